This design comes from an exercise in tuning for a short achievable clock period and few clock cycles on the open sky130 flow, not from production work.
The RTL was checked by simulation tests, not by an equivalence proof against the original design.
Runs are listed by start time; runs that overlapped did not see each other's results, and the first one shown may already differ from the original design.
The series may have gaps, and a smaller design here may also do less where the tests do not look.
Power figures rest on the tool's default switching activity, not on a simulated workload.

==> design/flow/design.v <==
module lj372_core (
    input  wire        clk,
    input  wire        rst,             
    output reg         mem_req,
    output reg         mem_we,
    output reg  [11:0] mem_addr,
    output reg  [15:0] mem_wdata,
    input  wire        mem_ready,
    input  wire [15:0] mem_rdata,
    input  wire        con_in_valid,
    input  wire [7:0]  con_in_data,
    output reg         con_in_ready,
    output reg         con_out_valid,
    output reg  [7:0]  con_out_data,
    input  wire        con_out_ready,
    output wire        halted,
    output wire        faulted,
    input  wire [3:0]  dbg_sel,
    output reg  [15:0] dbg_data
);
    localparam [15:0] LOAD_BASE = 16'h3000;
    localparam [3:0] OP_BR   = 4'h0, OP_ADD  = 4'h1, OP_LD   = 4'h2, OP_ST   = 4'h3,
                     OP_JSR  = 4'h4, OP_AND  = 4'h5, OP_LDR  = 4'h6, OP_STR  = 4'h7,
                     OP_INV  = 4'h8, OP_NOT  = 4'h9, OP_LDI  = 4'hA, OP_STI  = 4'hB,
                     OP_JMP  = 4'hC, OP_PP   = 4'hD, OP_LEA  = 4'hE, OP_TRAP = 4'hF;
    localparam [4:0] S_FETCH   = 5'd0,
                     S_IFILL   = 5'd1,
                     S_DECODE  = 5'd2,
                     S_EVAL    = 5'd3,
                     S_OPER    = 5'd4,
                     S_EXEC    = 5'd5,
                     S_STORE   = 5'd6,
                     S_DC_LOOK = 5'd7,
                     S_DC_WB   = 5'd8,
                     S_DC_FILL = 5'd9,
                     S_RAW     = 5'd10,
                     S_GETC    = 5'd11,
                     S_OUTC    = 5'd12,
                     S_PUTS    = 5'd13,
                     S_PUTS_CHK= 5'd14,
                     S_PUTS_OUT= 5'd15,
                     S_HALT    = 5'd16,
                     S_FAULT   = 5'd17;
    reg  [4:0]  state;
    reg  [15:0] regs [0:7];
    reg  [15:0] pc;
    reg  [2:0]  cc;             
    reg  [15:0] ir;
    reg  [15:0] ea;
    reg  [15:0] mar;
    reg  [15:0] result;
    reg  [15:0] fault_addr;
    reg  [15:0] puts_ptr;
    reg  [15:0] ic_word  [0:7];
    reg  [8:0]  ic_tag   [0:7];
    reg  [7:0]  ic_valid;
    reg  [15:0] dc_word  [0:7];
    reg  [8:0]  dc_tag   [0:7];
    reg  [7:0]  dc_valid;
    reg  [7:0]  dc_dirty;
    reg  [11:0] dc_off;
    reg         dc_we;
    reg  [15:0] dc_wdata;
    reg  [15:0] dc_rdata;       
    reg  [4:0]  dc_ret;
    function [15:0] offset_of(input [15:0] a);
        offset_of = a - LOAD_BASE;
    endfunction
    function in_range(input [15:0] a);
        reg [15:0] o;
        begin
            o = a - LOAD_BASE;
            in_range = (o[15:12] == 4'h0);
        end
    endfunction
    function [2:0] cc_of(input [15:0] v);
        cc_of = v[15] ? 3'b100 : (v == 16'h0000) ? 3'b010 : 3'b001;
    endfunction
    wire [3:0]  op     = ir[15:12];
    wire [2:0]  f_dr   = ir[11:9];
    wire [2:0]  f_sr1  = ir[8:6];
    wire [2:0]  f_sr2  = ir[2:0];
    wire [15:0] sext5  = {{11{ir[4]}}, ir[4:0]};
    wire [15:0] sext6  = {{10{ir[5]}}, ir[5:0]};
    wire [15:0] sext9  = {{7{ir[8]}},  ir[8:0]};
    wire [15:0] sext11 = {{5{ir[10]}}, ir[10:0]};
    reg  [15:0] off;
    reg         ben;
    wire [15:0] x_sr1 = regs[f_sr1];
    wire [15:0] x_sr2 = regs[f_sr2];
    wire [15:0] x_dr  = regs[f_dr];
    wire [15:0] x_r6  = regs[6];
    wire [15:0] x_r0  = regs[0];
    wire [15:0] pc_off   = offset_of(pc);
    wire [2:0]  pc_idx   = pc_off[2:0];
    wire [8:0]  pc_tag   = pc_off[11:3];
    wire        ic_hit   = ic_valid[pc_idx] && (ic_tag[pc_idx] == pc_tag);
    wire [2:0]  dc_idx   = dc_off[2:0];
    wire [8:0]  dc_tg    = dc_off[11:3];
    wire        dc_hit   = dc_valid[dc_idx] && (dc_tag[dc_idx] == dc_tg);
    wire        dc_evict = dc_valid[dc_idx] && dc_dirty[dc_idx] && (dc_tag[dc_idx] != dc_tg);
    wire [15:0] sp_dec   = x_r6 - 16'd1;
    wire [15:0] puts_addr = x_r0 + puts_ptr;
    wire [15:0] opb = ir[5] ? sext5 : x_sr2;
    always @(*) begin
        case (op)
            OP_LD, OP_ST, OP_LDI, OP_STI, OP_LEA, OP_BR: off = sext9;
            OP_LDR, OP_STR:                              off = sext6;
            OP_JSR:                                      off = ir[11] ? sext11 : 16'h0000;
            default:                                     off = 16'h0000;
        endcase
        ben = |(cc & ir[11:9]);
    end
    assign halted  = (state == S_HALT);
    assign faulted = (state == S_FAULT);
    always @(*) begin
        case (dbg_sel)
            4'd0, 4'd1, 4'd2, 4'd3,
            4'd4, 4'd5, 4'd6, 4'd7: dbg_data = regs[dbg_sel[2:0]];
            4'd8:                   dbg_data = pc;
            4'd9:                   dbg_data = {13'h0000, cc};
            4'd10:                  dbg_data = fault_addr;
            default:                dbg_data = 16'h0000;
        endcase
    end
    integer i;
    task automatic start_dc(input [15:0] a, input we, input [15:0] wd, input [4:0] ret);
        begin
            dc_off   <= a[11:0] - LOAD_BASE[11:0];
            dc_we    <= we;
            dc_wdata <= wd;
            dc_ret   <= ret;
            state    <= S_DC_LOOK;
        end
    endtask
    task automatic raise_fault(input [15:0] a);
        begin
            fault_addr <= a;
            pc         <= mar;       
            state      <= S_FAULT;
        end
    endtask
    always @(posedge clk) begin
        if (rst) begin
            state         <= S_FETCH;
            pc            <= LOAD_BASE;
            cc            <= 3'b010;
            ir            <= 16'h0000;
            ea            <= 16'h0000;
            mar           <= 16'h0000;
            result        <= 16'h0000;
            fault_addr    <= 16'h0000;
            puts_ptr      <= 16'h0000;
            dc_off        <= 12'h000;
            dc_we         <= 1'b0;
            dc_wdata      <= 16'h0000;
            dc_rdata      <= 16'h0000;
            dc_ret        <= S_FETCH;
            ic_valid      <= 8'h00;
            dc_valid      <= 8'h00;
            dc_dirty      <= 8'h00;
            mem_req       <= 1'b0;
            mem_we        <= 1'b0;
            mem_addr      <= 12'h000;
            mem_wdata     <= 16'h0000;
            con_in_ready  <= 1'b0;
            con_out_valid <= 1'b0;
            con_out_data  <= 8'h00;
            for (i = 0; i < 8; i = i + 1)
                regs[i] <= 16'h0000;
        end else begin
            case (state)
                S_FETCH: begin
                    mar <= pc;
                    if (!in_range(pc)) begin
                        fault_addr <= pc;
                        state      <= S_FAULT;
                    end else if (ic_hit) begin
                        ir    <= ic_word[pc_idx];
                        pc    <= pc + 16'd1;
                        state <= S_DECODE;
                    end else begin
                        mem_req  <= 1'b1;
                        mem_we   <= 1'b0;
                        mem_addr <= pc_off[11:0];
                        state    <= S_IFILL;
                    end
                end
                S_IFILL: begin
                    if (mem_ready) begin
                        mem_req           <= 1'b0;
                        ic_word[pc_idx]   <= mem_rdata;
                        ic_tag[pc_idx]    <= pc_tag;
                        ic_valid[pc_idx]  <= 1'b1;
                        ir                <= mem_rdata;
                        pc                <= pc + 16'd1;
                        state             <= S_DECODE;
                    end
                end
                S_DECODE: begin
                    state <= S_EVAL;
                end
                S_EVAL: begin
                    state <= S_OPER;
                    case (op)
                        OP_TRAP: ea <= {8'h00, ir[7:0]};
                        OP_LD, OP_ST: ea <= pc + off;
                        OP_LDR, OP_STR: ea <= x_sr1 + off;
                        OP_BR: if (ben) pc <= pc + off;
                        OP_LDI, OP_STI: begin
                            if (!in_range(pc + off))
                                raise_fault(pc + off);
                            else
                                start_dc(pc + off, 1'b0, 16'h0000, S_OPER);
                        end
                        default: ;
                    endcase
                end
                S_OPER: begin
                    state <= S_EXEC;
                    case (op)
                        OP_LD, OP_LDR: begin
                            if (!in_range(ea))
                                raise_fault(ea);
                            else
                                start_dc(ea, 1'b0, 16'h0000, S_EXEC);
                        end
                        OP_LDI: begin
                            if (!in_range(dc_rdata))
                                raise_fault(dc_rdata);
                            else begin
                                ea <= dc_rdata;
                                start_dc(dc_rdata, 1'b0, 16'h0000, S_EXEC);
                            end
                        end
                        OP_STI: ea <= dc_rdata;
                        default: ;
                    endcase
                end
                S_EXEC: begin
                    state <= S_STORE;
                    case (op)
                        OP_ADD: begin
                            result <= x_sr1 + opb;
                            cc     <= cc_of(x_sr1 + opb);
                        end
                        OP_AND: begin
                            result <= x_sr1 & opb;
                            cc     <= cc_of(x_sr1 & opb);
                        end
                        OP_NOT: begin
                            result <= ~x_sr1;
                            cc     <= cc_of(~x_sr1);
                        end
                        OP_JMP: pc <= x_sr1;
                        OP_JSR: begin
                            regs[7] <= pc;
                            if (ir[11]) pc <= pc + off;
                            else        pc <= (f_sr1 == 3'd7) ? pc : x_sr1;
                        end
                        OP_PP: begin
                            if (!ir[5]) begin
                                if (!in_range(sp_dec))
                                    raise_fault(sp_dec);
                                else begin
                                    mem_req   <= 1'b1;
                                    mem_we    <= 1'b1;
                                    mem_addr  <= sp_dec[11:0] - LOAD_BASE[11:0];
                                    mem_wdata <= (f_dr == 3'd6) ? sp_dec : x_dr;
                                    state     <= S_RAW;
                                end
                            end else begin
                                if (!in_range(x_r6))
                                    raise_fault(x_r6);
                                else begin
                                    mem_req  <= 1'b1;
                                    mem_we   <= 1'b0;
                                    mem_addr <= x_r6[11:0] - LOAD_BASE[11:0];
                                    state    <= S_RAW;
                                end
                            end
                        end
                        OP_TRAP: begin
                            case (ea[7:0])
                                8'h20: begin
                                    con_in_ready <= 1'b1;
                                    state        <= S_GETC;
                                end
                                8'h21: begin
                                    con_out_valid <= 1'b1;
                                    con_out_data  <= x_r0[7:0];
                                    state         <= S_OUTC;
                                end
                                8'h22: begin
                                    puts_ptr <= 16'h0000;
                                    state    <= S_PUTS;
                                end
                                8'h25: state <= S_HALT;
                                default: ;
                            endcase
                        end
                        default: ;
                    endcase
                end
                S_STORE: begin
                    state <= S_FETCH;
                    case (op)
                        OP_ADD, OP_AND, OP_NOT: regs[f_dr] <= result;
                        OP_LD, OP_LDR, OP_LDI: begin
                            regs[f_dr] <= dc_rdata;
                            cc         <= cc_of(dc_rdata);
                        end
                        OP_ST, OP_STR, OP_STI: begin
                            if (!in_range(ea))
                                raise_fault(ea);
                            else
                                start_dc(ea, 1'b1, x_dr, S_FETCH);
                        end
                        OP_LEA: begin
                            regs[f_dr] <= pc + off;
                            cc         <= cc_of(pc + off);
                        end
                        default: ;
                    endcase
                end
                S_DC_LOOK: begin
                    if (dc_hit) begin
                        if (dc_we) begin
                            dc_word[dc_idx]  <= dc_wdata;
                            dc_dirty[dc_idx] <= 1'b1;
                        end else begin
                            dc_rdata <= dc_word[dc_idx];
                        end
                        state <= dc_ret;
                    end else if (dc_evict) begin
                        mem_req   <= 1'b1;
                        mem_we    <= 1'b1;
                        mem_addr  <= {dc_tag[dc_idx], dc_idx};
                        mem_wdata <= dc_word[dc_idx];
                        state     <= S_DC_WB;
                    end else if (dc_we) begin
                        dc_word[dc_idx]  <= dc_wdata;
                        dc_tag[dc_idx]   <= dc_tg;
                        dc_valid[dc_idx] <= 1'b1;
                        dc_dirty[dc_idx] <= 1'b1;
                        state            <= dc_ret;
                    end else begin
                        mem_req  <= 1'b1;
                        mem_we   <= 1'b0;
                        mem_addr <= dc_off;
                        state    <= S_DC_FILL;
                    end
                end
                S_DC_WB: begin
                    if (mem_ready) begin
                        dc_dirty[dc_idx] <= 1'b0;
                        if (dc_we) begin
                            mem_req          <= 1'b0;
                            dc_word[dc_idx]  <= dc_wdata;
                            dc_tag[dc_idx]   <= dc_tg;
                            dc_valid[dc_idx] <= 1'b1;
                            dc_dirty[dc_idx] <= 1'b1;
                            state            <= dc_ret;
                        end else begin
                            mem_req  <= 1'b1;
                            mem_we   <= 1'b0;
                            mem_addr <= dc_off;
                            state    <= S_DC_FILL;
                        end
                    end
                end
                S_DC_FILL: begin
                    if (mem_ready) begin
                        mem_req          <= 1'b0;
                        dc_word[dc_idx]  <= mem_rdata;
                        dc_tag[dc_idx]   <= dc_tg;
                        dc_valid[dc_idx] <= 1'b1;
                        dc_dirty[dc_idx] <= 1'b0;
                        dc_rdata         <= mem_rdata;
                        state            <= dc_ret;
                    end
                end
                S_RAW: begin
                    if (mem_ready) begin
                        mem_req <= 1'b0;
                        state   <= S_STORE;
                        if (!ir[5]) begin
                            regs[6] <= sp_dec;
                        end else begin
                            regs[f_dr] <= mem_rdata;
                            regs[6]    <= (f_dr == 3'd6) ? mem_rdata + 16'd1 : x_r6 + 16'd1;
                        end
                    end
                end
                S_GETC: begin
                    if (con_in_valid) begin
                        con_in_ready <= 1'b0;
                        regs[0]      <= {8'h00, con_in_data};
                        state        <= S_STORE;
                    end
                end
                S_OUTC: begin
                    if (con_out_ready) begin
                        con_out_valid <= 1'b0;
                        state         <= S_STORE;
                    end
                end
                S_PUTS: begin
                    if (!in_range(puts_addr))
                        raise_fault(puts_addr);
                    else
                        start_dc(puts_addr, 1'b0, 16'h0000, S_PUTS_CHK);
                end
                S_PUTS_CHK: begin
                    if (dc_rdata == 16'h0000) begin
                        state <= S_STORE;
                    end else begin
                        con_out_valid <= 1'b1;
                        con_out_data  <= dc_rdata[7:0];
                        state         <= S_PUTS_OUT;
                    end
                end
                S_PUTS_OUT: begin
                    if (con_out_ready) begin
                        con_out_valid <= 1'b0;
                        puts_ptr      <= puts_ptr + 16'd1;
                        state         <= S_PUTS;
                    end
                end
                S_HALT:  state <= S_HALT;
                S_FAULT: state <= S_FAULT;
                default: state <= S_FAULT;
            endcase
        end
    end
endmodule
==> design/flow/run.sh <==
#!/bin/bash
# synth_recipe.tcl (not shown) runs the flow's synth.tcl, then flattens the netlist and writes it again
# the make line also repeats each setting of config.mk as NAME=value (left out here)
make -C /OpenROAD-flow-scripts/flow DESIGN_CONFIG=/design/flow/config.mk WORK_HOME=/design/flow/orfs CLKGATE_MAP_FILE= SYNTH_SCRIPT=/design/flow/synth_recipe.tcl finish
==> design/flow/config.mk <==
export PLATFORM = sky130hd
export DESIGN_NAME = lj372_core
export DESIGN_NICKNAME = lj372_core
export VERILOG_FILES = /design/flow/design.v
export SDC_FILE = /design/flow/constraint.sdc
export NUM_CORES = 4
export LEC_CHECK = 0
export CAP_MARGIN = 20
export CORE_MARGIN = 2
export CORE_UTILIZATION = 40
export SLEW_MARGIN = 20
==> design/flow/constraint.sdc <==
create_clock -name core_clock -period 10.0 [get_ports {clk}]
set_input_delay 2.0000 -clock core_clock [delete_from_list [all_inputs] [get_ports {clk}]]
set_output_delay 2.0000 -clock core_clock [all_outputs]
set_load 0.01 [all_outputs]
==> impl_metrics.csv, run 1 <==
group,metric,value,unit
floorplanning,start_util,40.4,%
critical_path,max_stage_delay,0.93,ns
cells_and_area,syn2layout_area_growth,12.6,%
clock_network,tritoncts,"built",
critical_path,worst-path-stages,16,
critical_path,ff2ff_setup_slack,3.09,ns
floorplanning,die_area,111000,um2
synthesis,synth_edf_count,528,
hold_path,holdPathStages,2,
sta,drv_slew,0,
sta,rsz0062_at_grt,"false",
grt,grt_max_degree,153,
sta,hold_violations,0,
critical_path,worst-path-buf-inv,0,
synthesis,yosys-top-cells-area,"edfxtp_1, mux4_2, dfxtp_1",
route,vias,35000,
synthesis,synth_cell_types,92,
synthesis,yosys_most_used_dff,"edfxtp_1",
synthesis,ys_ff_latch,772,
synthesis,yosysTopAreaCell,"edfxtp_1",
floorplanning,io_pins,91,
clock_network,root_buffer,"clkbuf_16",
synthesis,netlist.area_leader.share,36.6,%
route,drt_wl_total,166,mm
cells_and_area,drive_above_1_share,15.5,%
sta,layout_min_cycle_time,6.91,ns
sta,finClkSkew,0.0523,ns
synthesis,syn_area,43400,um2
critical_path,critPathTopFamily,"simple AND/OR/NAND/NOR gates",
cells_and_area,fillers,9841,
cells_and_area,antennaDiodeCount,0,
critical_path,slowest_stage,"dfxtp_1",
synthesis,ys_warn_count,1,
synthesis,synthArstFlopShare,0,%
flow_run,cap_violations,0,
place,dpl.hpwl,117,mm
critical_path,crit_chain,"nand2_1 > nand2_2 > a21oi_1 > and2_1 > ha_1 > fa_1 > a21oi_1 > o211ai_1 > or2_1 > maj3_2 > a221oi_2 > mux2i_1 > xnor2_1 > or4_1 > a211o_2 > mux2_4",
critical_path,crit_top_cell,"a21oi_1",
critical_path,path_max_fanout,27,
status,outcome,"finished clean",
sta,tightest_slew,1.29,ns
route,postRouteAntennaNets,0,
route,wl_per_cell,30.6,um
clock_network,cts.sinks,772,
floorplanning,core-area,107000,um2
pwr,power.total,11400,uW
grt,grt_pass1_vias,32700,
clock_network,clk_pin_slew,0.07,ns
critical_path,path_class,"register to register",
synthesis,synth_fp_nets,4032,
clock_network,cts_resized,0,
clock_network,clk_latency,0.68,ns
grt,grt_overflow,0,
pwr,max-vdd-ir-drop,0.000134,V
critical_path,crit_arrival,7.46,ns
route,first_iter_violations,5208,
synthesis,synthTopCellsByCount,"edfxtp_1, nor2_1, nand2_1",
cells_and_area,finalNetCount,4034,
clock_network,cts_buffer_depth,3,
route,drcViolationCount,0,
synthesis,syn_inst,3936,
critical_path,critPathLaunchType,"register",
sta,fin_crit_sh,69.1,%
place,port_buffers,90,
clock_network,cts_buffers,86,
grt,grt_pass1_wl,237,mm
clock_network,post-cts-setup-buffers,0,
pwr,p_leak,0.0166,uW
sta,max_freq,0.145,GHz
critical_path,worstPathRequired,10.55,ns
synthesis,synth.avg_cell_area,11.0,um2
synthesis,yosysMostFrequentCell,"edfxtp_1",
route,dr.pass1.iters,6,
critical_path,reg2reg_depth,16,
hold_path,hold_class,"register to register",
sta,relSlewSlack,13.7,%
place,gp_congestion,1.02,
critical_path,end_kind,"register",
sta,fin_tns_setup,0,ns
floorplanning,fp.dieH,333,um
pwr,power.density,233,nW/um2
sta,final-setup-viol-count,0,
clock_network,ctsHoldBuffers,0,
route,avgViaCountPerCell,6.47,
clock_network,htreeDepth,3,
grt,antenna_found_initial,8,
floorplanning,std_cell_rows,120,
floorplanning,die_w,333,um
synthesis,ys_seq_area_share,47.8,%
grt,grt_use_total,29.2,%
-- metal layers --
layer	vias up	wire [um]	GRT usage [%]	share of wire, %
met5	-	17	0	0.010
met4	2	10900	15.5	6.6
met3	463	18400	7.14	11
met2	2215	71400	43.4	43
met1	17300	65000	39.5	39
li1	15100	-	-	-
-- path summary, 6_finish.rpt --
path / start / to
worst min register to register: mem_wdata[11] / mem_wdata[11]
worst min-delay path: mem_wdata[11] / mem_wdata[11]
worst max register to register: ir[14] / dc_wdata[6]
worst max-delay path: ir[14] / dc_wdata[6]
-- area by class of cell --
cell class              count  area [um2]  share of cell area [%]
clock buffers             112        2310                    4.73
clock inverters            47         576                    1.18
well taps                1403        1760                    3.59
repair buffers            216        1850                    3.78
flip-flops and latches    772       20800                    42.5
multi-input cells        2811       21400                    43.8
inverters                  51         191                   0.392
-- registers in the layout, indices dropped and copies added, names as in the netlist, 5 cells and up, named ones only --
register,flops
dc_word,128
ic_word,128
regs,128
dc_tag,72
ic_tag,72
dc_rdata,16
dc_wdata,16
ea,16
fault_addr,16
ir,16
mar,16
mem_wdata,16
pc,16
puts_ptr,16
result,16
dc_off,12
mem_addr,12
con_out_data,8
dc_dirty,8
dc_valid,8
ic_valid,8
state,5
-- stage by stage --
stage / utilization, % / cells / hold WS (ns) / setup WS (ns) / cell area [um2]
finish: 45.5 / 5412 / 0.453 / 3.09 / 48800
global route: 45.5 / 5412 / 0.467 / 2.76 / 48800
CTS: 45.5 / 5411 / 0.455 / 3.03 / 48800
detailed placement: 42.8 / 5252 / 0.447 / 3.06 / 45900
global placement: 42.8 / 5252 / 0.444 / 3.13 / 45900
floorplan: - / 3936 / 0.430 / 4.23 / 43400
-- cells in the final DEF, fill, tap and decap left out, types with 21 or more instances in the layout --
| master | synthesis | routed |
|---|---|---|
| mux4_2 | 226 | 226 |
| inv_1 | 47 | 47 |
| clkdlybuf4s50_1 | 0 | 87 |
| and2_1 | 30 | 30 |
| a21o_1 | 22 | 22 |
| or3_1 | 26 | 26 |
| nor2_1 | 433 | 423 |
| nor3_1 | 99 | 91 |
| nand2_1 | 374 | 374 |
| dfxtp_1 | 244 | 233 |
| a211o_1 | 24 | 23 |
| xor2_1 | 52 | 51 |
| o22ai_1 | 27 | 27 |
| a21oi_1 | 237 | 236 |
| xnor2_1 | 70 | 70 |
| nor2b_1 | 47 | 47 |
| ha_1 | 59 | 59 |
| edfxtp_1 | 528 | 528 |
| nand2b_1 | 21 | 21 |
| a22oi_1 | 33 | 33 |
| nand3_1 | 77 | 77 |
| nor4_1 | 32 | 29 |
| nand4_1 | 22 | 22 |
| buf_4 | 1 | 124 |
| a221oi_1 | 57 | 57 |
| mux2i_1 | 225 | 225 |
| o21ai_0 | 209 | 209 |
| a211oi_1 | 62 | 61 |
| mux2_2 | 46 | 46 |
| a31oi_1 | 27 | 27 |
| clkbuf_16 | 0 | 86 |
| o211ai_1 | 50 | 50 |
-- logic make-up (layout without fill, tap and decap cells) --
group           count (synthesis)  in the layout  synth area share, %
compound gates                893            893                 13.4
xor+xnor                      123            123                 2.52
fa+ha+maj                      67             67                 1.98
buf+inv                       353            426                 3.16
flops                         772            772                 47.8
mux                           507            507                 18.5
simple gates                 1221           1221                 12.6
-- where the power goes --
group	leakage [uW]	switching, uW	internal (uW)
logic	0.00815	2800	1510
clock network	0.00140	1350	1900
registers	0.00709	297	3530
total	0.0166	4440	6950
-- worst reg2reg max path, delay by kind of cell, from the launching register on --
kind                     cells  cell delay (ns)
AO/OA/AOI/OAI                5             1.65
XOR/XNOR                     1             0.30
adder cells (fa/ha/maj)      3             1.03
flip-flops                   1             0.93
multiplexers                 2             0.90
AND/OR/NAND/NOR              5             1.97
Testbench counts, summed over its fixed seeds: cycles 253,332.
==> inputs of run 2 (changes only) <==
==> design/flow/design.v (replaced) <==
module lj372_core (
    input  wire        clk,
    input  wire        rst,
    output reg         mem_req,
    output reg         mem_we,
    output reg  [11:0] mem_addr,
    output reg  [15:0] mem_wdata,
    input  wire        mem_ready,
    input  wire [15:0] mem_rdata,
    input  wire        con_in_valid,
    input  wire [7:0]  con_in_data,
    output reg         con_in_ready,
    output reg         con_out_valid,
    output reg  [7:0]  con_out_data,
    input  wire        con_out_ready,
    output wire        halted,
    output wire        faulted,
    input  wire [3:0]  dbg_sel,
    output reg  [15:0] dbg_data
);
    localparam [3:0] OP_BR   = 4'h0, OP_ADD  = 4'h1, OP_LD   = 4'h2, OP_ST   = 4'h3,
                     OP_JSR  = 4'h4, OP_AND  = 4'h5, OP_LDR  = 4'h6, OP_STR  = 4'h7,
                     OP_INV  = 4'h8, OP_NOT  = 4'h9, OP_LDI  = 4'hA, OP_STI  = 4'hB,
                     OP_JMP  = 4'hC, OP_PP   = 4'hD, OP_LEA  = 4'hE, OP_TRAP = 4'hF;
    reg  [15:0] regs [0:7];
    reg  [2:0]  cc;             
    reg  [15:0] fpc;            
    reg         halt_r, fault_r;
    reg  [15:0] fault_addr;
    reg         iv;             
    reg  [15:0] ir;
    reg  [15:0] xpc;            
    reg  [15:0] ea;             
    reg         ea_stale;
    reg         ph;             
    reg         cov;            
    reg  [7:0]  cbyte;
    reg  [15:0] ic_word  [0:7];
    reg  [8:0]  ic_tag   [0:7];
    reg  [7:0]  ic_valid;
    reg  [15:0] dc_word  [0:7];
    reg  [8:0]  dc_tag   [0:7];
    reg  [7:0]  dc_valid;
    reg  [7:0]  dc_dirty;
    function [2:0] cc_of(input [15:0] v);
        cc_of = v[15] ? 3'b100 : (v == 16'h0000) ? 3'b010 : 3'b001;
    endfunction
    wire stopped = halt_r | fault_r;
    assign halted  = halt_r;
    assign faulted = fault_r;
    always @(*) begin
        case (dbg_sel)
            4'd0, 4'd1, 4'd2, 4'd3,
            4'd4, 4'd5, 4'd6, 4'd7: dbg_data = regs[dbg_sel[2:0]];
            4'd8:                   dbg_data = fpc;
            4'd9:                   dbg_data = {13'h0000, cc};
            4'd10:                  dbg_data = fault_addr;
            default:                dbg_data = 16'h0000;
        endcase
    end
    wire [3:0]  op    = ir[15:12];
    wire [2:0]  f_dr  = ir[11:9];
    wire [2:0]  f_sr1 = ir[8:6];
    wire [15:0] x_sr1 = regs[f_sr1];
    wire [15:0] x_sr2 = regs[ir[2:0]];
    wire [15:0] x_dr  = regs[f_dr];
    wire [15:0] r0    = regs[0];
    wire [15:0] r6    = regs[6];
    wire is_alu  = (op == OP_ADD) | (op == OP_AND) | (op == OP_NOT);
    wire is_lea  = (op == OP_LEA);
    wire is_br   = (op == OP_BR);
    wire is_jmp  = (op == OP_JMP);
    wire is_jsr  = (op == OP_JSR);
    wire is_ld   = (op == OP_LD) | (op == OP_LDR);
    wire is_ldi  = (op == OP_LDI);
    wire is_st   = (op == OP_ST) | (op == OP_STR);
    wire is_sti  = (op == OP_STI);
    wire is_push = (op == OP_PP) & ~ir[5];
    wire is_pop  = (op == OP_PP) &  ir[5];
    wire is_trap = (op == OP_TRAP);
    wire t_getc  = is_trap & (ir[7:0] == 8'h20);
    wire t_out   = is_trap & (ir[7:0] == 8'h21);
    wire t_puts  = is_trap & (ir[7:0] == 8'h22);
    wire t_halt  = is_trap & (ir[7:0] == 8'h25);
    wire ben = |(cc & ir[11:9]);
    wire [15:0] opb = ir[5] ? {{11{ir[4]}}, ir[4:0]} : x_sr2;
    reg  [15:0] alu;
    always @(*) begin
        case (op)
            OP_ADD:  alu = x_sr1 + opb;
            OP_AND:  alu = x_sr1 & opb;
            default: alu = ~x_sr1;
        endcase
    end
    wire ea_in = (ea[15:12] == 4'h3);
    reg [7:0] wmask;
    always @(*) begin
        wmask = 8'h00;
        if (is_alu | is_lea | is_ld | is_ldi) wmask[f_dr] = 1'b1;
        if (is_jsr)  wmask[7] = 1'b1;
        if (is_pop) begin wmask[f_dr] = 1'b1; wmask[6] = 1'b1; end
        if (is_push) wmask[6] = 1'b1;
        if (t_getc)  wmask[0] = 1'b1;
    end
    wire [2:0]  dc_idx  = ea[2:0];
    wire [8:0]  dc_tg   = ea[11:3];
    wire        dc_hit  = dc_valid[dc_idx] & (dc_tag[dc_idx] == dc_tg);
    wire        dc_evict = dc_valid[dc_idx] & dc_dirty[dc_idx] & ~dc_hit;
    wire        puts_step = ~cov | con_out_ready;
    wire        dc_rd  = iv & ~ea_stale & (is_ld | is_ldi | (is_sti & ~ph) | (t_puts & puts_step));
    wire        dc_wr  = iv & ~ea_stale & (is_st | (is_sti & ph));
    wire        dc_op  = (dc_rd | dc_wr) & ea_in;
    wire [15:0] dc_rdata = dc_hit ? dc_word[dc_idx] : mem_rdata;
    wire        dc_rok = dc_hit | (~dc_evict & mem_ready);
    wire need_base = is_ld | is_st | is_jmp | (is_jsr & ~ir[11]) | (op == OP_PP) | t_puts;
    wire recompute = iv & ea_stale;    
    reg  x_done;        
    reg  x_fault;       
    reg  x_port;        
    reg  redirect;
    always @(*) begin
        x_done   = 1'b0;
        x_fault  = 1'b0;
        x_port   = 1'b0;
        redirect = 1'b0;
        if (iv && !ea_stale) begin
            if (is_alu | is_lea | (op == OP_INV)) x_done = 1'b1;
            if (is_br)  begin x_done = 1'b1; redirect = ben; end
            if (is_jmp | is_jsr) begin x_done = 1'b1; redirect = 1'b1; end
            if (is_trap & ~t_getc & ~t_out & ~t_puts) x_done = 1'b1;
            if (t_getc) x_done = con_in_valid;
            if (t_out)  x_done = con_out_ready;
            if (op == OP_PP) begin
                if (!ea_in) x_fault = 1'b1;
                else begin
                    x_port = 1'b1;
                    x_done = mem_ready;
                end
            end
            if (is_ld | is_ldi | is_st | is_sti | (t_puts & puts_step)) begin
                if (!ea_in) x_fault = 1'b1;
                else begin
                    if (dc_rd) begin
                        x_port = ~dc_hit;
                        if (dc_rok) begin
                            if (is_ld | (is_ldi & ph)) x_done = 1'b1;
                            if (t_puts & (dc_rdata == 16'h0000)) x_done = 1'b1;
                        end
                    end else begin
                        x_port = dc_evict;
                        x_done = ~dc_evict | mem_ready;
                    end
                end
            end
        end
    end
    wire x_stop  = x_fault | (iv & ~ea_stale & t_halt);
    wire fetch_go = ~stopped & (~iv | x_done) & ~x_stop;
    wire [15:0] fa     = redirect ? ea : fpc;
    wire        fa_in  = (fa[15:12] == 4'h3);
    wire [2:0]  fa_idx = fa[2:0];
    wire        ic_hit = ic_valid[fa_idx] & (ic_tag[fa_idx] == fa[11:3]);
    wire [15:0] fw     = ic_hit ? ic_word[fa_idx] : mem_rdata;
    wire        f_ok   = fa_in & (ic_hit | (~x_port & mem_ready));
    wire [15:0] fa1    = fa + 16'd1;
    wire [3:0]  fop    = fw[15:12];
    wire [15:0] f_base = regs[fw[8:6]];
    wire [15:0] f_off  = (fop == OP_JSR) ? {{5{fw[10]}}, fw[10:0]} : {{7{fw[8]}}, fw[8:0]};
    wire [15:0] f_pcrel = fa1 + f_off;
    wire [15:0] f_ldr  = f_base + {{10{fw[5]}}, fw[5:0]};
    wire [15:0] r6m1   = r6 - 16'd1;
    reg  [15:0] f_ea;
    reg         f_nb;       
    reg  [2:0]  f_bsel;
    always @(*) begin
        f_nb   = 1'b0;
        f_bsel = fw[8:6];
        case (fop)
            OP_LDR, OP_STR: begin f_ea = f_ldr; f_nb = 1'b1; end
            OP_JMP:         begin f_ea = f_base; f_nb = 1'b1; end
            OP_JSR: begin
                if (fw[11])               f_ea = f_pcrel;
                else if (fw[8:6] == 3'd7) f_ea = fa1;
                else begin f_ea = f_base; f_nb = 1'b1; end
            end
            OP_PP: begin
                f_ea = fw[5] ? r6 : r6m1; f_nb = 1'b1; f_bsel = 3'd6;
            end
            OP_TRAP: begin
                f_ea = r0; f_nb = (fw[7:0] == 8'h22); f_bsel = 3'd0;
            end
            default: f_ea = f_pcrel;
        endcase
    end
    wire f_stale = f_nb & iv & wmask[f_bsel];
    reg [15:0] r_ea;
    always @(*) begin
        case (op)
            OP_LDR, OP_STR: r_ea = x_sr1 + {{10{ir[5]}}, ir[5:0]};
            OP_PP:          r_ea = ir[5] ? r6 : r6m1;
            OP_TRAP:        r_ea = r0;
            default:        r_ea = x_sr1;
        endcase
    end
    always @(*) begin
        mem_req   = 1'b0;
        mem_we    = 1'b0;
        mem_addr  = fa[11:0];
        mem_wdata = dc_word[dc_idx];
        if (!stopped) begin
            if (x_port) begin
                mem_req = 1'b1;
                if (op == OP_PP) begin
                    mem_we    = ~ir[5];
                    mem_addr  = ea[11:0];
                    mem_wdata = (f_dr == 3'd6) ? ea : x_dr;
                end else if (dc_evict) begin
                    mem_we    = 1'b1;
                    mem_addr  = {dc_tag[dc_idx], dc_idx};
                end else begin
                    mem_addr  = ea[11:0];
                end
            end else if (fetch_go) begin
                mem_req = ~ic_hit & fa_in;
            end
        end
        con_in_ready  = ~stopped & iv & ~ea_stale & t_getc;
        con_out_valid = ~stopped & ((iv & ~ea_stale & t_out) | cov);
        con_out_data  = cov ? cbyte : r0[7:0];
    end
    integer i;
    always @(posedge clk) begin
        if (rst) begin
            fpc        <= 16'h3000;
            cc         <= 3'b010;
            halt_r     <= 1'b0;
            fault_r    <= 1'b0;
            fault_addr <= 16'h0000;
            iv         <= 1'b0;
            ir         <= 16'h0000;
            xpc        <= 16'h0000;
            ea         <= 16'h0000;
            ea_stale   <= 1'b0;
            ph         <= 1'b0;
            cov        <= 1'b0;
            cbyte      <= 8'h00;
            ic_valid   <= 8'h00;
            dc_valid   <= 8'h00;
            dc_dirty   <= 8'h00;
            for (i = 0; i < 8; i = i + 1)
                regs[i] <= 16'h0000;
        end else if (!stopped) begin
            if (recompute) begin
                ea       <= r_ea;
                ea_stale <= 1'b0;
            end else if (iv) begin
                if (x_fault) begin
                    fault_r    <= 1'b1;
                    fault_addr <= ea;
                    fpc        <= xpc;
                    iv         <= 1'b0;
                    cov        <= 1'b0;
                end
                if (t_halt) begin
                    halt_r <= 1'b1;
                    iv     <= 1'b0;
                end
                if (is_alu) begin
                    regs[f_dr] <= alu;
                    cc         <= cc_of(alu);
                end
                if (is_lea) begin
                    regs[f_dr] <= ea;
                    cc         <= cc_of(ea);
                end
                if (is_jsr) regs[7] <= fpc;
                if (t_getc && con_in_valid) regs[0] <= {8'h00, con_in_data};
                if ((op == OP_PP) && ea_in && mem_ready) begin
                    if (!ir[5]) regs[6] <= ea;
                    else begin
                        regs[f_dr] <= mem_rdata;
                        regs[6]    <= (f_dr == 3'd6) ? mem_rdata + 16'd1 : ea + 16'd1;
                    end
                end
                if (dc_op) begin
                    if (dc_rd) begin
                        if (dc_hit) begin
                        end else if (dc_evict) begin
                            if (mem_ready) dc_dirty[dc_idx] <= 1'b0;
                        end else if (mem_ready) begin
                            dc_word[dc_idx]  <= mem_rdata;
                            dc_tag[dc_idx]   <= dc_tg;
                            dc_valid[dc_idx] <= 1'b1;
                            dc_dirty[dc_idx] <= 1'b0;
                        end
                        if (dc_rok) begin
                            if (is_ld | (is_ldi & ph)) begin
                                regs[f_dr] <= dc_rdata;
                                cc         <= cc_of(dc_rdata);
                                ph         <= 1'b0;
                            end
                            if ((is_ldi | is_sti) & ~ph) begin
                                ea <= dc_rdata;
                                ph <= 1'b1;
                            end
                            if (t_puts) begin
                                if (dc_rdata == 16'h0000) begin
                                    cov <= 1'b0;
                                end else begin
                                    cov   <= 1'b1;
                                    cbyte <= dc_rdata[7:0];
                                    ea    <= ea + 16'd1;
                                end
                            end
                        end else if (t_puts & con_out_ready) begin
                            cov <= 1'b0;
                        end
                    end else begin
                        if (dc_hit) begin
                            dc_word[dc_idx]  <= x_dr;
                            dc_dirty[dc_idx] <= 1'b1;
                        end else if (!dc_evict || mem_ready) begin
                            dc_word[dc_idx]  <= x_dr;
                            dc_tag[dc_idx]   <= dc_tg;
                            dc_valid[dc_idx] <= 1'b1;
                            dc_dirty[dc_idx] <= 1'b1;
                        end
                        if (!dc_evict || mem_ready) ph <= 1'b0;
                    end
                end
            end
            if (fetch_go) begin
                if (!fa_in) begin
                    fault_r    <= 1'b1;
                    fault_addr <= fa;
                    fpc        <= fa;
                    iv         <= 1'b0;
                end else if (f_ok) begin
                    if (!ic_hit) begin
                        ic_word[fa_idx]  <= mem_rdata;
                        ic_tag[fa_idx]   <= fa[11:3];
                        ic_valid[fa_idx] <= 1'b1;
                    end
                    iv       <= 1'b1;
                    ir       <= fw;
                    xpc      <= fa;
                    fpc      <= fa1;
                    ea       <= f_ea;
                    ea_stale <= f_stale;
                end else begin
                    iv  <= 1'b0;
                    fpc <= fa;
                end
            end
        end
    end
endmodule
==> run 2 against run 1 <==
  * Die area down 7.6%
  * Register-to-register slack worse by 2.2 ns
  * First-iteration DRC count up 1.9%
  * Clock-buffer cell count down 30
  * Flip-flop and latch count down 111
  * Critical endpoint is now ea[15]
  * Largest power group unchanged
==> impl_metrics.csv, run 2 <==
group,metric,value,unit
status,outcome,"finished clean",
sta,finClkSkew,0.0420,ns
route,drt_wl_total,167,mm
sta,tightest_slew,1.21,ns
place,dpl.hpwl,123,mm
cells_and_area,syn2layout_area_growth,13.4,%
floorplanning,die_w,320,um
cells_and_area,finalNetCount,3922,
floorplanning,std_cell_rows,116,
clock_network,cts.sinks,661,
synthesis,ys_ff_latch,661,
clock_network,tritoncts,"built",
synthesis,synth_cell_types,98,
sta,max_freq,0.110,GHz
synthesis,syn_inst,3760,
clock_network,post-cts-setup-buffers,0,
sta,rsz0062_at_grt,"false",
cells_and_area,drive_above_1_share,15.9,%
pwr,max-vdd-ir-drop,0.000146,V
clock_network,htreeDepth,3,
grt,grt_use_total,32.1,%
critical_path,max_stage_delay,0.72,ns
critical_path,ff2ff_setup_slack,0.93,ns
critical_path,timing.rr.end,"ea[15]",
critical_path,slowest_stage,"a211o_2",
critical_path,worst-path-stages,30,
floorplanning,core-area,99700,um2
cells_and_area,fin_util,45.6,%
synthesis,synth_edf_count,528,
sta,fin_crit_sh,90.7,%
flow_run,cap_violations,0,
cells_and_area,final_cells,5174,
route,postRouteAntennaNets,0,
place,gp_congestion,1.05,
route,drcViolationCount,0,
route,avgViaCountPerCell,6.56,
cells_and_area,mostFrequentLayoutCells,"edfxtp_1, nor2_1, nand2_1",
hold_path,min-delay-start,"dc_valid[3]",
synthesis,synthArstFlopShare,0,%
critical_path,path_class,"register to register",
pwr,p_leak,0.0158,uW
hold_path,hold_class,"register to register",
critical_path,worstPathRequired,10.56,ns
clock_network,ctsHoldBuffers,0,
route,first_iter_violations,5308,
place,port_buffers,90,
grt,grt_pass1_wl,236,mm
grt,grt_pass1_vias,31700,
critical_path,critPathLaunchType,"register",
sta,final-setup-viol-count,0,
route,wl_per_cell,32.4,um
synthesis,netlist.area_leader.share,39.6,%
route,vias,33900,
synthesis,ys_warn_count,1,
critical_path,reg2reg_from,"ir[11]",
critical_path,reg2reg_depth,30,
clock_network,cts_buffers,76,
critical_path,end_kind,"register",
grt,antenna_found_initial,13,
grt,grt_overflow,0,
critical_path,worst-path-buf-inv,3,
grt,grt_max_degree,66,
synthesis,yosys_most_used_dff,"edfxtp_1",
cells_and_area,fillers,9171,
floorplanning,start_util,40.2,%
synthesis,synth_fp_nets,3872,
critical_path,critPathTopFamily,"compound AO/OA/AOI/OAI gates",
cells_and_area,final_common_cell,"edfxtp_1",
sta,fin_tns_setup,0,ns
clock_network,cts_resized,0,
sta,hold_violations,0,
place,dp.cells,5029,
sta,layout_min_cycle_time,9.07,ns
clock_network,clk_pin_slew,0.07,ns
synthesis,syn_area,40000,um2
floorplanning,io_pins,91,
synthesis,yosysTopAreaCell,"edfxtp_1",
critical_path,crit_arrival,9.62,ns
sta,relSlewSlack,16.7,%
hold_path,holdPathStages,2,
sta,drv_slew,0,
synthesis,synth.avg_cell_area,10.6,um2
pwr,power.density,280,nW/um2
cells_and_area,reg_top3,"dc_word x128, ic_word x128, regs x128",
floorplanning,fp.dieH,320,um
synthesis,synthTopCellsByCount,"edfxtp_1, nor2_1, nand2_1",
critical_path,startpoint,"ir[11]",
hold_path,hold_end,"dc_valid[3]",
clock_network,clk_latency,0.70,ns
clock_network,root_buffer,"clkbuf_16",
synthesis,yosysMostFrequentCell,"edfxtp_1",
synthesis,ys_seq_area_share,46.3,%
floorplanning,die_area,103000,um2
synthesis,yosys-top-cells-area,"edfxtp_1, mux4_2, dfxtp_1",
clock_network,cts_buffer_depth,3,
critical_path,path_max_fanout,28,
route,dr.pass1.iters,9,
==> run 2: worst max path at each step <==
stage,endpoint
after floorplan,ea[14]
after global placement,ic_tag[5][0]
after detailed placement,ea[15]
after CTS,ea[15]
after global routing,ea[12]
final,ea[15]
==> run 2: final cells by class <==
type	count	area [um2]	area share, %
clock inverters	58	671	1.48
clock buffers	82	1920	4.24
diodes	4	10.0	0.0220
flip-flops and latches	661	18500	40.8
repair buffers	258	2150	4.73
inverters	93	349	0.769
well taps	1298	1620	3.58
multi-input cells	2720	20200	44.4
==> run 2: worst reg2reg max path: cells and delay by family, from the launching register on <==
kind / cells / cell delay (ns)
AO/OA/AOI/OAI: 19 / 5.09
multiplexers: 3 / 1.02
AND/OR/NAND/NOR: 2 / 0.97
buffers and inverters: 3 / 0.86
flip-flops: 1 / 0.44
XOR/XNOR: 2 / 0.33
adder cells (fa/ha/maj): 1 / 0.21
==> run 2: report_power, final <==
| part | internal, uW | switching (uW) | leakage [uW] | total [uW] |
|---|---|---|---|---|
| Clock | 1680 | 1250 | 0.00124 | 2920 |
| Combinational | 2120 | 4100 | 0.00854 | 6220 |
| Sequential | 3260 | 308 | 0.00604 | 3570 |
==> run 2: per-stage QoR <==
stage | hold WS [ns] | instance area [um2] | worst slack [ns] | power (uW)
3_5_place_dp | 0.455 | 42800 | 1.11 | 9580
4_1_cts | 0.470 | 45400 | 1.06 | 12500
3_3_place_gp | 0.448 | 42800 | 1.06 | 9570
5_1_grt | 0.483 | 45400 | 0.329 | 13100
2_1_floorplan | 0.431 | 40000 | 2.60 | 7180
6_report | 0.465 | 45400 | 0.933 | 12700
==> run 2: cells by family (layout without fill, tap and decap cells) <==
family / Yosys count / count (layout) / synth area share, %
buffers and inverters: 379 / 491 / 3.81
multiplexers: 423 / 423 / 16.5
adder cells (fa/ha/maj): 80 / 80 / 2.57
AO/OA/AOI/OAI: 933 / 933 / 15.1
AND/OR/NAND/NOR: 1152 / 1152 / 12.8
flip-flops: 661 / 661 / 46.3
other: 0 / 4 / 0
XOR/XNOR: 132 / 132 / 2.89
==> run 2: per-layer routing <==
metal / routed length [um] / GRT usage (%) / share of wire (%) / up-vias
met2: 70600 / 47.0 / 42 / 2358
met1: 65600 / 43.7 / 39 / 16800
met4: 10300 / 16.5 / 6.1 / 10
met3: 20900 / 8.66 / 12 / 425
li1: - / - / - / 14400
met5: 82 / 0 / 0.049 / -
Testbench counts for the RTL of run 2, summed over its fixed seeds: cycles 44,362.
==> inputs of run 3 (changes only) <==
--- a/design/flow/design.v
+++ b/design/flow/design.v
@@ -157,12 +157,18 @@
     wire x_stop  = x_fault | (iv & ~ea_stale & t_halt);
     wire fetch_go = ~stopped & (~iv | x_done) & ~x_stop;
     wire [15:0] fa     = redirect ? ea : fpc;
-    wire        fa_in  = (fa[15:12] == 4'h3);
+    wire        fa_in  = redirect ? (ea[15:12] == 4'h3) : (fpc[15:12] == 4'h3);
     wire [2:0]  fa_idx = fa[2:0];
-    wire        ic_hit = ic_valid[fa_idx] & (ic_tag[fa_idx] == fa[11:3]);
-    wire [15:0] fw     = ic_hit ? ic_word[fa_idx] : mem_rdata;
+    wire        hit_s  = ic_valid[fpc[2:0]] & (ic_tag[fpc[2:0]] == fpc[11:3]);
+    wire        hit_r  = ic_valid[ea[2:0]]  & (ic_tag[ea[2:0]]  == ea[11:3]);
+    wire [15:0] icw_s  = ic_word[fpc[2:0]];
+    wire [15:0] icw_r  = ic_word[ea[2:0]];
+    wire        ic_hit = redirect ? hit_r : hit_s;
+    wire [15:0] fw     = redirect ? (hit_r ? icw_r : mem_rdata) : (hit_s ? icw_s : mem_rdata);
     wire        f_ok   = fa_in & (ic_hit | (~x_port & mem_ready));
-    wire [15:0] fa1    = fa + 16'd1;
+    wire [15:0] fpc1   = fpc + 16'd1;
+    wire [15:0] ea1    = ea + 16'd1;
+    wire [15:0] fa1    = redirect ? ea1 : fpc1;
     wire [3:0]  fop    = fw[15:12];
     wire [15:0] f_base = regs[fw[8:6]];
     wire [15:0] f_off  = (fop == OP_JSR) ? {{5{fw[10]}}, fw[10:0]} : {{7{fw[8]}}, fw[8:0]};
@@ -220,7 +226,7 @@
                 end else begin
                     mem_addr  = ea[11:0];
                 end
-            end else if (fetch_go) begin
+            end else begin
                 mem_req = ~ic_hit & fa_in;
             end
         end
@@ -279,7 +285,7 @@
                     if (!ir[5]) regs[6] <= ea;
                     else begin
                         regs[f_dr] <= mem_rdata;
-                        regs[6]    <= (f_dr == 3'd6) ? mem_rdata + 16'd1 : ea + 16'd1;
+                        regs[6]    <= (f_dr == 3'd6) ? mem_rdata + 16'd1 : ea1;
                     end
                 end
                 if (dc_op) begin
@@ -309,7 +315,7 @@
                                 end else begin
                                     cov   <= 1'b1;
                                     cbyte <= dc_rdata[7:0];
-                                    ea    <= ea + 16'd1;
+                                    ea    <= ea1;
                                 end
                             end
                         end else if (t_puts & con_out_ready) begin
--- a/design/flow/config.mk
+++ b/design/flow/config.mk
@@ -5,7 +5,9 @@
 export SDC_FILE = /design/flow/constraint.sdc
 export NUM_CORES = 4
 export LEC_CHECK = 0
+export ABC_CLOCK_PERIOD_IN_PS = 5500
 export CAP_MARGIN = 20
 export CORE_MARGIN = 2
 export CORE_UTILIZATION = 40
+export SETUP_SLACK_MARGIN = 4
 export SLEW_MARGIN = 20
==> run 3 against run 2 <==
  * Sequential power grew 2%
  * Largest cell class unchanged
  * Non-clock buffer count up 111
  * Synthesized cell count is 0.43% higher
  * Setup slack better by 2.8 ns
  * Maximum frequency rose by 45%
  * Clock-buffer cell count is 15 higher
  * Register-to-register slack better by 2.8 ns
  * Flip-flop and latch count rose by 3
  * First-iteration DRC count is 3.7% higher
  * Still clean
  * Global-route usage about the same
==> impl_metrics.csv, run 3 <==
group,metric,value,unit
sta,relSlewSlack,15.1,%
pwr,p_int,7130,uW
critical_path,critPathLaunchType,"register",
route,drt_wl_total,176,mm
critical_path,path_class,"register to register",
synthesis,synth_edf_count,528,
synthesis,syn_inst,3776,
route,dr.pass1.iters,6,
route,first_iter_violations,5506,
clock_network,tritoncts,"built",
cells_and_area,fin_util,48.0,%
place,dpl.hpwl,121,mm
sta,layout_min_cycle_time,6.23,ns
grt,grt_use_total,32.1,%
pwr,pwr-share-seq,29.7,%
sta,final-setup-viol-count,0,
hold_path,holdPathStages,2,
synthesis,ys_warn_count,1,
clock_network,cts_buffers,80,
cells_and_area,drive_above_1_share,25.1,%
flow_run,cap_violations,0,
clock_network,ctsHoldBuffers,0,
floorplanning,start_util,40.5,%
route,avgViaCountPerCell,6.61,
synthesis,synth.avg_cell_area,11.1,um2
pwr,power_switching_share,41.9,%
synthesis,yosysTopAreaCell,"edfxtp_1",
route,vias,35500,
critical_path,slowest_stage,"o21ai_0",
sta,rsz0062_at_grt,"true",
cells_and_area,mostFrequentLayoutCells,"edfxtp_1, nor2_1, nand2_1",
floorplanning,core-area,104000,um2
floorplanning,std_cell_rows,118,
synthesis,synthTopCellsByCount,"edfxtp_1, nor2_1, nand2_1",
critical_path,max_stage_delay,0.68,ns
critical_path,critPathTopFamily,"compound AO/OA/AOI/OAI gates",
cells_and_area,finalNetCount,4032,
critical_path,reg2reg_depth,26,
route,postRouteAntennaNets,0,
synthesis,yosys_most_used_dff,"edfxtp_1",
pwr,p_clk_share,23.6,%
grt,grt_pass1_vias,33400,
clock_network,cts.sinks,664,
hold_path,hold_end,"xpc[0]",
sta,tightest_slew,1.27,ns
floorplanning,fp.dieH,328,um
clock_network,root_buffer,"clkbuf_16",
synthesis,netlist.area_leader.share,37.7,%
hold_path,min-delay-start,"xpc[0]",
critical_path,ff2ff_setup_slack,3.77,ns
synthesis,ys_ff_latch,664,
floorplanning,die_w,328,um
critical_path,path_max_fanout,23,
route,highest_layer,"met5",
grt,grt_pass1_wl,248,mm
sta,drv_slew,0,
synthesis,yosysMostFrequentCell,"edfxtp_1",
critical_path,timing.rr.end,"ea[14]",
synthesis,yosys-top-cells-area,"edfxtp_1, mux4_2, dfxtp_1",
sta,finClkSkew,0.0363,ns
synthesis,ys_seq_area_share,44.2,%
critical_path,crit_arrival,6.77,ns
critical_path,end_kind,"register",
cells_and_area,seqCellArea,18600,um2
synthesis,synth_cell_types,91,
grt,grt_overflow,0,
grt,grt_max_degree,64,
clock_network,clk_latency,0.68,ns
critical_path,crit_top_cell,"buf_4",
route,wl_per_cell,32.8,um
sta,max_freq,0.160,GHz
cells_and_area,final_area,49900,um2
clock_network,htreeDepth,3,
clock_network,cts_buffer_depth,3,
synthesis,synthArstFlopShare,0,%
sta,fin_crit_sh,62.3,%
route,wl_met1,67.1,mm
synthesis,syn_area,42100,um2
pwr,p_leak,0.0176,uW
route,met2_length,75.7,mm
sta,hold_violations,0,
pwr,power.density,246,nW/um2
cells_and_area,reg_top3,"dc_word x128, ic_word x128, regs x128",
pwr,combPwrFrac,46.6,%
floorplanning,io_pins,91,
floorplanning,die_area,108000,um2
synthesis,synth_fp_nets,3889,
place,postPlaceCellArea,44600,um2
route,route.met3.wl,21.8,mm
critical_path,worstPathRequired,10.54,ns
hold_path,hold_class,"register to register",
critical_path,worst-path-buf-inv,7,
place,port_buffers,90,
sta,fin_tns_setup,0,ns
status,outcome,"finished clean",
pwr,p_sw,5140,uW
cells_and_area,final_common_cell,"edfxtp_1",
route,drcViolationCount,0,
place,gp_congestion,1.03,
grt,antenna_found_initial,4,
cells_and_area,fillers,9450,
cells_and_area,multi_input_area,23000,um2
pwr,max-vdd-ir-drop,0.000144,V
cells_and_area,syn2layout_area_growth,18.7,%
clock_network,clk_pin_slew,0.06,ns
-- run 3: how the worst max path moves through the flow --
stage	startpoint	endpoint	slack (ns)	cells after the start
detailed placement	ir[11]	ea[14]	2.28	27
floorplan	mem_rdata[8]	ea[14]	3.73	23
global route	register	ea[14]	3.63	24
CTS	register	mem_addr[0]	3.84	14
finish	register	ea[14]	3.77	26
global placement	ir[11]	ea[14]	2.34	27
-- run 3: area by class of cell --
cell class	instances	area share (%)
clock inverters	52	0.897
flip-flops and latches	664	37.3
inverters	77	0.586
repair buffers	369	7.39
multi-input cells	2727	46.1
clock buffers	97	4.28
well taps	1380	3.46
diodes	2	0.0100
-- run 3: logic make-up after synthesis --
| logic type | synth area share, % |
|---|---|
| mux | 21.8 |
| flops | 44.2 |
| simple gates | 11.6 |
| xor+xnor | 3.19 |
| compound gates | 12.9 |
| buf+inv | 3.80 |
| fa+ha+maj | 2.45 |
-- run 3: tightest hold or removal path, cell delays in order, from the launching register on --
cell,delay (ns)
dfxtp_1,0.31
nand2_1,0.05
a21oi_1,0.05
-- run 3: power by group through the flow --
stage          clock, uW  combinational [uW]  sequential (uW)
2_1_floorplan          0                3530             3420
3_3_place_gp           0                4970             3750
3_5_place_dp           0                4990             3760
4_1_cts             2910                5430             3620
5_1_grt             3020                6000             3660
6_report            2900                5730             3650
-- run 3: through the flow --
step | cells | hold WS [ns] | setup slack, ns | total power (uW)
after floorplan | 3776 | 0.429 | 3.73 | 6960
after global placement | 5072 | 0.438 | 2.34 | 8720
after detailed placement | 5074 | 0.444 | 2.28 | 8750
after CTS | 5327 | 0.451 | 3.84 | 12000
after global routing | 5366 | 0.476 | 3.63 | 12700
final | 5368 | 0.456 | 3.77 | 12300
-- run 3: metal layers --
layer  track usage, %  vias to the layer above
li1                 -                    14800
met1             42.7                    17700
met2             46.9                     2477
met3             9.35                      497
met4             18.1                        2
met5                0                        -
-- run 3: repair_timing --
| action | CTS | global route |
|---|---|---|
| cloned | 12 | 1 |
| resized for setup | 306 | 106 |
| endpoints found under the setup margin | 489 | 262 |
| setup buffers | 92 | 37 |
| pin swaps | 45 | 22 |
Testbench counts for the RTL of run 3, summed over its fixed seeds: cycles 44,362.
==> inputs of run 4 (changes only) <==
--- a/design/flow/design.v
+++ b/design/flow/design.v
@@ -45,6 +45,22 @@
     function [2:0] cc_of(input [15:0] v);
         cc_of = v[15] ? 3'b100 : (v == 16'h0000) ? 3'b010 : 3'b001;
     endfunction
+    function [15:0] ks_add(input [15:0] a, input [15:0] b, input cin);
+        reg [15:0] g, p, x;
+        integer d, k;
+        begin
+            x = a ^ b;
+            g = a & b;
+            p = x;
+            g[0] = g[0] | (p[0] & cin);
+            for (d = 1; d < 16; d = d * 2)
+                for (k = 15; k >= d; k = k - 1) begin
+                    g[k] = g[k] | (p[k] & g[k-d]);
+                    p[k] = p[k] & p[k-d];
+                end
+            ks_add = x ^ {g[14:0], cin};
+        end
+    endfunction
     wire stopped = halt_r | fault_r;
     assign halted  = halt_r;
     assign faulted = fault_r;
@@ -87,7 +103,7 @@
     reg  [15:0] alu;
     always @(*) begin
         case (op)
-            OP_ADD:  alu = x_sr1 + opb;
+            OP_ADD:  alu = ks_add(x_sr1, opb, 1'b0);
             OP_AND:  alu = x_sr1 & opb;
             default: alu = ~x_sr1;
         endcase
@@ -107,7 +123,7 @@
     wire        dc_hit  = dc_valid[dc_idx] & (dc_tag[dc_idx] == dc_tg);
     wire        dc_evict = dc_valid[dc_idx] & dc_dirty[dc_idx] & ~dc_hit;
     wire        puts_step = ~cov | con_out_ready;
-    wire        dc_rd  = iv & ~ea_stale & (is_ld | is_ldi | (is_sti & ~ph) | (t_puts & puts_step));
+    wire        dc_rd  = iv & ~ea_stale & (is_ld | is_ldi | (is_sti & ~ph) | t_puts);
     wire        dc_wr  = iv & ~ea_stale & (is_st | (is_sti & ph));
     wire        dc_op  = (dc_rd | dc_wr) & ea_in;
     wire [15:0] dc_rdata = dc_hit ? dc_word[dc_idx] : mem_rdata;
@@ -137,14 +153,20 @@
                     x_done = mem_ready;
                 end
             end
-            if (is_ld | is_ldi | is_st | is_sti | (t_puts & puts_step)) begin
+            if (t_puts) begin
+                if (!ea_in) x_fault = ~cov;
+                else begin
+                    x_port = ~dc_hit & (~dc_evict | ~cov);
+                    x_done = ~dc_evict & puts_step & dc_rok & (dc_rdata == 16'h0000);
+                end
+            end
+            if (is_ld | is_ldi | is_st | is_sti) begin
                 if (!ea_in) x_fault = 1'b1;
                 else begin
                     if (dc_rd) begin
                         x_port = ~dc_hit;
                         if (dc_rok) begin
                             if (is_ld | (is_ldi & ph)) x_done = 1'b1;
-                            if (t_puts & (dc_rdata == 16'h0000)) x_done = 1'b1;
                         end
                     end else begin
                         x_port = dc_evict;
@@ -169,36 +191,72 @@
     wire [15:0] fpc1   = fpc + 16'd1;
     wire [15:0] ea1    = ea + 16'd1;
     wire [15:0] fa1    = redirect ? ea1 : fpc1;
-    wire [3:0]  fop    = fw[15:12];
-    wire [15:0] f_base = regs[fw[8:6]];
-    wire [15:0] f_off  = (fop == OP_JSR) ? {{5{fw[10]}}, fw[10:0]} : {{7{fw[8]}}, fw[8:0]};
-    wire [15:0] f_pcrel = fa1 + f_off;
-    wire [15:0] f_ldr  = f_base + {{10{fw[5]}}, fw[5:0]};
-    wire [15:0] r6m1   = r6 - 16'd1;
-    reg  [15:0] f_ea;
-    reg         f_nb;       
-    reg  [2:0]  f_bsel;
+    wire [15:0] em1 = ea - 16'd1;
+    reg  [15:0] r6_f, r6m1_f, r0_f;
+    reg         r6_st, r0_st;
     always @(*) begin
-        f_nb   = 1'b0;
-        f_bsel = fw[8:6];
-        case (fop)
-            OP_LDR, OP_STR: begin f_ea = f_ldr; f_nb = 1'b1; end
-            OP_JMP:         begin f_ea = f_base; f_nb = 1'b1; end
-            OP_JSR: begin
-                if (fw[11])               f_ea = f_pcrel;
-                else if (fw[8:6] == 3'd7) f_ea = fa1;
-                else begin f_ea = f_base; f_nb = 1'b1; end
-            end
-            OP_PP: begin
-                f_ea = fw[5] ? r6 : r6m1; f_nb = 1'b1; f_bsel = 3'd6;
-            end
-            OP_TRAP: begin
-                f_ea = r0; f_nb = (fw[7:0] == 8'h22); f_bsel = 3'd0;
-            end
-            default: f_ea = f_pcrel;
-        endcase
+        r6_f   = r6;
+        r6m1_f = r6 - 16'd1;
+        r6_st  = 1'b0;
+        if (iv) begin
+            if (is_push) begin
+                r6_f = ea; r6m1_f = em1;
+            end else if (is_pop && f_dr != 3'd6) begin
+                r6_f = ea1; r6m1_f = ea;
+            end else if (wmask[6]) r6_st = 1'b1;
+        end
+        r0_f  = r0;
+        r0_st = 1'b0;
+        if (iv && wmask[0]) begin
+            if (is_lea)      r0_f = ea;
+            else if (is_alu) r0_f = alu;
+            else             r0_st = 1'b1;
+        end
     end
-    wire f_stale = f_nb & iv & wmask[f_bsel];
+    wire [127:0] rf = {regs[7], regs[6], regs[5], regs[4], regs[3], regs[2], regs[1], regs[0]};
+    function [16:0] pre(input [15:0] w, input [15:0] pc1, input [127:0] rfv,
+                        input [7:0] wm, input [15:0] r6v, input [15:0] r6m1v, input r6s,
+                        input [15:0] r0v, input r0s, input ivv);
+        reg [15:0] base, off, e;
+        reg        st;
+        begin
+            base = rfv[w[8:6]*16 +: 16];
+            off  = (w[15:12] == OP_JSR) ? {{5{w[10]}}, w[10:0]} : {{7{w[8]}}, w[8:0]};
+            st   = 1'b0;
+            case (w[15:12])
+                OP_LDR, OP_STR: begin
+                    e  = ks_add(base, {{10{w[5]}}, w[5:0]}, 1'b0);
+                    st = wm[w[8:6]];
+                end
+                OP_JMP: begin
+                    e  = base;
+                    st = wm[w[8:6]];
+                end
+                OP_JSR: begin
+                    if (w[11])               e = ks_add(pc1, off, 1'b0);
+                    else if (w[8:6] == 3'd7) e = pc1;
+                    else begin e = base; st = wm[w[8:6]]; end
+                end
+                OP_PP: begin
+                    e  = w[5] ? r6v : r6m1v;
+                    st = r6s;
+                end
+                OP_TRAP: begin
+                    e  = r0v;
+                    st = r0s & (w[7:0] == 8'h22);
+                end
+                default: e = ks_add(pc1, off, 1'b0);
+            endcase
+            pre = {st & ivv, e};
+        end
+    endfunction
+    wire [16:0] pre_s = pre(icw_s,     fpc1, rf, wmask, r6_f, r6m1_f, r6_st, r0_f, r0_st, iv);
+    wire [16:0] pre_r = pre(icw_r,     ea1,  rf, wmask, r6_f, r6m1_f, r6_st, r0_f, r0_st, iv);
+    wire [16:0] pre_m = pre(mem_rdata, fa1,  rf, wmask, r6_f, r6m1_f, r6_st, r0_f, r0_st, iv);
+    wire [16:0] pre_f = redirect ? (hit_r ? pre_r : pre_m) : (hit_s ? pre_s : pre_m);
+    wire [15:0] f_ea    = pre_f[15:0];
+    wire        f_stale = pre_f[16];
+    wire [15:0] r6m1    = r6 - 16'd1;
     reg [15:0] r_ea;
     always @(*) begin
         case (op)
@@ -288,11 +346,12 @@
                         regs[6]    <= (f_dr == 3'd6) ? mem_rdata + 16'd1 : ea1;
                     end
                 end
+                if (t_puts & ~ea_in & cov & con_out_ready) cov <= 1'b0;
                 if (dc_op) begin
                     if (dc_rd) begin
                         if (dc_hit) begin
                         end else if (dc_evict) begin
-                            if (mem_ready) dc_dirty[dc_idx] <= 1'b0;
+                            if (mem_ready & ~(t_puts & cov)) dc_dirty[dc_idx] <= 1'b0;
                         end else if (mem_ready) begin
                             dc_word[dc_idx]  <= mem_rdata;
                             dc_tag[dc_idx]   <= dc_tg;
@@ -309,7 +368,8 @@
                                 ea <= dc_rdata;
                                 ph <= 1'b1;
                             end
-                            if (t_puts) begin
+                            if (t_puts & ~puts_step) begin
+                            end else if (t_puts) begin
                                 if (dc_rdata == 16'h0000) begin
                                     cov <= 1'b0;
                                 end else begin
==> design/flow/config.mk (replaced) <==
export PLATFORM = sky130hd
export DESIGN_NAME = lj372_core
export DESIGN_NICKNAME = lj372_core
export VERILOG_FILES = /design/flow/design.v
export SDC_FILE = /design/flow/constraint.sdc
export NUM_CORES = 4
export LEC_CHECK = 0
export ABC_CLOCK_PERIOD_IN_PS = 4000
export CAP_MARGIN = 20
export CORE_MARGIN = 2
export CORE_UTILIZATION = 40
export SETUP_SLACK_MARGIN = 5
export SLEW_MARGIN = 20
==> run 4 against run 3 <==
  * Non-clock buffer count is 274 higher
  * Total power is 110% higher
  * Sequential power rose by 4%
  * Cell area increased by 30%
  * Largest power group unchanged
  * Setup slack gained 0.40 ns
  * Synthesized cell count is 35% higher
  * Core utilization increased by 2.9 points
==> impl_metrics.csv, run 4 <==
group,metric,value,unit
status,outcome,"finished clean",
synthesis,synth_edf_count,528,
clock_network,htreeDepth,3,
hold_path,min-delay-start,"cbyte[1]",
synthesis,synth_comb_area_leader,"multiplexers",
sta,final-setup-viol-count,0,
synthesis,synth_cell_types,116,
cells_and_area,seqCellArea,18600,um2
route,first_iter_violations,9503,
hold_path,holdPathStages,2,
pwr,power_switching_share,53.5,%
synthesis,yosys.area_share.adder,3.68,%
place,dp.cells,6707,
cells_and_area,reg_top3,"dc_word x128, ic_word x128, regs x128",
synthesis,ys_ff_latch,664,
hold_path,hold_class,"register to register",
clock_network,cts_buffers,79,
cells_and_area,multi_input_area,33800,um2
synthesis,synthSimpleGateAreaFrac,13.9,%
synthesis,yosys-top-cells-area,"edfxtp_1, mux4_2, mux2i_1",
synthesis,netlist.area_leader.share,31.0,%
synthesis,ys_seq_area_share,36.3,%
synthesis,synth_compound_area_share,17.9,%
grt,grt_use_total,46.8,%
pwr,combPwrFrac,73.0,%
critical_path,crit_arrival,6.45,ns
route,drcViolationCount,0,
route,postRouteAntennaNets,0,
pwr,power.total,25300,uW
route,vias,52700,
clock_network,ctsHoldBuffers,0,
critical_path,ff2ff_setup_slack,4.16,ns
cells_and_area,finalNetCount,5608,
synthesis,synthTopCellsByCount,"edfxtp_1, nand2_1, nor2_1",
grt,antenna_found_initial,35,
flow_run,cap_violations,0,
critical_path,path_class,"register to register",
floorplanning,die_area,131000,um2
critical_path,timing.rr.end,"ea[9]",
clock_network,root_buffer,"clkbuf_16",
clock_network,tritoncts,"built",
sta,drv_slew,0,
synthesis,synthArstFlopShare,0,%
cells_and_area,drive_above_1_share,30.6,%
sta,fin_crit_sh,58.4,%
sta,rsz0062_at_grt,"true",
synthesis,syn_area,51200,um2
cells_and_area,final_common_cell,"edfxtp_1",
synthesis,yosysTopAreaCell,"edfxtp_1",
sta,relSlewSlack,9.85,%
pwr,power.density,390,nW/um2
route,dr.pass1.iters,7,
grt,grt_max_degree,53,
pwr,p_sw,13500,uW
place,port_buffers,90,
cells_and_area,fillers,11300,
sta,tightest_slew,1.34,ns
critical_path,reg2reg_depth,24,
synthesis,synth_fp_nets,5282,
floorplanning,std_cell_rows,131,
sta,layout_min_cycle_time,5.84,ns
sta,max_freq,0.171,GHz
floorplanning,io_pins,91,
hold_path,hold_end,"cbyte[1]",
grt,grt_overflow,0,
critical_path,path_max_fanout,8,
pwr,max-vdd-ir-drop,0.000232,V
synthesis,yosys_most_used_dff,"edfxtp_1",
synthesis,muxShareOfSynthArea,20.7,%
clock_network,cts.sinks,664,
critical_path,worstPathRequired,10.62,ns
floorplanning,core-area,127000,um2
synthesis,yosysMostFrequentCell,"edfxtp_1",
sta,finClkSkew,0.0716,ns
place,gp_congestion,1.11,
critical_path,critPathLaunchType,"register",
pwr,p_int,11700,uW
pwr,p_clk_share,12.1,%
floorplanning,fp.dieH,362,um
cells_and_area,syn2layout_area_growth,26.5,%
pwr,p_leak,0.0232,uW
synthesis,ys_warn_count,1,
floorplanning,start_util,40.2,%
synthesis,syn_inst,5104,
route,drt_wl_total,318,mm
route,avgViaCountPerCell,7.34,
place,dpl.hpwl,224,mm
grt,grt_pass1_vias,47500,
cells_and_area,final_cells,7187,
synthesis,synth.avg_cell_area,10.0,um2
route,wl_per_cell,44.2,um
synthesis,synthXorXnorAreaFrac,3.10,%
clock_network,clk_latency,0.76,ns
clock_network,cts_buffer_depth,3,
sta,hold_violations,0,
critical_path,end_kind,"register",
sta,fin_tns_setup,0,ns
clock_network,clk_pin_slew,0.06,ns
grt,grt_pass1_wl,418,mm
floorplanning,die_w,362,um
pwr,pwr-share-seq,14.9,%
cells_and_area,mostFrequentLayoutCells,"edfxtp_1, nand2_1, nor2_1",
[run 4: cell count changes after synthesis, moves of 31 or more]
cell      previous run  this run
clkbuf_1           223       261
inv_1               74       116
ha_1                76       137
o22ai_1             38        75
a221oi_1            21        72
o211ai_1            25        56
a21oi_1            216       297
nand2_1            301       500
mux2i_1            205       307
nand3_1             80       156
o21ai_0            214       283
nor3_1              52       103
[run 4: area by class of cell]
| type | instances | area share (%) |
|---|---|---|
| multi-input combinational | 3917 | 52.1 |
| tap | 1662 | 3.21 |
| sequential | 664 | 28.8 |
| timing repair buffer | 643 | 10.8 |
| inverter | 124 | 0.792 |
| clock inverter | 44 | 0.804 |
| clock buffer | 102 | 3.34 |
| antenna | 30 | 0.116 |
| timing repair inverter | 1 | 0.0135 |
[run 4: how the worst max path moves through the flow]
stage	startpoint	to	slack, ns	cells after the start
after floorplan	mem_rdata[6]	ea[14]	4.66	18
after global placement	register	ea[10]	2.57	23
after detailed placement	register	ea[6]	2.51	22
after CTS	register	mem_addr[9]	4.34	16
after global routing	register	ea[9]	4.20	24
final	register	ea[9]	4.16	24
[run 4: worst max-delay path, cell delays in order, from the launching register on]
cell and delay, ns:
dfxtp_4 0.42, buf_12 0.15, buf_12 0.11, buf_16 0.11, buf_12 0.15, mux4_2 0.65
nor2_4 0.16, nor2_4 0.09, buf_6 0.16, mux2_4 0.32, o22ai_4 0.19, a221oi_4 0.08
buf_6 0.17, ha_4 0.31, nand3_2 0.07, o211ai_1 0.24, o21ai_1 0.14, a211o_1 0.38
nor2b_4 0.16, xnor2_1 0.13, a21oi_2 0.20, a41oi_1 0.15, o211ai_1 0.75, nor3_1 0.08
a311o_1 0.30
[run 4: per-stage QoR]
| stage | hold WS [ns] | area, um2 | setup slack [ns] | util, % |
|---|---|---|---|---|
| after detailed placement | 0.448 | 54800 | 2.51 | 43.1 |
| after CTS | 0.457 | 62100 | 4.34 | 48.9 |
| after global routing | 0.477 | 64700 | 4.20 | 50.8 |
| final | 0.461 | 64700 | 4.16 | 50.9 |
| after global placement | 0.441 | 54700 | 2.57 | 43.0 |
| after floorplan | 0.428 | 51600 | 4.66 | - |
[run 4: cells by family (layout without fill, tap and decap cells)]
kind of cell             Yosys count  count (layout)
AND/OR/NAND/NOR                 1538            1546
AO/OA/AOI/OAI                   1348            1348
multiplexers                     696             696
flip-flops                       664             664
buffers and inverters            531             914
XOR/XNOR                         181             181
adder cells (fa/ha/maj)          146             146
other                              0              30
[run 4: repair_timing]
action / in CTS / in global routing
pin swaps: 75 / 100
cloned: 35 / 12
setup buffers: 157 / 99
setup endpoints to repair: 792 / 499
resized for setup: 714 / 332
[run 4: per-layer routing]
metal / global-route usage (%) / up-vias / wire length (um)
met5: 0 / - / 256
met4: 33.6 / 24 / 29800
met3: 20.4 / 1218 / 48100
met2: 63.4 / 4620 / 123000
met1: 59.1 / 26300 / 116000
li1: - / 20500 / -
[run 4: power by group through the flow]
stage          clock network [uW]  registers (uW)  logic [uW]
6_report                     3050            3780       18400
5_1_grt                      3160            3770       18600
4_1_cts                      3060            3720       16000
3_5_place_dp                    0            3820       14200
3_3_place_gp                    0            3820       14200
2_1_floorplan                   0            3520        8600
Testbench counts for the RTL of run 4, summed over its fixed seeds: cycles 44,181.
==> inputs of run 5 (changes only) <==
--- a/design/flow/design.v
+++ b/design/flow/design.v
@@ -128,6 +128,13 @@
     wire        dc_op  = (dc_rd | dc_wr) & ea_in;
     wire [15:0] dc_rdata = dc_hit ? dc_word[dc_idx] : mem_rdata;
     wire        dc_rok = dc_hit | (~dc_evict & mem_ready);
+    wire [15:0] ptr     = dc_word[dc_idx];
+    wire [2:0]  idx2    = ptr[2:0];
+    wire        hit2    = dc_valid[idx2] & (dc_tag[idx2] == ptr[11:3]);
+    wire        evict2  = dc_valid[idx2] & dc_dirty[idx2] & ~hit2;
+    wire [15:0] data2   = dc_word[idx2];
+    wire        merge   = iv & ~ea_stale & ~ph & ea_in & dc_hit & (ptr[15:12] == 4'h3) &
+                          ((is_ldi & hit2) | (is_sti & ~evict2));
     wire need_base = is_ld | is_st | is_jmp | (is_jsr & ~ir[11]) | (op == OP_PP) | t_puts;
     wire recompute = iv & ea_stale;    
     reg  x_done;        
@@ -168,6 +175,7 @@
                         if (dc_rok) begin
                             if (is_ld | (is_ldi & ph)) x_done = 1'b1;
                         end
+                        if (merge) x_done = 1'b1;
                     end else begin
                         x_port = dc_evict;
                         x_done = ~dc_evict | mem_ready;
@@ -213,10 +221,13 @@
             else             r0_st = 1'b1;
         end
     end
+    wire        fwd_ok  = iv & (is_lea | is_alu);
+    wire [15:0] fwd_val = is_lea ? ea : alu;
     wire [127:0] rf = {regs[7], regs[6], regs[5], regs[4], regs[3], regs[2], regs[1], regs[0]};
     function [16:0] pre(input [15:0] w, input [15:0] pc1, input [127:0] rfv,
                         input [7:0] wm, input [15:0] r6v, input [15:0] r6m1v, input r6s,
-                        input [15:0] r0v, input r0s, input ivv);
+                        input [15:0] r0v, input r0s, input ivv,
+                        input fok, input [2:0] freg, input [15:0] fval);
         reg [15:0] base, off, e;
         reg        st;
         begin
@@ -229,12 +240,13 @@
                     st = wm[w[8:6]];
                 end
                 OP_JMP: begin
-                    e  = base;
-                    st = wm[w[8:6]];
+                    if (fok && freg == w[8:6]) e = fval;
+                    else begin e = base; st = wm[w[8:6]]; end
                 end
                 OP_JSR: begin
                     if (w[11])               e = ks_add(pc1, off, 1'b0);
                     else if (w[8:6] == 3'd7) e = pc1;
+                    else if (fok && freg == w[8:6]) e = fval;
                     else begin e = base; st = wm[w[8:6]]; end
                 end
                 OP_PP: begin
@@ -250,9 +262,9 @@
             pre = {st & ivv, e};
         end
     endfunction
-    wire [16:0] pre_s = pre(icw_s,     fpc1, rf, wmask, r6_f, r6m1_f, r6_st, r0_f, r0_st, iv);
-    wire [16:0] pre_r = pre(icw_r,     ea1,  rf, wmask, r6_f, r6m1_f, r6_st, r0_f, r0_st, iv);
-    wire [16:0] pre_m = pre(mem_rdata, fa1,  rf, wmask, r6_f, r6m1_f, r6_st, r0_f, r0_st, iv);
+    wire [16:0] pre_s = pre(icw_s,     fpc1, rf, wmask, r6_f, r6m1_f, r6_st, r0_f, r0_st, iv, fwd_ok, f_dr, fwd_val);
+    wire [16:0] pre_r = pre(icw_r,     ea1,  rf, wmask, r6_f, r6m1_f, r6_st, r0_f, r0_st, iv, fwd_ok, f_dr, fwd_val);
+    wire [16:0] pre_m = pre(mem_rdata, fa1,  rf, wmask, r6_f, r6m1_f, r6_st, r0_f, r0_st, iv, fwd_ok, f_dr, fwd_val);
     wire [16:0] pre_f = redirect ? (hit_r ? pre_r : pre_m) : (hit_s ? pre_s : pre_m);
     wire [15:0] f_ea    = pre_f[15:0];
     wire        f_stale = pre_f[16];
@@ -364,10 +376,20 @@
                                 cc         <= cc_of(dc_rdata);
                                 ph         <= 1'b0;
                             end
-                            if ((is_ldi | is_sti) & ~ph) begin
+                            if ((is_ldi | is_sti) & ~ph & ~merge) begin
                                 ea <= dc_rdata;
                                 ph <= 1'b1;
                             end
+                            if (merge & is_ldi) begin
+                                regs[f_dr] <= data2;
+                                cc         <= cc_of(data2);
+                            end
+                            if (merge & is_sti) begin
+                                dc_word[idx2]  <= x_dr;
+                                dc_tag[idx2]   <= ptr[11:3];
+                                dc_valid[idx2] <= 1'b1;
+                                dc_dirty[idx2] <= 1'b1;
+                            end
                             if (t_puts & ~puts_step) begin
                             end else if (t_puts) begin
                                 if (dc_rdata == 16'h0000) begin
==> run 5 against run 4 <==
  * Still clean on timing, DRC and antenna
  * Flip-flop and latch count is the same
  * Total power up 12%
  * Critical path depth fell by 17
  * Maximum frequency increased by 1.4%
  * Core utilization increased by 2.7 points
  * Hold slack got worse by 0.0079 ns
  * Clock power fell by 1%
  * Register-to-register slack better by 0.32 ns
  * Clock skew down 0.015 ns
  * Synthesized cell count up 14%
  * Setup slack better by 0.081 ns
  * Largest cell class unchanged
==> impl_metrics.csv, run 5 <==
group,metric,value,unit
place,port_buffers,90,
cells_and_area,reg_top3,"dc_word x128, ic_word x128, regs x128",
synthesis,syn_inst,5842,
synthesis,yosys_most_used_dff,"edfxtp_1",
sta,final-setup-viol-count,0,
grt,grt_use_total,48.9,%
critical_path,path_class,"register to primary output",
pwr,pwr-share-seq,13.3,%
grt,grt_overflow,0,
sta,hold_violations,0,
clock_network,root_buffer,"clkbuf_16",
synthesis,ys_seq_area_share,34.0,%
place,gp_congestion,1.07,
sta,fin_tns_setup,0,ns
critical_path,crit_arrival,3.75,ns
synthesis,synth_cell_types,101,
critical_path,reg2reg_depth,14,
place,dp.cells,7503,
grt,grt_pass1_vias,54300,
critical_path,path_max_fanout,44,
clock_network,htreeDepth,3,
pwr,p_int,12700,uW
sta,drv_slew,0,
pwr,combPwrFrac,76.1,%
critical_path,crit_chain,"a222oi_1 > nor2_2 > o21ai_4 > buf_6 > a41oi_1 > o31ai_4 > buf_2",
synthesis,synth.avg_cell_area,9.35,um2
grt,antenna_found_initial,33,
sta,layout_min_cycle_time,5.75,ns
critical_path,end_kind,"primary output",
hold_path,holdPathStages,2,
route,vias,60800,
cells_and_area,fillers,11900,
cells_and_area,syn2layout_area_growth,33.0,%
synthesis,yosysTopAreaCell,"edfxtp_1",
status,outcome,"finished clean",
route,dr.pass1.iters,9,
pwr,power.density,390,nW/um2
sta,fin_crit_sh,57.5,%
synthesis,synth_fp_nets,6023,
sta,relSlewSlack,14.8,%
route,wl_per_cell,44.2,um
flow_run,cap_violations,0,
synthesis,syn_area,54600,um2
synthesis,netlist.area_leader.share,29.0,%
synthesis,synth_edf_count,528,
hold_path,hold_class,"register to register",
floorplanning,std_cell_rows,135,
route,postRouteAntennaNets,0,
pwr,p_sw,15600,uW
cells_and_area,mostFrequentLayoutCells,"nand2_1, edfxtp_1, buf_4",
critical_path,worstPathRequired,8.00,ns
pwr,power_switching_share,55.0,%
critical_path,worst-path-buf-inv,2,
grt,grt_max_degree,71,
cells_and_area,finalNetCount,6530,
pwr,max-vdd-ir-drop,0.000250,V
floorplanning,fp.dieH,373,um
clock_network,tritoncts,"built",
pwr,p_leak,0.0267,uW
cells_and_area,multi_input_area,38100,um2
critical_path,slowest_stage,"a222oi_1",
critical_path,ff2ff_setup_slack,4.48,ns
pwr,p_clk_share,10.6,%
cells_and_area,final_cells,8216,
floorplanning,start_util,40.3,%
route,drt_wl_total,363,mm
route,first_iter_violations,10600,
hold_path,hold_end,"cbyte[1]",
clock_network,cts_buffer_depth,3,
synthesis,yosysMostFrequentCell,"nand2_1",
floorplanning,io_pins,91,
synthesis,synthTopCellsByCount,"nand2_1, nor2_1, edfxtp_1",
critical_path,max_stage_delay,0.65,ns
synthesis,synthArstFlopShare,0,%
cells_and_area,drive_above_1_share,32.4,%
place,dpl.hpwl,247,mm
sta,max_freq,0.174,GHz
route,avgViaCountPerCell,7.39,
sta,tightest_slew,1.27,ns
cells_and_area,final_area,72600,um2
critical_path,timing.rr.end,"ea[13]",
synthesis,ys_ff_latch,664,
critical_path,critPathTopFamily,"compound AO/OA/AOI/OAI gates",
critical_path,critPathLaunchType,"register",
cells_and_area,seqCellArea,18600,um2
floorplanning,core-area,135000,um2
hold_path,min-delay-start,"cbyte[1]",
clock_network,cts.sinks,664,
sta,rsz0062_at_grt,"true",
clock_network,cts_buffers,78,
clock_network,clk_pin_slew,0.05,ns
cells_and_area,final_common_cell,"nand2_1",
clock_network,clk_latency,0.72,ns
route,drcViolationCount,0,
floorplanning,die_area,139000,um2
sta,finClkSkew,0.0567,ns
place,postPlaceCellArea,58300,um2
synthesis,ys_warn_count,1,
critical_path,reg2reg_from,"ea[8]",
grt,grt_pass1_wl,468,mm
synthesis,yosys-top-cells-area,"edfxtp_1, mux4_2, nand2_1",
floorplanning,die_w,373,um
[run 5: per-stage QoR]
step | hold WS (ns) | utilization, % | total power, uW | setup WS, ns
floorplan | 0.428 | - | 12700 | 4.26
global placement | 0.438 | 43.1 | 19600 | 2.57
detailed placement | 0.444 | 43.1 | 19600 | 2.57
CTS | 0.454 | 50.3 | 25100 | 4.27
global route | 0.480 | 53.6 | 28500 | 4.20
finish | 0.453 | 53.6 | 28300 | 4.25
[run 5: power groups by stage]
stage / sequential (uW) / clock [uW] / combinational, uW
after global routing: 3740 / 3110 / 21600
final: 3760 / 3010 / 21600
after floorplan: 3430 / 0 / 9300
after global placement: 3870 / 0 / 15700
after CTS: 3700 / 2990 / 18400
after detailed placement: 3870 / 0 / 15700
[run 5: routing by layer]
metal	vias up	global-route usage (%)	share of wire, %
met5	-	0	0.055
li1	23300	-	-
met4	18	34.5	9.6
met1	30000	61.7	35
met3	1532	19.7	16
met2	5918	67.7	39
[run 5: repair_timing]
item                        CTS  global route
pin swaps                   130           170
setup endpoints to repair  1038           930
resized for setup           978           487
hold buffers                  0             0
gates cloned                 37            36
setup buffers               295           178
[run 5: area by class of cell]
type / instances / area share (%)
clock buffers: 99 / 2.84
clock inverters: 46 / 0.738
flip-flops and latches: 664 / 25.7
repair inverters: 2 / 0.0310
repair buffers: 905 / 14.3
diodes: 21 / 0.0724
inverters: 124 / 0.751
multi-input cells: 4574 / 52.5
well taps: 1781 / 3.07
[run 5: worst register-to-register path: cells and delay by family, from the launching register on]
| family | cells | cell delay [ns] |
|---|---|---|
| flip-flops | 1 | 0.64 |
| adder cells (fa/ha/maj) | 1 | 0.39 |
| multiplexers | 1 | 0.37 |
| AO/OA/AOI/OAI | 5 | 1.13 |
| AND/OR/NAND/NOR | 2 | 1.17 |
| buffers and inverters | 3 | 0.93 |
| XOR/XNOR | 2 | 0.82 |
[run 5: worst max-delay path by stage]
stage / startpoint / end / slack (ns) / cells past startpoint
3_3_place_gp: register / ea[11] / 2.57 / 20
3_5_place_dp: register / mem_req / 2.57 / 10
4_1_cts: register / mem_addr[2] / 4.27 / 14
5_1_grt: register / mem_addr[9] / 4.20 / 14
6_report: ir[11] / mem_req / 4.25 / 7
2_1_floorplan: mem_rdata[6] / ea[12] / 4.26 / 21
[run 5: cell families after synthesis]
group           Yosys count  synth area share (%)
xor+xnor                215                  3.45
mux                     670                  19.9
buf+inv                 616                  4.56
fa+ha+maj               148                  3.50
simple gates           2016                  16.4
flops                   664                  34.0
compound gates         1513                  18.1
Testbench counts for the RTL of run 5, summed over its fixed seeds: cycles 43,237.
==> inputs of run 6 (changes only) <==
--- a/design/flow/design.v
+++ b/design/flow/design.v
@@ -64,14 +64,19 @@
     wire stopped = halt_r | fault_r;
     assign halted  = halt_r;
     assign faulted = fault_r;
+    reg [15:0] dbg_a, dbg_b, dbg_c;
     always @(*) begin
-        case (dbg_sel)
-            4'd0, 4'd1, 4'd2, 4'd3,
-            4'd4, 4'd5, 4'd6, 4'd7: dbg_data = regs[dbg_sel[2:0]];
-            4'd8:                   dbg_data = fpc;
-            4'd9:                   dbg_data = {13'h0000, cc};
-            4'd10:                  dbg_data = fault_addr;
-            default:                dbg_data = 16'h0000;
+        case (dbg_sel[1:0])
+            2'd0: begin dbg_a = regs[0]; dbg_b = regs[4]; dbg_c = fpc; end
+            2'd1: begin dbg_a = regs[1]; dbg_b = regs[5]; dbg_c = {13'h0000, cc}; end
+            2'd2: begin dbg_a = regs[2]; dbg_b = regs[6]; dbg_c = fault_addr; end
+            default: begin dbg_a = regs[3]; dbg_b = regs[7]; dbg_c = 16'h0000; end
+        endcase
+        case (dbg_sel[3:2])
+            2'd0:    dbg_data = dbg_a;
+            2'd1:    dbg_data = dbg_b;
+            2'd2:    dbg_data = dbg_c;
+            default: dbg_data = 16'h0000;
         endcase
     end
     wire [3:0]  op    = ir[15:12];
@@ -120,8 +125,19 @@
     end
     wire [2:0]  dc_idx  = ea[2:0];
     wire [8:0]  dc_tg   = ea[11:3];
-    wire        dc_hit  = dc_valid[dc_idx] & (dc_tag[dc_idx] == dc_tg);
-    wire        dc_evict = dc_valid[dc_idx] & dc_dirty[dc_idx] & ~dc_hit;
+    reg  [7:0]  dc_eq, ic_eq_s, ic_eq_r;
+    integer q;
+    always @(*) begin
+        for (q = 0; q < 8; q = q + 1) begin
+            dc_eq[q]   = dc_valid[q] & (dc_tag[q] == ea[11:3]);
+            ic_eq_s[q] = ic_valid[q] & (ic_tag[q] == fpc[11:3]);
+            ic_eq_r[q] = ic_valid[q] & (ic_tag[q] == ea[11:3]);
+        end
+    end
+    wire [7:0]  dc_vd   = dc_valid & dc_dirty;
+    wire        dc_hit  = dc_eq[dc_idx];
+    wire        vd_idx  = dc_vd[dc_idx];
+    wire        dc_evict = vd_idx & ~dc_hit;
     wire        puts_step = ~cov | con_out_ready;
     wire        dc_rd  = iv & ~ea_stale & (is_ld | is_ldi | (is_sti & ~ph) | t_puts);
     wire        dc_wr  = iv & ~ea_stale & (is_st | (is_sti & ph));
@@ -139,12 +155,15 @@
     wire recompute = iv & ea_stale;    
     reg  x_done;        
     reg  x_fault;       
-    reg  x_port;        
+    wire x_dcrd = is_ld | is_ldi | (is_sti & ~ph);
+    wire x_dcwr = is_st | (is_sti & ph);
+    wire x_port = iv & ~ea_stale & ea_in &
+                  ((op == OP_PP) | (x_dcrd & ~dc_hit) | (x_dcwr & vd_idx & ~dc_hit) |
+                   (t_puts & ~dc_hit & (~vd_idx | ~cov)));
     reg  redirect;
     always @(*) begin
         x_done   = 1'b0;
         x_fault  = 1'b0;
-        x_port   = 1'b0;
         redirect = 1'b0;
         if (iv && !ea_stale) begin
             if (is_alu | is_lea | (op == OP_INV)) x_done = 1'b1;
@@ -155,15 +174,11 @@
             if (t_out)  x_done = con_out_ready;
             if (op == OP_PP) begin
                 if (!ea_in) x_fault = 1'b1;
-                else begin
-                    x_port = 1'b1;
-                    x_done = mem_ready;
-                end
+                else x_done = mem_ready;
             end
             if (t_puts) begin
                 if (!ea_in) x_fault = ~cov;
                 else begin
-                    x_port = ~dc_hit & (~dc_evict | ~cov);
                     x_done = ~dc_evict & puts_step & dc_rok & (dc_rdata == 16'h0000);
                 end
             end
@@ -171,13 +186,11 @@
                 if (!ea_in) x_fault = 1'b1;
                 else begin
                     if (dc_rd) begin
-                        x_port = ~dc_hit;
                         if (dc_rok) begin
                             if (is_ld | (is_ldi & ph)) x_done = 1'b1;
                         end
                         if (merge) x_done = 1'b1;
                     end else begin
-                        x_port = dc_evict;
                         x_done = ~dc_evict | mem_ready;
                     end
                 end
@@ -189,8 +202,8 @@
     wire [15:0] fa     = redirect ? ea : fpc;
     wire        fa_in  = redirect ? (ea[15:12] == 4'h3) : (fpc[15:12] == 4'h3);
     wire [2:0]  fa_idx = fa[2:0];
-    wire        hit_s  = ic_valid[fpc[2:0]] & (ic_tag[fpc[2:0]] == fpc[11:3]);
-    wire        hit_r  = ic_valid[ea[2:0]]  & (ic_tag[ea[2:0]]  == ea[11:3]);
+    wire        hit_s  = ic_eq_s[fpc[2:0]];
+    wire        hit_r  = ic_eq_r[ea[2:0]];
     wire [15:0] icw_s  = ic_word[fpc[2:0]];
     wire [15:0] icw_r  = ic_word[ea[2:0]];
     wire        ic_hit = redirect ? hit_r : hit_s;
@@ -227,16 +240,28 @@
     function [16:0] pre(input [15:0] w, input [15:0] pc1, input [127:0] rfv,
                         input [7:0] wm, input [15:0] r6v, input [15:0] r6m1v, input r6s,
                         input [15:0] r0v, input r0s, input ivv,
-                        input fok, input [2:0] freg, input [15:0] fval);
-        reg [15:0] base, off, e;
+                        input fok, input [2:0] freg, input [15:0] fval,
+                        input [23:0] pcv, input [79:0] rfp, input [79:0] rfm);
+        reg [15:0] base, e, e_ldr, e_p9, e_p11;
+        reg [6:0]  lo6;
+        reg [9:0]  lo9;
+        reg [11:0] lo11;
+        reg [9:0]  bp, bm;
         reg        st;
         begin
             base = rfv[w[8:6]*16 +: 16];
-            off  = (w[15:12] == OP_JSR) ? {{5{w[10]}}, w[10:0]} : {{7{w[8]}}, w[8:0]};
+            bp   = rfp[w[8:6]*10 +: 10];
+            bm   = rfm[w[8:6]*10 +: 10];
+            lo6  = {1'b0, base[5:0]} + {1'b0, w[5:0]};
+            e_ldr = {w[5] ? (lo6[6] ? base[15:6] : bm) : (lo6[6] ? bp : base[15:6]), lo6[5:0]};
+            lo9  = {1'b0, pc1[8:0]} + {1'b0, w[8:0]};
+            e_p9 = {w[8] ? (lo9[9] ? pc1[15:9] : pcv[13:7]) : (lo9[9] ? pcv[6:0] : pc1[15:9]), lo9[8:0]};
+            lo11 = {1'b0, pc1[10:0]} + {1'b0, w[10:0]};
+            e_p11 = {w[10] ? (lo11[11] ? pc1[15:11] : pcv[23:19]) : (lo11[11] ? pcv[18:14] : pc1[15:11]), lo11[10:0]};
             st   = 1'b0;
             case (w[15:12])
                 OP_LDR, OP_STR: begin
-                    e  = ks_add(base, {{10{w[5]}}, w[5:0]}, 1'b0);
+                    e  = e_ldr;
                     st = wm[w[8:6]];
                 end
                 OP_JMP: begin
@@ -244,7 +269,7 @@
                     else begin e = base; st = wm[w[8:6]]; end
                 end
                 OP_JSR: begin
-                    if (w[11])               e = ks_add(pc1, off, 1'b0);
+                    if (w[11])               e = e_p11;
                     else if (w[8:6] == 3'd7) e = pc1;
                     else if (fok && freg == w[8:6]) e = fval;
                     else begin e = base; st = wm[w[8:6]]; end
@@ -257,14 +282,26 @@
                     e  = r0v;
                     st = r0s & (w[7:0] == 8'h22);
                 end
-                default: e = ks_add(pc1, off, 1'b0);
+                default: e = e_p9;
             endcase
             pre = {st & ivv, e};
         end
     endfunction
-    wire [16:0] pre_s = pre(icw_s,     fpc1, rf, wmask, r6_f, r6m1_f, r6_st, r0_f, r0_st, iv, fwd_ok, f_dr, fwd_val);
-    wire [16:0] pre_r = pre(icw_r,     ea1,  rf, wmask, r6_f, r6m1_f, r6_st, r0_f, r0_st, iv, fwd_ok, f_dr, fwd_val);
-    wire [16:0] pre_m = pre(mem_rdata, fa1,  rf, wmask, r6_f, r6m1_f, r6_st, r0_f, r0_st, iv, fwd_ok, f_dr, fwd_val);
+    function [23:0] pcvar(input [15:0] a);
+        pcvar = {a[15:11] - 5'd1, a[15:11] + 5'd1, a[15:9] - 7'd1, a[15:9] + 7'd1};
+    endfunction
+    wire [23:0] pcv_s = pcvar(fpc1);
+    wire [23:0] pcv_r = pcvar(ea1);
+    wire [23:0] pcv_m = redirect ? pcv_r : pcv_s;
+    reg  [79:0] rfp, rfm;
+    always @(*)
+        for (q = 0; q < 8; q = q + 1) begin
+            rfp[q*10 +: 10] = regs[q][15:6] + 10'd1;
+            rfm[q*10 +: 10] = regs[q][15:6] - 10'd1;
+        end
+    wire [16:0] pre_s = pre(icw_s,     fpc1, rf, wmask, r6_f, r6m1_f, r6_st, r0_f, r0_st, iv, fwd_ok, f_dr, fwd_val, pcv_s, rfp, rfm);
+    wire [16:0] pre_r = pre(icw_r,     ea1,  rf, wmask, r6_f, r6m1_f, r6_st, r0_f, r0_st, iv, fwd_ok, f_dr, fwd_val, pcv_r, rfp, rfm);
+    wire [16:0] pre_m = pre(mem_rdata, fa1,  rf, wmask, r6_f, r6m1_f, r6_st, r0_f, r0_st, iv, fwd_ok, f_dr, fwd_val, pcv_m, rfp, rfm);
     wire [16:0] pre_f = redirect ? (hit_r ? pre_r : pre_m) : (hit_s ? pre_s : pre_m);
     wire [15:0] f_ea    = pre_f[15:0];
     wire        f_stale = pre_f[16];
@@ -279,27 +316,11 @@
         endcase
     end
     always @(*) begin
-        mem_req   = 1'b0;
-        mem_we    = 1'b0;
-        mem_addr  = fa[11:0];
-        mem_wdata = dc_word[dc_idx];
-        if (!stopped) begin
-            if (x_port) begin
-                mem_req = 1'b1;
-                if (op == OP_PP) begin
-                    mem_we    = ~ir[5];
-                    mem_addr  = ea[11:0];
-                    mem_wdata = (f_dr == 3'd6) ? ea : x_dr;
-                end else if (dc_evict) begin
-                    mem_we    = 1'b1;
-                    mem_addr  = {dc_tag[dc_idx], dc_idx};
-                end else begin
-                    mem_addr  = ea[11:0];
-                end
-            end else begin
-                mem_req = ~ic_hit & fa_in;
-            end
-        end
+        mem_req   = ~stopped & (x_port | (~ic_hit & fa_in));
+        mem_we    = x_port & ((op == OP_PP) ? ~ir[5] : vd_idx);
+        mem_addr  = x_port ? (((op == OP_PP) | ~vd_idx) ? ea[11:0] : {dc_tag[dc_idx], dc_idx})
+                           : fa[11:0];
+        mem_wdata = (op == OP_PP) ? ((f_dr == 3'd6) ? ea : x_dr) : dc_word[dc_idx];
         con_in_ready  = ~stopped & iv & ~ea_stale & t_getc;
         con_out_valid = ~stopped & ((iv & ~ea_stale & t_out) | cov);
         con_out_data  = cov ? cbyte : r0[7:0];
==> run 6 against run 5 <==
  * Still clean
  * Flip-flop and latch count unchanged
  * Maximum frequency grew 3.0%
  * Die area up 14%
  * Register-to-register slack got worse by 0.06 ns
  * Critical path depth increased by 6
  * Hold slack improved by 0.0056 ns
  * Clock skew up 0.012 ns
  * Cell area up 10%
  * Setup slack gained 0.17 ns
  * Cell count rose by 19%
  * Sequential power shrank 6.9%
  * Routed wire length grew 21%
  * Critical endpoint is now ea[15]
  * Largest power group unchanged
  * Highest routed layer unchanged
==> impl_metrics.csv, run 6 <==
group,metric,value,unit
hold_path,hold_end,"fpc[7]",
route,vias,73000,
cells_and_area,reg_top3,"dc_word x128, ic_word x128, regs x128",
sta,rsz0062_at_grt,"true",
critical_path,crit_arrival,6.17,ns
cells_and_area,syn2layout_area_growth,28.3,%
critical_path,crit_chain,"clkdlybuf4s50_1 > buf_6 > inv_1 > nand2_1 > nor2_1 > a31oi_1 > o211ai_1 > a21boi_1 > o221a_2 > a2111oi_4 > o21ai_2 > a31oi_1 > a221oi_1",
synthesis,synthSimpleGateAreaFrac,19.5,%
synthesis,yosys_most_used_dff,"edfxtp_1",
synthesis,ys_seq_area_share,29.8,%
clock_network,cts_buffers,80,
grt,grt_use_total,52.9,%
pwr,p_leak,0.0292,uW
critical_path,crit_top_cell,"a31oi_1",
critical_path,reg2reg_from,"regs[7][12]",
sta,relSlewSlack,13.4,%
cells_and_area,fin_util,51.8,%
critical_path,slowest_stage,"nor2_1",
grt,grt_max_degree,66,
critical_path,max_stage_delay,0.66,ns
sta,finClkSkew,0.0686,ns
clock_network,tritoncts,"built",
floorplanning,core-area,154000,um2
cells_and_area,seqCellArea,18700,um2
floorplanning,io_pins,91,
grt,grt_pass1_wl,574,mm
place,dpl.hpwl,300,mm
synthesis,yosysTopAreaCell,"edfxtp_1",
synthesis,yosysMostFrequentCell,"nand2_1",
synthesis,synth.avg_cell_area,8.66,um2
pwr,power.density,320,nW/um2
sta,fin_crit_sh,55.9,%
route,drt_wl_total,438,mm
cells_and_area,final_common_cell,"nand2_1",
synthesis,muxShareOfSynthArea,17.0,%
sta,drv_slew,0,
critical_path,path_class,"input pin to register",
sta,fin_tns_setup,0,ns
synthesis,ys_warn_count,1,
floorplanning,std_cell_rows,144,
critical_path,path_max_fanout,26,
route,dr.pass1.iters,10,
synthesis,yosys-top-cells-area,"edfxtp_1, mux4_2, nand2_1",
route,first_iter_violations,14100,
synthesis,syn_area,62400,um2
critical_path,ff2ff_setup_slack,4.42,ns
sta,hold_violations,0,
floorplanning,start_util,40.4,%
sta,final-setup-viol-count,0,
critical_path,timing.rr.end,"ea[15]",
place,gp_congestion,1.12,
route,avgViaCountPerCell,7.48,
clock_network,htreeDepth,3,
clock_network,cts.sinks,664,
synthesis,synth_compound_area_share,18.3,%
cells_and_area,drive_above_1_share,27.2,%
cells_and_area,finalNetCount,7785,
route,drcViolationCount,0,
hold_path,holdPathStages,2,
pwr,max-vdd-ir-drop,0.000341,V
flow_run,cap_violations,0,
cells_and_area,fillers,14000,
synthesis,ys_ff_latch,664,
route,wl_per_cell,44.9,um
sta,tightest_slew,1.29,ns
clock_network,root_buffer,"clkbuf_16",
route,postRouteAntennaNets,0,
grt,grt_pass1_vias,65300,
synthesis,yosys.area_share.adder,2.80,%
floorplanning,die_w,399,um
critical_path,end_kind,"register",
place,port_buffers,90,
sta,post-route-worst-setup-slack,4.41,ns
synthesis,synth_edf_count,528,
pwr,power.total,25600,uW
critical_path,worstPathRequired,10.59,ns
critical_path,critPathLaunchType,"input pin",
place,dp_slack,2.68,ns
grt,antenna_found_initial,52,
cells_and_area,mostFrequentLayoutCells,"nand2_1, nor2_1, buf_4",
clock_network,clk_latency,0.74,ns
synthesis,synth_cell_types,100,
synthesis,synth_comb_area_leader,"simple AND/OR/NAND/NOR gates",
hold_path,hold_class,"register to register",
floorplanning,fp.dieH,399,um
synthesis,netlist.area_leader.share,25.4,%
clock_network,cts_buffer_depth,3,
clock_network,clk_pin_slew,0.06,ns
cells_and_area,multi_input_area,44800,um2
hold_path,min-delay-start,"xpc[7]",
synthesis,synthArstFlopShare,0,%
status,outcome,"finished clean",
synthesis,synthXorXnorAreaFrac,7.52,%
synthesis,synth_fp_nets,7367,
floorplanning,die_area,159000,um2
sta,layout_min_cycle_time,5.59,ns
synthesis,synthTopCellsByCount,"nand2_1, nor2_1, edfxtp_1",
sta,max_freq,0.179,GHz
critical_path,reg2reg_depth,17,
grt,grt_overflow,0,
synthesis,syn_inst,7200,
## run 6: changes by cell type in the layout (fill, tap and decap cells not counted), moves of 48 or more
cell      delta
nand2_1    +236
nand3_1     +72
buf_4       +84
xnor2_1    +204
nand4_1     +62
a21oi_1     +48
xor2_1     +127
nor4_1      +51
nor2_1     +132
a211oi_1    +51
## run 6: worst max-delay path by stage
stage / slack (ns) / start / cells after the start / endpoint
2_1_floorplan: 4.18 / mem_rdata[6] / 24 / ea[15]
3_3_place_gp: 2.57 / mem_rdata[3] / 12 / ea[6]
3_5_place_dp: 2.68 / mem_rdata[3] / 12 / register
4_1_cts: 4.54 / ea[11] / 13 / mem_req
5_1_grt: 4.46 / ea[9] / 14 / mem_req
6_report: 4.41 / mem_rdata[15] / 13 / ea[15]
## run 6: power breakdown
part / internal (uW) / total [uW] / leakage [uW] / switching, uW
clock: 1670 / 3000 / 0.00126 / 1330
sequential: 3230 / 3500 / 0.00608 / 269
combinational: 6580 / 19100 / 0.0219 / 12500
total: 11500 / 25600 / 0.0292 / 14100
## run 6: kinds of logic (layout without fill, tap and decap cells)
| logic type | after synthesis | in the layout |
|---|---|---|
| xor+xnor | 536 | 536 |
| other cells | 0 | 35 |
| buf+inv | 828 | 1287 |
| flops | 664 | 664 |
| mux | 669 | 671 |
| simple gates | 2674 | 2695 |
| fa+ha+maj | 135 | 135 |
| compound gates | 1694 | 1694 |
## run 6: layer usage
metal  wire length (um)  vias to the layer above  GRT usage, %
li1                   -                    28000             -
met3              73600                     2076          25.8
met5               1030                        -          1.94
met1             153000                    35600          64.9
met2             167000                     7271          70.6
met4              44100                       63          39.3
## run 6: layout make-up
type                    instances  area share (%)
diodes                         35           0.109
multi-input cells            5731            56.0
well taps                    2044            3.20
clock buffers                 100            2.61
inverters                     177            1.02
clock inverters                46           0.683
repair inverters                6          0.0844
flip-flops and latches        664            23.3
repair buffers                958            13.0
## run 6: worst max-delay path, delay by kind of cell
kind,cells,cell delay [ns]
AOI/OAI and AO/OA,8,1.90
and+or+nand+nor,2,1.05
buffers and inverters,3,1.15
## run 6: stage by stage
stage,instance area [um2],std cells,hold WS [ns]
6_report,80000,9761,0.459
5_1_grt,80000,9735,0.477
4_1_cts,76900,9542,0.460
3_5_place_dp,66500,9053,0.447
3_3_place_gp,66500,9050,0.446
2_1_floorplan,62800,7200,0.424
## run 6: what timing repair did
action,4_1_cts,5_1_grt
pin swaps,148,140
hold buffers,0,0
endpoints found under the setup margin,1039,948
cloned,65,16
setup buffers,278,166
resized for setup,987,327
Testbench counts for the RTL of run 6, summed over its fixed seeds: cycles 43,237.
==> inputs of run 7 (changes only) <==
--- a/design/flow/design.v
+++ b/design/flow/design.v
@@ -242,13 +242,15 @@
                         input [15:0] r0v, input r0s, input ivv,
                         input fok, input [2:0] freg, input [15:0] fval,
                         input [23:0] pcv, input [79:0] rfp, input [79:0] rfm);
-        reg [15:0] base, e, e_ldr, e_p9, e_p11;
+        reg [15:0] base, e_ldr, e_p9, e_p11;
         reg [6:0]  lo6;
         reg [9:0]  lo9;
         reg [11:0] lo11;
         reg [9:0]  bp, bm;
-        reg        st;
+        reg        c_ldr, c_p11, c_pc1, c_fwd, c_base, c_pop, c_push, c_trap, c_p9, fm;
+        reg [3:0]  o;
         begin
+            o    = w[15:12];
             base = rfv[w[8:6]*16 +: 16];
             bp   = rfp[w[8:6]*10 +: 10];
             bm   = rfm[w[8:6]*10 +: 10];
@@ -258,33 +260,21 @@
             e_p9 = {w[8] ? (lo9[9] ? pc1[15:9] : pcv[13:7]) : (lo9[9] ? pcv[6:0] : pc1[15:9]), lo9[8:0]};
             lo11 = {1'b0, pc1[10:0]} + {1'b0, w[10:0]};
             e_p11 = {w[10] ? (lo11[11] ? pc1[15:11] : pcv[23:19]) : (lo11[11] ? pcv[18:14] : pc1[15:11]), lo11[10:0]};
-            st   = 1'b0;
-            case (w[15:12])
-                OP_LDR, OP_STR: begin
-                    e  = e_ldr;
-                    st = wm[w[8:6]];
-                end
-                OP_JMP: begin
-                    if (fok && freg == w[8:6]) e = fval;
-                    else begin e = base; st = wm[w[8:6]]; end
-                end
-                OP_JSR: begin
-                    if (w[11])               e = e_p11;
-                    else if (w[8:6] == 3'd7) e = pc1;
-                    else if (fok && freg == w[8:6]) e = fval;
-                    else begin e = base; st = wm[w[8:6]]; end
-                end
-                OP_PP: begin
-                    e  = w[5] ? r6v : r6m1v;
-                    st = r6s;
-                end
-                OP_TRAP: begin
-                    e  = r0v;
-                    st = r0s & (w[7:0] == 8'h22);
-                end
-                default: e = e_p9;
-            endcase
-            pre = {st & ivv, e};
+            fm     = fok & (freg == w[8:6]);
+            c_ldr  = (o == OP_LDR) | (o == OP_STR);
+            c_p11  = (o == OP_JSR) & w[11];
+            c_pc1  = (o == OP_JSR) & ~w[11] & (w[8:6] == 3'd7);
+            c_fwd  = ((o == OP_JMP) | ((o == OP_JSR) & ~w[11] & (w[8:6] != 3'd7))) & fm;
+            c_base = ((o == OP_JMP) | ((o == OP_JSR) & ~w[11] & (w[8:6] != 3'd7))) & ~fm;
+            c_pop  = (o == OP_PP) & w[5];
+            c_push = (o == OP_PP) & ~w[5];
+            c_trap = (o == OP_TRAP);
+            c_p9   = ~(c_ldr | (o == OP_JSR) | (o == OP_JMP) | (o == OP_PP) | c_trap);
+            pre[15:0] = ({16{c_ldr}}  & e_ldr) | ({16{c_p11}}  & e_p11) | ({16{c_p9}}  & e_p9) |
+                        ({16{c_pc1}}  & pc1)   | ({16{c_fwd}}  & fval)  | ({16{c_base}} & base) |
+                        ({16{c_pop}}  & r6v)   | ({16{c_push}} & r6m1v) | ({16{c_trap}} & r0v);
+            pre[16] = ivv & ((c_ldr | c_base) & wm[w[8:6]] | (o == OP_PP) & r6s |
+                             c_trap & r0s & (w[7:0] == 8'h22));
         end
     endfunction
     function [23:0] pcvar(input [15:0] a);
@@ -302,7 +292,10 @@
     wire [16:0] pre_s = pre(icw_s,     fpc1, rf, wmask, r6_f, r6m1_f, r6_st, r0_f, r0_st, iv, fwd_ok, f_dr, fwd_val, pcv_s, rfp, rfm);
     wire [16:0] pre_r = pre(icw_r,     ea1,  rf, wmask, r6_f, r6m1_f, r6_st, r0_f, r0_st, iv, fwd_ok, f_dr, fwd_val, pcv_r, rfp, rfm);
     wire [16:0] pre_m = pre(mem_rdata, fa1,  rf, wmask, r6_f, r6m1_f, r6_st, r0_f, r0_st, iv, fwd_ok, f_dr, fwd_val, pcv_m, rfp, rfm);
-    wire [16:0] pre_f = redirect ? (hit_r ? pre_r : pre_m) : (hit_s ? pre_s : pre_m);
+    wire        sel_s = ~redirect & hit_s;
+    wire        sel_r =  redirect & hit_r;
+    wire        sel_m = ~(sel_s | sel_r);
+    wire [16:0] pre_f = ({17{sel_s}} & pre_s) | ({17{sel_r}} & pre_r) | ({17{sel_m}} & pre_m);
     wire [15:0] f_ea    = pre_f[15:0];
     wire        f_stale = pre_f[16];
     wire [15:0] r6m1    = r6 - 16'd1;
@@ -336,7 +329,6 @@
             iv         <= 1'b0;
             ir         <= 16'h0000;
             xpc        <= 16'h0000;
-            ea         <= 16'h0000;
             ea_stale   <= 1'b0;
             ph         <= 1'b0;
             cov        <= 1'b0;
==> run 7 against run 6 <==
  * Sequential power is 8.3% higher
  * Synthesized cell count decreased by 5.0%
  * Clock skew decreased by 0.024 ns
  * Global-route usage shrank 2.5 points
  * Die area decreased by 2.1%
  * Register-to-register slack worse by 0.06 ns
  * Via count decreased by 5.3%
  * Flip-flop and latch count is the same
  * Core utilization fell by 1.3 points
  * Routed wire length decreased by 6.7%
==> impl_metrics.csv, run 7 <==
group,metric,value,unit
grt,antenna_found_initial,53,
synthesis,yosys_most_used_dff,"edfxtp_1",
route,wl_per_cell,43.9,um
place,dp.cells,8686,
cells_and_area,finalNetCount,7357,
critical_path,slowest_stage,"edfxtp_1",
route,drt_wl_total,409,mm
sta,tightest_slew,1.36,ns
clock_network,clk_latency,0.76,ns
place,dpl.hpwl,275,mm
clock_network,tritoncts,"built",
floorplanning,core-area,152000,um2
synthesis,synth_cell_types,116,
route,avgViaCountPerCell,7.41,
pwr,power.total,30200,uW
hold_path,hold_class,"register to register",
synthesis,synth_edf_count,544,
cells_and_area,mostFrequentLayoutCells,"nand2_1, buf_4, nor2_1",
route,vias,69100,
sta,final-setup-viol-count,0,
floorplanning,fp.dieH,395,um
floorplanning,io_pins,91,
synthesis,synthTopCellsByCount,"nand2_1, nor2_1, edfxtp_1",
route,met2_length,158,mm
route,route.met3.wl,66.1,mm
grt,grt_use_total,50.3,%
synthesis,yosysMostFrequentCell,"nand2_1",
critical_path,critPathLaunchType,"register",
cells_and_area,drive_above_1_share,27.1,%
critical_path,worst-path-buf-inv,7,
route,highest_layer,"met5",
synthesis,synth_fp_nets,7005,
clock_network,htreeDepth,3,
floorplanning,die_area,156000,um2
cells_and_area,reg_top3,"dc_word x128, ic_word x128, regs x128",
clock_network,ctsHoldBuffers,0,
pwr,power.density,393,nW/um2
pwr,p_leak,0.0281,uW
grt,grt_pass1_wl,541,mm
cells_and_area,final_common_cell,"nand2_1",
synthesis,synth.avg_cell_area,8.93,um2
critical_path,path_max_fanout,13,
critical_path,crit_chain,"buf_12 > clkbuf_16 > xnor2_2 > nand4_1 > o31ai_4 > o2bb2ai_2 > buf_6 > o32ai_4 > a21oi_4 > buf_6 > buf_12 > buf_4 > a21oi_4 > buf_6",
floorplanning,std_cell_rows,143,
critical_path,max_stage_delay,0.52,ns
floorplanning,die_w,395,um
cells_and_area,final_cells,9326,
critical_path,end_kind,"primary output",
sta,rsz0062_at_grt,"true",
sta,layout_min_cycle_time,5.64,ns
synthesis,synthArstFlopShare,0,%
synthesis,syn_inst,6840,
sta,drv_slew,0,
place,port_buffers,90,
route,drcViolationCount,0,
synthesis,ys_ff_latch,664,
sta,finClkSkew,0.0448,ns
critical_path,crit_arrival,3.64,ns
synthesis,netlist.area_leader.share,26.7,%
clock_network,cts_buffer_depth,3,
route,postRouteAntennaNets,0,
flow_run,cap_violations,0,
place,gp_congestion,1.13,
critical_path,critPathTopFamily,"buffers and inverters",
clock_network,cts.sinks,664,
sta,fin_tns_setup,0,ns
grt,grt_max_degree,73,
critical_path,worstPathRequired,8.00,ns
grt,grt_pass1_vias,62500,
status,outcome,"finished clean",
sta,hold_violations,0,
clock_network,clk_pin_slew,0.07,ns
pwr,max-vdd-ir-drop,0.000340,V
route,dr.pass1.iters,12,
sta,fin_crit_sh,56.4,%
clock_network,cts_buffers,77,
floorplanning,start_util,40.3,%
synthesis,ys_warn_count,1,
route,wl_met1,140,mm
sta,relSlewSlack,8.26,%
sta,max_freq,0.177,GHz
critical_path,crit_top_cell,"buf_6",
grt,grt_overflow,0,
synthesis,ys_seq_area_share,30.7,%
synthesis,yosys-top-cells-area,"edfxtp_1, mux4_2, nand2_1",
critical_path,path_class,"register to primary output",
synthesis,syn_area,61100,um2
synthesis,yosysTopAreaCell,"edfxtp_1",
cells_and_area,syn2layout_area_growth,25.6,%
clock_network,root_buffer,"clkbuf_16",
route,first_iter_violations,13400,
[run 7: changes by cell type after synthesis, moves of 19 or more]
| cell | before | now |
|---|---|---|
| o21ai_0 | 344 | 293 |
| nand3_1 | 286 | 239 |
| clkbuf_1 | 491 | 410 |
| buf_2 | 42 | 79 |
| nand2_1 | 1043 | 951 |
| a21oi_1 | 383 | 320 |
| a32oi_1 | 29 | 10 |
| nor2_1 | 661 | 641 |
| nor4_1 | 100 | 73 |
[run 7: final timing paths]
path                 start     endpoint  slack [ns]  depth (start not counted)
setup / recovery     ea[4]  mem_addr[2]        4.36                         14
hold / removal    cbyte[1]     cbyte[1]        0.45                          2
setup reg to reg    ir[10]       ea[10]        4.36                         21
hold reg to reg   cbyte[1]     cbyte[1]        0.45                          2
[run 7: layer usage]
metal / GRT usage, % / vias to the layer above
met4: 39.9 / 45
met3: 24.3 / 2097
met5: 1.42 / -
met1: 59.9 / 33800
met2: 68.6 / 6712
li1: - / 26500
[run 7: cell families after synthesis]
| kind of cell | after synthesis | synth area share (%) |
|---|---|---|
| multiplexers | 679 | 17.4 |
| AND/OR/NAND/NOR | 2460 | 18.3 |
| adder cells (fa/ha/maj) | 132 | 2.80 |
| buffers and inverters | 777 | 5.23 |
| AO/OA/AOI/OAI | 1577 | 17.8 |
| flip-flops | 664 | 30.7 |
| XOR/XNOR | 551 | 7.91 |
[run 7: stage by stage]
stage	area [um2]	utilization (%)	hold slack (ns)	setup slack [ns]
3_5_place_dp	64900	42.8	0.446	1.06
3_3_place_gp	64800	42.7	0.436	1.13
4_1_cts	73900	48.7	0.455	4.43
2_1_floorplan	61300	-	0.428	4.21
6_report	76700	50.6	0.455	4.36
5_1_grt	76700	50.5	0.480	4.38
[run 7: timing repair]
item,in CTS,in global routing
setup buffers,260,142
gates cloned,44,10
resized for setup,883,318
endpoints found under the setup margin,1041,913
pin swaps,93,134
[run 7: tightest hold or removal path, cell delays in order, from the launching register on]
cell     delay [ns]
dfxtp_1        0.31
nand2_1        0.05
a21oi_1        0.05
[run 7: cell type report]
type | count | area [um2]
timing repair buffer | 886 | 9260
inverter | 156 | 709
sequential | 664 | 18800
timing repair inverter | 2 | 20.0
tap | 2030 | 2540
fill | 14100 | 75000
clock buffer | 92 | 2070
antenna | 41 | 103
clock inverter | 50 | 552
multi-input combinational | 5405 | 42700
[run 7: where the power goes]
group | switching [uW] | internal (uW)
logic | 15300 | 8120
registers | 401 | 3390
clock network | 1350 | 1660
Testbench counts for the RTL of run 7, summed over its fixed seeds: cycles 43,237.
==> inputs of run 8 (changes only) <==
--- a/design/flow/design.v
+++ b/design/flow/design.v
@@ -237,7 +237,7 @@
     wire        fwd_ok  = iv & (is_lea | is_alu);
     wire [15:0] fwd_val = is_lea ? ea : alu;
     wire [127:0] rf = {regs[7], regs[6], regs[5], regs[4], regs[3], regs[2], regs[1], regs[0]};
-    function [16:0] pre(input [15:0] w, input [15:0] pc1, input [127:0] rfv,
+    function [16:0] pre(input [15:0] w, input [15:0] pc0, input [15:0] pc1, input [127:0] rfv,
                         input [7:0] wm, input [15:0] r6v, input [15:0] r6m1v, input r6s,
                         input [15:0] r0v, input r0s, input ivv,
                         input fok, input [2:0] freg, input [15:0] fval,
@@ -256,10 +256,10 @@
             bm   = rfm[w[8:6]*10 +: 10];
             lo6  = {1'b0, base[5:0]} + {1'b0, w[5:0]};
             e_ldr = {w[5] ? (lo6[6] ? base[15:6] : bm) : (lo6[6] ? bp : base[15:6]), lo6[5:0]};
-            lo9  = {1'b0, pc1[8:0]} + {1'b0, w[8:0]};
-            e_p9 = {w[8] ? (lo9[9] ? pc1[15:9] : pcv[13:7]) : (lo9[9] ? pcv[6:0] : pc1[15:9]), lo9[8:0]};
-            lo11 = {1'b0, pc1[10:0]} + {1'b0, w[10:0]};
-            e_p11 = {w[10] ? (lo11[11] ? pc1[15:11] : pcv[23:19]) : (lo11[11] ? pcv[18:14] : pc1[15:11]), lo11[10:0]};
+            lo9  = {1'b0, pc0[8:0]} + {1'b0, w[8:0]} + 10'd1;
+            e_p9 = {w[8] ? (lo9[9] ? pc0[15:9] : pcv[13:7]) : (lo9[9] ? pcv[6:0] : pc0[15:9]), lo9[8:0]};
+            lo11 = {1'b0, pc0[10:0]} + {1'b0, w[10:0]} + 12'd1;
+            e_p11 = {w[10] ? (lo11[11] ? pc0[15:11] : pcv[23:19]) : (lo11[11] ? pcv[18:14] : pc0[15:11]), lo11[10:0]};
             fm     = fok & (freg == w[8:6]);
             c_ldr  = (o == OP_LDR) | (o == OP_STR);
             c_p11  = (o == OP_JSR) & w[11];
@@ -280,8 +280,8 @@
     function [23:0] pcvar(input [15:0] a);
         pcvar = {a[15:11] - 5'd1, a[15:11] + 5'd1, a[15:9] - 7'd1, a[15:9] + 7'd1};
     endfunction
-    wire [23:0] pcv_s = pcvar(fpc1);
-    wire [23:0] pcv_r = pcvar(ea1);
+    wire [23:0] pcv_s = pcvar(fpc);
+    wire [23:0] pcv_r = pcvar(ea);
     wire [23:0] pcv_m = redirect ? pcv_r : pcv_s;
     reg  [79:0] rfp, rfm;
     always @(*)
@@ -289,9 +289,9 @@
             rfp[q*10 +: 10] = regs[q][15:6] + 10'd1;
             rfm[q*10 +: 10] = regs[q][15:6] - 10'd1;
         end
-    wire [16:0] pre_s = pre(icw_s,     fpc1, rf, wmask, r6_f, r6m1_f, r6_st, r0_f, r0_st, iv, fwd_ok, f_dr, fwd_val, pcv_s, rfp, rfm);
-    wire [16:0] pre_r = pre(icw_r,     ea1,  rf, wmask, r6_f, r6m1_f, r6_st, r0_f, r0_st, iv, fwd_ok, f_dr, fwd_val, pcv_r, rfp, rfm);
-    wire [16:0] pre_m = pre(mem_rdata, fa1,  rf, wmask, r6_f, r6m1_f, r6_st, r0_f, r0_st, iv, fwd_ok, f_dr, fwd_val, pcv_m, rfp, rfm);
+    wire [16:0] pre_s = pre(icw_s,     fpc, fpc1, rf, wmask, r6_f, r6m1_f, r6_st, r0_f, r0_st, iv, fwd_ok, f_dr, fwd_val, pcv_s, rfp, rfm);
+    wire [16:0] pre_r = pre(icw_r,     ea,  ea1,  rf, wmask, r6_f, r6m1_f, r6_st, r0_f, r0_st, iv, fwd_ok, f_dr, fwd_val, pcv_r, rfp, rfm);
+    wire [16:0] pre_m = pre(mem_rdata, fa,  fa1,  rf, wmask, r6_f, r6m1_f, r6_st, r0_f, r0_st, iv, fwd_ok, f_dr, fwd_val, pcv_m, rfp, rfm);
     wire        sel_s = ~redirect & hit_s;
     wire        sel_r =  redirect & hit_r;
     wire        sel_m = ~(sel_s | sel_r);
@@ -308,11 +308,18 @@
             default:        r_ea = x_sr1;
         endcase
     end
+    wire        x_go    = iv & ~ea_stale & ea_in;
+    wire        pp_x    = x_go & (op == OP_PP);
+    wire        port_m  = x_go & (x_dcrd | (x_dcwr & vd_idx) | (t_puts & (~vd_idx | ~cov)));
+    wire        we_hit  = pp_x & ~ir[5];
+    wire        we_miss = we_hit | (port_m & vd_idx);
+    wire [11:0] ad_hit  = pp_x ? ea[11:0] : fa[11:0];
+    wire [11:0] ad_miss = pp_x ? ea[11:0] : ~port_m ? fa[11:0] :
+                          vd_idx ? {dc_tag[dc_idx], dc_idx} : ea[11:0];
     always @(*) begin
-        mem_req   = ~stopped & (x_port | (~ic_hit & fa_in));
-        mem_we    = x_port & ((op == OP_PP) ? ~ir[5] : vd_idx);
-        mem_addr  = x_port ? (((op == OP_PP) | ~vd_idx) ? ea[11:0] : {dc_tag[dc_idx], dc_idx})
-                           : fa[11:0];
+        mem_req   = ~stopped;
+        mem_we    = dc_hit ? we_hit : we_miss;
+        mem_addr  = dc_hit ? ad_hit : ad_miss;
         mem_wdata = (op == OP_PP) ? ((f_dr == 3'd6) ? ea : x_dr) : dc_word[dc_idx];
         con_in_ready  = ~stopped & iv & ~ea_stale & t_getc;
         con_out_valid = ~stopped & ((iv & ~ea_stale & t_out) | cov);
==> run 8 against run 7 <==
  * Still clean
  * Core utilization is 1.2 points higher
  * Synthesized cell count is 0.60% higher
  * First-iteration DRC count is 4.0% lower
  * Register-to-register slack worse by 0.23 ns
  * Via count is 1.1% higher
  * Cell area is 2.3% higher
  * Highest routed layer unchanged
==> impl_metrics.csv, run 8 <==
group,metric,value,unit
synthesis,syn_area,61000,um2
route,wl_per_cell,43.6,um
clock_network,htreeDepth,3,
place,gp_congestion,1.14,
clock_network,clk_latency,0.75,ns
cells_and_area,syn2layout_area_growth,28.8,%
synthesis,synthTopCellsByCount,"nand2_1, nor2_1, edfxtp_1",
cells_and_area,drive_above_1_share,28.6,%
floorplanning,io_pins,91,
sta,tightest_slew,1.31,ns
critical_path,crit_arrival,6.34,ns
synthesis,yosysTopAreaCell,"edfxtp_1",
sta,fin_crit_sh,58.7,%
clock_network,cts_buffer_depth,3,
route,postRouteAntennaNets,0,
place,postPlaceCellArea,65200,um2
route,drcViolationCount,0,
cells_and_area,final_area,78500,um2
sta,relSlewSlack,12.9,%
sta,fin_tns_setup,0,ns
floorplanning,std_cell_rows,143,
synthesis,synth.avg_cell_area,8.86,um2
grt,grt_use_total,49.7,%
route,highest_layer,"met5",
floorplanning,fp.dieH,394,um
hold_path,min-delay-start,"xpc[13]",
synthesis,synthArstFlopShare,0,%
synthesis,syn_inst,6881,
cells_and_area,multi_input_area,43300,um2
floorplanning,core-area,152000,um2
floorplanning,die_w,394,um
pwr,power_switching_share,56.1,%
pwr,p_clk_share,10.1,%
synthesis,yosys-top-cells-area,"edfxtp_1, mux4_2, nand2_1",
pwr,combPwrFrac,77.3,%
grt,grt_pass1_vias,62000,
clock_network,tritoncts,"built",
cells_and_area,mostFrequentLayoutCells,"nand2_1, buf_4, nor2_1",
pwr,pwr-share-seq,12.6,%
synthesis,synth_cell_types,93,
synthesis,synth_edf_count,544,
sta,hold_violations,0,
critical_path,reg2reg_from,"ea[10]",
route,met2_length,156,mm
synthesis,netlist.area_leader.share,26.8,%
route,first_iter_violations,12900,
critical_path,path_max_fanout,20,
route,wl_met1,141,mm
cells_and_area,reg_top3,"dc_word x128, ic_word x128, regs x128",
route,route.met3.wl,69.1,mm
pwr,p_sw,16700,uW
pwr,max-vdd-ir-drop,0.000288,V
place,port_buffers,90,
cells_and_area,final_cells,9432,
route,dr.pass1.iters,9,
synthesis,synth_fp_nets,7048,
sta,drv_slew,0,
hold_path,hold_class,"register to register",
cells_and_area,finalNetCount,7471,
pwr,power.density,380,nW/um2
grt,grt_pass1_wl,535,mm
flow_run,cap_violations,0,
clock_network,ctsHoldBuffers,0,
clock_network,cts.sinks,664,
grt,grt_overflow,0,
critical_path,end_kind,"register",
cells_and_area,fillers,13800,
route,avgViaCountPerCell,7.41,
synthesis,yosys_most_used_dff,"edfxtp_1",
status,outcome,"finished clean",
grt,grt_max_degree,59,
synthesis,ys_seq_area_share,30.7,%
cells_and_area,seqCellArea,18800,um2
critical_path,startpoint,"ea[10]",
critical_path,path_class,"register to register",
pwr,p_int,13100,uW
sta,hold-worst-slack,0.484,ns
sta,rsz0062_at_grt,"true",
clock_network,clk_pin_slew,0.06,ns
synthesis,ys_ff_latch,664,
place,dpl.hpwl,276,mm
critical_path,critPathLaunchType,"register",
floorplanning,start_util,40.2,%
route,vias,69900,
place,dp.cells,8711,
critical_path,worstPathRequired,10.47,ns
pwr,p_leak,0.0282,uW
cells_and_area,final_common_cell,"nand2_1",
clock_network,root_buffer,"clkbuf_16",
grt,antenna_found_initial,53,
clock_network,cts_buffers,79,
sta,finClkSkew,0.0452,ns
sta,layout_min_cycle_time,5.87,ns
cells_and_area,fin_util,51.8,%
synthesis,yosysMostFrequentCell,"nand2_1",
synthesis,ys_warn_count,1,
sta,max_freq,0.170,GHz
sta,final-setup-viol-count,0,
route,drt_wl_total,412,mm
floorplanning,die_area,156000,um2
[run 8: changes by cell type in the layout (fill, tap and decap cells not counted), moves of 35 or more]
cell      delta
a211oi_1    -45
a21oi_1     +35
buf_6       +46
mux4_2      +48
nand3_1     +78
nor3_1      +47
o21ai_0     +57
[run 8: cell type report]
class,count,area share (%)
clock buffer,94,2.63
antenna,35,0.112
timing repair buffer,958,13.3
inverter,179,1.01
timing repair inverter,1,0.0112
clock inverter,50,0.735
sequential,664,23.9
multi-input combinational,5421,55.1
tap,2030,3.23
[run 8: power by group through the flow]
stage          sequential [uW]  clock, uW  combinational, uW
4_1_cts                   3710       3000              19500
3_5_place_dp              3920          0              17000
3_3_place_gp              3920          0              17000
5_1_grt                   3770       3100              23000
2_1_floorplan             3550          0              10200
6_report                  3770       3010              23000
[run 8: worst paths after layout]
kind | end | slack [ns] | cells past startpoint
hold reg to reg | xpc[13] | 0.48 | 2
hold / removal | xpc[13] | 0.48 | 2
setup / recovery | ea[15] | 4.13 | 17
setup reg to reg | ea[15] | 4.13 | 17
[run 8: kinds of logic (layout without fill, tap and decap cells)]
group,Yosys count,count (layout),synth area share [%]
buffers and inverters,815,1282,5.14
multiplexers,685,687,18.4
adder cells (fa/ha/maj),134,134,2.85
flip-flops,664,664,30.7
AO/OA/AOI/OAI,1524,1524,16.5
XOR/XNOR,536,536,7.70
AND/OR/NAND/NOR,2523,2540,18.7
other,0,35,0
[run 8: repair_timing]
item | 4_1_cts | 5_1_grt
setup buffers | 269 | 188
endpoints found under the setup margin | 1038 | 967
gates cloned | 43 | 41
gates resized for setup | 802 | 501
pin swaps | 99 | 169
[run 8: per-stage QoR]
step	power [uW]	setup slack (ns)
finish	29800	4.13
global route	29900	4.27
CTS	26200	4.26
detailed placement	21000	1.79
global placement	20900	1.82
floorplan	13700	4.31
[run 8: metal layers]
metal  up-vias  track usage (%)
met5         -             2.74
met4        46             38.7
met3      2140             23.0
met2      7105             66.8
met1     33900             60.8
li1      26700                -
[run 8: critical path: stages (launching register included)]
cell and delay [ns]:
edfxtp_1 0.41, buf_12 0.18, buf_4 0.31, inv_2 0.12
buf_4 0.41, ha_1 0.42, nand2_1 0.30, nor3_1 0.73
and4_1 0.29, o21ai_0 0.16, o21ai_0 0.47, mux2_2 0.31
o22a_1 0.12, o21ai_0 0.28, a221oi_2 0.39, a21oi_1 0.13
o41ai_2 0.35, o31ai_1 0.12
Testbench counts for the RTL of run 8, summed over its fixed seeds: cycles 43,237.
==> inputs of run 9 (changes only) <==
--- a/design/flow/design.v
+++ b/design/flow/design.v
@@ -64,20 +64,18 @@
     wire stopped = halt_r | fault_r;
     assign halted  = halt_r;
     assign faulted = fault_r;
-    reg [15:0] dbg_a, dbg_b, dbg_c;
+    reg  [15:0] dsel;
+    integer     qd;
+    always @(*)
+        for (qd = 0; qd < 16; qd = qd + 1)
+            dsel[qd] = (dbg_sel == qd);
     always @(*) begin
-        case (dbg_sel[1:0])
-            2'd0: begin dbg_a = regs[0]; dbg_b = regs[4]; dbg_c = fpc; end
-            2'd1: begin dbg_a = regs[1]; dbg_b = regs[5]; dbg_c = {13'h0000, cc}; end
-            2'd2: begin dbg_a = regs[2]; dbg_b = regs[6]; dbg_c = fault_addr; end
-            default: begin dbg_a = regs[3]; dbg_b = regs[7]; dbg_c = 16'h0000; end
-        endcase
-        case (dbg_sel[3:2])
-            2'd0:    dbg_data = dbg_a;
-            2'd1:    dbg_data = dbg_b;
-            2'd2:    dbg_data = dbg_c;
-            default: dbg_data = 16'h0000;
-        endcase
+        dbg_data = ({16{dsel[0]}}  & regs[0]) | ({16{dsel[1]}}  & regs[1]) |
+                   ({16{dsel[2]}}  & regs[2]) | ({16{dsel[3]}}  & regs[3]) |
+                   ({16{dsel[4]}}  & regs[4]) | ({16{dsel[5]}}  & regs[5]) |
+                   ({16{dsel[6]}}  & regs[6]) | ({16{dsel[7]}}  & regs[7]) |
+                   ({16{dsel[8]}}  & fpc)     | ({16{dsel[9]}}  & {13'h0000, cc}) |
+                   ({16{dsel[10]}} & fault_addr);
     end
     wire [3:0]  op    = ir[15:12];
     wire [2:0]  f_dr  = ir[11:9];
@@ -103,7 +101,10 @@
     wire t_out   = is_trap & (ir[7:0] == 8'h21);
     wire t_puts  = is_trap & (ir[7:0] == 8'h22);
     wire t_halt  = is_trap & (ir[7:0] == 8'h25);
-    wire ben = |(cc & ir[11:9]);
+    reg  ben_r;
+    reg  [2:0]  cc_t;
+    reg  [15:0] ir_t;
+    wire ben = ben_r;
     wire [15:0] opb = ir[5] ? {{11{ir[4]}}, ir[4:0]} : x_sr2;
     reg  [15:0] alu;
     always @(*) begin
@@ -123,6 +124,34 @@
         if (is_push) wmask[6] = 1'b1;
         if (t_getc)  wmask[0] = 1'b1;
     end
+    reg  [7:0]  ea_oh, fpc_oh;
+    function [7:0] oh8(input [2:0] i);
+        oh8 = 8'd1 << i;
+    endfunction
+    function [15:0] sel16(input [7:0] oh, input [127:0] v);
+        integer k;
+        begin
+            sel16 = 16'h0000;
+            for (k = 0; k < 8; k = k + 1)
+                sel16 = sel16 | ({16{oh[k]}} & v[k*16 +: 16]);
+        end
+    endfunction
+    function [8:0] sel9(input [7:0] oh, input [71:0] v);
+        integer k;
+        begin
+            sel9 = 9'h000;
+            for (k = 0; k < 8; k = k + 1)
+                sel9 = sel9 | ({9{oh[k]}} & v[k*9 +: 9]);
+        end
+    endfunction
+    wire [127:0] dcw_v = {dc_word[7], dc_word[6], dc_word[5], dc_word[4],
+                          dc_word[3], dc_word[2], dc_word[1], dc_word[0]};
+    wire [71:0]  dct_v = {dc_tag[7], dc_tag[6], dc_tag[5], dc_tag[4],
+                          dc_tag[3], dc_tag[2], dc_tag[1], dc_tag[0]};
+    wire [127:0] icw_v = {ic_word[7], ic_word[6], ic_word[5], ic_word[4],
+                          ic_word[3], ic_word[2], ic_word[1], ic_word[0]};
+    wire [15:0] dc_wsel = sel16(ea_oh, dcw_v);
+    wire [8:0]  dc_tsel = sel9(ea_oh, dct_v);
     wire [2:0]  dc_idx  = ea[2:0];
     wire [8:0]  dc_tg   = ea[11:3];
     reg  [7:0]  dc_eq, ic_eq_s, ic_eq_r;
@@ -135,16 +164,16 @@
         end
     end
     wire [7:0]  dc_vd   = dc_valid & dc_dirty;
-    wire        dc_hit  = dc_eq[dc_idx];
-    wire        vd_idx  = dc_vd[dc_idx];
+    wire        dc_hit  = |(dc_eq & ea_oh);
+    wire        vd_idx  = |(dc_vd & ea_oh);
     wire        dc_evict = vd_idx & ~dc_hit;
     wire        puts_step = ~cov | con_out_ready;
     wire        dc_rd  = iv & ~ea_stale & (is_ld | is_ldi | (is_sti & ~ph) | t_puts);
     wire        dc_wr  = iv & ~ea_stale & (is_st | (is_sti & ph));
     wire        dc_op  = (dc_rd | dc_wr) & ea_in;
-    wire [15:0] dc_rdata = dc_hit ? dc_word[dc_idx] : mem_rdata;
+    wire [15:0] dc_rdata = dc_hit ? dc_wsel : mem_rdata;
     wire        dc_rok = dc_hit | (~dc_evict & mem_ready);
-    wire [15:0] ptr     = dc_word[dc_idx];
+    wire [15:0] ptr     = dc_wsel;
     wire [2:0]  idx2    = ptr[2:0];
     wire        hit2    = dc_valid[idx2] & (dc_tag[idx2] == ptr[11:3]);
     wire        evict2  = dc_valid[idx2] & dc_dirty[idx2] & ~hit2;
@@ -202,10 +231,10 @@
     wire [15:0] fa     = redirect ? ea : fpc;
     wire        fa_in  = redirect ? (ea[15:12] == 4'h3) : (fpc[15:12] == 4'h3);
     wire [2:0]  fa_idx = fa[2:0];
-    wire        hit_s  = ic_eq_s[fpc[2:0]];
-    wire        hit_r  = ic_eq_r[ea[2:0]];
-    wire [15:0] icw_s  = ic_word[fpc[2:0]];
-    wire [15:0] icw_r  = ic_word[ea[2:0]];
+    wire        hit_s  = |(ic_eq_s & fpc_oh);
+    wire        hit_r  = |(ic_eq_r & ea_oh);
+    wire [15:0] icw_s  = sel16(fpc_oh, icw_v);
+    wire [15:0] icw_r  = sel16(ea_oh, icw_v);
     wire        ic_hit = redirect ? hit_r : hit_s;
     wire [15:0] fw     = redirect ? (hit_r ? icw_r : mem_rdata) : (hit_s ? icw_s : mem_rdata);
     wire        f_ok   = fa_in & (ic_hit | (~x_port & mem_ready));
@@ -254,11 +283,11 @@
             base = rfv[w[8:6]*16 +: 16];
             bp   = rfp[w[8:6]*10 +: 10];
             bm   = rfm[w[8:6]*10 +: 10];
-            lo6  = {1'b0, base[5:0]} + {1'b0, w[5:0]};
+            lo6  = ks_add({10'd0, base[5:0]}, {10'd0, w[5:0]}, 1'b0);
             e_ldr = {w[5] ? (lo6[6] ? base[15:6] : bm) : (lo6[6] ? bp : base[15:6]), lo6[5:0]};
-            lo9  = {1'b0, pc0[8:0]} + {1'b0, w[8:0]} + 10'd1;
+            lo9  = ks_add({7'd0, pc0[8:0]}, {7'd0, w[8:0]}, 1'b1);
             e_p9 = {w[8] ? (lo9[9] ? pc0[15:9] : pcv[13:7]) : (lo9[9] ? pcv[6:0] : pc0[15:9]), lo9[8:0]};
-            lo11 = {1'b0, pc0[10:0]} + {1'b0, w[10:0]} + 12'd1;
+            lo11 = ks_add({5'd0, pc0[10:0]}, {5'd0, w[10:0]}, 1'b1);
             e_p11 = {w[10] ? (lo11[11] ? pc0[15:11] : pcv[23:19]) : (lo11[11] ? pcv[18:14] : pc0[15:11]), lo11[10:0]};
             fm     = fok & (freg == w[8:6]);
             c_ldr  = (o == OP_LDR) | (o == OP_STR);
@@ -282,7 +311,6 @@
     endfunction
     wire [23:0] pcv_s = pcvar(fpc);
     wire [23:0] pcv_r = pcvar(ea);
-    wire [23:0] pcv_m = redirect ? pcv_r : pcv_s;
     reg  [79:0] rfp, rfm;
     always @(*)
         for (q = 0; q < 8; q = q + 1) begin
@@ -291,11 +319,14 @@
         end
     wire [16:0] pre_s = pre(icw_s,     fpc, fpc1, rf, wmask, r6_f, r6m1_f, r6_st, r0_f, r0_st, iv, fwd_ok, f_dr, fwd_val, pcv_s, rfp, rfm);
     wire [16:0] pre_r = pre(icw_r,     ea,  ea1,  rf, wmask, r6_f, r6m1_f, r6_st, r0_f, r0_st, iv, fwd_ok, f_dr, fwd_val, pcv_r, rfp, rfm);
-    wire [16:0] pre_m = pre(mem_rdata, fa,  fa1,  rf, wmask, r6_f, r6m1_f, r6_st, r0_f, r0_st, iv, fwd_ok, f_dr, fwd_val, pcv_m, rfp, rfm);
-    wire        sel_s = ~redirect & hit_s;
-    wire        sel_r =  redirect & hit_r;
-    wire        sel_m = ~(sel_s | sel_r);
-    wire [16:0] pre_f = ({17{sel_s}} & pre_s) | ({17{sel_r}} & pre_r) | ({17{sel_m}} & pre_m);
+    wire [16:0] pre_ms = pre(mem_rdata, fpc, fpc1, rf, wmask, r6_f, r6m1_f, r6_st, r0_f, r0_st, iv, fwd_ok, f_dr, fwd_val, pcv_s, rfp, rfm);
+    wire [16:0] pre_mr = pre(mem_rdata, ea,  ea1,  rf, wmask, r6_f, r6m1_f, r6_st, r0_f, r0_st, iv, fwd_ok, f_dr, fwd_val, pcv_r, rfp, rfm);
+    wire        sel_s  = ~redirect & hit_s;
+    wire        sel_r  =  redirect & hit_r;
+    wire        sel_ms = ~redirect & ~hit_s;
+    wire        sel_mr =  redirect & ~hit_r;
+    wire [16:0] pre_f = ({17{sel_s}}  & pre_s)  | ({17{sel_r}}  & pre_r) |
+                        ({17{sel_ms}} & pre_ms) | ({17{sel_mr}} & pre_mr);
     wire [15:0] f_ea    = pre_f[15:0];
     wire        f_stale = pre_f[16];
     wire [15:0] r6m1    = r6 - 16'd1;
@@ -315,12 +346,12 @@
     wire        we_miss = we_hit | (port_m & vd_idx);
     wire [11:0] ad_hit  = pp_x ? ea[11:0] : fa[11:0];
     wire [11:0] ad_miss = pp_x ? ea[11:0] : ~port_m ? fa[11:0] :
-                          vd_idx ? {dc_tag[dc_idx], dc_idx} : ea[11:0];
+                          vd_idx ? {dc_tsel, dc_idx} : ea[11:0];
     always @(*) begin
         mem_req   = ~stopped;
         mem_we    = dc_hit ? we_hit : we_miss;
         mem_addr  = dc_hit ? ad_hit : ad_miss;
-        mem_wdata = (op == OP_PP) ? ((f_dr == 3'd6) ? ea : x_dr) : dc_word[dc_idx];
+        mem_wdata = (op == OP_PP) ? ((f_dr == 3'd6) ? ea : x_dr) : dc_wsel;
         con_in_ready  = ~stopped & iv & ~ea_stale & t_getc;
         con_out_valid = ~stopped & ((iv & ~ea_stale & t_out) | cov);
         con_out_data  = cov ? cbyte : r0[7:0];
@@ -329,7 +360,9 @@
     always @(posedge clk) begin
         if (rst) begin
             fpc        <= 16'h3000;
+            fpc_oh     <= 8'h01;
             cc         <= 3'b010;
+            ben_r      <= 1'b0;
             halt_r     <= 1'b0;
             fault_r    <= 1'b0;
             fault_addr <= 16'h0000;
@@ -346,14 +379,18 @@
             for (i = 0; i < 8; i = i + 1)
                 regs[i] <= 16'h0000;
         end else if (!stopped) begin
+            cc_t = cc;
+            ir_t = ir;
             if (recompute) begin
                 ea       <= r_ea;
+                ea_oh    <= oh8(r_ea[2:0]);
                 ea_stale <= 1'b0;
             end else if (iv) begin
                 if (x_fault) begin
                     fault_r    <= 1'b1;
                     fault_addr <= ea;
                     fpc        <= xpc;
+                    fpc_oh     <= oh8(xpc[2:0]);
                     iv         <= 1'b0;
                     cov        <= 1'b0;
                 end
@@ -363,11 +400,11 @@
                 end
                 if (is_alu) begin
                     regs[f_dr] <= alu;
-                    cc         <= cc_of(alu);
+                    cc_t          = cc_of(alu);
                 end
                 if (is_lea) begin
                     regs[f_dr] <= ea;
-                    cc         <= cc_of(ea);
+                    cc_t          = cc_of(ea);
                 end
                 if (is_jsr) regs[7] <= fpc;
                 if (t_getc && con_in_valid) regs[0] <= {8'h00, con_in_data};
@@ -393,16 +430,17 @@
                         if (dc_rok) begin
                             if (is_ld | (is_ldi & ph)) begin
                                 regs[f_dr] <= dc_rdata;
-                                cc         <= cc_of(dc_rdata);
+                                cc_t          = cc_of(dc_rdata);
                                 ph         <= 1'b0;
                             end
                             if ((is_ldi | is_sti) & ~ph & ~merge) begin
-                                ea <= dc_rdata;
+                                ea    <= dc_rdata;
+                                ea_oh <= oh8(dc_rdata[2:0]);
                                 ph <= 1'b1;
                             end
                             if (merge & is_ldi) begin
                                 regs[f_dr] <= data2;
-                                cc         <= cc_of(data2);
+                                cc_t          = cc_of(data2);
                             end
                             if (merge & is_sti) begin
                                 dc_word[idx2]  <= x_dr;
@@ -418,6 +456,7 @@
                                     cov   <= 1'b1;
                                     cbyte <= dc_rdata[7:0];
                                     ea    <= ea1;
+                                    ea_oh <= oh8(ea1[2:0]);
                                 end
                             end
                         end else if (t_puts & con_out_ready) begin
@@ -442,6 +481,7 @@
                     fault_r    <= 1'b1;
                     fault_addr <= fa;
                     fpc        <= fa;
+                    fpc_oh     <= oh8(fa[2:0]);
                     iv         <= 1'b0;
                 end else if (f_ok) begin
                     if (!ic_hit) begin
@@ -450,16 +490,22 @@
                         ic_valid[fa_idx] <= 1'b1;
                     end
                     iv       <= 1'b1;
-                    ir       <= fw;
+                    ir_t      = fw;
                     xpc      <= fa;
                     fpc      <= fa1;
+                    fpc_oh   <= oh8(fa1[2:0]);
                     ea       <= f_ea;
+                    ea_oh    <= oh8(f_ea[2:0]);
                     ea_stale <= f_stale;
                 end else begin
                     iv  <= 1'b0;
-                    fpc <= fa;
+                    fpc    <= fa;
+                    fpc_oh <= oh8(fa[2:0]);
                 end
             end
+            cc    <= cc_t;
+            ir    <= ir_t;
+            ben_r <= |(cc_t & ir_t[11:9]);
         end
     end
 endmodule
==> run 9 against run 8 <==
  * Still clean on timing, DRC and antenna
  * Combinational power down 22%
  * Critical path depth up 4
  * Sequential share of layout area up 0.90 points
  * Core utilization down 1.1 points
  * Synthesized cell count up 2.9%
  * Clock skew up 0.027 ns
  * Routed wire length up 4.5%
  * Synthesized area up 0.10%
  * Clock power up 3%
  * Non-clock buffer count down 26
  * Largest cell class unchanged
==> impl_metrics.csv, run 9 <==
group,metric,value,unit
route,vias,72700,
critical_path,critPathLaunchType,"register",
pwr,p_int,11000,uW
route,wl_per_cell,44.9,um
place,gp_congestion,1.11,
critical_path,crit_top_cell,"a211oi_2",
critical_path,end_kind,"register",
cells_and_area,mostFrequentLayoutCells,"nand2_1, buf_4, nor2_1",
pwr,p_leak,0.0279,uW
hold_path,hold_class,"register to register",
grt,grt_pass1_vias,64900,
grt,grt_max_degree,66,
sta,relSlewSlack,10.8,%
route,drcViolationCount,0,
sta,rsz0062_at_grt,"true",
hold_path,min-delay-start,"xpc[9]",
place,dpl.hpwl,288,mm
pwr,p_sw,13800,uW
synthesis,netlist.area_leader.share,27.2,%
pwr,p_clk_share,12.5,%
clock_network,cts_buffer_depth,3,
synthesis,yosys.area_share.adder,3.19,%
synthesis,synth.avg_cell_area,8.62,um2
pwr,combPwrFrac,72.1,%
pwr,max-vdd-ir-drop,0.000227,V
synthesis,syn_inst,7078,
sta,layout_min_cycle_time,5.62,ns
clock_network,htreeDepth,3,
sta,max_freq,0.178,GHz
sta,fin_crit_sh,56.2,%
synthesis,yosys_most_used_dff,"edfxtp_1",
hold_path,hold_end,"fpc[9]",
critical_path,crit_arrival,6.12,ns
clock_network,ctsHoldBuffers,0,
sta,final-setup-viol-count,0,
critical_path,worst-path-stages,21,
sta,tightest_slew,1.33,ns
clock_network,tritoncts,"built",
grt,grt_overflow,0,
cells_and_area,drive_above_1_share,24.2,%
floorplanning,std_cell_rows,143,
cells_and_area,fin_util,50.6,%
clock_network,root_buffer,"clkbuf_16",
cells_and_area,final_common_cell,"nand2_1",
cells_and_area,finalNetCount,7621,
clock_network,cts_buffers,79,
floorplanning,die_w,395,um
route,first_iter_violations,15000,
synthesis,synth_edf_count,552,
place,dp_slack,2.73,ns
synthesis,synth_comb_area_leader,"compound AO/OA/AOI/OAI gates",
synthesis,ys_seq_area_share,31.2,%
floorplanning,fp.dieH,395,um
synthesis,synthTopCellsByCount,"nand2_1, nor2_1, edfxtp_1",
pwr,power.density,323,nW/um2
synthesis,synth_cell_types,110,
pwr,pwr-share-seq,15.5,%
floorplanning,die_area,156000,um2
critical_path,max_stage_delay,0.59,ns
synthesis,ys_warn_count,1,
synthesis,muxShareOfSynthArea,11.6,%
floorplanning,io_pins,91,
cells_and_area,fillers,14200,
critical_path,ff2ff_setup_slack,4.38,ns
critical_path,worst-path-buf-inv,3,
synthesis,ys_ff_latch,675,
cells_and_area,seqCellArea,19100,um2
critical_path,slowest_stage,"or4_1",
flow_run,cap_violations,0,
clock_network,clk_pin_slew,0.07,ns
hold_path,holdPathStages,2,
critical_path,worstPathRequired,10.50,ns
place,port_buffers,90,
clock_network,clk_latency,0.75,ns
synthesis,synth_fp_nets,7261,
route,avgViaCountPerCell,7.60,
synthesis,synthArstFlopShare,0,%
route,dr.pass1.iters,14,
critical_path,path_class,"register to register",
route,postRouteAntennaNets,0,
synthesis,yosysMostFrequentCell,"nand2_1",
cells_and_area,syn2layout_area_growth,25.9,%
critical_path,reg2reg_from,"ea_oh[7]",
synthesis,syn_area,61000,um2
sta,post-route-worst-setup-slack,4.38,ns
synthesis,yosys-top-cells-area,"edfxtp_1, xnor2_1, mux4_2",
sta,drv_slew,0,
synthesis,synthSimpleGateAreaFrac,18.8,%
route,drt_wl_total,430,mm
critical_path,timing.rr.end,"ea[8]",
critical_path,crit_chain,"buf_8 > a22oi_2 > buf_4 > a41oi_4 > a211oi_2 > a311oi_1 > a31o_2 > ha_4 > fa_2 > a21o_1 > a21oi_4 > o21bai_4 > a21oi_2 > buf_6 > a311o_1 > a311oi_2 > or4_1 > a211oi_2 > o22a_1 > o221ai_4 > a22o_1",
sta,finClkSkew,0.0723,ns
pwr,power_switching_share,55.6,%
floorplanning,start_util,40.2,%
cells_and_area,multi_input_area,42400,um2
clock_network,cts.sinks,675,
cells_and_area,reg_top3,"dc_word x128, ic_word x128, regs x128",
sta,hold_violations,0,
grt,grt_pass1_wl,565,mm
critical_path,path_max_fanout,17,
synthesis,synthXorXnorAreaFrac,7.66,%
critical_path,reg2reg_depth,21,
synthesis,yosysTopAreaCell,"edfxtp_1",
sta,fin_tns_setup,0,ns
sta,hold-worst-slack,0.481,ns
status,outcome,"finished clean",
critical_path,critPathTopFamily,"compound AO/OA/AOI/OAI gates",
grt,grt_use_total,52.4,%
grt,antenna_found_initial,52,
synthesis,synth_compound_area_share,22.3,%
floorplanning,core-area,152000,um2
run 9: worst max-delay path by stage:
stage / slack (ns) / from / endpoint
after floorplan: 4.53 / mem_rdata[6] / ea[9]
after global placement: 2.81 / mem_rdata[6] / ea[12]
after detailed placement: 2.73 / mem_rdata[6] / ea[12]
after CTS: 4.65 / ea[6] / mem_addr[3]
after global routing: 4.44 / ea_oh[7] / ea[8]
final: 4.38 / ea_oh[7] / ea[8]
run 9: timing repair:
item / 4_1_cts / 5_1_grt
pin swaps: 180 / 124
cloned: 36 / 21
gates resized for setup: 818 / 320
setup buffers: 343 / 102
setup endpoints to repair: 1031 / 822
run 9: area by class of cell:
type	instances	share of cell area [%]
Timing Repair inverter	1	0.0114
Antenna cell	40	0.130
Clock inverter	42	0.700
Tap cell	2030	3.31
Multi-Input combinational cell	5603	55.2
Inverter	146	0.824
Timing Repair Buffer	932	12.2
Sequential cell	675	24.8
Clock buffer	101	2.76
run 9: power groups by stage:
stage          Sequential, uW  Clock, uW  Combinational (uW)
2_1_floorplan            3580          0                7940
3_3_place_gp             3940          0               13500
3_5_place_dp             3940          0               13500
4_1_cts                  3780       3070               15600
5_1_grt                  3830       3180               17700
6_report                 3840       3090               17900
run 9: cell families after synthesis:
group                      count (synthesis)
and+or+nand+nor                         2469
buffers and inverters                    817
DFF                                      675
muxes                                    509
adders and majority gates                150
AOI/OAI and AO/OA                       1924
xor gates and xnor gates                 534
run 9: metal layers:
metal / global-route usage [%] / vias to the layer above / share of wire, %
met5: 2.74 / - / 0.23
met4: 39.3 / 50 / 10
met3: 27.7 / 2232 / 18
met2: 68.6 / 7555 / 37
met1: 63.8 / 35200 / 35
li1: - / 27700 / -
run 9: per-stage QoR:
stage	area (um2)	total power, uW	cells
floorplan	61500	11500	7078
global placement	64900	17500	8884
detailed placement	64900	17400	8884
CTS	74200	22500	9406
global route	76800	24700	9544
finish	76800	24800	9570
run 9: worst min-delay path: stages (launching register included):
cell	delay [ns]
dfxtp_1	0.31
nand2_1	0.05
a31oi_1	0.07
Testbench counts for the RTL of run 9, summed over its fixed seeds: cycles 43,237.
==> inputs of run 10 (changes only) <==
--- a/design/flow/config.mk
+++ b/design/flow/config.mk
@@ -9,5 +9,6 @@
 export CAP_MARGIN = 20
 export CORE_MARGIN = 2
 export CORE_UTILIZATION = 40
+export PLACE_DENSITY = 0.7
 export SETUP_SLACK_MARGIN = 5
 export SLEW_MARGIN = 20
==> run 10 against run 9 <==
  * First-iteration DRC count down 2.4%
  * Maximum frequency shrank 2.2%
  * Routed wire length shrank 0.80%
  * Still clean
  * Synthesized area stayed put
  * Sequential power about the same
  * Critical path type is now register to primary output
  * Die area unchanged
  * Global-route usage decreased by 0.25 points
  * Sequential share of layout area down 0.11 points
  * Clock skew up 0.014 ns
  * Clock power about the same
  * Non-clock buffer count grew 19
==> impl_metrics.csv, run 10 <==
group,metric,value,unit
status,outcome,"finished clean",
cells_and_area,finalNetCount,7637,
sta,finClkSkew,0.0861,ns
synthesis,synthArstFlopShare,0,%
place,port_buffers,90,
floorplanning,std_cell_rows,143,
pwr,max-vdd-ir-drop,0.000187,V
cells_and_area,multi_input_area,42600,um2
floorplanning,io_pins,91,
hold_path,holdPathStages,2,
critical_path,end_kind,"primary output",
cells_and_area,seqCellArea,19100,um2
critical_path,crit_top_cell,"buf_4",
critical_path,max_stage_delay,1.06,ns
place,dpl.hpwl,290,mm
route,first_iter_violations,14600,
pwr,pwr-share-seq,15.2,%
sta,hold_violations,0,
place,postPlaceCellArea,64900,um2
critical_path,crit_arrival,3.74,ns
sta,fin_tns_setup,0,ns
place,gp_congestion,1.12,
hold_path,min-delay-start,"ir[8]",
synthesis,ys_ff_latch,675,
sta,hold-worst-slack,0.462,ns
clock_network,cts_buffer_depth,3,
route,drcViolationCount,0,
floorplanning,fp.dieH,395,um
synthesis,synth_cell_types,110,
synthesis,ys_seq_area_share,31.2,%
sta,relSlewSlack,5.92,%
critical_path,worstPathRequired,8.00,ns
sta,rsz0062_at_grt,"true",
critical_path,critPathTopFamily,"buffers and inverters",
grt,grtUsageMet3,27.1,%
clock_network,tritoncts,"built",
route,dr.pass1.iters,10,
route,drt_wl_total,427,mm
cells_and_area,mostFrequentLayoutCells,"nand2_1, buf_4, edfxtp_1",
clock_network,clk_pin_slew,0.08,ns
critical_path,worst-path-buf-inv,4,
grt,grt_pass1_wl,564,mm
grt,grt_use_met2,70.1,%
grt,grt_overflow,0,
synthesis,synthTopCellsByCount,"nand2_1, nor2_1, edfxtp_1",
synthesis,synth.avg_cell_area,8.62,um2
cells_and_area,drive_above_1_share,24.8,%
pwr,power.density,325,nW/um2
flow_run,cap_violations,0,
synthesis,synth_edf_count,552,
synthesis,yosys-top-cells-area,"edfxtp_1, xnor2_1, mux4_2",
critical_path,path_class,"register to primary output",
critical_path,critPathLaunchType,"register",
clock_network,root_buffer,"clkbuf_16",
cells_and_area,fillers,13900,
critical_path,reg2reg_from,"fpc_oh[1]",
hold_path,hold_end,"ir[8]",
critical_path,slowest_stage,"clkinv_1",
clock_network,clk_latency,0.78,ns
route,postRouteAntennaNets,0,
critical_path,crit_chain,"buf_4 > buf_4 > clkinv_1 > a22oi_2 > buf_2",
pwr,power_switching_share,55.6,%
synthesis,yosysTopAreaCell,"edfxtp_1",
pwr,p_sw,14000,uW
critical_path,timing.rr.end,"ea[6]",
synthesis,synth_fp_nets,7261,
grt,grt_use_total,52.1,%
pwr,combPwrFrac,72.6,%
cells_and_area,final_common_cell,"nand2_1",
grt,antenna_found_initial,58,
cells_and_area,final_area,77200,um2
route,vias,73000,
critical_path,ff2ff_setup_slack,4.42,ns
floorplanning,start_util,40.2,%
synthesis,yosys_most_used_dff,"edfxtp_1",
critical_path,reg2reg_depth,21,
sta,drv_slew,0,
sta,fin_crit_sh,57.4,%
pwr,p_leak,0.0280,uW
sta,layout_min_cycle_time,5.74,ns
synthesis,syn_inst,7078,
synthesis,yosysMostFrequentCell,"nand2_1",
synthesis,ys_warn_count,1,
grt,grt_max_degree,61,
synthesis,syn_area,61000,um2
pwr,p_int,11200,uW
clock_network,cts_buffers,79,
critical_path,path_max_fanout,21,
synthesis,netlist.area_leader.share,27.2,%
cells_and_area,syn2layout_area_growth,26.5,%
floorplanning,core-area,152000,um2
hold_path,hold_class,"register to register",
cells_and_area,reg_top3,"dc_word x128, ic_word x128, regs x128",
sta,max_freq,0.174,GHz
grt,grt_pass1_vias,65800,
pwr,power.total,25100,uW
sta,tightest_slew,1.40,ns
floorplanning,die_w,395,um
sta,final-setup-viol-count,0,
floorplanning,die_area,156000,um2
grt,busiest_layer,"met2",
clock_network,cts.sinks,675,
pwr,p_clk_share,12.2,%
critical_path,startpoint,"ea[10]",
grt,use_met1,62.3,%
cells_and_area,fin_util,50.9,%
clock_network,htreeDepth,3,
route,wl_per_cell,44.6,um
route,avgViaCountPerCell,7.62,
## run 10: cell counts after synthesis
No cell type changed its count.
## run 10: how the worst max path moves through the flow
stage              endpoint  slack (ns)  depth (start not counted)
2_1_floorplan         ea[9]        4.53                         18
3_3_place_gp          ea[9]        2.47                         17
3_5_place_dp          ea[9]        2.51                         17
4_1_cts        mem_addr[10]        4.49                         13
5_1_grt         mem_addr[9]        4.45                         13
6_report       mem_addr[10]        4.26                          5
## run 10: metrics by stage
step,std cells,setup slack [ns]
detailed placement,8888,2.51
global route,9551,4.45
global placement,8887,2.47
floorplan,7078,4.53
finish,9576,4.26
CTS,9425,4.49
## run 10: layer usage
metal / wire, um / vias up / share of wire, %
met5: 689 / - / 0.16
met4: 44600 / 52 / 10
met3: 76600 / 2311 / 18
met2: 161000 / 7964 / 38
met1: 144000 / 35000 / 34
li1: - / 27700 / -
## run 10: power groups by stage
stage | clock (uW) | combinational, uW | sequential, uW
4_1_cts | 3040 | 15800 | 3760
3_5_place_dp | 0 | 13700 | 3930
6_report | 3070 | 18200 | 3810
5_1_grt | 3150 | 18100 | 3800
3_3_place_gp | 0 | 13700 | 3930
2_1_floorplan | 0 | 7940 | 3580
## run 10: cells by family (layout without fill, tap and decap cells)
family | Yosys count | in the layout | synth area share (%)
other | 0 | 28 | 0
AO/OA/AOI/OAI | 1924 | 1926 | 22.3
XOR/XNOR | 534 | 534 | 7.66
adder cells (fa/ha/maj) | 150 | 150 | 3.19
buffers and inverters | 817 | 1244 | 5.37
flip-flops | 675 | 675 | 31.2
multiplexers | 509 | 509 | 11.6
AND/OR/NAND/NOR | 2469 | 2480 | 18.8
## run 10: tightest hold or removal path, delay by kind of cell (launching register included)
kind | cells | cell delay (ns)
AND/OR/NAND/NOR | 1 | 0.05
flip-flops | 1 | 0.31
AO/OA/AOI/OAI | 1 | 0.06
## run 10: what timing repair did
| action | CTS | global route |
|---|---|---|
| setup buffers | 354 | 115 |
| hold buffers | 0 | 0 |
| endpoints found under the setup margin | 1049 | 749 |
| pin swaps | 184 | 172 |
| cloned | 38 | 7 |
| gates resized for setup | 896 | 343 |
## run 10: final cells by class
type / instances / share of cell area, %
clock buffer: 97 / 2.66
inverter: 146 / 0.814
sequential: 675 / 24.7
clock inverter: 48 / 0.780
timing repair buffer: 951 / 12.4
antenna: 28 / 0.0908
tap: 2030 / 3.29
multi-input combinational: 5599 / 55.2
timing repair inverter: 2 / 0.0227

==> re-timing with driven ports <==
Ports are ideal in the flow. The routed layouts listed here were re-timed in OpenROAD. Step 1 assumes that a clkbuf_16 drives the clock port and a buf_2 every other input. Step 2, shift: input delay + t, output delay - t, t = (earliest + latest rising clock arrival at the registers) / 2. This alone moves slack from input paths to output paths. Three values: no drivers, after step 1, after step 2; two values: the first two.
run	t, ns	slack for setup (ns)	worst setup path at the end
run 1	0.731	3.093 / 3.093 / 2.888	input to register
run 2	0.751	0.933 / 0.933 / 0.933	register to register
run 3	0.732	3.768 / 3.768 / 3.224	input to register
run 4	0.806	4.164 / 4.160 / 3.588	input to register
run 5	0.772	4.245 / 4.162 / 3.645	input to register
run 6	0.798	4.414 / 4.328 / 3.659	input to register
run 7	0.824	4.361 / 4.243 / 3.419	input to register
run 8	0.808	4.131 / 3.978 / 3.170	input to register
run 9	0.812	4.383 / 4.376 / 3.684	input to register
run 10	0.818	4.255 / 4.174 / 3.508	input to register
After both steps every run listed still meets setup and hold. The setup slack of run 8, which loses most, moves by -0.153 ns with the drivers and by -0.961 ns with both steps.
